From an optimization exercise on the open Yosys and OpenROAD flow, aimed at small area, a short achievable clock period and few clock cycles; shortcuts taken in it are not production practice.
RTL that was checked went through simulation tests only; none was proved equivalent to the original.
Order is by start time. A run may have started before the one above it ended, and the first run may already hold edits.
Not every run is shown, and edits may drop behaviour that the tests do not exercise.
For runs 3, 7 and 10 to 12, only the layout was checked, not whether the RTL still works.
Power and IR drop assume default switching activity.

$ cat run.sh
#!/bin/bash
# synth_recipe.tcl (not shown) runs the flow's synth.tcl, then flattens the netlist and writes it again
# the make line also repeats each setting of config.mk as NAME=value (left out here)
make -C /OpenROAD-flow-scripts/flow DESIGN_CONFIG=/design/flow/config.mk WORK_HOME=/design/flow/orfs CLKGATE_MAP_FILE= SYNTH_SCRIPT=/design/flow/synth_recipe.tcl finish
$ cat config.mk
export PLATFORM = sky130hd
export DESIGN_NAME = simplevm_core
export DESIGN_NICKNAME = simplevm_core
export VERILOG_FILES = /design/flow/design.v
export SDC_FILE = /design/flow/constraint.sdc
export NUM_CORES = 4
export LEC_CHECK = 0
export CAP_MARGIN = 20
export CORE_MARGIN = 2
export CORE_UTILIZATION = 40
export SLEW_MARGIN = 20
$ cat constraint.sdc
create_clock -name core_clock -period 15.0 [get_ports {clk}]
set_input_delay 3.0000 -clock core_clock [delete_from_list [all_inputs] [get_ports {clk}]]
set_output_delay 3.0000 -clock core_clock [all_outputs]
set_load 0.01 [all_outputs]
$ cat design.v
module simplevm_core (
    input  wire        clk,
    input  wire        rst,           
    output reg         mem_req,
    output reg         mem_we,
    output reg  [11:0] mem_addr,
    output reg  [7:0]  mem_wdata,
    input  wire        mem_ready,
    input  wire [7:0]  mem_rdata,
    output reg         out_valid,
    output reg  [7:0]  out_byte,
    output wire        halted,
    output wire        faulted,
    output wire [7:0]  exit_code,
    output wire [2:0]  fault_kind,
    output wire [15:0] fault_pc,
    output wire [15:0] fault_word,
    output wire [3:0]  flags
);
    localparam [2:0] F_INVALID_OPCODE  = 3'd3;
    localparam [2:0] F_STACK_OVERFLOW  = 3'd5;
    localparam [2:0] F_STACK_UNDERFLOW = 3'd6;
    localparam [2:0] F_MEMORY_BOUNDS   = 3'd7;
    localparam [3:0] S_HDR0   = 4'd0,    
                     S_HDR1   = 4'd1,    
                     S_FETCH0 = 4'd2,    
                     S_FETCH1 = 4'd3,    
                     S_EXEC   = 4'd4,    
                     S_PUSH   = 4'd5,    
                     S_POP    = 4'd6,    
                     S_PRINT  = 4'd7,    
                     S_HALT   = 4'd8,
                     S_FAULT  = 4'd9;
    reg [3:0]  state;
    reg [7:0]  x [0:15];
    reg [15:0] pc;
    reg [15:0] ipc;       
    reg [15:0] ir;
    reg [11:0] sp;
    reg [15:0] crr;
    reg        f_ov, f_zd, f_nzr, f_lt;
    reg [12:0] pptr;      
    reg [7:0]  code_r;
    reg [2:0]  fkind_r;
    reg [15:0] fpc_r;
    reg [15:0] fword_r;
    assign halted     = (state == S_HALT);
    assign faulted    = (state == S_FAULT);
    assign exit_code  = code_r;
    assign fault_kind = fkind_r;
    assign fault_pc   = fpc_r;
    assign fault_word = fword_r;
    assign flags      = {f_lt, f_nzr, f_zd, f_ov};
    wire [3:0]  op_a = ir[15:12];
    wire [3:0]  op_b = ir[11:8];
    wire [3:0]  op_c = ir[7:4];
    wire [3:0]  op_d = ir[3:0];
    wire [7:0]  op_cd  = ir[7:0];
    wire [11:0] op_bcd = ir[11:0];
    wire [7:0] xc = x[op_c];
    wire [7:0] xd = x[op_d];
    wire [8:0]  sum  = {1'b0, xc} + {1'b0, xd};
    wire [8:0]  diff = {1'b0, xc} - {1'b0, xd};
    wire [15:0] prod = xc * xd;
    wire [7:0]  quot = (xd == 8'd0) ? 8'd0 : xc / xd;
    wire [7:0]  rem  = (xd == 8'd0) ? 8'd0 : xc % xd;
    always @(*) begin
        mem_req   = 1'b0;
        mem_we    = 1'b0;
        mem_addr  = 12'd0;
        mem_wdata = 8'd0;
        case (state)
            S_HDR0:   begin mem_req = 1'b1; mem_addr = 12'd0; end
            S_HDR1:   begin mem_req = 1'b1; mem_addr = 12'd1; end
            S_FETCH0: begin mem_req = (pc <= 16'd4094); mem_addr = pc[11:0]; end
            S_FETCH1: begin mem_req = 1'b1; mem_addr = pc[11:0] + 12'd1; end
            S_PUSH:   begin mem_req = 1'b1; mem_we = 1'b1; mem_addr = sp; mem_wdata = x[op_d]; end
            S_POP:    begin mem_req = 1'b1; mem_addr = sp + 12'd1; end
            S_PRINT:  begin mem_req = ~pptr[12]; mem_addr = pptr[11:0]; end
            default:  ;
        endcase
    end
    wire done_access = mem_req & mem_ready;
    integer i;
    always @(posedge clk) begin
        out_valid <= 1'b0;
        if (rst) begin
            state   <= S_HDR0;
            for (i = 0; i < 16; i = i + 1) x[i] <= 8'd0;
            pc      <= 16'd0;
            ipc     <= 16'd0;
            ir      <= 16'd0;
            sp      <= 12'd4095;
            crr     <= 16'd0;
            f_ov    <= 1'b0;
            f_zd    <= 1'b0;
            f_nzr   <= 1'b0;
            f_lt    <= 1'b0;
            pptr    <= 13'd0;
            code_r  <= 8'd0;
            fkind_r <= 3'd0;
            fpc_r   <= 16'd0;
            fword_r <= 16'd0;
            out_byte <= 8'd0;
        end else begin
            case (state)
                S_HDR0: if (done_access) begin
                    pc[15:8] <= mem_rdata;
                    state    <= S_HDR1;
                end
                S_HDR1: if (done_access) begin
                    pc[7:0] <= mem_rdata;
                    state   <= S_FETCH0;
                end
                S_FETCH0: begin
                    if (pc > 16'd4094) begin
                        fkind_r <= F_MEMORY_BOUNDS;
                        fpc_r   <= pc;
                        fword_r <= 16'd0;
                        state   <= S_FAULT;
                    end else if (done_access) begin
                        ir[15:8] <= mem_rdata;
                        ipc      <= pc;
                        state    <= S_FETCH1;
                    end
                end
                S_FETCH1: if (done_access) begin
                    ir[7:0] <= mem_rdata;
                    pc      <= pc + 16'd2;
                    state   <= S_EXEC;
                end
                S_EXEC: begin
                    state <= S_FETCH0;
                    case (op_a)
                        4'h0: begin
                            if (op_b == 4'h0) begin
                                code_r <= xd;
                                state  <= S_HALT;
                            end else if (op_b == 4'h1) begin
                                pc <= crr;
                            end else begin
                                state <= S_FAULT;
                            end
                        end
                        4'h1: begin
                            case (op_b)
                                4'h0: begin
                                    x[op_c] <= sum[7:0];
                                    if (sum[8]) f_ov <= 1'b1;
                                end
                                4'h1: begin
                                    x[op_c] <= diff[7:0];
                                    if (diff[8]) f_ov <= 1'b1;
                                end
                                4'h2: begin
                                    x[op_c] <= prod[7:0];
                                    if (prod[15:8] != 8'd0) f_ov <= 1'b1;
                                end
                                4'h3: begin
                                    if (xd == 8'd0) begin
                                        f_zd <= 1'b1;
                                    end else begin
                                        x[op_c] <= quot;
                                        x[15]   <= rem;
                                        if (rem != 8'd0) f_nzr <= 1'b1;
                                    end
                                end
                                4'h4: begin
                                    if (xc < xd) f_lt <= 1'b1;
                                end
                                default: state <= S_FAULT;
                            endcase
                        end
                        4'h2: x[op_b] <= op_cd;
                        4'h3: begin
                            if (f_lt) begin
                                pc   <= {4'd0, op_bcd};
                                f_lt <= 1'b0;
                            end
                        end
                        4'h4: begin
                            pptr  <= {1'b0, op_bcd};
                            state <= S_PRINT;
                        end
                        4'h5: begin
                            crr <= pc;
                            pc  <= {4'd0, op_bcd};
                        end
                        4'h6: begin
                            if (op_b == 4'h0) begin
                                if (sp == 12'd0) begin
                                    fkind_r <= F_STACK_OVERFLOW;
                                    fpc_r   <= ipc;
                                    fword_r <= ir;
                                    state   <= S_FAULT;
                                end else begin
                                    state <= S_PUSH;
                                end
                            end else if (op_b == 4'h1) begin
                                if (sp == 12'd4095) begin
                                    fkind_r <= F_STACK_UNDERFLOW;
                                    fpc_r   <= ipc;
                                    fword_r <= ir;
                                    state   <= S_FAULT;
                                end else begin
                                    state <= S_POP;
                                end
                            end else begin
                                state <= S_FAULT;
                            end
                        end
                        4'h7: x[op_b] <= xd;
                        4'h8: pc <= {4'd0, op_bcd};
                        4'h9: begin
                            case (op_b)
                                4'h0: x[op_c] <= xc | xd;
                                4'h1: x[op_c] <= xc & xd;
                                4'h2: x[op_c] <= xc ^ xd;
                                4'h3: x[op_c] <= ~xc;
                                default: state <= S_FAULT;
                            endcase
                        end
                        default: state <= S_FAULT;
                    endcase
                    if ((op_a == 4'h0 && op_b > 4'h1) ||
                        (op_a == 4'h1 && op_b > 4'h4) ||
                        (op_a == 4'h6 && op_b > 4'h1) ||
                        (op_a == 4'h9 && op_b > 4'h3) ||
                        (op_a > 4'h9)) begin
                        fkind_r <= F_INVALID_OPCODE;
                        fpc_r   <= ipc;
                        fword_r <= ir;
                    end
                end
                S_PUSH: if (done_access) begin
                    sp    <= sp - 12'd1;
                    state <= S_FETCH0;
                end
                S_POP: if (done_access) begin
                    x[op_d] <= mem_rdata;
                    sp      <= sp + 12'd1;
                    state   <= S_FETCH0;
                end
                S_PRINT: begin
                    if (pptr[12]) begin
                        fkind_r <= F_MEMORY_BOUNDS;
                        fpc_r   <= ipc;
                        fword_r <= ir;
                        state   <= S_FAULT;
                    end else if (done_access) begin
                        if (mem_rdata == 8'd0) begin
                            x[14] <= 8'd0;
                            state <= S_FETCH0;
                        end else begin
                            out_valid <= 1'b1;
                            out_byte  <= mem_rdata;
                            pptr      <= pptr + 13'd1;
                        end
                    end
                end
                default: ;   
            endcase
        end
    end
endmodule
==> results_dict.tcl, run 1 <==
set metrics [dict create \
    hold_path.startpoint "fword_r[2]" \
    post-dp-hpwl_um 51400 \
    drive_above_1_share 0.0984 \
    hp-class "register to register" \
    max_freq_ghz 0.0710 \
    r2r_setup_slack_ps 920 \
    slowest_stage "mux4_1" \
    setup_slack_ps 922 \
    cts-root-buf "clkbuf_16" \
    cpMostUsedCell "ha_1" \
    crit_arrival_ps 14360 \
    worstMarginPinSlew_ps 1130 \
    power.density_nw_per_um2 153 \
    syn_inst 2279 \
    synth_flop_cell "dfxtp_1" \
    syn-cell-area_um2 20100 \
    n_antenna_cell 0 \
    die-width_um 228 \
    postCtsSetupBuffers 0 \
    ys_types 81 \
    path_clk_slew_ps 70 \
    drv_cap 0 \
    critPathRequiredTime_ps 15290 \
    first_global_vias 17333 \
    antenna_found_initial 0 \
    yosys_warnings 1 \
    dr_total_vias 18329 \
    final_antenna_net_count 0 \
    syn_avg_cell_area_um2 8.84 \
    drtIter0Drc 2143 \
    status "complete, no violations" \
    post-route-period-util 0.939 \
    grt.overflow.total 0 \
    remaining_drc_errors 0 \
    max_slew_margin 0.244 \
    finalMaxSlewViolations 0 \
    wl_um 70900 \
    rsz0062_at_grt "false" \
    initial_core_util 0.403 \
    critPathLaunchType "register" \
    grt_util_all_layers 0.266 \
    setup_viol 0 \
    fin_tns_setup_ps 0 \
    placed_cell_area_um2 21600 \
    crit_path_end "x[15][0]" \
    ir_drop_v 0.0000855 \
    dp_cells 2935 \
    cts_sinks 285 \
    leakagePower_uw 0.00867 \
    area_delta_synth_final_pct 13.7 \
    grt_pass1_wl_um 108000 \
    r2r_cells 56 \
    max_stage_delay_ps 580 \
    cp-end-kind "register" \
    grt_max_degree 80 \
    rows 82 \
    firstDrtPassIters 6 \
    clockBufferDepth 3 \
    cts_tree "built" \
    min_period_ps 14080 \
    io_pins 91 \
    post-place-ws_ps 593 \
    synth.ff_latch_count 285 \
    insertion_delay_ps 560 \
    crit_fanout 21 \
    coreArea_um2 50000 \
    fin_skew_ps 26.4 \
    vias_per_cell 6.11 \
    fill_cells 4868 \
    htree_levels 2 \
    rr_endpoint "x[15][0]" \
    synth-edff-count 128 \
    async_reset_ff_frac 0 \
    wl_per_cell_um 23.7 \
    dieArea_um2 52200 \
    hold_viol_final 0 \
    worstSetupPathType "register to register" \
    port-buffer-count 90 \
    stdcell_area_um2 22900 \
    cts_buffers 35 \
    yosysSeqAreaShare 0.347 \
    final_nets 2457 \
    gp_congestion 0.963 \
    die_h_um 228 \
    fin_cells 2999 \
]
-- power breakdown --
group / switching (uW) / total (uW) / leakage, uW / internal [uW]
clock network: 350 / 913 / 0.000605 / 563
logic: 969 / 1600 / 0.00547 / 629
registers: 114 / 991 / 0.00259 / 876
-- critical path: cells and delay by family (launching register included) --
| family | cells | cell delay, ps |
|---|---|---|
| buffers and inverters | 4 | 820 |
| AO/OA/AOI/OAI | 25 | 4520 |
| flip-flops | 1 | 540 |
| AND/OR/NAND/NOR | 16 | 4170 |
| multiplexers | 4 | 1540 |
| adder cells (fa/ha/maj) | 7 | 2190 |
-- per-stage QoR --
step / hold slack, ps / utilization / total power (uW)
finish: 448 / 0.458 / 3500
global route: 470 / 0.458 / 3710
detailed placement: 446 / 0.433 / 2570
CTS: 453 / 0.458 / 3490
global placement: 441 / 0.433 / 2550
floorplan: 436 / - / 2070
-- cell families (layout without fill, tap and decap cells) --
kind of cell / count (synthesis) / in the layout / synth area share
AND/OR/NAND/NOR: 908 / 908 / 0.199
adder cells (fa/ha/maj): 145 / 145 / 0.105
buffers and inverters: 257 / 305 / 0.0524
AO/OA/AOI/OAI: 490 / 490 / 0.157
XOR/XNOR: 64 / 64 / 0.0278
multiplexers: 130 / 130 / 0.112
flip-flops: 285 / 285 / 0.347
-- per-layer routing --
metal	share of wire	up-vias	GRT usage
met5	0	-	0
met4	0.031	0	0.0862
met3	0.088	121	0.0417
met2	0.44	943	0.410
met1	0.44	9009	0.383
li1	-	8256	-
-- placed cells by master (no fill, tap or decap), types with 13 or more instances in the layout --
master	count
nor2_1	339
nand2_1	290
a21oi_1	176
dfxtp_1	154
edfxtp_1	128
ha_1	106
inv_1	94
nand3_1	93
clkdlybuf4s50_1	89
o21ai_0	82
mux4_2	70
buf_4	50
nor3_1	43
xnor2_1	42
fa_1	39
mux2i_1	38
clkbuf_16	37
and3_1	30
a21o_1	24
xor2_1	22
a311oi_1	19
mux2_2	17
nand2b_1	17
nand4_1	16
o211ai_1	16
o22ai_1	16
a221oi_1	16
a31oi_1	13
a211oi_1	13
-- flip-flops by register name, summed over array words and instances, names as in the netlist, named ones only --
register,count
x,128
out_valid,1
ir,16
out_byte,8
sp,12
pptr,13
pc,16
state,4
f_lt,1
fkind_r,3
fword_r,16
ipc,16
crr,16
f_nzr,1
code_r,8
f_zd,1
fpc_r,16
f_ov,1
-- layout make-up --
| type | instances | area, um^2 | area share |
|---|---|---|---|
| inverters | 101 | 382 | 0.0167 |
| clock buffers | 54 | 1070 | 0.0467 |
| clock inverters | 9 | 168 | 0.00732 |
| multi-input cells | 1737 | 12100 | 0.530 |
| repair buffers | 141 | 1300 | 0.0568 |
| well taps | 672 | 841 | 0.0367 |
| flip-flops and latches | 285 | 6990 | 0.305 |
-- Yosys cell counts (39+ instances only) --
| cell | instances | area, um^2 |
|---|---|---|
| mux4_2 | 70 | 1580 |
| o21ai_0 | 83 | 415 |
| a21oi_1 | 178 | 891 |
| edfxtp_1 | 128 | 3840 |
| nor3_1 | 45 | 225 |
| ha_1 | 106 | 1330 |
| nand2_1 | 290 | 1090 |
| inv_1 | 94 | 353 |
| xnor2_1 | 42 | 368 |
| nand3_1 | 93 | 465 |
| fa_1 | 39 | 781 |
| nor2_1 | 340 | 1280 |
| dfxtp_1 | 157 | 3140 |
| clkbuf_1 | 123 | 462 |
-- worst min-delay path by stage --
stage                      end  cells past startpoint  slack [ps]
global route           crr[10]                      2         470
floorplan               crr[0]                      2         440
finish              fword_r[2]                      2         450
global placement       crr[11]                      2         440
detailed placement  fword_r[2]                      2         450
CTS                 fword_r[2]                      2         450
-- timing repair --
| item | CTS | global route |
|---|---|---|
| hold endpoints to repair | 0 | 0 |
| resized for setup | 0 | 5 |
| hold buffers | 0 | 0 |
| endpoints found under the setup margin | 0 | 24 |
Testbench counts, summed over its fixed seeds: cycles 150,670.
==> run 2: changes to the inputs <==
==> design.v (replaced) <==
module simplevm_core (
    input  wire        clk,
    input  wire        rst,           
    output reg         mem_req,
    output reg         mem_we,
    output reg  [11:0] mem_addr,
    output wire [7:0]  mem_wdata,
    input  wire        mem_ready,
    input  wire [7:0]  mem_rdata,
    output reg         out_valid,
    output wire [7:0]  out_byte,
    output wire        halted,
    output wire        faulted,
    output wire [7:0]  exit_code,
    output wire [2:0]  fault_kind,
    output wire [15:0] fault_pc,
    output wire [15:0] fault_word,
    output wire [3:0]  flags
);
    localparam [2:0] F_INVALID_OPCODE  = 3'd3;
    localparam [2:0] F_STACK_OVERFLOW  = 3'd5;
    localparam [2:0] F_STACK_UNDERFLOW = 3'd6;
    localparam [2:0] F_MEMORY_BOUNDS   = 3'd7;
    localparam [3:0] S_HDR0  = 4'd0,
                     S_HDR1  = 4'd1,
                     S_F0    = 4'd2,    
                     S_F1    = 4'd3,    
                     S_PUSH  = 4'd4,
                     S_POP   = 4'd5,
                     S_PRINT = 4'd6,
                     S_FF    = 4'd7,    
                     S_FX2   = 4'd8,    
                     S_FX1   = 4'd9,
                     S_END   = 4'd10;
    localparam [3:0] A_NONE = 4'd0,
                     A_ADD  = 4'd1,
                     A_SUB  = 4'd2,
                     A_MUL  = 4'd3,
                     A_DIV  = 4'd4,    
                     A_DIV2 = 4'd5,    
                     A_CMP  = 4'd6,
                     A_OR   = 4'd7,
                     A_AND  = 4'd8,
                     A_XOR  = 4'd9,
                     A_NOT  = 4'd10,
                     A_MOVI = 4'd11,
                     A_MOVR = 4'd12;
    reg [3:0]  state;
    reg        fault_r;
    reg        ex;        
    reg [7:0]  x [0:15];
    reg [15:0] ma;        
    reg [15:0] ir;
    reg [7:0]  opa;       
    reg [7:0]  opb;       
    reg [3:0]  ek;        
    reg [3:0]  edst;
    reg [11:0] sp;
    reg [12:0] crr;
    reg        f_ov, f_zd, f_nzr, f_lt;
    reg [12:0] pptr;
    reg [2:0]  fkind_r;
    reg [5:0]  drem;
    reg [5:0]  dqh;
    assign halted     = (state == S_END) & ~fault_r;
    assign faulted    = (state == S_END) & fault_r;
    assign exit_code  = opb;
    assign out_byte   = opb;
    assign mem_wdata  = opb;
    assign fault_kind = fkind_r;
    assign fault_pc   = ma;
    assign fault_word = ir;
    assign flags      = {f_lt, f_nzr, f_zd, f_ov};
    wire [3:0] op_a = ir[15:12];
    wire [3:0] op_b = ir[11:8];
    wire [3:0] op_c = ir[7:4];
    wire [3:0] op_d = ir[3:0];
    wire [3:0] rsel = (state == S_F1) ? mem_rdata[3:0] : op_c;
    wire [7:0] xr   = x[rsel];
    wire [8:0]  sum  = {1'b0, opa} + {1'b0, opb};
    wire [8:0]  diff = {1'b0, opa} - {1'b0, opb};
    wire [15:0] prod = opa * opb;
    reg [8:0] da;
    reg [5:0] daq;
    reg [8:0] db;
    reg [1:0] dbq;
    reg [9:0] dt;
    integer k;
    always @(*) begin
        da = 9'd0;
        for (k = 7; k >= 2; k = k - 1) begin
            da = {da[7:0], opa[k]};
            dt = {1'b0, da} - {2'b0, opb};
            daq[k-2] = ~dt[9];
            if (~dt[9]) da = dt[8:0];
        end
        db = {3'd0, drem};
        for (k = 1; k >= 0; k = k - 1) begin
            db = {db[7:0], opa[k]};
            dt = {1'b0, db} - {2'b0, opb};
            dbq[k] = ~dt[9];
            if (~dt[9]) db = dt[8:0];
        end
    end
    reg       we;
    reg [3:0] wa;
    reg [7:0] wd;
    reg       we15;
    wire [7:0] wd15 = db[7:0];
    always @(*) begin
        we = 1'b1; wa = edst; wd = sum[7:0]; we15 = 1'b0;
        case (ek)
            A_ADD:  wd = sum[7:0];
            A_SUB:  wd = diff[7:0];
            A_MUL:  wd = prod[7:0];
            A_DIV2: begin wd = {dqh, dbq}; we15 = 1'b1; end
            A_OR:   wd = opa | opb;
            A_AND:  wd = opa & opb;
            A_XOR:  wd = opa ^ opb;
            A_NOT:  wd = ~opa;
            A_MOVI: wd = ir[7:0];
            A_MOVR: wd = opb;
            default: we = 1'b0;
        endcase
        if (state == S_POP) begin
            we = mem_ready; wa = op_d; wd = mem_rdata;
        end else if (state == S_PRINT) begin
            we = mem_ready & ~pptr[12] & (mem_rdata == 8'd0); wa = 4'd14; wd = 8'd0;
        end
    end
    wire [7:0] xr_fwd = (we15 && rsel == 4'd15) ? wd15 :
                        (we && wa == rsel)      ? wd : xr;
    integer i;
    always @(posedge clk) begin
        if (rst) begin
            for (i = 0; i < 16; i = i + 1) x[i] <= 8'd0;
        end else begin
            for (i = 0; i < 16; i = i + 1)
                if (i == 15 && we15) x[i] <= wd15;
                else if (we && wa == i) x[i] <= wd;
        end
    end
    wire is_ret  = (op_a == 4'h0) & (op_b == 4'h1);
    wire is_jlt  = (op_a == 4'h3);
    wire is_call = (op_a == 4'h5);
    wire is_jmp  = (op_a == 4'h8);
    wire jump = ex & (is_ret | is_call | is_jmp | (is_jlt & f_lt));
    wire [15:0] fa = jump ? (is_ret ? {3'd0, crr} : {4'd0, ir[11:0]}) : ma;
    wire        fa_bad = (fa > 16'd4094);
    reg [3:0] dk;
    always @(*) begin
        dk = A_NONE;
        case (op_a)
            4'h1: case (op_b)
                4'h0: dk = A_ADD;
                4'h1: dk = A_SUB;
                4'h2: dk = A_MUL;
                4'h3: dk = (opb == 8'd0) ? A_NONE : A_DIV;
                4'h4: dk = A_CMP;
                default: ;
            endcase
            4'h2: dk = A_MOVI;
            4'h7: dk = A_MOVR;
            4'h9: case (op_b[1:0])
                2'd0: dk = A_OR;
                2'd1: dk = A_AND;
                2'd2: dk = A_XOR;
                default: dk = A_NOT;
            endcase
            default: ;
        endcase
    end
    wire [3:0] ha = ir[15:12];
    wire [3:0] hb = ir[11:8];
    wire h_invalid = ((ha == 4'h0) & (hb > 4'h1)) |
                     ((ha == 4'h1) & (hb > 4'h4)) |
                     ((ha == 4'h6) & (hb > 4'h1)) |
                     ((ha == 4'h9) & (hb > 4'h3)) |
                     (ha > 4'h9);
    wire h_halt  = (ha == 4'h0) & (hb == 4'h0);
    wire h_push  = (ha == 4'h6) & (hb == 4'h0);
    wire h_pop   = (ha == 4'h6) & (hb == 4'h1);
    wire h_print = (ha == 4'h4);
    wire div_busy = (ek == A_DIV);
    always @(*) begin
        mem_req  = 1'b0;
        mem_we   = 1'b0;
        mem_addr = fa[11:0];
        case (state)
            S_HDR0:  begin mem_req = 1'b1; mem_addr = 12'd0; end
            S_HDR1:  begin mem_req = 1'b1; mem_addr = 12'd1; end
            S_F0:    begin mem_req = ~fa_bad; end
            S_F1:    begin mem_req = ~div_busy; mem_addr = ma[11:0]; end
            S_PUSH:  begin mem_req = 1'b1; mem_we = 1'b1; mem_addr = sp; end
            S_POP:   begin mem_req = 1'b1; mem_addr = pptr[11:0]; end
            S_PRINT: begin mem_req = ~pptr[12]; mem_addr = pptr[11:0]; end
            default: ;
        endcase
    end
    wire done_access = mem_req & mem_ready;
    wire [11:0] sp_step = sp + ((state == S_PUSH) ? 12'hfff : 12'h001);
    wire [12:0] ma_step = ((state == S_F0) ? fa[12:0] : ma[12:0]) +
                          ((state == S_FX1 || state == S_FX2) ? 13'h1fff : 13'h0001);
    always @(posedge clk) begin
        out_valid <= 1'b0;
        if (rst) begin
            state   <= S_HDR0;
            fault_r <= 1'b0;
            ex      <= 1'b0;
            ma      <= 16'd0;
            ir      <= 16'd0;
            opa     <= 8'd0;
            opb     <= 8'd0;
            ek      <= A_NONE;
            edst    <= 4'd0;
            sp      <= 12'd4095;
            crr     <= 13'd0;
            f_ov    <= 1'b0;
            f_zd    <= 1'b0;
            f_nzr   <= 1'b0;
            f_lt    <= 1'b0;
            pptr    <= 13'd0;
            fkind_r <= 3'd0;
            drem    <= 6'd0;
            dqh     <= 6'd0;
        end else begin
            ek <= A_NONE;
            case (ek)
                A_ADD: if (sum[8]) f_ov <= 1'b1;
                A_SUB: if (diff[8]) f_ov <= 1'b1;
                A_MUL: if (prod[15:8] != 8'd0) f_ov <= 1'b1;
                A_CMP: if (diff[8]) f_lt <= 1'b1;
                A_DIV: begin
                    drem <= da[5:0];
                    dqh  <= daq;
                    ek   <= A_DIV2;
                end
                A_DIV2: if (db[7:0] != 8'd0) f_nzr <= 1'b1;
                default: ;
            endcase
            case (state)
                S_HDR0: if (done_access) begin
                    ma[15:8] <= mem_rdata;
                    state    <= S_HDR1;
                end
                S_HDR1: if (done_access) begin
                    ma[7:0] <= mem_rdata;
                    state   <= S_F0;
                end
                S_F0: begin
                    ex <= 1'b0;
                    if (ex) begin
                        ek   <= dk;
                        edst <= (op_a == 4'h2 || op_a == 4'h7) ? op_b : op_c;
                        opa  <= xr;
                        if (op_a == 4'h1 && op_b == 4'h3 && opb == 8'd0) f_zd <= 1'b1;
                        if (is_jlt && f_lt) f_lt <= 1'b0;
                        if (is_call) crr <= ma[12:0];
                    end
                    if (fa_bad) begin
                        ma    <= fa;
                        state <= S_FF;
                    end else if (done_access) begin
                        ir[15:8] <= mem_rdata;
                        ma       <= {3'd0, ma_step};
                        state    <= S_F1;
                    end else begin
                        ma <= fa;
                    end
                end
                S_F1: if (done_access) begin
                    ir[7:0] <= mem_rdata;
                    opb     <= xr_fwd;
                    ma      <= {3'd0, ma_step};
                    if (h_invalid) begin
                        fkind_r <= F_INVALID_OPCODE;
                        state   <= S_FX2;
                    end else if (h_halt) begin
                        state   <= S_END;
                    end else if (h_push) begin
                        if (sp == 12'd0) begin
                            fkind_r <= F_STACK_OVERFLOW;
                            state   <= S_FX2;
                        end else state <= S_PUSH;
                    end else if (h_pop) begin
                        if (sp == 12'd4095) begin
                            fkind_r <= F_STACK_UNDERFLOW;
                            state   <= S_FX2;
                        end else begin
                            pptr  <= {1'b0, sp_step};
                            state <= S_POP;
                        end
                    end else if (h_print) begin
                        pptr  <= {1'b0, ir[11:8], mem_rdata};
                        state <= S_PRINT;
                    end else begin
                        ex    <= 1'b1;
                        state <= S_F0;
                    end
                end
                S_PUSH: if (done_access) begin
                    sp    <= sp_step;
                    state <= S_F0;
                end
                S_POP: if (done_access) begin
                    sp    <= pptr[11:0];
                    state <= S_F0;
                end
                S_PRINT: begin
                    if (pptr[12]) begin
                        fkind_r <= F_MEMORY_BOUNDS;
                        state   <= S_FX2;
                    end else if (done_access) begin
                        if (mem_rdata == 8'd0) begin
                            state <= S_F0;
                        end else begin
                            out_valid <= 1'b1;
                            opb       <= mem_rdata;
                            pptr      <= pptr + 13'd1;
                        end
                    end
                end
                S_FF: if (ek == A_NONE) begin
                    fkind_r <= F_MEMORY_BOUNDS;
                    ir      <= 16'd0;
                    fault_r <= 1'b1;
                    state   <= S_END;
                end
                S_FX2: begin
                    ma    <= {3'd0, ma_step};
                    state <= S_FX1;
                end
                S_FX1: begin
                    ma      <= {3'd0, ma_step};
                    fault_r <= 1'b1;
                    state   <= S_END;
                end
                default: ;
            endcase
        end
    end
endmodule
==> results_dict.tcl, run 2 <==
set metrics [dict create \
    final_cell_mix "391 x nor2_1, 252 x nand2_1, 248 x dfxtp_1" \
    dieArea_um2 52700 \
    drtIter0Drc 1985 \
    slowest_stage "a2111oi_4" \
    cts_resized 0 \
    async_reset_ff_frac 0 \
    n_antenna_cell 0 \
    firstDrtPassIters 6 \
    postCtsSetupBuffers 0 \
    drive_above_1_share 0.0781 \
    wl_met3_um 5760 \
    wl_um 75500 \
    synth_top_area_cell "dfxtp_1" \
    synthDominantCellAreaShare 0.244 \
    cpMostUsedCell "ha_1" \
    cts_sinks 248 \
    grt_pass1_wl_um 115000 \
    grt_util_all_layers 0.276 \
    grt.overflow.total 0 \
    io_pins 91 \
    max_freq_ghz 0.0788 \
    worstSetupPathType "register to register" \
    worst_hold_slack_ps 472 \
    max_slew_margin 0.291 \
    rows 82 \
    met1Wirelength_um 32500 \
    area_delta_synth_final_pct 12.3 \
    yosysSeqAreaShare 0.244 \
    ys_types 91 \
    dr_wl_met2_um 34100 \
    setup_viol 0 \
    grt_max_degree 94 \
    post-route-period-util 0.846 \
    dr_total_vias 19975 \
    finalMaxSlewViolations 0 \
    die-width_um 229 \
    syn_avg_cell_area_um2 7.79 \
    final_common_cell "nor2_1" \
    status "complete, no violations" \
    syn-cell-area_um2 20300 \
    fin_skew_ps 10.7 \
    critPathRequiredTime_ps 15470 \
    rsz0062_at_grt "false" \
    drv_cap 0 \
    crit_family "compound AO/OA/AOI/OAI gates" \
    cts_buffers 30 \
    largest_register_ffs 128 \
    cts_tree "built" \
    gp_congestion 0.983 \
    wl_per_cell_um 22.8 \
    coreArea_um2 50200 \
    dr.max_layer_used "met5" \
    final_nets 2825 \
    die_h_um 229 \
    vias_per_cell 6.03 \
    remaining_drc_errors 0 \
    yosys_warnings 2 \
    clockBufferDepth 3 \
    cp-end-kind "register" \
    synth-edff-count 0 \
    initial_core_util 0.405 \
    first_global_vias 18961 \
    min_period_ps 12680 \
    port-buffer-count 90 \
    crit_arrival_ps 13150 \
    hold_viol_final 0 \
    worstMarginPinSlew_ps 1060 \
    synth_most_common_cell "nor2_1" \
    fin_tns_setup_ps 0 \
    fill_cells 5001 \
    ctsHoldBuffers 0 \
    synthTopCellsByCount "397 x nor2_1, 252 x nand2_1, 248 x dfxtp_1, 171 x a21oi_1, 157 x mux2i_1" \
    path_clk_slew_ps 60 \
    critPathBufInv 4 \
    hp-class "register to register" \
    crit_fanout 11 \
    synth_flop_cell "dfxtp_1" \
    synth.ff_latch_count 248 \
    max_flop_register "x" \
    cts-root-buf "clkbuf_16" \
    syn_inst 2609 \
    max_stage_delay_ps 700 \
    largestRegisters "x x128, ir x16, ma x16" \
    post-dp-hpwl_um 53500 \
    final_antenna_net_count 0 \
    yosys-top-cells-area "dfxtp_1 24%, ha_1 9.4%, mux2i_1 7.7%" \
    htree_levels 1 \
    insertion_delay_ps 580 \
    critPathLaunchType "register" \
    antenna_found_initial 1 \
]
## run 2: changes by cell type in the layout (fill, tap and decap cells not counted), moves of 19 or more
cell      previous run  this run
inv_1               94       124
mux4_2              70         2
mux2i_1             38       153
o21ai_0             82       112
ha_1               106       152
edfxtp_1           128         0
dfxtp_1            154       248
nand2_1            290       252
nor2_1             339       391
a211oi_1            13        67
a22oi_1             11        30
nand3_1             93        46
mux2_2              17        45
## run 2: final cells by class
type,instances,area (um^2),area share
Sequential cell,248,4960,0.217
Clock buffer,40,850,0.0372
Timing Repair Buffer,147,1330,0.0583
Multi-Input combinational cell,2060,14300,0.624
Tap cell,672,841,0.0368
Inverter,128,480,0.0210
Clock inverter,15,120,0.00526
## run 2: path summary, 6_finish.rpt
path                            startpoint  endpoint  slack (ps)  cells after the start
worst max-delay path                opa[7]   drem[2]        2320                     48
worst min-delay path               fault_r   fault_r         470                      2
worst max register to register      opa[7]   drem[2]        2320                     48
worst min register to register     fault_r   fault_r         470                      2
## run 2: cell families (layout without fill, tap and decap cells)
group                      Yosys count  count (layout)  share of synthesized area
AOI/OAI and AO/OA                  661             661                      0.220
other                                1               2                   0.000184
adders and majority gates          199             199                      0.140
and+or+nand+nor                    925             925                      0.201
xor gates and xnor gates            69              69                     0.0297
DFF                                248             248                      0.244
buffers and inverters              302             330                     0.0605
muxes                              204             204                      0.104
## run 2: stage by stage
stage | cell area, um^2 | utilization | worst slack [ps] | cells
after floorplan | 20300 | - | 3720 | 2610
after global placement | 21800 | 0.435 | 2740 | 3254
after detailed placement | 21800 | 0.435 | 2330 | 3254
after CTS | 22800 | 0.455 | 2260 | 3309
after global routing | 22800 | 0.455 | 1160 | 3310
final | 22800 | 0.455 | 2320 | 3310
## run 2: routing by layer
metal / global-route usage / vias to the layer above
li1: - / 9325
met1: 0.368 / 9572
met2: 0.445 / 901
met3: 0.0472 / 175
met4: 0.108 / 2
met5: 0 / -
## run 2: tightest hold or removal path, stage by stage, from the launching register on
cell     delay (ps)
dfxtp_1         310
inv_1            60
a21oi_1          50
Testbench counts for the RTL of run 2, summed over its fixed seeds: cycles 107,336.
Power of run 2 is not shown: the default activity estimate is doubtful for this run.
==> run 3: changes to the inputs <==
--- a/design.v
+++ b/design.v
@@ -37,7 +37,7 @@
                      A_SUB  = 4'd2,
                      A_MUL  = 4'd3,
                      A_DIV  = 4'd4,    
-                     A_DIV2 = 4'd5,    
+                     A_DIVS = 4'd5,    
                      A_CMP  = 4'd6,
                      A_OR   = 4'd7,
                      A_AND  = 4'd8,
@@ -45,6 +45,38 @@
                      A_NOT  = 4'd10,
                      A_MOVI = 4'd11,
                      A_MOVR = 4'd12;
+    function [9:0] cla9;
+        input [8:0] a;
+        input [8:0] b;
+        input       cin;
+        reg   [8:0] g, p, gg, pp, gn, pn;
+        integer     s, j;
+        begin
+            g = a & b;
+            p = a ^ b;
+            gg = g;
+            gg[0] = g[0] | (p[0] & cin);
+            pp = p;
+            for (s = 1; s < 9; s = s * 2) begin
+                gn = gg;
+                pn = pp;
+                for (j = s; j < 9; j = j + 1) begin
+                    gn[j] = gg[j] | (pp[j] & gg[j-s]);
+                    pn[j] = pp[j] & pp[j-s];
+                end
+                gg = gn;
+                pp = pn;
+            end
+            cla9 = {gg[8], p ^ {gg[7:0], cin}};
+        end
+    endfunction
+    function [2:0] msb8;
+        input [7:0] v;
+        begin
+            msb8 = v[7] ? 3'd7 : v[6] ? 3'd6 : v[5] ? 3'd5 : v[4] ? 3'd4 :
+                   v[3] ? 3'd3 : v[2] ? 3'd2 : v[1] ? 3'd1 : 3'd0;
+        end
+    endfunction
     reg [3:0]  state;
     reg        fault_r;
     reg        ex;        
@@ -60,8 +92,8 @@
     reg        f_ov, f_zd, f_nzr, f_lt;
     reg [12:0] pptr;
     reg [2:0]  fkind_r;
-    reg [5:0]  drem;
-    reg [5:0]  dqh;
+    reg [7:0]  drem;      
+    reg [2:0]  dcnt;      
     assign halted     = (state == S_END) & ~fault_r;
     assign faulted    = (state == S_END) & fault_r;
     assign exit_code  = opb;
@@ -77,43 +109,47 @@
     wire [3:0] op_d = ir[3:0];
     wire [3:0] rsel = (state == S_F1) ? mem_rdata[3:0] : op_c;
     wire [7:0] xr   = x[rsel];
-    wire [8:0]  sum  = {1'b0, opa} + {1'b0, opb};
-    wire [8:0]  diff = {1'b0, opa} - {1'b0, opb};
-    wire [15:0] prod = opa * opb;
-    reg [8:0] da;
-    reg [5:0] daq;
-    reg [8:0] db;
-    reg [1:0] dbq;
-    reg [9:0] dt;
-    integer k;
-    always @(*) begin
-        da = 9'd0;
-        for (k = 7; k >= 2; k = k - 1) begin
-            da = {da[7:0], opa[k]};
-            dt = {1'b0, da} - {2'b0, opb};
-            daq[k-2] = ~dt[9];
-            if (~dt[9]) da = dt[8:0];
-        end
-        db = {3'd0, drem};
-        for (k = 1; k >= 0; k = k - 1) begin
-            db = {db[7:0], opa[k]};
-            dt = {1'b0, db} - {2'b0, opb};
-            dbq[k] = ~dt[9];
-            if (~dt[9]) db = dt[8:0];
-        end
-    end
+    wire       is_add = (ek == A_ADD);
+    wire [9:0] as     = cla9({1'b0, opa}, {1'b0, is_add ? opb : ~opb}, ~is_add);
+    wire [7:0] asum   = as[7:0];
+    wire       acarry = as[8];           
+    wire [15:0] prod  = opa * opb;
+    wire [2:0] la    = msb8(opa);
+    wire [2:0] lb    = msb8(opb);
+    wire       dz0   = (opa == 8'd0) | (la < lb);         
+    wire       dn0   = (la == lb);                       
+    wire [2:0] dn    = la - lb;
+    wire [15:0] dsh  = {8'd0, opa} << (3'd7 - dn);
+    wire [9:0] dst   = cla9({drem, opa[7]}, {1'b1, ~opb}, 1'b1);
+    wire       dq    = dst[9];
+    wire [7:0] dr    = dq ? dst[7:0] : {drem[6:0], opa[7]};
     reg       we;
     reg [3:0] wa;
     reg [7:0] wd;
     reg       we15;
-    wire [7:0] wd15 = db[7:0];
+    reg [7:0] wd15;
+    reg       div_busy;
     always @(*) begin
-        we = 1'b1; wa = edst; wd = sum[7:0]; we15 = 1'b0;
+        we = 1'b1; wa = edst; wd = asum; we15 = 1'b0; wd15 = opa; div_busy = 1'b0;
         case (ek)
-            A_ADD:  wd = sum[7:0];
-            A_SUB:  wd = diff[7:0];
+            A_ADD, A_SUB: wd = asum;
             A_MUL:  wd = prod[7:0];
-            A_DIV2: begin wd = {dqh, dbq}; we15 = 1'b1; end
+            A_DIV: begin
+                if (dz0) begin
+                    wd = 8'd0; we15 = 1'b1; wd15 = opa;
+                end else if (dn0) begin
+                    wd = {7'd0, acarry}; we15 = 1'b1; wd15 = acarry ? asum : opa;
+                end else begin
+                    we = 1'b0; div_busy = 1'b1;
+                end
+            end
+            A_DIVS: begin
+                if (dcnt == 3'd0) begin
+                    wd = {opa[6:0], dq}; we15 = 1'b1; wd15 = dr;
+                end else begin
+                    we = 1'b0; div_busy = 1'b1;
+                end
+            end
             A_OR:   wd = opa | opb;
             A_AND:  wd = opa & opb;
             A_XOR:  wd = opa ^ opb;
@@ -181,7 +217,6 @@
     wire h_push  = (ha == 4'h6) & (hb == 4'h0);
     wire h_pop   = (ha == 4'h6) & (hb == 4'h1);
     wire h_print = (ha == 4'h4);
-    wire div_busy = (ek == A_DIV);
     always @(*) begin
         mem_req  = 1'b0;
         mem_we   = 1'b0;
@@ -190,7 +225,7 @@
             S_HDR0:  begin mem_req = 1'b1; mem_addr = 12'd0; end
             S_HDR1:  begin mem_req = 1'b1; mem_addr = 12'd1; end
             S_F0:    begin mem_req = ~fa_bad; end
-            S_F1:    begin mem_req = ~div_busy; mem_addr = ma[11:0]; end
+            S_F1:    begin mem_req = 1'b1; mem_addr = ma[11:0]; end
             S_PUSH:  begin mem_req = 1'b1; mem_we = 1'b1; mem_addr = sp; end
             S_POP:   begin mem_req = 1'b1; mem_addr = pptr[11:0]; end
             S_PRINT: begin mem_req = ~pptr[12]; mem_addr = pptr[11:0]; end
@@ -207,35 +242,39 @@
             state   <= S_HDR0;
             fault_r <= 1'b0;
             ex      <= 1'b0;
-            ma      <= 16'd0;
-            ir      <= 16'd0;
-            opa     <= 8'd0;
-            opb     <= 8'd0;
             ek      <= A_NONE;
-            edst    <= 4'd0;
             sp      <= 12'd4095;
             crr     <= 13'd0;
             f_ov    <= 1'b0;
             f_zd    <= 1'b0;
             f_nzr   <= 1'b0;
             f_lt    <= 1'b0;
-            pptr    <= 13'd0;
-            fkind_r <= 3'd0;
-            drem    <= 6'd0;
-            dqh     <= 6'd0;
         end else begin
             ek <= A_NONE;
             case (ek)
-                A_ADD: if (sum[8]) f_ov <= 1'b1;
-                A_SUB: if (diff[8]) f_ov <= 1'b1;
+                A_ADD: if (acarry) f_ov <= 1'b1;
+                A_SUB: if (~acarry) f_ov <= 1'b1;
                 A_MUL: if (prod[15:8] != 8'd0) f_ov <= 1'b1;
-                A_CMP: if (diff[8]) f_lt <= 1'b1;
+                A_CMP: if (~acarry) f_lt <= 1'b1;
                 A_DIV: begin
-                    drem <= da[5:0];
-                    dqh  <= daq;
-                    ek   <= A_DIV2;
+                    if (dz0) begin
+                        if (opa != 8'd0) f_nzr <= 1'b1;
+                    end else if (dn0) begin
+                        if ((acarry ? asum : opa) != 8'd0) f_nzr <= 1'b1;
+                    end else begin
+                        drem <= dsh[15:8];
+                        opa  <= dsh[7:0];
+                        dcnt <= dn;
+                        ek   <= A_DIVS;
+                    end
+                end
+                A_DIVS: begin
+                    drem <= dr;
+                    opa  <= {opa[6:0], dq};
+                    dcnt <= dcnt - 3'd1;
+                    if (dcnt != 3'd0) ek <= A_DIVS;
+                    else if (dr != 8'd0) f_nzr <= 1'b1;
                 end
-                A_DIV2: if (db[7:0] != 8'd0) f_nzr <= 1'b1;
                 default: ;
             endcase
             case (state)
@@ -268,7 +307,7 @@
                         ma <= fa;
                     end
                 end
-                S_F1: if (done_access) begin
+                S_F1: if (done_access && !div_busy) begin
                     ir[7:0] <= mem_rdata;
                     opb     <= xr_fwd;
                     ma      <= {3'd0, ma_step};
==> results_dict.tcl, run 3 <==
set metrics [dict create \
    status "complete, no violations" \
    largestRegisters "x x128, ir x16, ma x16" \
    hp-class "register to register" \
    gp_congestion 0.940 \
    synth_top_area_cell "dfxtp_1" \
    max_freq_ghz 0.142 \
    leakagePower_uw 0.00788 \
    max_stage_delay_ps 940 \
    htree_levels 1 \
    rows 79 \
    setup_viol 0 \
    antenna_found_initial 2 \
    grt_pass1_wl_um 105000 \
    drive_above_1_share 0.0679 \
    drv_cap 0 \
    cts_resized 0 \
    hold_viol_final 0 \
    grt_max_degree 95 \
    largest_register_ffs 128 \
    synth_flop_cell "dfxtp_1" \
    post-place-ws_ps 8650 \
    initial_core_util 0.407 \
    cp-end-kind "output port" \
    post-route-period-util 0.470 \
    yosys_warnings 2 \
    synth.ff_latch_count 247 \
    synthDominantCellAreaShare 0.177 \
    insertion_delay_ps 590 \
    remaining_drc_errors 0 \
    cts_buffers 29 \
    max_slew_margin 0.279 \
    final_antenna_net_count 0 \
    coreArea_um2 46800 \
    rsz0062_at_grt "false" \
    yosys-top-cells-area "dfxtp_1 18%, edfxtp_1 12%, ha_1 6.7%" \
    max_flop_register "x" \
    setup_slack_ps 7940 \
    fill_cells 4588 \
    post-dp-hpwl_um 49300 \
    grt.overflow.total 0 \
    fin_tns_setup_ps 0 \
    worstMarginPinSlew_ps 1080 \
    slowest_stage "dfxtp_1" \
    synth-edff-count 79 \
    n_antenna_cell 0 \
    area_delta_synth_final_pct 11.4 \
    final_nets 2415 \
    critPathLaunchType "register" \
    ctsHoldBuffers 0 \
    async_reset_ff_frac 0 \
    final_cell_mix "314 x nor2_1, 217 x nand2_1, 168 x dfxtp_1" \
    min_period_ps 7060 \
    syn_avg_cell_area_um2 8.37 \
    die_h_um 222 \
    ys_types 106 \
    r2r_setup_slack_ps 9190 \
    path_clk_slew_ps 60 \
    ir_drop_v 0.000130 \
    crit_fanout 25 \
    clockBufferDepth 3 \
    cts_tree "built" \
    crit_arrival_ps 4060 \
    yosysSeqAreaShare 0.301 \
    synth_most_common_cell "nor2_1" \
    finalMaxSlewViolations 0 \
    wl_um 68700 \
    die-width_um 222 \
    synthTopCellsByCount "314 x nor2_1, 217 x nand2_1, 168 x dfxtp_1, 130 x a21oi_1, 119 x mux2i_1" \
    syn_inst 2274 \
    first_global_vias 17407 \
    power.density_nw_per_um2 143 \
    io_pins 91 \
    dieArea_um2 49400 \
    cts_sinks 247 \
    dp_cells 2836 \
    wl_per_cell_um 23.8 \
    postCtsSetupBuffers 0 \
    fin_cells 2891 \
    vias_per_cell 6.24 \
    cts-root-buf "clkbuf_16" \
    fin_skew_ps 11.3 \
    final_common_cell "nor2_1" \
    dr_total_vias 18046 \
    firstDrtPassIters 7 \
    critPathRequiredTime_ps 12000 \
    grt_util_all_layers 0.271 \
    port-buffer-count 90 \
    worstSetupPathType "register to output port" \
    cpMostUsedCell "nand2_1" \
    drtIter0Drc 1857 \
    crit_chain "nand4bb_1 -> nand2_1 -> a221o_1 -> nand2_1 -> o21ai_0 -> clkdlybuf4s50_1" \
    syn-cell-area_um2 19000 \
]
==> run 3: changes by cell type in the layout (fill, tap and decap cells not counted), moves of 36 or more <==
cell      previous run  this run
edfxtp_1             0        79
mux2_2              45         9
dfxtp_1            248       168
mux2i_1            153       116
nor2_1             391       314
a21oi_1            171       130
ha_1               152       102
==> run 3: area by class of cell <==
type                            instances  area, um^2  area share
Multi-Input combinational cell       1749       12200       0.573
Sequential cell                       247        5740       0.270
Timing Repair Buffer                  125        1170      0.0551
Clock buffer                           39         827      0.0390
Tap cell                              607         759      0.0358
Inverter                              109         409      0.0193
Clock inverter                         15         165     0.00778
==> run 3: where the power goes <==
| group | total (uW) | leakage, uW | internal (uW) | switching, uW |
|---|---|---|---|---|
| combinational | 1450 | 0.00532 | 555 | 896 |
| sequential | 844 | 0.00208 | 746 | 97.3 |
| clock | 748 | 0.000481 | 440 | 308 |
| total | 3040 | 0.00788 | 1740 | 1300 |
==> run 3: per-stage QoR <==
step           hold WS, ps  utilization  cell area (um^2)  power, uW
3_5_place_dp           464        0.432             20200       2280
5_1_grt                507        0.454             21200       3210
3_3_place_gp           467        0.432             20200       2270
4_1_cts                481        0.454             21200       3030
6_report               488        0.454             21200       3040
2_1_floorplan          437            -             19000       1790
==> run 3: path summary, 6_finish.rpt <==
path         startpoint  cells after the start          end
min reg2reg    x[11][6]                      2     x[11][6]
min            x[11][6]                      2     x[11][6]
max            state[2]                      6  mem_addr[8]
max reg2reg      opb[3]                     17     x[15][7]
==> run 3: critical path, delay by kind of cell, from the launching register on <==
family / cells / cell delay (ps)
and+or+nand+nor: 3 / 1450
DFF: 1 / 940
AOI/OAI and AO/OA: 2 / 420
buffers and inverters: 1 / 620
==> run 3: layer usage <==
metal,track usage,wire length (um),vias up
li1,-,-,8256
met1,0.371,29700,8794
met2,0.438,31300,835
met3,0.0335,5200,159
met4,0.101,2520,2
met5,0,13,-
==> run 3: cell families after synthesis <==
logic type,Yosys count,synth area share
AO/OA/AOI/OAI,605,0.223
adder cells (fa/ha/maj),143,0.110
XOR/XNOR,59,0.0271
multiplexers,132,0.0722
flip-flops,247,0.301
buffers and inverters,278,0.0632
AND/OR/NAND/NOR,810,0.203
==> run 4: changes to the inputs <==
--- a/design.v
+++ b/design.v
@@ -113,7 +113,18 @@
     wire [9:0] as     = cla9({1'b0, opa}, {1'b0, is_add ? opb : ~opb}, ~is_add);
     wire [7:0] asum   = as[7:0];
     wire       acarry = as[8];           
-    wire [15:0] prod  = opa * opb;
+    reg  [10:0] mlo;
+    reg         mhi;
+    integer m;
+    always @(*) begin
+        mlo = 11'd0;
+        mhi = 1'b0;
+        for (m = 0; m < 8; m = m + 1) begin
+            mlo = mlo + (({3'd0, opa & {8{opb[m]}}} << m) & 11'h0ff);
+            mhi = mhi | (|((opa & {8{opb[m]}}) >> (8 - m)));
+        end
+    end
+    wire        mov = mhi | (|mlo[10:8]);
     wire [2:0] la    = msb8(opa);
     wire [2:0] lb    = msb8(opb);
     wire       dz0   = (opa == 8'd0) | (la < lb);         
@@ -133,7 +144,7 @@
         we = 1'b1; wa = edst; wd = asum; we15 = 1'b0; wd15 = opa; div_busy = 1'b0;
         case (ek)
             A_ADD, A_SUB: wd = asum;
-            A_MUL:  wd = prod[7:0];
+            A_MUL:  wd = mlo[7:0];
             A_DIV: begin
                 if (dz0) begin
                     wd = 8'd0; we15 = 1'b1; wd15 = opa;
@@ -166,15 +177,13 @@
     end
     wire [7:0] xr_fwd = (we15 && rsel == 4'd15) ? wd15 :
                         (we && wa == rsel)      ? wd : xr;
+    wire [7:0] wdm   = wd & {8{~rst}};
+    wire [7:0] wd15m = (we15 ? wd15 : wd) & {8{~rst}};
     integer i;
     always @(posedge clk) begin
-        if (rst) begin
-            for (i = 0; i < 16; i = i + 1) x[i] <= 8'd0;
-        end else begin
-            for (i = 0; i < 16; i = i + 1)
-                if (i == 15 && we15) x[i] <= wd15;
-                else if (we && wa == i) x[i] <= wd;
-        end
+        for (i = 0; i < 15; i = i + 1)
+            if (rst || (we && wa == i)) x[i] <= wdm;
+        if (rst || we15 || (we && wa == 4'd15)) x[15] <= wd15m;
     end
     wire is_ret  = (op_a == 4'h0) & (op_b == 4'h1);
     wire is_jlt  = (op_a == 4'h3);
@@ -254,7 +263,7 @@
             case (ek)
                 A_ADD: if (acarry) f_ov <= 1'b1;
                 A_SUB: if (~acarry) f_ov <= 1'b1;
-                A_MUL: if (prod[15:8] != 8'd0) f_ov <= 1'b1;
+                A_MUL: if (mov) f_ov <= 1'b1;
                 A_CMP: if (~acarry) f_lt <= 1'b1;
                 A_DIV: begin
                     if (dz0) begin
--- a/config.mk
+++ b/config.mk
@@ -5,6 +5,7 @@
 export SDC_FILE = /design/flow/constraint.sdc
 export NUM_CORES = 4
 export LEC_CHECK = 0
+export ABC_AREA = 1
 export CAP_MARGIN = 20
 export CORE_MARGIN = 2
 export CORE_UTILIZATION = 40
==> results_dict.tcl, run 4 <==
set metrics [dict create \
    status "complete, no violations" \
    vias_per_cell 5.56 \
    final_cell_mix "561 x nand2_1, 265 x inv_1, 218 x nor2_1" \
    power.density_nw_per_um2 151 \
    ys_types 64 \
    syn-cell-area_um2 17300 \
    hold_path_depth 2 \
    leakagePower_uw 0.00848 \
    yosys_warnings 2 \
    htree_levels 1 \
    die_h_um 212 \
    grt_pass1_wl_um 91800 \
    multiInputGateArea_um2 8840 \
    drive_above_1_share 0.0603 \
    fin_tns_setup_ps 0 \
    setup_slack_ps 8210 \
    clockBufferDepth 3 \
    wl_per_cell_um 21.3 \
    max_flop_register "x" \
    cp-end-kind "output port" \
    crit_arrival_ps 3790 \
    synthDominantCellAreaShare 0.359 \
    gp_congestion 0.973 \
    fin_skew_ps 25.6 \
    fin_util 0.459 \
    firstDrtPassIters 7 \
    worstSetupPathType "register to output port" \
    critPathRequiredTime_ps 12000 \
    post-dp-hpwl_um 45900 \
    synth_most_common_cell "nand2_1" \
    hold_viol_final 0 \
    rows 76 \
    grt_util_all_layers 0.271 \
    area_delta_synth_final_pct 13.7 \
    synth_flop_cell "edfxtp_1" \
    dr_total_vias 15888 \
    port-buffer-count 90 \
    cts_sinks 247 \
    wl_um 60800 \
    drtIter0Drc 1750 \
    drv_cap 0 \
    rsz0062_at_grt "false" \
    cts_resized 0 \
    syn_avg_cell_area_um2 7.92 \
    antenna_found_initial 1 \
    setup_viol 0 \
    synth.ff_latch_count 247 \
    crit_fanout 16 \
    initial_core_util 0.404 \
    fill_cells 4305 \
    dieArea_um2 45000 \
    post-route-period-util 0.452 \
    first_global_vias 15328 \
    cts_tree "built" \
    critPathLaunchType "register" \
    coreArea_um2 42900 \
    yosysSeqAreaShare 0.405 \
    placed_cell_area_um2 18700 \
    insertion_delay_ps 600 \
    yosys-top-cells-area "edfxtp_1 36%, nand2_1 12%, ha_1 5.8%" \
    min_period_ps 6790 \
    syn_inst 2185 \
    hp-class "register to register" \
    remaining_drc_errors 0 \
    slowest_stage "clkdlybuf4s50_1" \
    dp_cells 2804 \
    max_freq_ghz 0.147 \
    layout.area.seq_um2 7020 \
    final_common_cell "nand2_1" \
    grt.overflow.total 0 \
    cts_buffers 29 \
    largestRegisters "x x128, ir x16, ma x16" \
    io_pins 91 \
    async_reset_ff_frac 0 \
    fin_cells 2859 \
    postCtsSetupBuffers 0 \
    max_stage_delay_ps 490 \
    synth_top_area_cell "edfxtp_1" \
    max_slew_margin 0.254 \
    die-width_um 212 \
    largest_register_ffs 128 \
    ir_drop_v 0.0000904 \
    cts-root-buf "clkbuf_16" \
    crit_chain "inv_1 -> ha_1 -> nand2_2 -> nor2_4 -> nor2_2 -> nand2_2 -> nand2_4 -> o21ai_0 -> nand2_1 -> nor2_1 -> nand3_1 -> nand3_2 -> nand2_4 -> clkdlybuf4s50_1" \
    synth-edff-count 207 \
    stdcell_area_um2 19700 \
    path_clk_slew_ps 60 \
    post-place-ws_ps 8620 \
    ctsHoldBuffers 0 \
    r2r_cells 20 \
    worstMarginPinSlew_ps 1110 \
    grt_max_degree 42 \
    final_nets 2368 \
    final_antenna_net_count 0 \
    synthTopCellsByCount "561 x nand2_1, 266 x inv_1, 222 x nor2_1, 207 x edfxtp_1, 180 x o21ai_0" \
    finalMaxSlewViolations 0 \
]
[run 4: cell count changes after synthesis, moves of 30 or more]
cell,delta
edfxtp_1,+128
inv_1,+164
o21ai_0,+83
a211oi_1,-68
clkbuf_1,-48
nor2_1,-92
mux2i_1,-115
nand3_1,+30
dfxtp_1,-128
a21oi_1,-42
nand2_1,+344
buf_2,-35
[run 4: critical path, delay by kind of cell, from the launching register on]
family,cells,cell delay (ps)
flip-flops,1,480
AO/OA/AOI/OAI,1,410
AND/OR/NAND/NOR,10,1370
adder cells (fa/ha/maj),1,230
buffers and inverters,2,710
[run 4: cell families (layout without fill, tap and decap cells)]
group,Yosys count,in the layout,synth area share
xor gates and xnor gates,48,48,0.0243
AOI/OAI and AO/OA,448,448,0.158
DFF,247,247,0.405
and+or+nand+nor,974,974,0.236
muxes,4,4,0.00231
buffers and inverters,357,445,0.0850
adders and majority gates,107,107,0.0891
other,0,1,0
[run 4: metal layers]
layer / vias to the layer above / global-route usage / share of wire
met5: - / 0 / 0
met4: 0 / 0.0932 / 0.031
met3: 118 / 0.0381 / 0.069
met2: 656 / 0.454 / 0.47
met1: 7574 / 0.360 / 0.43
li1: 7540 / - / -
[run 4: worst paths after layout]
check          from       to  slack, ps
max           ir[9]  mem_req       8210
max reg2reg  opb[0]  x[9][7]       9400
min          crr[2]   crr[2]        480
min reg2reg  crr[2]   crr[2]        480
[run 4: area by class of cell]
cell class | count | share of cell area
antenna | 1 | 0.000127
tap | 585 | 0.0372
inverter | 278 | 0.0533
clock buffer | 35 | 0.0380
clock inverter | 19 | 0.0110
timing repair buffer | 113 | 0.0546
multi-input combinational | 1581 | 0.449
sequential | 247 | 0.357
[run 4: through the flow]
| stage | hold slack, ps | total power, uW |
|---|---|---|
| after global routing | 505 | 3150 |
| after floorplan | 430 | 1780 |
| final | 479 | 2970 |
| after detailed placement | 467 | 2240 |
| after CTS | 481 | 2960 |
| after global placement | 460 | 2230 |
[run 4: power breakdown]
group	total, uW	switching (uW)	internal, uW
combinational	1270	832	433
sequential	982	86.0	896
clock	718	304	413
Testbench counts for the RTL of run 4, summed over its fixed seeds: cycles 108,018.
==> run 5: changes to the inputs <==
==> flow/run.sh (new file) <==
#!/bin/bash
# Standard layout; timing repair aims for extra setup slack so that the
# critical paths get sized for speed even though the clock is met.
bash standard.sh SETUP_SLACK_MARGIN=9.5 finish > standard.log 2>&1
==> standard.sh (new file) <==
#!/bin/bash
# synth_recipe.tcl (not shown) runs the flow's synth.tcl, then flattens the netlist and writes it again
# the make line also repeats each setting of config.mk as NAME=value (left out here)
make -C /OpenROAD-flow-scripts/flow DESIGN_CONFIG=/design/flow/config.mk WORK_HOME=/design/flow/orfs CLKGATE_MAP_FILE= SYNTH_SCRIPT=/design/flow/synth_recipe.tcl "${@:-finish}"
removed: run.sh
==> results_dict.tcl, run 5 <==
set metrics [dict create \
    synth_flop_cell "edfxtp_1" \
    final_cell_mix "526 x nand2_1, 259 x inv_1, 207 x edfxtp_1" \
    antenna_found_initial 0 \
    combPwrFrac 0.447 \
    path_clk_slew_ps 70 \
    cts_buffers 29 \
    gp_congestion 0.973 \
    post-place-ws_ps 8620 \
    rr_endpoint "ma[8]" \
    async_reset_ff_frac 0 \
    syn_avg_cell_area_um2 7.92 \
    initial_core_util 0.404 \
    leakagePower_uw 0.00906 \
    hp-class "register to register" \
    n_antenna_cell 0 \
    cpMostUsedCell "buf_4" \
    insertion_delay_ps 600 \
    setup_viol 0 \
    syn_inst 2185 \
    ys_types 64 \
    max_flop_register "x" \
    r2r_cells 38 \
    internal_power_uw 1790 \
    grt.overflow.total 0 \
    final_common_cell "nand2_1" \
    switchingPower_uw 1290 \
    max_slew_margin 0.226 \
    fill_cells 4185 \
    area_delta_synth_final_pct 21.4 \
    ir_drop_v 0.0000870 \
    dr_total_vias 16529 \
    firstDrtPassIters 7 \
    worst_hold_slack_ps 481 \
    r2r_setup_slack_ps 9150 \
    cp-startpoint "ex" \
    critPathRequiredTime_ps 15330 \
    power.density_nw_per_um2 146 \
    status "complete, no violations" \
    crit_arrival_ps 6180 \
    wl_per_cell_um 21.4 \
    fin_util 0.490 \
    wl_um 63300 \
    synthDominantCellAreaShare 0.359 \
    die_h_um 212 \
    synthTopCellsByCount "561 x nand2_1, 266 x inv_1, 222 x nor2_1, 207 x edfxtp_1, 180 x o21ai_0" \
    cts-root-buf "clkbuf_16" \
    drv_cap 0 \
    clockBufferDepth 3 \
    cp-end-kind "register" \
    yosysSeqAreaShare 0.405 \
    grt_pass1_wl_um 95000 \
    remaining_drc_errors 0 \
    rows 76 \
    grt_max_degree 42 \
    synth-edff-count 207 \
    yosys_warnings 2 \
    worstSetupPathType "register to register" \
    rsz0062_at_grt "true" \
    critPathLaunchType "register" \
    setup_slack_ps 9150 \
    yosys-top-cells-area "edfxtp_1 36%, nand2_1 12%, ha_1 5.8%" \
    cts_sinks 247 \
    fin_skew_ps 24.0 \
    io_pins 91 \
    min_period_ps 5850 \
    max_stage_delay_ps 1090 \
    hold_path.startpoint "fault_r" \
    placed_cell_area_um2 18700 \
    synth_most_common_cell "nand2_1" \
    hold_path_depth 2 \
    largestRegisters "x x128, ir x16, ma x16" \
    grt_util_all_layers 0.279 \
    hold_viol_final 0 \
    layout.area.seq_um2 7020 \
    multiInputGateArea_um2 9370 \
    min_to "fault_r" \
    slowest_stage "dfxtp_1" \
    seq_power_share 0.319 \
    post-dp-hpwl_um 45900 \
    dieArea_um2 45000 \
    syn-cell-area_um2 17300 \
    worstMarginPinSlew_ps 1160 \
    htree_levels 1 \
    post-route-period-util 0.390 \
    coreArea_um2 42900 \
    synth.ff_latch_count 247 \
    stdcell_area_um2 21000 \
    final_nets 2471 \
    largest_register_ffs 128 \
    vias_per_cell 5.58 \
    fin_tns_setup_ps 0 \
    first_global_vias 15974 \
    finalMaxSlewViolations 0 \
    drtIter0Drc 1921 \
    crit_fanout 15 \
    r2r-start "ex" \
    synth_top_area_cell "edfxtp_1" \
    cts_tree "built" \
    switching_share 0.419 \
    final_antenna_net_count 0 \
    die-width_um 212 \
    max_freq_ghz 0.171 \
    drive_above_1_share 0.145 \
    port-buffer-count 90 \
    clkPwrFrac 0.234 \
]
## run 5: cell count changes in the layout (fill, tap and decap cells not counted), sizes merged
cell / previous run / this run
nand2: 575 / 577
clkinvlp: 1 / 5
buf: 23 / 134
inv: 276 / 274
diode: 1 / 0
clkbuf: 35 / 36
clkdlybuf4s50: 90 / 77
## run 5: logic make-up after synthesis
kind of cell,count (synthesis),share of synthesized area
simple gates,974,0.236
flops,247,0.405
compound gates,448,0.158
buf+inv,357,0.0850
fa+ha+maj,107,0.0891
mux,4,0.00231
xor+xnor,48,0.0243
## run 5: per-layer routing
| metal | part of all wire | GRT usage |
|---|---|---|
| met3 | 0.069 | 0.0307 |
| met2 | 0.47 | 0.471 |
| met4 | 0.036 | 0.102 |
| met1 | 0.42 | 0.371 |
| met5 | 0 | 0 |
## run 5: layout make-up
cell class	instances	area share
clock buffers	35	0.0356
clock inverters	19	0.0103
inverters	278	0.0505
multi-input cells	1583	0.446
flip-flops and latches	247	0.334
well taps	585	0.0348
repair buffers	212	0.0886
repair inverters	2	0.000595
## run 5: metrics by stage
step	total power (uW)	std cells
floorplan	1780	2185
global placement	2230	2804
detailed placement	2240	2804
CTS	3010	2943
global route	3260	2961
finish	3080	2961
## run 5: timing repair
action,4_1_cts,5_1_grt
hold buffers,0,0
gates cloned,4,1
endpoints found under the setup margin,150,152
pin swaps,20,31
gates resized for setup,115,115
setup buffers,81,17
## run 5: worst max-delay path by stage
stage,endpoint,slack [ps],depth (start not counted)
finish,ma[8],9150,38
global route,ma[8],9000,45
CTS,mem_req,9310,14
detailed placement,x[12][3],8620,10
global placement,x[4][0],8710,10
floorplan,mem_addr[8],9970,7
## run 5: worst max-delay path: cells and delay by family, from the launching register on
kind                   cells  cell delay [ps]
DFF                        1             1090
buffers and inverters     29             3370
AOI/OAI and AO/OA          1              100
and+or+nand+nor            8             1000
## run 5: power groups by stage
stage / clock network, uW / registers, uW / logic, uW
6_report: 721 / 981 / 1380
5_1_grt: 755 / 991 / 1510
4_1_cts: 731 / 977 / 1310
3_5_place_dp: 0 / 993 / 1240
3_3_place_gp: 0 / 994 / 1240
2_1_floorplan: 0 / 962 / 821
==> run 6: changes to the inputs <==
==> design.v (replaced) <==
module simplevm_core (
    input  wire        clk,
    input  wire        rst,           
    output wire        mem_req,
    output wire        mem_we,
    output wire [11:0] mem_addr,
    output wire [7:0]  mem_wdata,
    input  wire        mem_ready,
    input  wire [7:0]  mem_rdata,
    output reg         out_valid,
    output wire [7:0]  out_byte,
    output wire        halted,
    output wire        faulted,
    output wire [7:0]  exit_code,
    output wire [2:0]  fault_kind,
    output wire [15:0] fault_pc,
    output wire [15:0] fault_word,
    output wire [3:0]  flags
);
    localparam [2:0] F_INVALID_OPCODE  = 3'd3;
    localparam [2:0] F_STACK_OVERFLOW  = 3'd5;
    localparam [2:0] F_STACK_UNDERFLOW = 3'd6;
    localparam [2:0] F_MEMORY_BOUNDS   = 3'd7;
    localparam [3:0] A_NONE = 4'd0,
                     A_ADD  = 4'd1,
                     A_SUB  = 4'd2,
                     A_MUL  = 4'd3,
                     A_DIV  = 4'd4,    
                     A_DIVS = 4'd5,    
                     A_CMP  = 4'd6,
                     A_OR   = 4'd7,
                     A_AND  = 4'd8,
                     A_XOR  = 4'd9,
                     A_NOT  = 4'd10,
                     A_MOVI = 4'd11,
                     A_MOVR = 4'd12;
    function [9:0] cla9;
        input [8:0] a;
        input [8:0] b;
        input       cin;
        reg   [8:0] g, p, gg, pp, gn, pn;
        integer     s, j;
        begin
            g = a & b;
            p = a ^ b;
            gg = g;
            gg[0] = g[0] | (p[0] & cin);
            pp = p;
            for (s = 1; s < 9; s = s * 2) begin
                gn = gg;
                pn = pp;
                for (j = s; j < 9; j = j + 1) begin
                    gn[j] = gg[j] | (pp[j] & gg[j-s]);
                    pn[j] = pp[j] & pp[j-s];
                end
                gg = gn;
                pp = pn;
            end
            cla9 = {gg[8], p ^ {gg[7:0], cin}};
        end
    endfunction
    function [2:0] msb8;
        input [7:0] v;
        begin
            msb8 = v[7] ? 3'd7 : v[6] ? 3'd6 : v[5] ? 3'd5 : v[4] ? 3'd4 :
                   v[3] ? 3'd3 : v[2] ? 3'd2 : v[1] ? 3'd1 : 3'd0;
        end
    endfunction
    reg        s_hdr0, s_hdr1;    
    reg        s_f0;              
    reg        s_f1;              
    reg        s_push, s_pop, s_print;
    reg        s_ff;              
    reg        s_fx;              
    reg        halted_r, faulted_r;
    reg        ex;        
    reg [7:0]  x [0:15];
    reg [15:0] ma;        
    reg [11:0] maddr;     
    reg        mreq, mwe;
    reg        pbit;      
    reg [15:0] ir;
    reg [7:0]  opa;       
    reg [7:0]  opb;       
    reg [3:0]  ek;        
    reg [3:0]  edst;
    reg [11:0] sp;
    reg [12:0] crr;
    reg        f_ov, f_zd, f_nzr, f_lt;
    reg [2:0]  fkind_r;
    reg [7:0]  drem;      
    reg [2:0]  dcnt;      
    assign mem_req    = mreq;
    assign mem_we     = mwe;
    assign mem_addr   = maddr;
    assign halted     = halted_r;
    assign faulted    = faulted_r;
    assign exit_code  = opb;
    assign out_byte   = opb;
    assign mem_wdata  = opb;
    assign fault_kind = fkind_r;
    assign fault_pc   = ma;
    assign fault_word = ir;
    assign flags      = {f_lt, f_nzr, f_zd, f_ov};
    wire [3:0] op_a = ir[15:12];
    wire [3:0] op_b = ir[11:8];
    wire [3:0] op_c = ir[7:4];
    wire [3:0] op_d = ir[3:0];
    wire [3:0] rsel = s_f1 ? mem_rdata[3:0] : op_c;
    wire [7:0] xr   = x[rsel];
    wire       is_add = (ek == A_ADD);
    wire [9:0] as     = cla9({1'b0, opa}, {1'b0, is_add ? opb : ~opb}, ~is_add);
    wire [7:0] asum   = as[7:0];
    wire       acarry = as[8];           
    reg  [10:0] mlo;
    reg         mhi;
    integer m;
    always @(*) begin
        mlo = 11'd0;
        mhi = 1'b0;
        for (m = 0; m < 8; m = m + 1) begin
            mlo = mlo + (({3'd0, opa & {8{opb[m]}}} << m) & 11'h0ff);
            mhi = mhi | (|((opa & {8{opb[m]}}) >> (8 - m)));
        end
    end
    wire        mov = mhi | (|mlo[10:8]);
    wire [2:0] la    = msb8(opa);
    wire [2:0] lb    = msb8(opb);
    wire       dz0   = (opa == 8'd0) | (la < lb);         
    wire       dn0   = (la == lb);                       
    wire [2:0] dn    = la - lb;
    wire [15:0] dsh  = {8'd0, opa} << (3'd7 - dn);
    wire [9:0] dst   = cla9({drem, opa[7]}, {1'b1, ~opb}, 1'b1);
    wire       dq    = dst[9];
    wire [7:0] dr    = dq ? dst[7:0] : {drem[6:0], opa[7]};
    reg       we;
    reg [3:0] wa;
    reg [7:0] wd;
    reg       we15;
    reg [7:0] wd15;
    reg       div_busy;
    always @(*) begin
        we = 1'b1; wa = edst; wd = asum; we15 = 1'b0; wd15 = opa; div_busy = 1'b0;
        case (ek)
            A_ADD, A_SUB: wd = asum;
            A_MUL:  wd = mlo[7:0];
            A_DIV: begin
                if (dz0) begin
                    wd = 8'd0; we15 = 1'b1; wd15 = opa;
                end else if (dn0) begin
                    wd = {7'd0, acarry}; we15 = 1'b1; wd15 = acarry ? asum : opa;
                end else begin
                    we = 1'b0; div_busy = 1'b1;
                end
            end
            A_DIVS: begin
                if (dcnt == 3'd0) begin
                    wd = {opa[6:0], dq}; we15 = 1'b1; wd15 = dr;
                end else begin
                    we = 1'b0; div_busy = 1'b1;
                end
            end
            A_OR:   wd = opa | opb;
            A_AND:  wd = opa & opb;
            A_XOR:  wd = opa ^ opb;
            A_NOT:  wd = ~opa;
            A_MOVI: wd = ir[7:0];
            A_MOVR: wd = opb;
            default: we = 1'b0;
        endcase
        if (s_pop) begin
            we = mem_ready; wa = op_d; wd = mem_rdata;
        end else if (s_print) begin
            we = mem_ready & ~pbit & (mem_rdata == 8'd0); wa = 4'd14; wd = 8'd0;
        end
    end
    wire [7:0] xr_fwd = (we15 && rsel == 4'd15) ? wd15 :
                        (we && wa == rsel)      ? wd : xr;
    wire [7:0] wdm   = wd & {8{~s_hdr0}};
    wire [7:0] wd15m = (we15 ? wd15 : wd) & {8{~s_hdr0}};
    integer i;
    always @(posedge clk) begin
        for (i = 0; i < 15; i = i + 1)
            if (s_hdr0 || (we && wa == i)) x[i] <= wdm;
        if (s_hdr0 || we15 || (we && wa == 4'd15)) x[15] <= wd15m;
    end
    reg [3:0] dk;
    always @(*) begin
        dk = A_NONE;
        case (op_a)
            4'h1: case (op_b)
                4'h0: dk = A_ADD;
                4'h1: dk = A_SUB;
                4'h2: dk = A_MUL;
                4'h3: dk = (opb == 8'd0) ? A_NONE : A_DIV;
                4'h4: dk = A_CMP;
                default: ;
            endcase
            4'h2: dk = A_MOVI;
            4'h7: dk = A_MOVR;
            4'h9: case (op_b[1:0])
                2'd0: dk = A_OR;
                2'd1: dk = A_AND;
                2'd2: dk = A_XOR;
                default: dk = A_NOT;
            endcase
            default: ;
        endcase
    end
    wire h_invalid = ((op_a == 4'h0) & (op_b > 4'h1)) |
                     ((op_a == 4'h1) & (op_b > 4'h4)) |
                     ((op_a == 4'h6) & (op_b > 4'h1)) |
                     ((op_a == 4'h9) & (op_b > 4'h3)) |
                     (op_a > 4'h9);
    wire h_halt  = (op_a == 4'h0) & (op_b == 4'h0);
    wire h_ret   = (op_a == 4'h0) & (op_b == 4'h1);
    wire h_push  = (op_a == 4'h6) & (op_b == 4'h0);
    wire h_pop   = (op_a == 4'h6) & (op_b == 4'h1);
    wire h_print = (op_a == 4'h4);
    wire h_jlt   = (op_a == 4'h3);
    wire h_call  = (op_a == 4'h5);
    wire h_jmp   = (op_a == 4'h8);
    wire lt_now = f_lt | ((ek == A_CMP) & ~acarry);
    wire [12:0] ma_pm  = ma[12:0] + (s_fx ? 13'h1fff : 13'h0001);
    wire        jump   = h_ret | h_call | h_jmp | (h_jlt & lt_now);
    wire [12:0] target = h_ret ? crr : {1'b0, op_b, mem_rdata};
    wire [12:0] nxt    = jump ? target : ma_pm;
    wire        nxt_bad = nxt[12] | (&nxt[11:0]);
    wire        seq_bad = ma_pm[12] | (&ma_pm[11:0]);
    wire [11:0] sp_step = sp + (s_push ? 12'hfff : 12'h001);
    wire [12:0] pp_inc  = {1'b0, maddr} + 13'd1;
    wire done   = mem_ready;             
    wire f1_go  = s_f1 & done & ~div_busy;
    wire back_f0 = ((s_push | s_pop) & done) |
                   (s_print & ~pbit & done & (mem_rdata == 8'd0));
    always @(posedge clk) begin
        if (rst) begin
            s_hdr0    <= 1'b1;
            s_hdr1    <= 1'b0;
            s_f0      <= 1'b0;
            s_f1      <= 1'b0;
            s_push    <= 1'b0;
            s_pop     <= 1'b0;
            s_print   <= 1'b0;
            s_ff      <= 1'b0;
            s_fx      <= 1'b0;
            halted_r  <= 1'b0;
            faulted_r <= 1'b0;
            maddr     <= 12'd0;
            mreq      <= 1'b1;
            mwe       <= 1'b0;
            ex        <= 1'b0;
            ek        <= A_NONE;
            out_valid <= 1'b0;
        end else begin
            out_valid <= 1'b0;
            ek <= A_NONE;
            if (ek == A_DIV && !dz0 && !dn0) ek <= A_DIVS;
            if (ek == A_DIVS && dcnt != 3'd0) ek <= A_DIVS;
            if (s_hdr0 && done) begin
                maddr  <= 12'd1;
                s_hdr0 <= 1'b0;
                s_hdr1 <= 1'b1;
            end
            if (s_hdr1 && done) begin
                maddr  <= {ma[11:8], mem_rdata};
                mreq   <= ~((ma[15:12] != 4'd0) | ((ma[11:8] == 4'hf) & (mem_rdata == 8'hff)));
                s_hdr1 <= 1'b0;
                s_f0   <= 1'b1;
            end
            if (s_f0) begin
                ex <= 1'b0;
                if (ex) ek <= dk;
                if (!mreq) begin
                    s_f0 <= 1'b0;
                    s_ff <= 1'b1;
                end else if (done) begin
                    maddr <= ma_pm[11:0];
                    s_f0  <= 1'b0;
                    s_f1  <= 1'b1;
                end
            end
            if (f1_go) begin
                s_f1 <= 1'b0;
                if (h_invalid) begin
                    mreq <= 1'b0;
                    s_fx <= 1'b1;
                end else if (h_halt) begin
                    mreq     <= 1'b0;
                    halted_r <= 1'b1;
                end else if (h_push) begin
                    if (sp == 12'd0) begin
                        mreq <= 1'b0;
                        s_fx <= 1'b1;
                    end else begin
                        maddr  <= sp;
                        mwe    <= 1'b1;
                        s_push <= 1'b1;
                    end
                end else if (h_pop) begin
                    if (sp == 12'd4095) begin
                        mreq <= 1'b0;
                        s_fx <= 1'b1;
                    end else begin
                        maddr <= sp_step;
                        s_pop <= 1'b1;
                    end
                end else if (h_print) begin
                    maddr   <= {op_b, mem_rdata};
                    s_print <= 1'b1;
                end else begin
                    ex    <= 1'b1;
                    maddr <= nxt[11:0];
                    mreq  <= ~nxt_bad;
                    s_f0  <= 1'b1;
                end
            end
            if (back_f0) begin
                maddr   <= ma_pm[11:0];
                mreq    <= ~seq_bad;
                mwe     <= 1'b0;
                s_push  <= 1'b0;
                s_pop   <= 1'b0;
                s_print <= 1'b0;
                s_f0    <= 1'b1;
            end
            if (s_print) begin
                if (pbit) begin
                    s_print <= 1'b0;
                    s_fx    <= 1'b1;
                end else if (done && mem_rdata != 8'd0) begin
                    out_valid <= 1'b1;
                    maddr     <= pp_inc[11:0];
                    mreq      <= ~pp_inc[12];
                end
            end
            if (s_ff && ek == A_NONE) begin
                s_ff      <= 1'b0;
                faulted_r <= 1'b1;
            end
            if (s_fx) begin
                s_fx      <= 1'b0;
                faulted_r <= 1'b1;
            end
        end
    end
    always @(posedge clk) begin
        case (ek)
            A_ADD: if (acarry) f_ov <= 1'b1;
            A_SUB: if (~acarry) f_ov <= 1'b1;
            A_MUL: if (mov) f_ov <= 1'b1;
            A_CMP: if (~acarry) f_lt <= 1'b1;
            A_DIV: begin
                if (dz0) begin
                    if (opa != 8'd0) f_nzr <= 1'b1;
                end else if (dn0) begin
                    if ((acarry ? asum : opa) != 8'd0) f_nzr <= 1'b1;
                end else begin
                    drem <= dsh[15:8];
                    opa  <= dsh[7:0];
                    dcnt <= dn;
                end
            end
            A_DIVS: begin
                drem <= dr;
                opa  <= {opa[6:0], dq};
                dcnt <= dcnt - 3'd1;
                if (dcnt == 3'd0 && dr != 8'd0) f_nzr <= 1'b1;
            end
            default: ;
        endcase
        if (s_hdr0) begin
            sp    <= 12'd4095;
            crr   <= 13'd0;
            f_ov  <= 1'b0;
            f_zd  <= 1'b0;
            f_nzr <= 1'b0;
            f_lt  <= 1'b0;
        end
        if (s_hdr0 && done) ma[15:8] <= mem_rdata;
        if (s_hdr1 && done) ma[7:0]  <= mem_rdata;
        if (s_f0) begin
            if (ex) begin
                edst <= (op_a == 4'h2 || op_a == 4'h7) ? op_b : op_c;
                opa  <= xr;
                if (op_a == 4'h1 && op_b == 4'h3 && opb == 8'd0) f_zd <= 1'b1;
            end
            if (mreq && done) begin
                ir[15:8] <= mem_rdata;
                ma       <= {3'd0, ma_pm};
            end
        end
        if (f1_go) begin
            ir[7:0] <= mem_rdata;
            opb     <= xr_fwd;
            if (h_invalid) fkind_r <= F_INVALID_OPCODE;
            else if (h_push && sp == 12'd0) fkind_r <= F_STACK_OVERFLOW;
            else if (h_pop && sp == 12'd4095) fkind_r <= F_STACK_UNDERFLOW;
            if (h_print) pbit <= 1'b0;
            if (!h_invalid && !h_halt && !h_push && !h_pop && !h_print) begin
                ma <= {3'd0, nxt};
                if (h_call) crr <= ma_pm;
                if (h_jlt && lt_now) f_lt <= 1'b0;
            end
        end
        if (back_f0) ma <= {3'd0, ma_pm};
        if (s_push && done) sp <= sp_step;
        if (s_pop && done)  sp <= maddr;
        if (s_print) begin
            if (pbit) fkind_r <= F_MEMORY_BOUNDS;
            else if (done && mem_rdata != 8'd0) begin
                opb  <= mem_rdata;
                pbit <= pp_inc[12];
            end
        end
        if (s_ff && ek == A_NONE) begin
            fkind_r <= F_MEMORY_BOUNDS;
            ir      <= 16'd0;
        end
        if (s_fx) ma <= {3'd0, ma_pm};
    end
endmodule
==> run.sh (new file) <==
#!/bin/bash
# synth_recipe.tcl (not shown) runs the flow's synth.tcl, then flattens the netlist and writes it again
# the make line also repeats each setting of config.mk as NAME=value (left out here)
make -C /OpenROAD-flow-scripts/flow DESIGN_CONFIG=/design/flow/config.mk WORK_HOME=/design/flow/orfs CLKGATE_MAP_FILE= SYNTH_SCRIPT=/design/flow/synth_recipe.tcl finish
removed: flow/run.sh
removed: standard.sh
==> results_dict.tcl, run 6 <==
set metrics [dict create \
    worstSetupPathType "primary input to register" \
    setup_viol 0 \
    syn-cell-area_um2 17600 \
    synth_most_common_cell "nand2_1" \
    placed_cell_area_um2 18900 \
    final_nets 2534 \
    seq_power_share 0.282 \
    synth-edff-count 155 \
    cts-root-buf "clkbuf_16" \
    internal_power_uw 2340 \
    use_met3 0.0341 \
    syn_inst 2368 \
    cts_sinks 254 \
    grt_pass1_wl_um 99800 \
    synth.ff_latch_count 254 \
    cts_resized 0 \
    coreArea_um2 43200 \
    async_reset_ff_frac 0 \
    hold_viol_final 0 \
    synth_top_area_cell "edfxtp_1" \
    final_cell_mix "650 x nand2_1, 267 x inv_1, 168 x o21ai_0" \
    top_usage_layer "met2" \
    critPathBufInv 2 \
    firstDrtPassIters 6 \
    largest_register_ffs 128 \
    postCtsSetupBuffers 0 \
    worstMarginPinSlew_ps 1030 \
    io_pins 91 \
    max_stage_delay_ps 700 \
    largestRegisters "x x128, ir x16, ma x16" \
    critPathLaunchType "primary input" \
    leakagePower_uw 0.00857 \
    crit_chain "clkdlybuf4s50_1 -> nand2_1 -> nor2_4 -> nand2_2 -> nor3_4 -> inv_2 -> nor3_4 -> nand2_1 -> o31ai_1" \
    final_antenna_net_count 0 \
    insertion_delay_ps 590 \
    crit_arrival_ps 6610 \
    crit_fanout 31 \
    remaining_drc_errors 0 \
    gp_congestion 0.984 \
    slowest_stage "nor3_4" \
    crit_family "simple AND/OR/NAND/NOR gates" \
    wl_um 66100 \
    synthDominantCellAreaShare 0.265 \
    first_global_vias 16358 \
    yosys-top-cells-area "edfxtp_1 27%, nand2_1 14%, dfxtp_1 11%" \
    min_period_ps 6110 \
    grt_max_degree 32 \
    synth_flop_cell "edfxtp_1" \
    antenna_found_initial 0 \
    syn_avg_cell_area_um2 7.41 \
    post-dp-hpwl_um 50200 \
    rsz0062_at_grt "false" \
    finalMaxSlewViolations 0 \
    fin_skew_ps 11.3 \
    power.density_nw_per_um2 226 \
    synthTopCellsByCount "650 x nand2_1, 267 x inv_1, 178 x o21ai_0, 155 x edfxtp_1" \
    cts_tree "built" \
    max_flop_register "x" \
    grt.overflow.total 0 \
    use_met1 0.373 \
    clkPwrFrac 0.169 \
    cts_buffers 30 \
    drtIter0Drc 1555 \
    path_clk_slew_ps 60 \
    die-width_um 213 \
    ir_drop_v 0.000113 \
    clockBufferDepth 3 \
    drv_cap 0 \
    fin_tns_setup_ps 0 \
    combPwrFrac 0.549 \
    wl_per_cell_um 21.8 \
    p_total_uw 4500 \
    stdcell_area_um2 19900 \
    worst_hold_slack_ps 477 \
    critPathRequiredTime_ps 15500 \
    max_slew_margin 0.305 \
    ys_types 56 \
    final_common_cell "nand2_1" \
    yosys_warnings 2 \
    grt_util_all_layers 0.289 \
    dr_total_vias 17163 \
    cp-end-kind "register" \
    htree_levels 1 \
    post-place-ws_ps 8390 \
    rows 76 \
    hp-class "register to register" \
    setup_slack_ps 8890 \
    n_antenna_cell 0 \
    yosysSeqAreaShare 0.378 \
    port-buffer-count 90 \
    max_freq_ghz 0.164 \
    switchingPower_uw 2160 \
    switching_share 0.479 \
    status "complete, no violations" \
    ctsHoldBuffers 0 \
    drive_above_1_share 0.0581 \
    grt_use_met2 0.499 \
    dieArea_um2 45600 \
    post-route-period-util 0.407 \
    die_h_um 213 \
    area_delta_synth_final_pct 13.5 \
    initial_core_util 0.407 \
    vias_per_cell 5.67 \
]
==> run 6: cell types whose count changed in the layout (fill, tap and decap cells not counted), moves of 28 or more <==
| cell | previous run | this run |
|---|---|---|
| a21oi_1 | 86 | 152 |
| buf_4 | 104 | 18 |
| dfxtp_1 | 38 | 99 |
| edfxtp_1 | 207 | 155 |
| nand2_1 | 526 | 650 |
| nand2_2 | 34 | 6 |
| nand3_1 | 63 | 136 |
| nor2_1 | 206 | 151 |
==> run 6: logic make-up after synthesis <==
logic type,after synthesis,synth area share
adders and majority gates,105,0.0864
xor gates and xnor gates,32,0.0160
and+or+nand+nor,1084,0.265
DFF,254,0.378
buffers and inverters,390,0.0891
AOI/OAI and AO/OA,503,0.166
==> run 6: final cells by class <==
type	count	area (um^2)
fill	4432	23200
multi-input combinational	1724	9360
sequential	254	6640
inverter	300	1130
timing repair buffer	108	1040
clock buffer	40	828
tap	585	732
clock inverter	16	205
==> run 6: final timing paths <==
path	slack, ps	from	endpoint	depth (start not counted)
worst max-delay path	8890	mem_ready	crr[10]	9
worst max register to register	9370	opb[1]	crr[10]	17
worst min-delay path	480	f_ov	f_ov	2
worst min register to register	480	f_ov	f_ov	2
==> run 6: power by group through the flow <==
stage / logic [uW] / clock network, uW / registers [uW]
after floorplan: 1610 / 0 / 1170
after global placement: 2420 / 0 / 1280
after detailed placement: 2420 / 0 / 1280
after CTS: 2440 / 770 / 1270
after global routing: 2750 / 796 / 1290
final: 2470 / 760 / 1270
==> run 6: layer usage <==
metal  share of wire  wire length (um)  vias to the layer above
met5               0                 0                        -
met1            0.41             27400                     8209
met3           0.067              4460                      134
met2            0.48             31700                      721
met4           0.038              2540                        0
li1                -                 -                     8099
==> run 6: through the flow <==
| stage | utilization | cells |
|---|---|---|
| after floorplan | - | 2368 |
| after global placement | 0.438 | 2971 |
| after detailed placement | 0.438 | 2971 |
| after CTS | 0.462 | 3027 |
| after global routing | 0.462 | 3027 |
| final | 0.462 | 3027 |
==> run 6: worst min-delay path, delay by kind of cell, from the launching register on <==
| kind | cells | cell delay [ps] |
|---|---|---|
| DFF | 1 | 330 |
| buffers and inverters | 1 | 50 |
| AOI/OAI and AO/OA | 1 | 50 |
Testbench counts for the RTL of run 6, summed over its fixed seeds: cycles 108,018.
==> run 7: changes to the inputs <==
--- a/design.v
+++ b/design.v
@@ -87,7 +87,6 @@
     reg [11:0] sp;
     reg [12:0] crr;
     reg        f_ov, f_zd, f_nzr, f_lt;
-    reg [2:0]  fkind_r;
     reg [7:0]  drem;      
     reg [2:0]  dcnt;      
     assign mem_req    = mreq;
@@ -98,7 +97,8 @@
     assign exit_code  = opb;
     assign out_byte   = opb;
     assign mem_wdata  = opb;
-    assign fault_kind = fkind_r;
+    assign fault_kind = ((ir == 16'd0) | (ir[15:12] == 4'h4)) ? F_MEMORY_BOUNDS :
+                        (ir[15:9] == 7'h30) ? (ir[8] ? F_STACK_UNDERFLOW : F_STACK_OVERFLOW) : F_INVALID_OPCODE;
     assign fault_pc   = ma;
     assign fault_word = ir;
     assign flags      = {f_lt, f_nzr, f_zd, f_ov};
@@ -393,9 +393,6 @@
         if (f1_go) begin
             ir[7:0] <= mem_rdata;
             opb     <= xr_fwd;
-            if (h_invalid) fkind_r <= F_INVALID_OPCODE;
-            else if (h_push && sp == 12'd0) fkind_r <= F_STACK_OVERFLOW;
-            else if (h_pop && sp == 12'd4095) fkind_r <= F_STACK_UNDERFLOW;
             if (h_print) pbit <= 1'b0;
             if (!h_invalid && !h_halt && !h_push && !h_pop && !h_print) begin
                 ma <= {3'd0, nxt};
@@ -407,16 +404,12 @@
         if (s_push && done) sp <= sp_step;
         if (s_pop && done)  sp <= maddr;
         if (s_print) begin
-            if (pbit) fkind_r <= F_MEMORY_BOUNDS;
-            else if (done && mem_rdata != 8'd0) begin
+            if (!pbit && done && mem_rdata != 8'd0) begin
                 opb  <= mem_rdata;
                 pbit <= pp_inc[12];
             end
         end
-        if (s_ff && ek == A_NONE) begin
-            fkind_r <= F_MEMORY_BOUNDS;
-            ir      <= 16'd0;
-        end
+        if (s_ff && ek == A_NONE) ir <= 16'd0;
         if (s_fx) ma <= {3'd0, ma_pm};
     end
 endmodule
==> flow/run.sh (new file) <==
#!/bin/bash
# Standard layout; timing repair aims for extra setup slack so that the
# critical paths get sized for speed even though the clock is met.
bash standard.sh SETUP_SLACK_MARGIN=10 finish > standard.log 2>&1
==> standard.sh (new file) <==
#!/bin/bash
# synth_recipe.tcl (not shown) runs the flow's synth.tcl, then flattens the netlist and writes it again
# the make line also repeats each setting of config.mk as NAME=value (left out here)
make -C /OpenROAD-flow-scripts/flow DESIGN_CONFIG=/design/flow/config.mk WORK_HOME=/design/flow/orfs CLKGATE_MAP_FILE= SYNTH_SCRIPT=/design/flow/synth_recipe.tcl "${@:-finish}"
removed: run.sh
==> results_dict.tcl, run 7 <==
set metrics [dict create \
    die-width_um 213 \
    drv_cap 0 \
    fin_skew_ps 14.8 \
    critPathRequiredTime_ps 15280 \
    status "complete, no violations" \
    crit_fanout 8 \
    ir_drop_v 0.000121 \
    grt.overflow.total 0 \
    synth.ff_latch_count 251 \
    hp-class "register to register" \
    synth_flop_cell "edfxtp_1" \
    worstMarginPinSlew_ps 975 \
    synth_most_common_cell "nand2_1" \
    crit_arrival_ps 5260 \
    drive_above_1_share 0.106 \
    grt_max_degree 39 \
    wl_um 65400 \
    internal_power_uw 2370 \
    largestRegisters "x x128, ir x16, ma x16" \
    grt_util_all_layers 0.286 \
    final_cell_mix "540 x nand2_1, 262 x inv_1, 218 x o21ai_0" \
    initial_core_util 0.405 \
    port-buffer-count 90 \
    cts_tree "built" \
    wl_per_cell_um 21.9 \
    cts_buffers 29 \
    min_period_ps 4970 \
    clockBufferDepth 3 \
    max_slew_margin 0.347 \
    remaining_drc_errors 0 \
    critPathLaunchType "primary input" \
    clkPwrFrac 0.159 \
    fin_tns_setup_ps 0 \
    gp_congestion 1.01 \
    setup_viol 0 \
    setup_slack_ps 10030 \
    finalMaxSlewViolations 0 \
    cts_sinks 251 \
    syn_inst 2292 \
    synthTopCellsByCount "555 x nand2_1, 276 x inv_1, 221 x o21ai_0, 158 x a21oi_1, 155 x edfxtp_1" \
    worst_hold_slack_ps 467 \
    io_pins 91 \
    max_flop_register "x" \
    switchingPower_uw 2240 \
    leakagePower_uw 0.00867 \
    seq_power_share 0.270 \
    cts-root-buf "clkbuf_16" \
    worstSetupPathType "primary input to register" \
    first_global_vias 16490 \
    coreArea_um2 43000 \
    dr_total_vias 17121 \
    post-route-period-util 0.331 \
    switching_share 0.486 \
    antenna_found_initial 0 \
    max_freq_ghz 0.201 \
    yosys_warnings 2 \
    grt_pass1_wl_um 98400 \
    htree_levels 1 \
    dieArea_um2 45200 \
    ys_types 63 \
    firstDrtPassIters 7 \
    rsz0062_at_grt "true" \
    syn_avg_cell_area_um2 7.59 \
    die_h_um 213 \
    post-place-ws_ps 8400 \
    syn-cell-area_um2 17400 \
    drtIter0Drc 1875 \
    n_antenna_cell 0 \
    synth-edff-count 155 \
    area_delta_synth_final_pct 16.9 \
    largest_register_ffs 128 \
    synthDominantCellAreaShare 0.267 \
    p_total_uw 4610 \
    cp-end-kind "register" \
    path_clk_slew_ps 60 \
    final_antenna_net_count 0 \
    synth_top_area_cell "edfxtp_1" \
    fill_cells 4323 \
    power.density_nw_per_um2 227 \
    final_common_cell "nand2_1" \
    rows 76 \
    ctsHoldBuffers 0 \
    final_nets 2495 \
    insertion_delay_ps 590 \
    hold_viol_final 0 \
    post-dp-hpwl_um 48700 \
    yosysSeqAreaShare 0.378 \
    yosys-top-cells-area "edfxtp_1 27%, nand2_1 12%, dfxtp_1 11%" \
    vias_per_cell 5.73 \
    combPwrFrac 0.571 \
    async_reset_ff_frac 0 \
]
run 7: changes by cell type in the layout (fill, tap and decap cells not counted), sizes merged, moves of 6 or more:
cell and delta:
nand2 -94, buf +42, o21ai +42, nand3 -31
nor2 -24, xor2 +16, a31oi +13, nand4 -13
nor4 +13, clkdlybuf4s50 -9, a21boi -8, clkinvlp +8
a22o +6
run 7: worst max-delay path, cell delays in order:
cell and delay, ps:
clkdlybuf4s50_1 590, nor4_1 330, nand2_1 80, inv_1 80
nand2_1 150, nand3_2 240, nand3_1 270, o21ai_0 260
buf_4 240
run 7: cells by family (layout without fill, tap and decap cells):
kind of cell,count (synthesis),in the layout,share of synthesized area
fa+ha+maj,105,105,0.0871
mux,2,2,0.00115
compound gates,569,569,0.190
xor+xnor,45,45,0.0226
simple gates,926,926,0.229
flops,251,251,0.378
buf+inv,394,504,0.0919
run 7: stage by stage:
stage | area, um^2 | std cells | util
6_report | 20300 | 2987 | 0.473
5_1_grt | 20300 | 2987 | 0.473
4_1_cts | 20100 | 2968 | 0.467
3_5_place_dp | 18800 | 2904 | 0.438
3_3_place_gp | 18800 | 2903 | 0.437
2_1_floorplan | 17400 | 2292 | -
run 7: routing by layer:
layer,global-route usage,vias up,share of wire
li1,-,8007,-
met1,0.375,8138,0.42
met2,0.475,776,0.47
met3,0.0263,200,0.062
met4,0.138,0,0.058
met5,0,-,0
run 7: final timing paths:
path	from	end	slack, ps	cells after the start
hold / removal	f_nzr	f_nzr	470	2
setup / recovery	mem_rdata[4]	x[11][0]	10030	9
hold reg to reg	f_nzr	f_nzr	470	2
setup reg to reg	opb[5]	x[3][7]	10140	16
run 7: cell type report:
cell class / count / area [um^2] / area share
timing repair buffer: 149 / 1340 / 0.0659
clock inverter: 18 / 191 / 0.00941
timing repair inverter: 2 / 10.0 / 0.000492
inverter: 299 / 1160 / 0.0569
multi-input combinational: 1647 / 9510 / 0.467
clock buffer: 36 / 793 / 0.0390
tap: 585 / 732 / 0.0360
sequential: 251 / 6610 / 0.325
run 7: power by group through the flow:
stage	registers [uW]	clock network [uW]	logic, uW
6_report	1240	733	2630
5_1_grt	1260	765	2910
4_1_cts	1240	740	2570
3_5_place_dp	1250	0	2500
3_3_place_gp	1240	0	2490
2_1_floorplan	1180	0	1640
run 7: what timing repair did:
action	CTS	global route
setup buffers	9	17
gates resized for setup	92	39
pin swaps	6	7
endpoints found under the setup margin	165	111
cloned	1	2
==> run 8: changes to the inputs <==
--- a/design.v
+++ b/design.v
@@ -71,7 +71,6 @@
     reg        s_f1;              
     reg        s_push, s_pop, s_print;
     reg        s_ff;              
-    reg        s_fx;              
     reg        halted_r, faulted_r;
     reg        ex;        
     reg [7:0]  x [0:15];
@@ -81,13 +80,14 @@
     reg        pbit;      
     reg [15:0] ir;
     reg [7:0]  opa;       
+    reg        opx;       
     reg [7:0]  opb;       
     reg [3:0]  ek;        
     reg [3:0]  edst;
     reg [11:0] sp;
     reg [12:0] crr;
     reg        f_ov, f_zd, f_nzr, f_lt;
-    reg [7:0]  drem;      
+    reg [7:0]  dqs;       
     reg [2:0]  dcnt;      
     assign mem_req    = mreq;
     assign mem_we     = mwe;
@@ -109,9 +109,9 @@
     wire [3:0] rsel = s_f1 ? mem_rdata[3:0] : op_c;
     wire [7:0] xr   = x[rsel];
     wire       is_add = (ek == A_ADD);
-    wire [9:0] as     = cla9({1'b0, opa}, {1'b0, is_add ? opb : ~opb}, ~is_add);
+    wire [9:0] as     = cla9({opx, opa}, is_add ? {1'b0, opb} : {1'b1, ~opb}, ~is_add);
     wire [7:0] asum   = as[7:0];
-    wire       acarry = as[8];           
+    wire       acarry = is_add ? as[8] : as[9];   
     reg  [10:0] mlo;
     reg         mhi;
     integer m;
@@ -126,13 +126,12 @@
     wire        mov = mhi | (|mlo[10:8]);
     wire [2:0] la    = msb8(opa);
     wire [2:0] lb    = msb8(opb);
-    wire       dz0   = (opa == 8'd0) | (la < lb);         
-    wire       dn0   = (la == lb);                       
+    wire       dimm  = (la <= lb);        
     wire [2:0] dn    = la - lb;
-    wire [15:0] dsh  = {8'd0, opa} << (3'd7 - dn);
-    wire [9:0] dst   = cla9({drem, opa[7]}, {1'b1, ~opb}, 1'b1);
-    wire       dq    = dst[9];
-    wire [7:0] dr    = dq ? dst[7:0] : {drem[6:0], opa[7]};
+    wire [16:0] dsh  = {9'd0, opa} << (4'd8 - {1'b0, dn});
+    wire       div_last = ((ek == A_DIV) & dimm) | ((ek == A_DIVS) & (dcnt == 3'd0));
+    wire       dq    = acarry;
+    wire [7:0] dr    = dq ? asum : opa;
     reg       we;
     reg [3:0] wa;
     reg [7:0] wd;
@@ -144,18 +143,9 @@
         case (ek)
             A_ADD, A_SUB: wd = asum;
             A_MUL:  wd = mlo[7:0];
-            A_DIV: begin
-                if (dz0) begin
-                    wd = 8'd0; we15 = 1'b1; wd15 = opa;
-                end else if (dn0) begin
-                    wd = {7'd0, acarry}; we15 = 1'b1; wd15 = acarry ? asum : opa;
-                end else begin
-                    we = 1'b0; div_busy = 1'b1;
-                end
-            end
-            A_DIVS: begin
-                if (dcnt == 3'd0) begin
-                    wd = {opa[6:0], dq}; we15 = 1'b1; wd15 = dr;
+            A_DIV, A_DIVS: begin
+                if (div_last) begin
+                    wd = {dqs[6:0], dq}; we15 = 1'b1; wd15 = dr;
                 end else begin
                     we = 1'b0; div_busy = 1'b1;
                 end
@@ -168,21 +158,19 @@
             A_MOVR: wd = opb;
             default: we = 1'b0;
         endcase
-        if (s_pop) begin
-            we = mem_ready; wa = op_d; wd = mem_rdata;
-        end else if (s_print) begin
-            we = mem_ready & ~pbit & (mem_rdata == 8'd0); wa = 4'd14; wd = 8'd0;
-        end
     end
     wire [7:0] xr_fwd = (we15 && rsel == 4'd15) ? wd15 :
                         (we && wa == rsel)      ? wd : xr;
-    wire [7:0] wdm   = wd & {8{~s_hdr0}};
-    wire [7:0] wd15m = (we15 ? wd15 : wd) & {8{~s_hdr0}};
+    wire       pop_we = s_pop;
+    wire       prt_we = s_print & mem_ready & ~pbit & (mem_rdata == 8'd0);
+    wire [7:0] wdp    = s_pop ? mem_rdata : (s_print | s_hdr0) ? 8'd0 : wd;
+    wire [7:0] wd15m  = we15 ? wd15 : wdp;
     integer i;
     always @(posedge clk) begin
         for (i = 0; i < 15; i = i + 1)
-            if (s_hdr0 || (we && wa == i)) x[i] <= wdm;
-        if (s_hdr0 || we15 || (we && wa == 4'd15)) x[15] <= wd15m;
+            if (s_hdr0 || (we && wa == i) || (pop_we && op_d == i) || (prt_we && i == 14))
+                x[i] <= wdp;
+        if (s_hdr0 || we15 || (we && wa == 4'd15) || (pop_we && op_d == 4'd15)) x[15] <= wd15m;
     end
     reg [3:0] dk;
     always @(*) begin
@@ -221,7 +209,7 @@
     wire h_call  = (op_a == 4'h5);
     wire h_jmp   = (op_a == 4'h8);
     wire lt_now = f_lt | ((ek == A_CMP) & ~acarry);
-    wire [12:0] ma_pm  = ma[12:0] + (s_fx ? 13'h1fff : 13'h0001);
+    wire [12:0] ma_pm  = ma[12:0] + 13'd2;
     wire        jump   = h_ret | h_call | h_jmp | (h_jlt & lt_now);
     wire [12:0] target = h_ret ? crr : {1'b0, op_b, mem_rdata};
     wire [12:0] nxt    = jump ? target : ma_pm;
@@ -243,7 +231,6 @@
             s_pop     <= 1'b0;
             s_print   <= 1'b0;
             s_ff      <= 1'b0;
-            s_fx      <= 1'b0;
             halted_r  <= 1'b0;
             faulted_r <= 1'b0;
             maddr     <= 12'd0;
@@ -255,7 +242,7 @@
         end else begin
             out_valid <= 1'b0;
             ek <= A_NONE;
-            if (ek == A_DIV && !dz0 && !dn0) ek <= A_DIVS;
+            if (ek == A_DIV && !dimm) ek <= A_DIVS;
             if (ek == A_DIVS && dcnt != 3'd0) ek <= A_DIVS;
             if (s_hdr0 && done) begin
                 maddr  <= 12'd1;
@@ -275,7 +262,7 @@
                     s_f0 <= 1'b0;
                     s_ff <= 1'b1;
                 end else if (done) begin
-                    maddr <= ma_pm[11:0];
+                    maddr <= pp_inc[11:0];
                     s_f0  <= 1'b0;
                     s_f1  <= 1'b1;
                 end
@@ -284,14 +271,14 @@
                 s_f1 <= 1'b0;
                 if (h_invalid) begin
                     mreq <= 1'b0;
-                    s_fx <= 1'b1;
+                    faulted_r <= 1'b1;
                 end else if (h_halt) begin
                     mreq     <= 1'b0;
                     halted_r <= 1'b1;
                 end else if (h_push) begin
                     if (sp == 12'd0) begin
                         mreq <= 1'b0;
-                        s_fx <= 1'b1;
+                        faulted_r <= 1'b1;
                     end else begin
                         maddr  <= sp;
                         mwe    <= 1'b1;
@@ -300,7 +287,7 @@
                 end else if (h_pop) begin
                     if (sp == 12'd4095) begin
                         mreq <= 1'b0;
-                        s_fx <= 1'b1;
+                        faulted_r <= 1'b1;
                     end else begin
                         maddr <= sp_step;
                         s_pop <= 1'b1;
@@ -327,7 +314,7 @@
             if (s_print) begin
                 if (pbit) begin
                     s_print <= 1'b0;
-                    s_fx    <= 1'b1;
+                    faulted_r <= 1'b1;
                 end else if (done && mem_rdata != 8'd0) begin
                     out_valid <= 1'b1;
                     maddr     <= pp_inc[11:0];
@@ -338,10 +325,6 @@
                 s_ff      <= 1'b0;
                 faulted_r <= 1'b1;
             end
-            if (s_fx) begin
-                s_fx      <= 1'b0;
-                faulted_r <= 1'b1;
-            end
         end
     end
     always @(posedge clk) begin
@@ -350,22 +333,19 @@
             A_SUB: if (~acarry) f_ov <= 1'b1;
             A_MUL: if (mov) f_ov <= 1'b1;
             A_CMP: if (~acarry) f_lt <= 1'b1;
-            A_DIV: begin
-                if (dz0) begin
-                    if (opa != 8'd0) f_nzr <= 1'b1;
-                end else if (dn0) begin
-                    if ((acarry ? asum : opa) != 8'd0) f_nzr <= 1'b1;
-                end else begin
-                    drem <= dsh[15:8];
-                    opa  <= dsh[7:0];
-                    dcnt <= dn;
-                end
+            default: ;
+        endcase
+        if (div_last && dr != 8'd0) f_nzr <= 1'b1;
+        case (ek)
+            A_DIV: if (!dimm) begin
+                {opx, opa} <= dsh[16:8];
+                dqs  <= dsh[7:0];
+                dcnt <= dn;
             end
             A_DIVS: begin
-                drem <= dr;
-                opa  <= {opa[6:0], dq};
+                {opx, opa} <= {dr, dqs[7]};
+                dqs  <= {dqs[6:0], dq};
                 dcnt <= dcnt - 3'd1;
-                if (dcnt == 3'd0 && dr != 8'd0) f_nzr <= 1'b1;
             end
             default: ;
         endcase
@@ -377,39 +357,33 @@
             f_nzr <= 1'b0;
             f_lt  <= 1'b0;
         end
-        if (s_hdr0 && done) ma[15:8] <= mem_rdata;
-        if (s_hdr1 && done) ma[7:0]  <= mem_rdata;
+        if (s_hdr0) ma[15:8] <= mem_rdata;
+        if (s_hdr1) ma[7:0]  <= mem_rdata;
+        if (s_f0)   ir[15:8] <= mem_rdata;
+        if (s_f1)   ir[7:0]  <= mem_rdata;
+        if (s_f1 && !div_busy) opb <= xr_fwd;
+        if (s_f1 && h_call) crr <= ma_pm;
+        if (s_f1 && h_print) pbit <= 1'b0;
+        if (s_print) opb <= mem_rdata;
         if (s_f0) begin
             if (ex) begin
                 edst <= (op_a == 4'h2 || op_a == 4'h7) ? op_b : op_c;
                 opa  <= xr;
+                opx  <= 1'b0;
+                dqs  <= 8'd0;
                 if (op_a == 4'h1 && op_b == 4'h3 && opb == 8'd0) f_zd <= 1'b1;
             end
-            if (mreq && done) begin
-                ir[15:8] <= mem_rdata;
-                ma       <= {3'd0, ma_pm};
-            end
         end
-        if (f1_go) begin
-            ir[7:0] <= mem_rdata;
-            opb     <= xr_fwd;
-            if (h_print) pbit <= 1'b0;
-            if (!h_invalid && !h_halt && !h_push && !h_pop && !h_print) begin
-                ma <= {3'd0, nxt};
-                if (h_call) crr <= ma_pm;
-                if (h_jlt && lt_now) f_lt <= 1'b0;
-            end
+        if (f1_go && !h_invalid && !h_halt && !h_push && !h_pop && !h_print) begin
+            ma <= {3'd0, nxt};
+            if (h_jlt && lt_now) f_lt <= 1'b0;
         end
         if (back_f0) ma <= {3'd0, ma_pm};
         if (s_push && done) sp <= sp_step;
         if (s_pop && done)  sp <= maddr;
         if (s_print) begin
-            if (!pbit && done && mem_rdata != 8'd0) begin
-                opb  <= mem_rdata;
-                pbit <= pp_inc[12];
-            end
+            if (!pbit && done && mem_rdata != 8'd0) pbit <= pp_inc[12];
         end
         if (s_ff && ek == A_NONE) ir <= 16'd0;
-        if (s_fx) ma <= {3'd0, ma_pm};
     end
 endmodule
==> results_dict.tcl, run 8 <==
set metrics [dict create \
    status "complete, no violations" \
    ir_drop_v 0.000101 \
    stdcell_area_um2 19200 \
    fin_skew_ps 16.4 \
    grt.overflow.total 0 \
    hold_viol_final 0 \
    wl_per_cell_um 22.3 \
    antenna_found_initial 0 \
    path_clk_slew_ps 60 \
    firstDrtPassIters 5 \
    min_to "f_ov" \
    drtIter0Drc 1667 \
    area_delta_synth_final_pct 17.5 \
    dieArea_um2 42500 \
    largest_register_ffs 128 \
    syn_avg_cell_area_um2 8.02 \
    leakagePower_uw 0.00829 \
    die-width_um 206 \
    hold_path_depth 2 \
    initial_core_util 0.403 \
    min_period_ps 4990 \
    yosys_warnings 2 \
    yosys-top-cells-area "edfxtp_1 33%, nand2_1 12%, dfxtp_1 8.6%" \
    r2r_setup_slack_ps 10180 \
    fin_tns_setup_ps 0 \
    clockBufferDepth 3 \
    grt_util_all_layers 0.279 \
    remaining_drc_errors 0 \
    die_h_um 206 \
    rr_endpoint "x[15][6]" \
    dr_total_vias 15365 \
    largestRegisters "x x128, ir x16, ma x16" \
    final_cell_mix "497 x nand2_1, 288 x inv_1, 181 x edfxtp_1" \
    crit_fanout 5 \
    post-dp-hpwl_um 43400 \
    post-route-period-util 0.333 \
    cts_sinks 251 \
    r2r_cells 16 \
    synth_flop_cell "edfxtp_1" \
    r2r-start "opb[3]" \
    grt_pass1_wl_um 89800 \
    worstSetupPathType "register to output port" \
    max_slew_margin 0.331 \
    max_flop_register "x" \
    hold_path.startpoint "f_ov" \
    final_antenna_net_count 0 \
    placed_cell_area_um2 17600 \
    hp-class "register to register" \
    rows 74 \
    cp-end-kind "output port" \
    setup_viol 0 \
    worst_hold_slack_ps 449 \
    cts_tree "built" \
    yosysSeqAreaShare 0.418 \
    worstMarginPinSlew_ps 1000 \
    fill_cells 4026 \
    drv_cap 0 \
    ys_types 61 \
    n_antenna_cell 0 \
    synth_most_common_cell "nand2_1" \
    finalMaxSlewViolations 0 \
    wl_um 59500 \
    power.density_nw_per_um2 186 \
    crit_arrival_ps 1990 \
    synthTopCellsByCount "506 x nand2_1, 296 x inv_1, 181 x edfxtp_1, 165 x o21ai_0, 134 x nor2_1" \
    syn_inst 2038 \
    first_global_vias 14770 \
    synth-edff-count 181 \
    final_common_cell "nand2_1" \
    final_nets 2220 \
    cts_buffers 30 \
    synth.ff_latch_count 251 \
    drive_above_1_share 0.0961 \
    port-buffer-count 90 \
    vias_per_cell 5.74 \
    coreArea_um2 40600 \
    grt_max_degree 27 \
    max_freq_ghz 0.200 \
    async_reset_ff_frac 0 \
    rsz0062_at_grt "true" \
    synth_top_area_cell "edfxtp_1" \
    syn-cell-area_um2 16300 \
    insertion_delay_ps 580 \
    critPathRequiredTime_ps 12000 \
    htree_levels 1 \
    io_pins 91 \
    ctsHoldBuffers 0 \
    gp_congestion 0.967 \
    cts-root-buf "clkbuf_16" \
    critPathLaunchType "register" \
    synthDominantCellAreaShare 0.332 \
]
==> run 8: how the worst max path moves through the flow <==
stage	to	start	slack, ps	depth (start not counted)
after floorplan	ma[1]	mem_ready	10220	8
after global placement	opb[3]	mem_rdata[1]	8840	12
after detailed placement	opb[3]	mem_rdata[1]	8870	12
after CTS	fault_kind[2]	ir[1]	9890	5
after global routing	opb[2]	mem_rdata[1]	9970	9
final	fault_kind[2]	ir[11]	10010	7
==> run 8: worst max-delay path: stages (launching register included) <==
cell     delay, ps
dfxtp_2        490
nor2_2          80
inv_2          130
nor2_2          60
inv_2           80
nor2_4          40
a311o_1        380
buf_2          150
==> run 8: timing repair <==
action / CTS / global route
gates resized for setup: 60 / 42
gates cloned: 0 / 1
setup endpoints to repair: 133 / 97
pin swaps: 4 / 9
endpoints found under the hold margin: 0 / 0
setup buffers: 19 / 15
==> run 8: area by class of cell <==
type	count	area [um^2]	share of cell area
multi-input combinational	1390	8190	0.426
sequential	251	6860	0.357
timing repair buffer	135	1350	0.0704
inverter	314	1190	0.0621
clock buffer	42	857	0.0446
tap	532	666	0.0347
clock inverter	12	87.6	0.00456
==> run 8: kinds of logic after synthesis <==
kind of cell | after synthesis | share of synthesized area
and+or+nand+nor | 801 | 0.206
AOI/OAI and AO/OA | 456 | 0.175
buffers and inverters | 397 | 0.0987
DFF | 251 | 0.418
adders and majority gates | 87 | 0.0781
xor gates and xnor gates | 45 | 0.0241
muxes | 1 | 0.000612
==> run 8: report_power, final <==
| part | internal, uW | total, uW | switching (uW) |
|---|---|---|---|
| sequential | 965 | 1140 | 171 |
| clock | 398 | 699 | 300 |
| combinational | 605 | 1730 | 1130 |
| total | 1970 | 3570 | 1600 |
==> run 8: layer usage <==
layer,share of wire,vias up,global-route usage
met5,0,-,0
met4,0.041,0,0.103
met3,0.074,162,0.0383
met2,0.47,770,0.473
met1,0.41,7330,0.364
li1,-,7103,-
==> run 8: per-stage QoR <==
step | utilization | std cells | setup slack [ps] | total power (uW)
floorplan | - | 2038 | 10220 | 2130
global placement | 0.434 | 2587 | 8840 | 2700
detailed placement | 0.434 | 2587 | 8870 | 2700
CTS | 0.466 | 2660 | 9890 | 3480
global route | 0.474 | 2676 | 9970 | 3790
finish | 0.474 | 2676 | 10010 | 3570
Testbench counts for the RTL of run 8, summed over its fixed seeds: cycles 108,018.
==> run 9: changes to the inputs <==
==> flow/run.sh (replaced) <==
#!/bin/bash
# Standard layout; timing repair aims for extra setup slack so that the
# critical paths get sized for speed even though the clock is met.
bash standard.sh SETUP_SLACK_MARGIN=10.5 finish > standard.log 2>&1
==> results_dict.tcl, run 9 <==
set metrics [dict create \
    die-width_um 206 \
    ctsHoldBuffers 0 \
    crit_family "flip-flops" \
    cts_sinks 251 \
    rows 74 \
    power.density_nw_per_um2 188 \
    yosys-top-cells-area "edfxtp_1 33%, nand2_1 12%, dfxtp_1 8.6%" \
    max_stage_delay_ps 400 \
    rsz0062_at_grt "true" \
    wl_um 62700 \
    ys_types 61 \
    coreArea_um2 40600 \
    post-route-period-util 0.320 \
    drv_cap 0 \
    ir_drop_v 0.0000919 \
    cts-root-buf "clkbuf_16" \
    largestRegisters "x x128, ir x16, ma x16" \
    max_slew_margin 0.298 \
    leakagePower_uw 0.00902 \
    fin_skew_ps 23.4 \
    synth-edff-count 181 \
    initial_core_util 0.403 \
    critPathBufInv 3 \
    max_flop_register "x" \
    use_met1 0.370 \
    path_clk_slew_ps 60 \
    slowest_stage "dfxtp_4" \
    cp-end-kind "output port" \
    async_reset_ff_frac 0 \
    htree_levels 1 \
    synth.ff_latch_count 251 \
    area_delta_synth_final_pct 26.7 \
    dr_total_vias 15841 \
    first_global_vias 15139 \
    yosysSeqAreaShare 0.418 \
    final_antenna_net_count 0 \
    antenna_found_initial 1 \
    hold_path_depth 2 \
    r2r_cells 22 \
    syn-cell-area_um2 16300 \
    critPathRequiredTime_ps 12000 \
    max_freq_ghz 0.208 \
    dieArea_um2 42500 \
    largest_register_ffs 128 \
    min_period_ps 4810 \
    yosys_warnings 2 \
    synth_flop_cell "edfxtp_1" \
    synth_most_common_cell "nand2_1" \
    syn_inst 2038 \
    grt_util_all_layers 0.289 \
    synthDominantCellAreaShare 0.332 \
    grt_use_met2 0.480 \
    cts_tree "built" \
    cp.depth 6 \
    p_total_uw 3900 \
    hp-class "register to register" \
    clockBufferDepth 3 \
    drtIter0Drc 1580 \
    vias_per_cell 5.76 \
    hold_viol_final 0 \
    worstMarginPinSlew_ps 1050 \
    setup_slack_ps 10190 \
    firstDrtPassIters 6 \
    cts_buffers 30 \
    fin_tns_setup_ps 0 \
    crit_chain "nor2_4 -> inv_2 -> nor2_4 -> buf_6 -> a311o_1 -> buf_2" \
    final_nets 2294 \
    synthTopCellsByCount "506 x nand2_1, 296 x inv_1, 181 x edfxtp_1, 165 x o21ai_0, 134 x nor2_1" \
    wl_per_cell_um 22.8 \
    port-buffer-count 90 \
    fin_util 0.511 \
    post-dp-hpwl_um 44300 \
    worstSetupPathType "register to output port" \
    post-place-ws_ps 8990 \
    final_common_cell "nand2_1" \
    status "complete, no violations" \
    crit_arrival_ps 1810 \
    gp_congestion 0.962 \
    n_antenna_cell 0 \
    drive_above_1_share 0.185 \
    crit_fanout 11 \
    grt_pass1_wl_um 92500 \
    die_h_um 206 \
    use_met3 0.0457 \
    insertion_delay_ps 580 \
    remaining_drc_errors 0 \
    grt_max_degree 27 \
    top_usage_layer "met2" \
    io_pins 91 \
    syn_avg_cell_area_um2 8.02 \
    cpMostUsedCell "nor2_4" \
    synth_top_area_cell "edfxtp_1" \
    grt.overflow.total 0 \
    final_cell_mix "472 x nand2_1, 256 x inv_1, 181 x edfxtp_1" \
    finalMaxSlewViolations 0 \
    critPathLaunchType "register" \
    setup_viol 0 \
]
-- run 9: worst min-delay path, stage by stage, from the launching register on --
cell     delay [ps]
dfxtp_1         310
inv_1            50
a21oi_1          50
-- run 9: kinds of logic (layout without fill, tap and decap cells) --
family                   count (synthesis)  after routing  share of synthesized area
buffers and inverters                  397            578                     0.0987
XOR/XNOR                                45             45                     0.0241
AND/OR/NAND/NOR                        801            801                      0.206
AO/OA/AOI/OAI                          456            456                      0.175
multiplexers                             1              1                   0.000612
adder cells (fa/ha/maj)                 87             87                     0.0781
flip-flops                             251            251                      0.418
-- run 9: per-stage QoR --
stage	instance area, um^2	instances	hold WS [ps]
final	20700	2751	449
after global routing	20700	2751	476
after CTS	19900	2710	455
after detailed placement	17700	2585	444
after global placement	17700	2585	442
after floorplan	16500	2038	429
-- run 9: worst paths after layout --
kind,start,end,slack [ps]
setup / recovery,ir[15],fault_kind[2],10190
hold / removal,f_ov,f_ov,450
setup reg to reg,opb[3],x[15][7],10410
hold reg to reg,f_ov,f_ov,450
-- run 9: what timing repair did --
action | 4_1_cts | 5_1_grt
resized for setup | 302 | 115
cloned | 3 | 0
setup buffers | 67 | 41
endpoints found under the setup margin | 390 | 258
pin swaps | 47 | 54
-- run 9: power breakdown --
group | switching (uW) | internal (uW)
clock | 309 | 438
combinational | 1270 | 741
sequential | 169 | 973
total | 1740 | 2150
-- run 9: metal layers --
layer	part of all wire	wire length (um)
met1	0.41	25700
met2	0.47	29500
met3	0.077	4800
met4	0.044	2740
met5	0.00018	11
-- run 9: layout make-up --
| type | count | area (um^2) |
|---|---|---|
| Clock inverter | 15 | 168 |
| Multi-Input combinational cell | 1390 | 8900 |
| Clock buffer | 40 | 828 |
| Timing Repair Buffer | 209 | 1970 |
| Inverter | 314 | 1250 |
| Fill cell | 3935 | 19800 |
| Tap cell | 532 | 666 |
| Sequential cell | 251 | 6920 |
==> run 10: changes to the inputs <==
--- a/design.v
+++ b/design.v
@@ -89,6 +89,7 @@
     reg        f_ov, f_zd, f_nzr, f_lt;
     reg [7:0]  dqs;       
     reg [2:0]  dcnt;      
+    reg [2:0]  fkind_r;
     assign mem_req    = mreq;
     assign mem_we     = mwe;
     assign mem_addr   = maddr;
@@ -97,8 +98,7 @@
     assign exit_code  = opb;
     assign out_byte   = opb;
     assign mem_wdata  = opb;
-    assign fault_kind = ((ir == 16'd0) | (ir[15:12] == 4'h4)) ? F_MEMORY_BOUNDS :
-                        (ir[15:9] == 7'h30) ? (ir[8] ? F_STACK_UNDERFLOW : F_STACK_OVERFLOW) : F_INVALID_OPCODE;
+    assign fault_kind = fkind_r;
     assign fault_pc   = ma;
     assign fault_word = ir;
     assign flags      = {f_lt, f_nzr, f_zd, f_ov};
@@ -385,5 +385,8 @@
             if (!pbit && done && mem_rdata != 8'd0) pbit <= pp_inc[12];
         end
         if (s_ff && ek == A_NONE) ir <= 16'd0;
+        if (s_f1) fkind_r <= h_invalid ? F_INVALID_OPCODE :
+                             h_push    ? F_STACK_OVERFLOW : F_STACK_UNDERFLOW;
+        if (s_print || s_ff) fkind_r <= F_MEMORY_BOUNDS;
     end
 endmodule
==> flow/run.sh (replaced) <==
#!/bin/bash
# Standard layout; timing repair aims for extra setup slack so that the
# critical paths get sized for speed even though the clock is met.
bash standard.sh SETUP_SLACK_MARGIN=10 finish > standard.log 2>&1
==> results_dict.tcl, run 10 <==
set metrics [dict create \
    status "complete, no violations" \
    path_clk_slew_ps 60 \
    critPathBufInv 1 \
    io_pins 91 \
    clockBufferDepth 3 \
    final_cell_mix "460 x nand2_1, 302 x inv_1, 181 x edfxtp_1" \
    critPathLaunchType "register" \
    setup_slack_ps 10060 \
    drtIter0Drc 1889 \
    worstSetupPathType "register to output port" \
    synth_most_common_cell "nand2_1" \
    area_delta_synth_final_pct 16.4 \
    use_met3 0.0402 \
    rows 73 \
    final_common_cell "nand2_1" \
    min_period_ps 4940 \
    max_slew_margin 0.394 \
    synthTopCellsByCount "472 x nand2_1, 303 x inv_1, 181 x edfxtp_1, 166 x o21ai_0, 124 x nor2_1" \
    layout.area.seq_um2 6900 \
    dr_total_vias 15599 \
    r2r_cells 17 \
    synth-edff-count 181 \
    grt_use_met2 0.480 \
    use_met1 0.378 \
    synth_top_area_cell "edfxtp_1" \
    hold_path_depth 2 \
    ir_drop_v 0.000109 \
    cp-startpoint "opb[7]" \
    power.density_nw_per_um2 179 \
    antenna_found_initial 1 \
    crit_fanout 10 \
    max_stage_delay_ps 710 \
    cp.depth 1 \
    synth-compound-area-share 0.179 \
    hold_viol_final 0 \
    cts_tree "built" \
    yosys-top-cells-area "edfxtp_1 33%, nand2_1 11%, dfxtp_1 9.0%" \
    grt_pass1_wl_um 92400 \
    yosys_warnings 2 \
    switching_share 0.453 \
    setup_viol 0 \
    p_total_uw 3390 \
    largestRegisters "x x128, ir x16, ma x16" \
    yosysSeqAreaShare 0.423 \
    seq_power_share 0.327 \
    hold_path.startpoint "halted_r" \
    critPathRequiredTime_ps 12000 \
    cts_sinks 254 \
    syn-cell-area_um2 16300 \
    slowest_stage "edfxtp_1" \
    die_h_um 206 \
    n_antenna_cell 0 \
    synthDominantCellAreaShare 0.333 \
    max_freq_ghz 0.202 \
    fin_skew_ps 17.8 \
    max_flop_register "x" \
    post-route-period-util 0.330 \
    crit_arrival_ps 1940 \
    clkPwrFrac 0.198 \
    r2r-start "opb[4]" \
    gp_congestion 1.02 \
    grt_util_all_layers 0.290 \
    grt.overflow.total 0 \
    ctsHoldBuffers 0 \
    drv_cap 0 \
    cts_buffers 28 \
    final_nets 2197 \
    internal_power_uw 1860 \
    post-place-ws_ps 8790 \
    cts-root-buf "clkbuf_16" \
    insertion_delay_ps 580 \
    synth_xor_area_frac 0.0242 \
    fill_cells 4010 \
    initial_core_util 0.408 \
    port-buffer-count 90 \
    wl_per_cell_um 23.2 \
    async_reset_ff_frac 0 \
    finalMaxSlewViolations 0 \
    post-dp-hpwl_um 45700 \
    fin_tns_setup_ps 0 \
    remaining_drc_errors 0 \
    synth_comb_area_leader "simple AND/OR/NAND/NOR gates" \
    wl_um 61400 \
    final_antenna_net_count 0 \
    synth_flop_cell "edfxtp_1" \
    synthMuxAreaShare 0.000691 \
    cp-end-kind "output port" \
    grt_max_degree 25 \
    synth.ff_latch_count 254 \
    crit_chain "clkdlybuf4s50_1" \
    top_usage_layer "met2" \
    rsz0062_at_grt "true" \
    yosys.area_share.simple 0.198 \
    synth_fa_ha_area_frac 0.0783 \
    fin_util 0.474 \
    vias_per_cell 5.90 \
    firstDrtPassIters 6 \
    crit_family "flip-flops" \
    worst_hold_slack_ps 463 \
    syn_avg_cell_area_um2 8.09 \
    syn_inst 2015 \
    hp-class "register to register" \
    first_global_vias 15094 \
    drive_above_1_share 0.0769 \
    largest_register_ffs 128 \
    ys_types 61 \
    combPwrFrac 0.475 \
    worstMarginPinSlew_ps 906 \
    coreArea_um2 40000 \
    multiInputGateArea_um2 8020 \
    die-width_um 206 \
    leakagePower_uw 0.00819 \
    htree_levels 1 \
    switchingPower_uw 1540 \
    dieArea_um2 42400 \
]
[run 10: cell types whose count changed after synthesis, sizes merged, moves of 7 or more]
cell    change
o22ai       +7
nand2      -42
o211ai     -12
o221ai     +11
a22o        +9
nor2       -13
nor3        +8
nand4       +7
[run 10: layout make-up]
type,instances,area share
repair buffers,132,0.0677
well taps,525,0.0346
clock inverters,12,0.00561
inverters,321,0.0640
multi-input cells,1362,0.423
flip-flops and latches,254,0.364
clock buffers,39,0.0413
[run 10: layer usage]
metal	vias to the layer above	share of wire
li1	7056	-
met1	7494	0.40
met2	866	0.47
met3	181	0.085
met4	2	0.052
met5	-	0.00021
[run 10: cells by family after synthesis]
kind of cell,after synthesis
muxes,1
adders and majority gates,87
DFF,254
and+or+nand+nor,766
buffers and inverters,399
AOI/OAI and AO/OA,463
xor gates and xnor gates,45
[run 10: final timing paths]
kind	slack [ps]	end
worst max-delay path	10060	out_byte[7]
worst min-delay path	460	halted_r
worst min register to register	460	halted_r
worst max register to register	10140	x[7][7]
[run 10: power by group through the flow]
stage	logic (uW)	clock network (uW)	registers, uW
final	1610	673	1110
after global routing	1770	709	1120
after CTS	1530	681	1100
after detailed placement	1490	0	1120
after global placement	1480	0	1130
after floorplan	1000	0	1040
[run 10: what timing repair did]
| item | 4_1_cts | 5_1_grt |
|---|---|---|
| pin swaps | 2 | 3 |
| resized for setup | 38 | 34 |
| endpoints found under the setup margin | 238 | 217 |
| setup buffers | 22 | 7 |
[run 10: tightest hold or removal path, delay by kind of cell, from the launching register on]
family          cells  cell delay, ps
buf+inv             1              50
flops               1             310
compound gates      1              60
[run 10: through the flow]
stage | instances | cell area (um^2)
finish | 2645 | 19000
floorplan | 2015 | 16300
global placement | 2565 | 17600
detailed placement | 2565 | 17600
CTS | 2638 | 18800
global route | 2645 | 19000
==> run 11: changes to the inputs <==
--- a/config.mk
+++ b/config.mk
@@ -8,5 +8,5 @@
 export ABC_AREA = 1
 export CAP_MARGIN = 20
 export CORE_MARGIN = 2
-export CORE_UTILIZATION = 40
+export CORE_UTILIZATION = 60
 export SLEW_MARGIN = 20
==> results_dict.tcl, run 11 <==
set metrics [dict create \
    status "complete, no violations" \
    clockBufferDepth 3 \
    io_pins 91 \
    fin_tns_setup_ps 0 \
    setup_slack_ps 9980 \
    insertion_delay_ps 570 \
    async_reset_ff_frac 0 \
    synthTopCellsByCount "472 x nand2_1, 303 x inv_1, 181 x edfxtp_1, 166 x o21ai_0, 124 x nor2_1" \
    use_met1 0.506 \
    die-width_um 169 \
    post-dp-hpwl_um 43600 \
    grt.overflow.total 0 \
    hold_viol_final 0 \
    cts-root-buf "clkbuf_16" \
    critPathRequiredTime_ps 15400 \
    htree_levels 1 \
    syn_avg_cell_area_um2 8.09 \
    final_cell_mix "463 x nand2_1, 301 x inv_1, 181 x edfxtp_1" \
    grt_pass1_wl_um 89700 \
    grt_use_met2 0.679 \
    ir_drop_v 0.0000989 \
    cp-end-kind "register" \
    synth_most_common_cell "nand2_1" \
    area_delta_synth_final_pct 14.4 \
    rsz0062_at_grt "false" \
    yosys_warnings 2 \
    synth_flop_cell "edfxtp_1" \
    path_clk_slew_ps 70 \
    wl_per_cell_um 24.4 \
    crit_arrival_ps 5420 \
    synth-edff-count 181 \
    crit_fanout 8 \
    remaining_drc_errors 0 \
    synthDominantCellAreaShare 0.333 \
    leakagePower_uw 0.00816 \
    hp-class "register to register" \
    yosysSeqAreaShare 0.423 \
    cts_buffers 27 \
    grt_max_degree 25 \
    gp_congestion 1.03 \
    drtIter0Drc 2441 \
    coreArea_um2 26800 \
    post-route-period-util 0.335 \
    syn-cell-area_um2 16300 \
    fill_cells 2112 \
    final_antenna_net_count 0 \
    min_period_ps 5020 \
    worstSetupPathType "primary input to register" \
    synth_top_area_cell "edfxtp_1" \
    cts_tree "built" \
    rows 60 \
    synth.ff_latch_count 254 \
    drive_above_1_share 0.0755 \
    final_nets 2195 \
    ys_types 61 \
    max_flop_register "x" \
    setup_viol 0 \
    dieArea_um2 28500 \
    firstDrtPassIters 9 \
    fin_skew_ps 14.6 \
    power.density_nw_per_um2 183 \
    max_slew_margin 0.394 \
    drv_cap 0 \
    ctsHoldBuffers 0 \
    grt_util_all_layers 0.413 \
    largestRegisters "x x128, ir x16, ma x16" \
    p_total_uw 3410 \
    finalMaxSlewViolations 0 \
    max_freq_ghz 0.199 \
    port-buffer-count 90 \
    post-place-ws_ps 8870 \
    die_h_um 169 \
    use_met3 0.0769 \
    wl_um 60100 \
    dr_total_vias 16303 \
    worstMarginPinSlew_ps 907 \
    final_common_cell "nand2_1" \
    syn_inst 2015 \
    antenna_found_initial 0 \
    n_antenna_cell 0 \
    cts_sinks 254 \
    top_usage_layer "met2" \
    initial_core_util 0.608 \
    critPathLaunchType "primary input" \
    largest_register_ffs 128 \
    yosys-top-cells-area "edfxtp_1 33%, nand2_1 11%, dfxtp_1 9.0%" \
    first_global_vias 15571 \
    vias_per_cell 6.63 \
]
run 11: cell counts after synthesis:
No cell type changed its count.
run 11: critical path, cell delays in order:
cell,delay [ps]
clkdlybuf4s15_2,300
nand2_2,160
nand2_2,110
nor2_2,350
inv_2,140
nor2_2,400
nand2_1,120
o2111a_1,150
a41oi_1,370
o211ai_1,140
a22oi_1,180
run 11: worst paths after layout:
path / cells after the start / to / slack, ps / start
min reg2reg: 2 / halted_r / 470 / halted_r
max: 11 / opb[1] / 9980 / mem_rdata[3]
min: 2 / halted_r / 470 / halted_r
max reg2reg: 19 / x[4][7] / 10170 / opa[2]
run 11: per-layer routing:
metal | routed length, um | share of wire
met1 | 20800 | 0.35
met4 | 4780 | 0.079
met2 | 27500 | 0.46
met5 | 0 | 0
met3 | 7010 | 0.12
run 11: cell type report:
type                       count  area (um^2)  area share
multi-input combinational   1362         7940       0.426
sequential                   254         6910       0.370
timing repair buffer         131         1260      0.0676
inverter                     321         1210      0.0651
clock buffer                  27          676      0.0362
tap                          341          427      0.0229
clock inverter                23          224      0.0120
run 11: through the flow:
step,cell area (um^2),util,instances,hold slack (ps)
2_1_floorplan,16300,-,2015,430
3_3_place_gp,17300,0.647,2380,442
3_5_place_dp,17300,0.647,2380,447
4_1_cts,18500,0.690,2451,463
5_1_grt,18600,0.696,2459,503
6_report,18600,0.696,2459,469
run 11: cells by family (layout without fill, tap and decap cells):
| logic type | after synthesis | after routing | share of synthesized area |
|---|---|---|---|
| xor+xnor | 45 | 45 | 0.0242 |
| fa+ha+maj | 87 | 87 | 0.0783 |
| mux | 1 | 1 | 0.000691 |
| buf+inv | 399 | 502 | 0.0975 |
| flops | 254 | 254 | 0.423 |
| compound gates | 463 | 463 | 0.179 |
| simple gates | 766 | 766 | 0.198 |
run 11: power breakdown:
group	switching, uW	total, uW	internal, uW	leakage [uW]
logic	1090	1610	525	0.00528
clock network	315	688	373	0.000415
registers	161	1110	953	0.00246
total	1560	3410	1850	0.00816
run 11: repair_timing:
item                       CTS  global route
pin swaps                    1             3
setup endpoints to repair   75           206
gates resized for setup     30            31
setup buffers               21             8
==> run 12: changes to the inputs <==
--- a/design.v
+++ b/design.v
@@ -112,20 +112,17 @@
     wire [9:0] as     = cla9({opx, opa}, is_add ? {1'b0, opb} : {1'b1, ~opb}, ~is_add);
     wire [7:0] asum   = as[7:0];
     wire       acarry = is_add ? as[8] : as[9];   
-    reg  [10:0] mlo;
-    reg         mhi;
+    wire [2:0] la    = msb8(opa);
+    wire [2:0] lb    = msb8(opb);
+    reg  [8:0]  mlo;
     integer m;
     always @(*) begin
-        mlo = 11'd0;
-        mhi = 1'b0;
-        for (m = 0; m < 8; m = m + 1) begin
-            mlo = mlo + (({3'd0, opa & {8{opb[m]}}} << m) & 11'h0ff);
-            mhi = mhi | (|((opa & {8{opb[m]}}) >> (8 - m)));
-        end
+        mlo = 9'd0;
+        for (m = 0; m < 8; m = m + 1)
+            mlo = mlo + (({1'b0, opa & {8{opb[m]}}} << m) & 9'h0ff);
     end
-    wire        mov = mhi | (|mlo[10:8]);
-    wire [2:0] la    = msb8(opa);
-    wire [2:0] lb    = msb8(opb);
+    wire [3:0]  lsum = {1'b0, la} + {1'b0, lb};
+    wire        mov  = lsum[3] | ((lsum == 4'd7) & mlo[8]);
     wire       dimm  = (la <= lb);        
     wire [2:0] dn    = la - lb;
     wire [16:0] dsh  = {9'd0, opa} << (4'd8 - {1'b0, dn});
@@ -211,10 +208,11 @@
     wire lt_now = f_lt | ((ek == A_CMP) & ~acarry);
     wire [12:0] ma_pm  = ma[12:0] + 13'd2;
     wire        jump   = h_ret | h_call | h_jmp | (h_jlt & lt_now);
-    wire [12:0] target = h_ret ? crr : {1'b0, op_b, mem_rdata};
-    wire [12:0] nxt    = jump ? target : ma_pm;
-    wire        nxt_bad = nxt[12] | (&nxt[11:0]);
-    wire        seq_bad = ma_pm[12] | (&ma_pm[11:0]);
+    wire        tsel   = s_hdr1 | (s_f1 & (jump | h_print));
+    wire [15:0] target = (s_f1 & h_ret) ? {3'd0, crr} :
+                         {(s_hdr1 ? op_a : 4'd0), op_b, mem_rdata};
+    wire [15:0] nxt    = tsel ? target : {3'd0, ma_pm};
+    wire        nxt_bad = (nxt[15:12] != 4'd0) | (&nxt[11:0]);
     wire [11:0] sp_step = sp + (s_push ? 12'hfff : 12'h001);
     wire [12:0] pp_inc  = {1'b0, maddr} + 13'd1;
     wire done   = mem_ready;             
@@ -245,13 +243,13 @@
             if (ek == A_DIV && !dimm) ek <= A_DIVS;
             if (ek == A_DIVS && dcnt != 3'd0) ek <= A_DIVS;
             if (s_hdr0 && done) begin
-                maddr  <= 12'd1;
+                maddr  <= pp_inc[11:0];
                 s_hdr0 <= 1'b0;
                 s_hdr1 <= 1'b1;
             end
             if (s_hdr1 && done) begin
-                maddr  <= {ma[11:8], mem_rdata};
-                mreq   <= ~((ma[15:12] != 4'd0) | ((ma[11:8] == 4'hf) & (mem_rdata == 8'hff)));
+                maddr  <= nxt[11:0];
+                mreq   <= ~nxt_bad;
                 s_hdr1 <= 1'b0;
                 s_f0   <= 1'b1;
             end
@@ -293,7 +291,7 @@
                         s_pop <= 1'b1;
                     end
                 end else if (h_print) begin
-                    maddr   <= {op_b, mem_rdata};
+                    maddr   <= nxt[11:0];
                     s_print <= 1'b1;
                 end else begin
                     ex    <= 1'b1;
@@ -303,8 +301,8 @@
                 end
             end
             if (back_f0) begin
-                maddr   <= ma_pm[11:0];
-                mreq    <= ~seq_bad;
+                maddr   <= nxt[11:0];
+                mreq    <= ~nxt_bad;
                 mwe     <= 1'b0;
                 s_push  <= 1'b0;
                 s_pop   <= 1'b0;
@@ -357,9 +355,8 @@
             f_nzr <= 1'b0;
             f_lt  <= 1'b0;
         end
-        if (s_hdr0) ma[15:8] <= mem_rdata;
-        if (s_hdr1) ma[7:0]  <= mem_rdata;
-        if (s_f0)   ir[15:8] <= mem_rdata;
+        if (s_hdr0 || s_f0) ir[15:8] <= mem_rdata;
+        if (s_hdr1) ma <= nxt;
         if (s_f1)   ir[7:0]  <= mem_rdata;
         if (s_f1 && !div_busy) opb <= xr_fwd;
         if (s_f1 && h_call) crr <= ma_pm;
@@ -375,10 +372,10 @@
             end
         end
         if (f1_go && !h_invalid && !h_halt && !h_push && !h_pop && !h_print) begin
-            ma <= {3'd0, nxt};
+            ma <= nxt;
             if (h_jlt && lt_now) f_lt <= 1'b0;
         end
-        if (back_f0) ma <= {3'd0, ma_pm};
+        if (back_f0) ma <= nxt;
         if (s_push && done) sp <= sp_step;
         if (s_pop && done)  sp <= maddr;
         if (s_print) begin
==> flow/run.sh (replaced) <==
#!/bin/bash
# Standard layout with two changes: the port buffers are buf_2 cells, and
# timing repair aims for extra setup slack so that the critical paths get
# sized for speed even though the clock is met.
bash standard.sh 'BUFFER_PORTS_ARGS=-buffer_cell sky130_fd_sc_hd__buf_2' SETUP_SLACK_MARGIN=10 finish > standard.log 2>&1
--- a/config.mk
+++ b/config.mk
@@ -8,5 +8,5 @@
 export ABC_AREA = 1
 export CAP_MARGIN = 20
 export CORE_MARGIN = 2
-export CORE_UTILIZATION = 60
+export CORE_UTILIZATION = 40
 export SLEW_MARGIN = 20
==> results_dict.tcl, run 12 <==
set metrics [dict create \
    final_nets 2157 \
    yosys-top-cells-area "edfxtp_1 34%, nand2_1 12%, dfxtp_1 8.7%" \
    fill_cells 3943 \
    worstMarginPinSlew_ps 967 \
    critPathRequiredTime_ps 15250 \
    antenna_found_initial 2 \
    largest_register_ffs 128 \
    max_freq_ghz 0.204 \
    post-dp-hpwl_um 39400 \
    max_slew_margin 0.354 \
    rsz0062_at_grt "true" \
    crit_fanout 16 \
    power.density_nw_per_um2 160 \
    yosysSeqAreaShare 0.430 \
    htree_levels 1 \
    synth_top_area_cell "edfxtp_1" \
    synth_flop_cell "edfxtp_1" \
    area_delta_synth_final_pct 12.8 \
    final_common_cell "nand2_1" \
    synth-compound-area-share 0.152 \
    synthTopCellsByCount "510 x nand2_1, 283 x inv_1, 184 x edfxtp_1, 151 x o21ai_0, 125 x nor2_1" \
    first_global_vias 13986 \
    port-buffer-count 90 \
    async_reset_ff_frac 0 \
    coreArea_um2 39700 \
    cp-end-kind "register" \
    synth_xor_area_frac 0.0299 \
    cts-root-buf "clkbuf_16" \
    syn-cell-area_um2 16100 \
    final_antenna_net_count 0 \
    r2r_setup_slack_ps 10100 \
    cts_buffers 28 \
    grt_max_degree 26 \
    cts_tree "built" \
    largestRegisters "x x128, ir x16, ma x16" \
    fin_skew_ps 14.4 \
    hp-class "register to register" \
    status "complete, no violations" \
    final_cell_mix "502 x nand2_1, 282 x inv_1, 184 x edfxtp_1" \
    ir_drop_v 0.0000981 \
    vias_per_cell 5.56 \
    wl_um 53200 \
    drv_cap 0 \
    remaining_drc_errors 0 \
    syn_inst 1993 \
    drtIter0Drc 1518 \
    grt_util_all_layers 0.251 \
    yosys_warnings 2 \
    min_period_ps 4900 \
    post-route-period-util 0.326 \
    die_h_um 205 \
    initial_core_util 0.405 \
    dieArea_um2 41900 \
    grt_pass1_wl_um 81300 \
    synth_fa_ha_area_frac 0.0795 \
    synthMuxAreaShare 0 \
    ys_types 60 \
    die-width_um 205 \
    cts_sinks 254 \
    yosys.area_share.simple 0.214 \
    syn_avg_cell_area_um2 8.08 \
    firstDrtPassIters 6 \
    synth_comb_area_leader "simple AND/OR/NAND/NOR gates" \
    insertion_delay_ps 550 \
    max_flop_register "x" \
    wl_per_cell_um 20.4 \
    hold_viol_final 0 \
    synthDominantCellAreaShare 0.343 \
    leakagePower_uw 0.00822 \
    synth-edff-count 184 \
    layout.area.seq_um2 6940 \
    synth_most_common_cell "nand2_1" \
    synth.ff_latch_count 254 \
    rows 73 \
    io_pins 91 \
    path_clk_slew_ps 60 \
    gp_congestion 0.953 \
    crit_arrival_ps 5140 \
    clockBufferDepth 3 \
    ctsHoldBuffers 0 \
    setup_viol 0 \
    finalMaxSlewViolations 0 \
    drive_above_1_share 0.118 \
    grt.overflow.total 0 \
    multiInputGateArea_um2 7800 \
    worstSetupPathType "register to register" \
    critPathLaunchType "register" \
    dr_total_vias 14490 \
    p_total_uw 2900 \
    fin_tns_setup_ps 0 \
]
run 12: changes by cell type after synthesis, sizes merged, moves of 8 or more:
cell and delta:
nand2 +51, inv -23, o211ai +23, o22ai -22
o221ai -16, nand3 +14, o21ai -13, nor4 -9
a21oi -8, a221oi -8
run 12: cell type report:
cell class / count / share of cell area
Timing Repair Buffer: 117 / 0.0362
Tap cell: 525 / 0.0362
Antenna cell: 2 / 0.000275
Clock inverter: 13 / 0.0124
Clock buffer: 39 / 0.0426
Inverter: 296 / 0.0612
Multi-Input combinational cell: 1361 / 0.429
Sequential cell: 254 / 0.382
run 12: layer usage:
layer,vias to the layer above,global-route usage,routed length [um]
met3,106,0.0382,4060
met4,0,0.0756,1480
met1,6937,0.332,22500
met5,-,0,0
li1,6821,-,-
met2,626,0.425,25200
run 12: cells by family after synthesis:
logic type / count (synthesis)
XOR/XNOR: 55
flip-flops: 254
AND/OR/NAND/NOR: 821
AO/OA/AOI/OAI: 397
adder cells (fa/ha/maj): 88
buffers and inverters: 378
run 12: through the flow:
step | util | std cells | instance area (um^2) | worst slack (ps) | hold slack (ps)
6_report | 0.457 | 2607 | 18200 | 10100 | 471
5_1_grt | 0.457 | 2605 | 18200 | 9870 | 505
4_1_cts | 0.453 | 2599 | 18000 | 10000 | 487
3_5_place_dp | 0.425 | 2537 | 16900 | 9270 | 472
3_3_place_gp | 0.425 | 2536 | 16900 | 9140 | 452
2_1_floorplan | - | 1993 | 16100 | 10150 | 429
run 12: repair_timing:
action | CTS | global route
resized for setup | 12 | 34
pin swaps | 0 | 5
setup buffers | 10 | 6
endpoints found under the setup margin | 188 | 174
run 12: power by group:
part | internal, uW | leakage, uW | switching (uW) | total [uW]
logic | 371 | 0.00527 | 738 | 1110
registers | 919 | 0.00246 | 121 | 1040
clock network | 464 | 0.000486 | 289 | 752
run 12: critical path, stage by stage (launching register included):
cell and delay [ps]:
edfxtp_1 530, buf_4 210, nand2_1 50, inv_1 40, fa_1 470, inv_1 60, fa_1 500, fa_1 550
inv_1 40, ha_1 330, fa_2 510, nand2_1 90, o2111ai_1 110, a211oi_1 280, o221ai_1 260, nand2_1 100
o21ai_1 70, buf_4 230, nand2_1 70, o21ai_0 90
run 12: path summary, 6_finish.rpt:
| path | start | end | depth (start not counted) |
|---|---|---|---|
| setup reg to reg | opb[2] | x[15][6] | 19 |
| setup / recovery | opb[2] | x[15][6] | 19 |
| hold / removal | f_zd | f_zd | 2 |
| hold reg to reg | f_zd | f_zd | 2 |
==> run 13: changes to the inputs <==
--- a/design.v
+++ b/design.v
@@ -83,7 +83,6 @@
     reg        opx;       
     reg [7:0]  opb;       
     reg [3:0]  ek;        
-    reg [3:0]  edst;
     reg [11:0] sp;
     reg [12:0] crr;
     reg        f_ov, f_zd, f_nzr, f_lt;
@@ -136,7 +135,7 @@
     reg [7:0] wd15;
     reg       div_busy;
     always @(*) begin
-        we = 1'b1; wa = edst; wd = asum; we15 = 1'b0; wd15 = opa; div_busy = 1'b0;
+        we = 1'b1; wa = op_c; wd = asum; we15 = 1'b0; wd15 = opa; div_busy = 1'b0;
         case (ek)
             A_ADD, A_SUB: wd = asum;
             A_MUL:  wd = mlo[7:0];
@@ -151,8 +150,6 @@
             A_AND:  wd = opa & opb;
             A_XOR:  wd = opa ^ opb;
             A_NOT:  wd = ~opa;
-            A_MOVI: wd = ir[7:0];
-            A_MOVR: wd = opb;
             default: we = 1'b0;
         endcase
     end
@@ -160,14 +157,18 @@
                         (we && wa == rsel)      ? wd : xr;
     wire       pop_we = s_pop;
     wire       prt_we = s_print & mem_ready & ~pbit & (mem_rdata == 8'd0);
-    wire [7:0] wdp    = s_pop ? mem_rdata : (s_print | s_hdr0) ? 8'd0 : wd;
+    wire       mv_we  = s_f0 & ex & ((op_a == 4'h2) | (op_a == 4'h7));
+    wire [7:0] mv_wd  = op_a[2] ? opb : ir[7:0];
+    wire [7:0] wdp    = s_pop ? mem_rdata : (s_print | s_hdr0) ? 8'd0 : mv_we ? mv_wd : wd;
     wire [7:0] wd15m  = we15 ? wd15 : wdp;
     integer i;
     always @(posedge clk) begin
         for (i = 0; i < 15; i = i + 1)
-            if (s_hdr0 || (we && wa == i) || (pop_we && op_d == i) || (prt_we && i == 14))
+            if (s_hdr0 || (we && wa == i) || (mv_we && op_b == i) || (pop_we && op_d == i) ||
+                (prt_we && i == 14))
                 x[i] <= wdp;
-        if (s_hdr0 || we15 || (we && wa == 4'd15) || (pop_we && op_d == 4'd15)) x[15] <= wd15m;
+        if (s_hdr0 || we15 || (we && wa == 4'd15) || (mv_we && op_b == 4'd15) ||
+            (pop_we && op_d == 4'd15)) x[15] <= wd15m;
     end
     reg [3:0] dk;
     always @(*) begin
@@ -181,8 +182,6 @@
                 4'h4: dk = A_CMP;
                 default: ;
             endcase
-            4'h2: dk = A_MOVI;
-            4'h7: dk = A_MOVR;
             4'h9: case (op_b[1:0])
                 2'd0: dk = A_OR;
                 2'd1: dk = A_AND;
@@ -357,14 +356,13 @@
         end
         if (s_hdr0 || s_f0) ir[15:8] <= mem_rdata;
         if (s_hdr1) ma <= nxt;
-        if (s_f1)   ir[7:0]  <= mem_rdata;
+        if (s_f1 && !div_busy) ir[7:0] <= mem_rdata;
         if (s_f1 && !div_busy) opb <= xr_fwd;
         if (s_f1 && h_call) crr <= ma_pm;
         if (s_f1 && h_print) pbit <= 1'b0;
         if (s_print) opb <= mem_rdata;
         if (s_f0) begin
             if (ex) begin
-                edst <= (op_a == 4'h2 || op_a == 4'h7) ? op_b : op_c;
                 opa  <= xr;
                 opx  <= 1'b0;
                 dqs  <= 8'd0;
==> results_dict.tcl, run 13 <==
set metrics [dict create \
    synth-edff-count 180 \
    final_nets 2137 \
    leakagePower_uw 0.00821 \
    cp-end-kind "register" \
    hp-class "register to register" \
    hold_path.startpoint "fkind_r[2]" \
    die-width_um 204 \
    max_freq_ghz 0.203 \
    max_slew_margin 0.243 \
    grt.overflow.total 0 \
    dr_total_vias 14512 \
    drv_cap 0 \
    antenna_found_initial 2 \
    finalMaxSlewViolations 0 \
    r2r_cells 14 \
    max_flop_register "x" \
    final_antenna_net_count 0 \
    post-dp-hpwl_um 40500 \
    critPathRequiredTime_ps 15330 \
    grt_use_met2 0.437 \
    final_common_cell "nand2_1" \
    setup_slack_ps 10080 \
    status "complete, no violations" \
    setup_viol 0 \
    wl_per_cell_um 21.3 \
    largest_register_ffs 128 \
    grt_pass1_wl_um 84000 \
    async_reset_ff_frac 0 \
    drive_above_1_share 0.126 \
    fin_skew_ps 17.0 \
    area_delta_synth_final_pct 15.0 \
    min_period_ps 4920 \
    fin_tns_setup_ps 0 \
    cts_tree "built" \
    initial_core_util 0.403 \
    use_met3 0.0396 \
    grt_max_degree 30 \
    fill_cells 3863 \
    die_h_um 204 \
    gp_congestion 0.938 \
    synth.ff_latch_count 250 \
    clockBufferDepth 3 \
    rsz0062_at_grt "true" \
    synth_most_common_cell "nand2_1" \
    worstMarginPinSlew_ps 1130 \
    yosysSeqAreaShare 0.427 \
    synthTopCellsByCount "418 x nand2_1, 297 x inv_1, 180 x edfxtp_1, 164 x o21ai_0, 158 x nor2_1" \
    port-buffer-count 90 \
    syn_avg_cell_area_um2 8.11 \
    use_met1 0.361 \
    yosys-top-cells-area "edfxtp_1 34%, nand2_1 9.8%, dfxtp_1 8.8%" \
    worstSetupPathType "primary input to register" \
    post-place-ws_ps 9070 \
    rr_endpoint "x[4][7]" \
    synth_top_area_cell "edfxtp_1" \
    crit_fanout 6 \
    ir_drop_v 0.000102 \
    htree_levels 1 \
    syn-cell-area_um2 16000 \
    ctsHoldBuffers 0 \
    io_pins 91 \
    grt_util_all_layers 0.265 \
    drtIter0Drc 1331 \
    syn_inst 1967 \
    hold_path_depth 2 \
    cts_buffers 29 \
    remaining_drc_errors 0 \
    hold_viol_final 0 \
    yosys_warnings 2 \
    dieArea_um2 41500 \
    largestRegisters "x x128, ir x16, ma x16" \
    vias_per_cell 5.61 \
    critPathLaunchType "primary input" \
    insertion_delay_ps 580 \
    final_cell_mix "417 x nand2_1, 292 x inv_1, 180 x edfxtp_1" \
    first_global_vias 13882 \
    cts-root-buf "clkbuf_16" \
    firstDrtPassIters 6 \
    cts_sinks 250 \
    post-route-period-util 0.328 \
    r2r-start "opa[6]" \
    ys_types 52 \
    power.density_nw_per_um2 151 \
    coreArea_um2 39500 \
    path_clk_slew_ps 70 \
    r2r_setup_slack_ps 10110 \
    crit_arrival_ps 5250 \
    wl_um 55000 \
    synth_flop_cell "edfxtp_1" \
    min_to "fkind_r[2]" \
    synthDominantCellAreaShare 0.339 \
    rows 73 \
    top_usage_layer "met2" \
]
## run 13: layout make-up
type / instances / area [um^2] / share of cell area
Antenna cell: 1 / 2.50 / 0.000136
Clock buffer: 31 / 733 / 0.0400
Clock inverter: 23 / 412 / 0.0224
Inverter: 305 / 1150 / 0.0625
Multi-Input combinational cell: 1327 / 7800 / 0.425
Sequential cell: 250 / 6820 / 0.372
Tap cell: 525 / 657 / 0.0358
Timing Repair Buffer: 127 / 782 / 0.0426
## run 13: logic make-up (layout without fill, tap and decap cells)
kind of cell / after synthesis / in the layout / synth area share
compound gates: 456 / 456 / 0.177
xor+xnor: 52 / 52 / 0.0285
fa+ha+maj: 86 / 86 / 0.0787
buf+inv: 390 / 486 / 0.0986
flops: 250 / 250 / 0.427
other cells: 0 / 1 / 0
simple gates: 733 / 733 / 0.190
## run 13: routing by layer
| layer | wire length (um) | up-vias |
|---|---|---|
| met3 | 4270 | 102 |
| met2 | 25600 | 653 |
| met1 | 23500 | 6924 |
| met5 | 0 | - |
| li1 | - | 6833 |
| met4 | 1720 | 0 |
## run 13: repair_timing
action,4_1_cts,5_1_grt
setup buffers,21,2
setup endpoints to repair,108,156
hold endpoints to repair,0,0
resized for setup,23,32
pin swaps,2,8
## run 13: critical path, cell delays in order
cell,delay [ps]
buf_2,140
inv_2,130
a21oi_1,120
a21oi_2,240
nor2_2,100
nand2_1,130
inv_1,150
a221oi_1,320
nand4_1,230
a211oi_2,360
o211ai_1,120
o211ai_1,110
o21ai_0,110
## run 13: how the worst max path moves through the flow
stage                             from     end  slack [ps]  cells past startpoint
final                     mem_rdata[3]  opb[6]       10080                     13
after global routing      mem_rdata[3]  opb[6]        9990                     13
after CTS                 mem_rdata[3]  opb[1]       10000                     14
after detailed placement  mem_rdata[1]  opb[2]        9070                     14
after global placement    mem_rdata[1]  opb[2]        9160                     14
after floorplan           mem_rdata[1]  opb[4]       10080                     14
## run 13: stage by stage
stage	total power (uW)	hold WS, ps	instances	utilization	area [um^2]
after detailed placement	1860	465	2511	0.424	16800
after CTS	2730	478	2586	0.460	18200
after global placement	1850	451	2511	0.424	16800
after floorplan	1530	430	1967	-	16000
after global routing	2910	489	2588	0.464	18400
final	2770	476	2589	0.464	18400
## run 13: power breakdown
part           internal, uW  switching, uW
Combinational           324            618
Clock                   532            314
Sequential              876            107
Testbench counts for the RTL of run 13, summed over its fixed seeds: cycles 108,018.
==> run 14: changes to the inputs <==
==> flow/run.sh (replaced) <==
#!/bin/bash
# Standard layout with two changes: the port buffers are buf_2 cells, and
# timing repair aims for extra setup slack so that the critical paths get
# sized for speed even though the clock is met.
bash standard.sh 'BUFFER_PORTS_ARGS=-buffer_cell sky130_fd_sc_hd__buf_2' SETUP_SLACK_MARGIN=10.25 finish > standard.log 2>&1
==> results_dict.tcl, run 14 <==
set metrics [dict create \
    largest_register_ffs 128 \
    area_delta_synth_final_pct 16.8 \
    synthTopCellsByCount "418 x nand2_1, 297 x inv_1, 180 x edfxtp_1, 164 x o21ai_0, 158 x nor2_1" \
    port-buffer-count 90 \
    worstMarginPinSlew_ps 1030 \
    synth_most_common_cell "nand2_1" \
    insertion_delay_ps 580 \
    vias_per_cell 5.65 \
    synthMuxAreaShare 0 \
    worstSetupPathType "register to register" \
    max_freq_ghz 0.210 \
    dieArea_um2 41500 \
    hp-class "register to register" \
    final_antenna_net_count 0 \
    clockBufferDepth 3 \
    gp_congestion 0.978 \
    synthDominantCellAreaShare 0.339 \
    worst_hold_slack_ps 475 \
    drv_cap 0 \
    synth_xor_area_frac 0.0285 \
    fill_cells 3791 \
    max_flop_register "x" \
    leakagePower_uw 0.00827 \
    critPathRequiredTime_ps 15340 \
    synth_fa_ha_area_frac 0.0787 \
    io_pins 91 \
    max_slew_margin 0.312 \
    rows 73 \
    critPathLaunchType "register" \
    multiInputGateArea_um2 8050 \
    htree_levels 1 \
    grt_pass1_wl_um 84800 \
    syn_avg_cell_area_um2 8.11 \
    syn-cell-area_um2 16000 \
    drive_above_1_share 0.160 \
    post-route-period-util 0.317 \
    cts_tree "built" \
    syn_inst 1967 \
    yosys-top-cells-area "edfxtp_1 34%, nand2_1 9.8%, dfxtp_1 8.8%" \
    wl_um 55900 \
    ctsHoldBuffers 0 \
    firstDrtPassIters 5 \
    yosysSeqAreaShare 0.427 \
    grt_max_degree 30 \
    setup_viol 0 \
    ir_drop_v 0.0000944 \
    fin_skew_ps 10.6 \
    grt_util_all_layers 0.267 \
    die-width_um 204 \
    fin_tns_setup_ps 0 \
    layout.area.seq_um2 6820 \
    rsz0062_at_grt "true" \
    drtIter0Drc 1669 \
    antenna_found_initial 2 \
    cp-end-kind "register" \
    first_global_vias 14009 \
    status "complete, no violations" \
    remaining_drc_errors 0 \
    path_clk_slew_ps 60 \
    hold_viol_final 0 \
    crit_fanout 8 \
    synth_top_area_cell "edfxtp_1" \
    ys_types 52 \
    cts_sinks 250 \
    wl_per_cell_um 21.4 \
    final_common_cell "nand2_1" \
    synth-compound-area-share 0.177 \
    initial_core_util 0.403 \
    largestRegisters "x x128, ir x16, ma x16" \
    yosys_warnings 2 \
    cts-root-buf "clkbuf_16" \
    synth.ff_latch_count 250 \
    die_h_um 204 \
    final_nets 2161 \
    synth-edff-count 180 \
    yosys.area_share.simple 0.190 \
    grt.overflow.total 0 \
    synth_flop_cell "edfxtp_1" \
    min_period_ps 4760 \
    async_reset_ff_frac 0 \
    final_cell_mix "407 x nand2_1, 273 x inv_1, 180 x edfxtp_1" \
    coreArea_um2 39500 \
    post-dp-hpwl_um 40700 \
    crit_arrival_ps 5090 \
    cts_buffers 29 \
    finalMaxSlewViolations 0 \
    synth_comb_area_leader "simple AND/OR/NAND/NOR gates" \
    dr_total_vias 14770 \
    power.density_nw_per_um2 147 \
]
## run 14: cell counts after synthesis
Identical to the previous run, type by type.
## run 14: cells by family (layout without fill, tap and decap cells)
group	Yosys count	in the layout
AND/OR/NAND/NOR	733	733
AO/OA/AOI/OAI	456	456
buffers and inverters	390	510
flip-flops	250	250
adder cells (fa/ha/maj)	86	86
XOR/XNOR	52	52
other	0	2
## run 14: final cells by class
| type | count | share of cell area |
|---|---|---|
| Multi-Input combinational cell | 1327 | 0.432 |
| Sequential cell | 250 | 0.366 |
| Inverter | 305 | 0.0633 |
| Timing Repair Buffer | 151 | 0.0538 |
| Clock buffer | 32 | 0.0395 |
| Tap cell | 525 | 0.0352 |
| Clock inverter | 22 | 0.0101 |
| Antenna cell | 2 | 0.000268 |
## run 14: timing repair
action / CTS / global route
gates resized for setup: 63 / 82
endpoints found under the setup margin: 166 / 111
pin swaps: 19 / 37
setup buffers: 24 / 20
gates cloned: 1 / 1
## run 14: worst paths after layout
path | cells after the start | slack [ps] | from | endpoint
worst max-delay path | 16 | 10240 | opa[6] | x[15][7]
worst min-delay path | 2 | 470 | fkind_r[1] | fkind_r[1]
worst max register to register | 16 | 10240 | opa[6] | x[15][7]
worst min register to register | 2 | 470 | fkind_r[1] | fkind_r[1]
## run 14: per-layer routing
layer | track usage | vias to the layer above | routed length [um]
li1 | - | 6889 | -
met1 | 0.356 | 7014 | 23200
met2 | 0.437 | 721 | 25900
met3 | 0.0476 | 146 | 4710
met4 | 0.0884 | 0 | 2110
met5 | 0.0167 | - | 0
## run 14: power by group
| group | switching [uW] | internal [uW] | total [uW] |
|---|---|---|---|
| registers | 105 | 877 | 982 |
| clock network | 306 | 392 | 698 |
| logic | 666 | 390 | 1060 |
## run 14: stage by stage
stage               cells  utilization  area, um^2  power [uW]  setup WS (ps)
finish               2614        0.471       18600        2740          10240
detailed placement   2512        0.425       16800        1860           9290
CTS                  2591        0.460       18200        2640          10250
floorplan            1967            -       16000        1530          10240
global route         2613        0.471       18600        2880          10170
global placement     2512        0.425       16800        1850           9390
## run 14: worst max-delay path, cell delays in order (launching register included)
cell and delay (ps):
dfxtp_1 620, nand2_1 180, fa_1 520, inv_1 60, fa_1 560, fa_1 430, fa_1 560, ha_4 230
xnor2_2 190, o221ai_2 130, a211oi_2 180, o221ai_2 150, o211ai_1 230, o21ai_2 150, buf_6 200, nand2_1 60
nand2_1 60
==> run 15: changes to the inputs <==
--- a/config.mk
+++ b/config.mk
@@ -10,3 +10,4 @@
 export CORE_MARGIN = 2
 export CORE_UTILIZATION = 40
 export SLEW_MARGIN = 20
+export TNS_END_PERCENT = 5
==> results_dict.tcl, run 15 <==
set metrics [dict create \
    vias_per_cell 5.63 \
    switchingPower_uw 1040 \
    worstSetupPathType "primary input to register" \
    yosys-top-cells-area "edfxtp_1 34%, nand2_1 9.8%, dfxtp_1 8.8%" \
    ir_drop_v 0.0000964 \
    synth_flop_cell "edfxtp_1" \
    fill_cells 3832 \
    drv_cap 0 \
    die_h_um 204 \
    hp-class "register to register" \
    synth_most_common_cell "nand2_1" \
    fin_skew_ps 30.1 \
    clockBufferDepth 3 \
    final_nets 2138 \
    port-buffer-count 90 \
    setup_viol 0 \
    crit_chain "buf_2 -> inv_2 -> a21oi_2 -> a21oi_2 -> nor2_2 -> nand2_2 -> inv_1 -> a22o_1 -> a221oi_1 -> nand4_1 -> a211oi_2 -> nand2_1 -> nand2_1 -> a22oi_1" \
    grt.overflow.total 0 \
    max_stage_delay_ps 350 \
    status "complete, no violations" \
    layout.area.seq_um2 6810 \
    final_cell_mix "417 x nand2_1, 289 x inv_1, 180 x edfxtp_1" \
    switching_share 0.386 \
    area_delta_synth_final_pct 14.7 \
    path_clk_slew_ps 60 \
    clkPwrFrac 0.282 \
    yosys_warnings 2 \
    yosysSeqAreaShare 0.427 \
    max_slew_margin 0.282 \
    grt_max_degree 30 \
    synth-edff-count 180 \
    crit_fanout 6 \
    ys_types 52 \
    initial_core_util 0.403 \
    p_total_uw 2680 \
    coreArea_um2 39500 \
    syn_inst 1967 \
    finalMaxSlewViolations 0 \
    dr_total_vias 14584 \
    cts-root-buf "clkbuf_16" \
    insertion_delay_ps 590 \
    fin_tns_setup_ps 0 \
    internal_power_uw 1650 \
    combPwrFrac 0.354 \
    syn_avg_cell_area_um2 8.11 \
    syn-cell-area_um2 16000 \
    cts_tree "built" \
    cts_buffers 30 \
    post-route-period-util 0.326 \
    cp-end-kind "register" \
    n_antenna_cell 0 \
    largest_register_ffs 128 \
    drive_above_1_share 0.131 \
    power.density_nw_per_um2 147 \
    largestRegisters "x x128, ir x16, ma x16" \
    post-dp-hpwl_um 40500 \
    dieArea_um2 41500 \
    worstMarginPinSlew_ps 1080 \
    die-width_um 204 \
    synthDominantCellAreaShare 0.339 \
    firstDrtPassIters 6 \
    leakagePower_uw 0.00817 \
    first_global_vias 13855 \
    wl_per_cell_um 21.3 \
    crit_arrival_ps 5190 \
    wl_um 55100 \
    synth.ff_latch_count 250 \
    min_period_ps 4900 \
    gp_congestion 0.955 \
    final_antenna_net_count 0 \
    rows 73 \
    max_freq_ghz 0.204 \
    critPathLaunchType "primary input" \
    seq_power_share 0.364 \
    io_pins 91 \
    critPathRequiredTime_ps 15290 \
    htree_levels 1 \
    final_common_cell "nand2_1" \
    multiInputGateArea_um2 7850 \
    synthTopCellsByCount "418 x nand2_1, 297 x inv_1, 180 x edfxtp_1, 164 x o21ai_0, 158 x nor2_1" \
    remaining_drc_errors 0 \
    hold_viol_final 0 \
    max_flop_register "x" \
    grt_util_all_layers 0.263 \
    synth_top_area_cell "edfxtp_1" \
    cts_sinks 250 \
    grt_pass1_wl_um 83600 \
    rsz0062_at_grt "true" \
    async_reset_ff_frac 0 \
    antenna_found_initial 0 \
    slowest_stage "a211oi_2" \
    drtIter0Drc 1430 \
]
run 15: path summary, 6_finish.rpt:
kind | slack, ps | end | from | cells after the start
worst max-delay path | 10100 | opb[1] | mem_rdata[3] | 14
worst min-delay path | 480 | halted_r | halted_r | 1
worst max register to register | 10180 | x[4][7] | opa[6] | 14
worst min register to register | 480 | halted_r | halted_r | 1
run 15: cells by family (layout without fill, tap and decap cells):
logic type / count (synthesis) / count (layout) / synth area share
fa+ha+maj: 86 / 86 / 0.0787
simple gates: 733 / 733 / 0.190
flops: 250 / 250 / 0.427
compound gates: 456 / 456 / 0.177
xor+xnor: 52 / 52 / 0.0285
buf+inv: 390 / 488 / 0.0986
run 15: power by group through the flow:
stage                     clock (uW)  combinational [uW]  sequential, uW
after global routing             792                1050             986
after CTS                        770                 923             975
after floorplan                    0                 582             947
final                            756                 950             977
after global placement             0                 853             993
after detailed placement           0                 864             990
run 15: per-layer routing:
layer | vias up | GRT usage | share of wire
met2 | 730 | 0.420 | 0.46
met4 | 0 | 0.0946 | 0.038
li1 | 6834 | - | -
met1 | 6887 | 0.359 | 0.42
met5 | - | 0 | 0
met3 | 133 | 0.0471 | 0.089
run 15: layout make-up:
type,count,share of cell area
Multi-Input combinational cell,1327,0.429
Timing Repair Buffer,127,0.0434
Sequential cell,250,0.372
Clock buffer,35,0.0443
Clock inverter,21,0.0123
Tap cell,525,0.0359
Inverter,305,0.0628
run 15: critical path, delay by kind of cell:
| family | cells | cell delay, ps |
|---|---|---|
| AO/OA/AOI/OAI | 6 | 1140 |
| AND/OR/NAND/NOR | 5 | 640 |
| buffers and inverters | 3 | 400 |
run 15: metrics by stage:
step	instances	hold WS, ps	util	setup WS (ps)	instance area, um^2
global placement	2510	452	0.424	9210	16800
CTS	2589	476	0.460	10100	18200
floorplan	1967	430	-	10160	16000
detailed placement	2510	453	0.424	9150	16800
global route	2590	491	0.463	9970	18300
finish	2590	478	0.463	10100	18300
run 15: repair_timing:
| item | 4_1_cts | 5_1_grt |
|---|---|---|
| setup buffers | 23 | 1 |
| setup endpoints to repair | 272 | 296 |
| hold buffers | 0 | 0 |
| pin swaps | 12 | 4 |
| resized for setup | 32 | 27 |
==> run 16: changes to the inputs <==
--- a/config.mk
+++ b/config.mk
@@ -9,5 +9,5 @@
 export CAP_MARGIN = 20
 export CORE_MARGIN = 2
 export CORE_UTILIZATION = 40
+export CTS_BUF_LIST = sky130_fd_sc_hd__clkbuf_4 sky130_fd_sc_hd__clkbuf_8
 export SLEW_MARGIN = 20
-export TNS_END_PERCENT = 5
==> results_dict.tcl, run 16 <==
set metrics [dict create \
    status "complete, no violations" \
    yosys_warnings 2 \
    synthDominantCellAreaShare 0.339 \
    syn-cell-area_um2 16000 \
    antenna_found_initial 1 \
    synth-edff-count 180 \
    synthTopCellsByCount "418 x nand2_1, 297 x inv_1, 180 x edfxtp_1, 164 x o21ai_0, 158 x nor2_1" \
    fin_util 0.471 \
    dp_cells 2512 \
    drive_above_1_share 0.169 \
    ir_drop_v 0.0000711 \
    crit_arrival_ps 1700 \
    worstMarginPinSlew_ps 1060 \
    fin_cells 2644 \
    coreArea_um2 39500 \
    cp-end-kind "output port" \
    hold_path.startpoint "fkind_r[1]" \
    dr.max_layer_used "met4" \
    synth.ff_latch_count 250 \
    final_common_cell "nand2_1" \
    crit_fanout 7 \
    dieArea_um2 41500 \
    insertion_delay_ps 590 \
    critPathLaunchType "register" \
    setup_viol 0 \
    rows 73 \
    r2r_cells 17 \
    cts_sinks 250 \
    wl_per_cell_um 21.2 \
    cts-root-buf "clkbuf_8" \
    min_to "fkind_r[1]" \
    grt_pass1_wl_um 85000 \
    ctsHoldBuffers 0 \
    yosys-top-cells-area "edfxtp_1 34%, nand2_1 9.8%, dfxtp_1 8.8%" \
    p_total_uw 2730 \
    largestRegisters "x x128, ir x16, ma x16" \
    dr_total_vias 14807 \
    dr_wl_met2_um 26100 \
    placed_cell_area_um2 16800 \
    largest_register_ffs 128 \
    hold_path_depth 2 \
    leakagePower_uw 0.00833 \
    post-dp-hpwl_um 40700 \
    area_delta_synth_final_pct 16.8 \
    final_nets 2179 \
    synth_flop_cell "edfxtp_1" \
    die_h_um 204 \
    synth_top_area_cell "edfxtp_1" \
    grt_util_all_layers 0.269 \
    power.density_nw_per_um2 146 \
    synth_most_common_cell "nand2_1" \
    grt.overflow.total 0 \
    wl_um 56100 \
    drtIter0Drc 1408 \
    met1Wirelength_um 23300 \
    remaining_drc_errors 0 \
    post-route-period-util 0.313 \
    fin_tns_setup_ps 0 \
    drv_cap 0 \
    vias_per_cell 5.60 \
    first_global_vias 14152 \
    max_slew_margin 0.296 \
    critPathRequiredTime_ps 12000 \
    rr_endpoint "x[2][6]" \
    firstDrtPassIters 6 \
    max_flop_register "x" \
    syn_avg_cell_area_um2 8.11 \
    ys_types 52 \
    initial_core_util 0.403 \
    max_freq_ghz 0.213 \
    min_period_ps 4700 \
    die-width_um 204 \
    hold_viol_final 0 \
    io_pins 91 \
    wl_met3_um 4830 \
    clockBufferDepth 3 \
    stdcell_area_um2 18600 \
    worstSetupPathType "register to output port" \
    yosysSeqAreaShare 0.427 \
    port-buffer-count 90 \
    htree_levels 2 \
    syn_inst 1967 \
    async_reset_ff_frac 0 \
    cts_buffers 44 \
    path_clk_slew_ps 60 \
    r2r-start "opb[5]" \
    gp_congestion 0.978 \
    rsz0062_at_grt "true" \
    fin_skew_ps 21.1 \
    grt_max_degree 30 \
    final_antenna_net_count 0 \
    final_cell_mix "410 x nand2_1, 276 x inv_1, 180 x edfxtp_1" \
    cts_tree "built" \
    finalMaxSlewViolations 0 \
    hp-class "register to register" \
    r2r_setup_slack_ps 10310 \
]
-- run 16: cells by family after synthesis --
| family | after synthesis | synth area share |
|---|---|---|
| AOI/OAI and AO/OA | 456 | 0.177 |
| and+or+nand+nor | 733 | 0.190 |
| adders and majority gates | 86 | 0.0787 |
| buffers and inverters | 390 | 0.0986 |
| xor gates and xnor gates | 52 | 0.0285 |
| DFF | 250 | 0.427 |
-- run 16: through the flow --
step                setup WS [ps]  hold WS, ps
floorplan                   10240          430
global placement             9390          452
detailed placement           9290          465
CTS                         10170          480
global route                10140          496
finish                      10310          475
-- run 16: worst max path at each step --
stage                       end  slack (ps)          from
finish              out_byte[2]       10310        opb[2]
global route            x[2][6]       10140        opb[5]
CTS                    x[14][6]       10170        opb[0]
detailed placement       opb[2]        9290  mem_rdata[3]
global placement         opb[2]        9390  mem_rdata[3]
floorplan                opb[4]       10240  mem_rdata[3]
-- run 16: layer usage --
metal  up-vias  global-route usage
li1       6926                   -
met4         0              0.0897
met5         -                   0
met3       144              0.0578
met1      7008               0.353
met2       729               0.440
-- run 16: worst max-delay path, stage by stage (launching register included) --
cell and delay [ps]:
edfxtp_1 570, buf_4 210, buf_4 170, buf_2 150
-- run 16: what timing repair did --
item | in CTS | in global routing
resized for setup | 52 | 74
gates cloned | 1 | 1
pin swaps | 17 | 36
setup endpoints to repair | 165 | 109
setup buffers | 27 | 20
hold endpoints to repair | 0 | 0
-- run 16: layout make-up --
class | instances | area (um^2)
clock buffer | 66 | 796
timing repair buffer | 154 | 1010
sequential | 250 | 6810
multi-input combinational | 1327 | 8050
inverter | 305 | 1160
antenna | 2 | 5.00
tap | 525 | 657
clock inverter | 15 | 158
fill | 3793 | 20900
-- run 16: report_power, final --
part / switching, uW / leakage, uW / internal (uW)
clock network: 300 / 0.000495 / 393
registers: 105 / 0.00243 / 876
logic: 660 / 0.00541 / 391
==> run 17: changes to the inputs <==
--- a/design.v
+++ b/design.v
@@ -113,13 +113,96 @@
     wire       acarry = is_add ? as[8] : as[9];   
     wire [2:0] la    = msb8(opa);
     wire [2:0] lb    = msb8(opb);
-    reg  [8:0]  mlo;
-    integer m;
-    always @(*) begin
-        mlo = 9'd0;
-        for (m = 0; m < 8; m = m + 1)
-            mlo = mlo + (({1'b0, opa & {8{opb[m]}}} << m) & 9'h0ff);
-    end
+    wire pp00 = opa[0] & opb[0];
+    wire pp01 = opa[1] & opb[0];
+    wire pp02 = opa[2] & opb[0];
+    wire pp03 = opa[3] & opb[0];
+    wire pp04 = opa[4] & opb[0];
+    wire pp05 = opa[5] & opb[0];
+    wire pp06 = opa[6] & opb[0];
+    wire pp07 = opa[7] & opb[0];
+    wire pp10 = opa[0] & opb[1];
+    wire pp11 = opa[1] & opb[1];
+    wire pp12 = opa[2] & opb[1];
+    wire pp13 = opa[3] & opb[1];
+    wire pp14 = opa[4] & opb[1];
+    wire pp15 = opa[5] & opb[1];
+    wire pp16 = opa[6] & opb[1];
+    wire pp20 = opa[0] & opb[2];
+    wire pp21 = opa[1] & opb[2];
+    wire pp22 = opa[2] & opb[2];
+    wire pp23 = opa[3] & opb[2];
+    wire pp24 = opa[4] & opb[2];
+    wire pp25 = opa[5] & opb[2];
+    wire pp30 = opa[0] & opb[3];
+    wire pp31 = opa[1] & opb[3];
+    wire pp32 = opa[2] & opb[3];
+    wire pp33 = opa[3] & opb[3];
+    wire pp34 = opa[4] & opb[3];
+    wire pp40 = opa[0] & opb[4];
+    wire pp41 = opa[1] & opb[4];
+    wire pp42 = opa[2] & opb[4];
+    wire pp43 = opa[3] & opb[4];
+    wire pp50 = opa[0] & opb[5];
+    wire pp51 = opa[1] & opb[5];
+    wire pp52 = opa[2] & opb[5];
+    wire pp60 = opa[0] & opb[6];
+    wire pp61 = opa[1] & opb[6];
+    wire pp70 = opa[0] & opb[7];
+    wire ms0 = pp02 ^ pp11 ^ pp20;
+    wire mc0 = (pp02 & pp11) | (pp02 & pp20) | (pp11 & pp20);
+    wire ms1 = pp03 ^ pp12 ^ pp21;
+    wire mc1 = (pp03 & pp12) | (pp03 & pp21) | (pp12 & pp21);
+    wire ms2 = pp04 ^ pp13 ^ pp22;
+    wire mc2 = (pp04 & pp13) | (pp04 & pp22) | (pp13 & pp22);
+    wire ms3 = pp31 ^ pp40;
+    wire mc3 = pp31 & pp40;
+    wire ms4 = pp05 ^ pp14 ^ pp23;
+    wire mc4 = (pp05 & pp14) | (pp05 & pp23) | (pp14 & pp23);
+    wire ms5 = pp32 ^ pp41 ^ pp50;
+    wire mc5 = (pp32 & pp41) | (pp32 & pp50) | (pp41 & pp50);
+    wire ms6 = pp06 ^ pp15 ^ pp24;
+    wire mc6 = (pp06 & pp15) | (pp06 & pp24) | (pp15 & pp24);
+    wire ms7 = pp33 ^ pp42 ^ pp51;
+    wire mc7 = (pp33 & pp42) | (pp33 & pp51) | (pp42 & pp51);
+    wire ms8 = pp07 ^ pp16 ^ pp25;
+    wire mc8 = (pp07 & pp16) | (pp07 & pp25) | (pp16 & pp25);
+    wire ms9 = pp34 ^ pp43 ^ pp52;
+    wire mc9 = (pp34 & pp43) | (pp34 & pp52) | (pp43 & pp52);
+    wire ms10 = pp61 ^ pp70;
+    wire mc10 = pp61 & pp70;
+    wire ms11 = mc0 ^ ms1 ^ pp30;
+    wire mc11 = (mc0 & ms1) | (mc0 & pp30) | (ms1 & pp30);
+    wire ms12 = mc1 ^ ms2 ^ ms3;
+    wire mc12 = (mc1 & ms2) | (mc1 & ms3) | (ms2 & ms3);
+    wire ms13 = mc2 ^ mc3 ^ ms4;
+    wire mc13 = (mc2 & mc3) | (mc2 & ms4) | (mc3 & ms4);
+    wire ms14 = mc4 ^ mc5 ^ ms6;
+    wire mc14 = (mc4 & mc5) | (mc4 & ms6) | (mc5 & ms6);
+    wire ms15 = ms7 ^ pp60;
+    wire mc15 = ms7 & pp60;
+    wire ms16 = mc6 ^ mc7 ^ ms8;
+    wire mc16 = (mc6 & mc7) | (mc6 & ms8) | (mc7 & ms8);
+    wire ms17 = ms9 ^ ms10;
+    wire mc17 = ms9 & ms10;
+    wire ms18 = mc8 ^ mc9 ^ mc10;
+    wire mc18 = (mc8 & mc9) | (mc8 & mc10) | (mc9 & mc10);
+    wire ms19 = mc12 ^ ms13 ^ ms5;
+    wire mc19 = (mc12 & ms13) | (mc12 & ms5) | (ms13 & ms5);
+    wire ms20 = mc13 ^ ms14 ^ ms15;
+    wire mc20 = (mc13 & ms14) | (mc13 & ms15) | (ms14 & ms15);
+    wire ms21 = mc14 ^ mc15 ^ ms16;
+    wire mc21 = (mc14 & mc15) | (mc14 & ms16) | (mc15 & ms16);
+    wire ms22 = mc16 ^ mc17 ^ ms18;
+    wire mc22 = (mc16 & mc17) | (mc16 & ms18) | (mc17 & ms18);
+    wire ms23 = mc20 ^ ms21 ^ ms17;
+    wire mc23 = (mc20 & ms21) | (mc20 & ms17) | (ms21 & ms17);
+    wire ms24 = mc23 ^ mc21 ^ ms22;
+    wire mc24 = (mc23 & mc21) | (mc23 & ms22) | (mc21 & ms22);
+    wire [8:0] mra = {ms24, ms23, mc19, ms19, mc11, ms11, ms0, pp01, pp00};
+    wire [8:0] mrb = {1'b0, 1'b0, ms20, 1'b0, ms12, 1'b0, 1'b0, pp10, 1'b0};
+    wire [9:0]  msum = cla9(mra, mrb, 1'b0);
+    wire [8:0]  mlo  = msum[8:0];
     wire [3:0]  lsum = {1'b0, la} + {1'b0, lb};
     wire        mov  = lsum[3] | ((lsum == 4'd7) & mlo[8]);
     wire       dimm  = (la <= lb);        
==> flow/run.sh (replaced) <==
#!/bin/bash
# Standard layout with two changes: the port buffers are buf_2 cells, and
# timing repair aims for extra setup slack so that the critical paths get
# sized for speed even though the clock is met.
bash standard.sh 'BUFFER_PORTS_ARGS=-buffer_cell sky130_fd_sc_hd__buf_2' SETUP_SLACK_MARGIN=10.55 finish > standard.log 2>&1
==> results_dict.tcl, run 17 <==
set metrics [dict create \
    critPathRequiredTime_ps 15360 \
    die-width_um 205 \
    synth.ff_latch_count 250 \
    power.density_nw_per_um2 149 \
    largestRegisters "x x128, ir x16, ma x16" \
    die_h_um 205 \
    ys_types 64 \
    dr_total_vias 15286 \
    final_antenna_net_count 0 \
    worstMarginPinSlew_ps 1070 \
    setup_viol 0 \
    io_pins 91 \
    min_period_ps 4480 \
    largest_register_ffs 128 \
    synth_flop_cell "edfxtp_1" \
    synth_xor_area_frac 0.0276 \
    yosys_warnings 2 \
    coreArea_um2 39800 \
    clockBufferDepth 3 \
    multiInputGateArea_um2 8530 \
    setup_slack_ps 10520 \
    dieArea_um2 42100 \
    insertion_delay_ps 620 \
    finalMaxSlewViolations 0 \
    initial_core_util 0.407 \
    gp_congestion 0.960 \
    grt_pass1_wl_um 87600 \
    status "complete, no violations" \
    syn_inst 2020 \
    cts_sinks 250 \
    syn_avg_cell_area_um2 8.02 \
    grt.overflow.total 0 \
    synthTopCellsByCount "492 x nand2_1, 259 x inv_1, 180 x edfxtp_1, 161 x o21ai_0, 149 x nor2_1" \
    max_freq_ghz 0.223 \
    layout.area.seq_um2 6820 \
    synth_top_area_cell "edfxtp_1" \
    path_clk_slew_ps 70 \
    rows 73 \
    area_delta_synth_final_pct 20.0 \
    critPathLaunchType "primary input" \
    grt_max_degree 26 \
    synthDominantCellAreaShare 0.334 \
    async_reset_ff_frac 0 \
    post-dp-hpwl_um 41700 \
    cts-root-buf "clkbuf_8" \
    hp-class "register to register" \
    ctsHoldBuffers 0 \
    cp-end-kind "register" \
    rsz0062_at_grt "true" \
    synthMuxAreaShare 0.000618 \
    crit_fanout 6 \
    fin_cells 2728 \
    fin_skew_ps 26.9 \
    vias_per_cell 5.60 \
    cts_tree "built" \
    synth_most_common_cell "nand2_1" \
    post-route-period-util 0.299 \
    hold_viol_final 0 \
    wl_per_cell_um 21.4 \
    syn-cell-area_um2 16200 \
    fin_util 0.488 \
    port-buffer-count 90 \
    n_antenna_cell 0 \
    cts_buffers 47 \
    drive_above_1_share 0.197 \
    htree_levels 2 \
    synth_fa_ha_area_frac 0.0720 \
    fill_cells 3937 \
    worstSetupPathType "primary input to register" \
    synth_comb_area_leader "simple AND/OR/NAND/NOR gates" \
    antenna_found_initial 0 \
    fin_tns_setup_ps 0 \
    yosys-top-cells-area "edfxtp_1 33%, nand2_1 11%, dfxtp_1 8.6%" \
    drtIter0Drc 1261 \
    final_cell_mix "465 x nand2_1, 248 x inv_1, 180 x edfxtp_1" \
    dp_cells 2562 \
    max_flop_register "x" \
    yosysSeqAreaShare 0.420 \
    grt_util_all_layers 0.276 \
    synth-compound-area-share 0.158 \
    final_common_cell "nand2_1" \
    post-place-ws_ps 9410 \
    max_slew_margin 0.287 \
    leakagePower_uw 0.00877 \
    ir_drop_v 0.0000666 \
    drv_cap 0 \
    remaining_drc_errors 0 \
    synth-edff-count 180 \
    yosys.area_share.simple 0.230 \
    wl_um 58300 \
    final_nets 2255 \
    crit_arrival_ps 4840 \
    firstDrtPassIters 6 \
    first_global_vias 14538 \
]
==> run 17: cell count changes after synthesis, sizes merged, moves of 7 or more <==
| cell | change |
|---|---|
| nand2 | +89 |
| inv | -38 |
| nand3 | +33 |
| a22o | -10 |
| o211ai | +7 |
| o2111ai | +8 |
| a21oi | -7 |
| o221ai | -18 |
| a221oi | -10 |
==> run 17: power by group <==
group	internal [uW]	switching, uW
clock	421	325
sequential	884	114
combinational	419	740
==> run 17: final cells by class <==
class | count | area share
Multi-Input combinational cell | 1414 | 0.439
Sequential cell | 250 | 0.351
Timing Repair Buffer | 180 | 0.0684
Inverter | 271 | 0.0545
Clock buffer | 57 | 0.0384
Tap cell | 525 | 0.0338
Clock inverter | 31 | 0.0153
==> run 17: kinds of logic after synthesis <==
family / count (synthesis)
adder cells (fa/ha/maj): 80
multiplexers: 1
flip-flops: 250
AO/OA/AOI/OAI: 420
AND/OR/NAND/NOR: 862
buffers and inverters: 356
XOR/XNOR: 51
==> run 17: critical path, cell delays in order <==
cell	delay, ps
buf_8	100
inv_6	60
nand2_2	100
o21ai_2	90
nand2_4	170
nor2_4	80
buf_4	130
nand2_1	50
nand4_1	240
a2111oi_4	530
nand2_1	100
o211ai_1	90
a22oi_1	80
==> run 17: metrics by stage <==
stage / cell area, um^2 / power [uW] / hold WS [ps]
after floorplan: 16500 / 1640 / 430
after global placement: 17200 / 1990 / 438
after detailed placement: 17200 / 1990 / 456
after CTS: 19000 / 2830 / 465
after global routing: 19400 / 3050 / 491
final: 19400 / 2900 / 467
==> run 17: worst paths after layout <==
| check | startpoint | to | slack (ps) | cells after the start |
|---|---|---|---|---|
| max | mem_rdata[2] | opb[1] | 10520 | 13 |
| max reg2reg | opa[5] | x[1][7] | 10610 | 14 |
| min | ex | ex | 470 | 2 |
| min reg2reg | ex | ex | 470 | 2 |
==> run 17: per-layer routing <==
| layer | GRT usage | vias up | routed length, um |
|---|---|---|---|
| met2 | 0.443 | 711 | 26600 |
| met4 | 0.114 | 0 | 2290 |
| met3 | 0.0467 | 139 | 4590 |
| met1 | 0.370 | 7289 | 24900 |
| met5 | 0 | - | 0 |
| li1 | - | 7147 | - |
==> run 17: repair_timing <==
item | CTS | global route
hold endpoints to repair | 0 | 0
cloned | 0 | 1
setup endpoints to repair | 254 | 293
setup buffers | 55 | 22
pin swaps | 28 | 25
resized for setup | 70 | 52
Testbench counts for the RTL of run 17, summed over its fixed seeds: cycles 108,018.
==> run 18: changes to the inputs <==
==> flow/run.sh (replaced) <==
#!/bin/bash
# Standard layout with two changes: the port buffers are buf_2 cells, and
# timing repair aims for extra setup slack so that the critical paths get
# sized for speed even though the clock is met.
bash standard.sh 'BUFFER_PORTS_ARGS=-buffer_cell sky130_fd_sc_hd__buf_2' SETUP_SLACK_MARGIN=10.4 finish > standard.log 2>&1
--- a/config.mk
+++ b/config.mk
@@ -8,6 +8,6 @@
 export ABC_AREA = 1
 export CAP_MARGIN = 20
 export CORE_MARGIN = 2
-export CORE_UTILIZATION = 40
+export CORE_UTILIZATION = 50
 export CTS_BUF_LIST = sky130_fd_sc_hd__clkbuf_4 sky130_fd_sc_hd__clkbuf_8
 export SLEW_MARGIN = 20
==> results_dict.tcl, run 18 <==
set metrics [dict create \
    cts-root-buf "clkbuf_8" \
    post-route-period-util 0.304 \
    crit_arrival_ps 4900 \
    ctsHoldBuffers 0 \
    io_pins 91 \
    firstDrtPassIters 6 \
    insertion_delay_ps 610 \
    finalMaxSlewViolations 0 \
    grt_pass1_wl_um 84700 \
    synth_top_area_cell "edfxtp_1" \
    yosysSeqAreaShare 0.420 \
    final_common_cell "nand2_1" \
    ys_types 64 \
    synth_flop_cell "edfxtp_1" \
    synthDominantCellAreaShare 0.334 \
    power.density_nw_per_um2 149 \
    ir_drop_v 0.000103 \
    drtIter0Drc 1635 \
    initial_core_util 0.511 \
    grt_max_degree 26 \
    drive_above_1_share 0.164 \
    r2r_setup_slack_ps 10550 \
    final_antenna_net_count 0 \
    htree_levels 2 \
    largest_register_ffs 128 \
    syn-cell-area_um2 16200 \
    hold_viol_final 0 \
    cts_sinks 250 \
    crit_fanout 8 \
    dieArea_um2 33900 \
    fin_skew_ps 15.9 \
    dr.max_layer_used "met4" \
    remaining_drc_errors 0 \
    r2r-start "opb[3]" \
    synth-edff-count 180 \
    leakagePower_uw 0.00842 \
    critPathRequiredTime_ps 15340 \
    yosys_warnings 2 \
    dr_total_vias 15038 \
    fin_util 0.584 \
    vias_per_cell 5.88 \
    status "complete, no violations" \
    fin_tns_setup_ps 0 \
    worst_hold_slack_ps 453 \
    die-width_um 184 \
    wl_met3_um 5080 \
    antenna_found_initial 1 \
    rows 65 \
    cp-startpoint "mem_rdata[1]" \
    post-dp-hpwl_um 40900 \
    worstMarginPinSlew_ps 1110 \
    cts_tree "built" \
    yosys-top-cells-area "edfxtp_1 33%, nand2_1 11%, dfxtp_1 8.6%" \
    hp-class "register to register" \
    min_period_ps 4560 \
    stdcell_area_um2 18500 \
    port-buffer-count 90 \
    worstSetupPathType "primary input to register" \
    grt_util_all_layers 0.332 \
    max_slew_margin 0.260 \
    largestRegisters "x x128, ir x16, ma x16" \
    hold_path.startpoint "halted_r" \
    first_global_vias 14077 \
    clockBufferDepth 3 \
    synth.ff_latch_count 250 \
    cts_buffers 45 \
    setup_viol 0 \
    placed_cell_area_um2 17100 \
    critPathLaunchType "primary input" \
    syn_avg_cell_area_um2 8.02 \
    gp_congestion 1.02 \
    wl_um 55900 \
    cp-end-kind "register" \
    area_delta_synth_final_pct 14.4 \
    max_flop_register "x" \
    final_cell_mix "477 x nand2_1, 251 x inv_1, 180 x edfxtp_1" \
    path_clk_slew_ps 60 \
    synth_most_common_cell "nand2_1" \
    die_h_um 184 \
    final_nets 2209 \
    coreArea_um2 31700 \
    grt.overflow.total 0 \
    drv_cap 0 \
    dr_wl_met2_um 25400 \
    async_reset_ff_frac 0 \
    max_freq_ghz 0.219 \
    wl_per_cell_um 21.9 \
    rsz0062_at_grt "true" \
    syn_inst 2020 \
    met1Wirelength_um 23400 \
    synthTopCellsByCount "492 x nand2_1, 259 x inv_1, 180 x edfxtp_1, 161 x o21ai_0, 149 x nor2_1" \
]
[run 18: what timing repair did]
action | CTS | global route
pin swaps | 0 | 14
setup buffers | 21 | 10
gates resized for setup | 9 | 38
gates cloned | 0 | 0
endpoints found under the setup margin | 73 | 240
[run 18: layer usage]
layer,GRT usage,vias up
li1,-,7047
met4,0.113,0
met2,0.531,809
met3,0.0648,150
met1,0.451,7032
met5,0,-
[run 18: kinds of logic (layout without fill, tap and decap cells)]
family                     Yosys count  count (layout)  share of synthesized area
adders and majority gates           80              80                     0.0720
buffers and inverters              356             489                     0.0917
muxes                                1               1                   0.000618
xor gates and xnor gates            51              51                     0.0276
other                                0               1                          0
DFF                                250             250                      0.420
AOI/OAI and AO/OA                  420             420                      0.158
and+or+nand+nor                    862             862                      0.230
[run 18: final cells by class]
| cell class | count | area [um^2] |
|---|---|---|
| inverter | 271 | 1030 |
| timing repair buffer | 136 | 836 |
| antenna | 1 | 2.50 |
| clock buffer | 66 | 840 |
| clock inverter | 16 | 163 |
| multi-input combinational | 1414 | 8340 |
| fill | 2957 | 13200 |
| sequential | 250 | 6820 |
| tap | 402 | 503 |
[run 18: metrics by stage]
stage / power [uW] / worst slack, ps / std cells
5_1_grt: 2910 / 10390 / 2556
2_1_floorplan: 1640 / 10360 / 2020
3_5_place_dp: 1970 / 9600 / 2440
3_3_place_gp: 1960 / 9710 / 2440
6_report: 2770 / 10440 / 2556
4_1_cts: 2710 / 10320 / 2543
[run 18: power by group]
| group | leakage, uW | switching [uW] | internal [uW] |
|---|---|---|---|
| Combinational | 0.00547 | 695 | 353 |
| Clock | 0.000529 | 306 | 412 |
| Sequential | 0.00243 | 116 | 884 |
[run 18: path summary, 6_finish.rpt]
kind,to,cells after the start
setup / recovery,opb[4],13
hold / removal,halted_r,2
setup reg to reg,x[15][7],17
hold reg to reg,halted_r,2
[run 18: worst max-delay path, cell delays in order]
cell,delay [ps]
buf_2,130
inv_2,120
nand2_4,110
o21ai_4,80
nand2_4,150
nor2_4,100
nand2_1,70
nand4_1,150
or4_4,570
a21oi_4,160
nand2_1,60
o211ai_1,90
a31oi_1,110
==> run 19: changes to the inputs <==
--- a/config.mk
+++ b/config.mk
@@ -8,6 +8,6 @@
 export ABC_AREA = 1
 export CAP_MARGIN = 20
 export CORE_MARGIN = 2
-export CORE_UTILIZATION = 50
+export CORE_UTILIZATION = 40
 export CTS_BUF_LIST = sky130_fd_sc_hd__clkbuf_4 sky130_fd_sc_hd__clkbuf_8
 export SLEW_MARGIN = 20
==> results_dict.tcl, run 19 <==
set metrics [dict create \
    fin_util 0.469 \
    remaining_drc_errors 0 \
    dieArea_um2 42100 \
    drive_above_1_share 0.164 \
    setup_viol 0 \
    wl_um 56500 \
    coreArea_um2 39800 \
    leakagePower_uw 0.00839 \
    max_flop_register "x" \
    crit_fanout 6 \
    fin_skew_ps 42.0 \
    yosys-top-cells-area "edfxtp_1 33%, nand2_1 11%, dfxtp_1 8.6%" \
    post-route-period-util 0.305 \
    post-dp-hpwl_um 41300 \
    n_antenna_cell 0 \
    cts_sinks 250 \
    insertion_delay_ps 640 \
    grt.overflow.total 0 \
    grt_max_degree 26 \
    syn_avg_cell_area_um2 8.02 \
    crit_arrival_ps 4950 \
    grt_pass1_wl_um 85600 \
    die-width_um 205 \
    die_h_um 205 \
    wl_per_cell_um 21.1 \
    drtIter0Drc 1692 \
    yosys_warnings 2 \
    antenna_found_initial 0 \
    drv_cap 0 \
    rsz0062_at_grt "true" \
    first_global_vias 14256 \
    synth-edff-count 180 \
    largest_register_ffs 128 \
    cts_buffers 48 \
    syn-cell-area_um2 16200 \
    fin_cells 2679 \
    p_total_uw 2760 \
    io_pins 91 \
    critPathLaunchType "primary input" \
    path_clk_slew_ps 60 \
    layout.area.seq_um2 6820 \
    dr_total_vias 14974 \
    dp_cells 2561 \
    critPathRequiredTime_ps 15380 \
    status "complete, no violations" \
    synth_most_common_cell "nand2_1" \
    firstDrtPassIters 5 \
    final_nets 2207 \
    area_delta_synth_final_pct 15.3 \
    synth.ff_latch_count 250 \
    worstMarginPinSlew_ps 1050 \
    final_antenna_net_count 0 \
    post-place-ws_ps 9450 \
    synthTopCellsByCount "492 x nand2_1, 259 x inv_1, 180 x edfxtp_1, 161 x o21ai_0, 149 x nor2_1" \
    max_slew_margin 0.297 \
    htree_levels 2 \
    yosysSeqAreaShare 0.420 \
    ys_types 64 \
    ctsHoldBuffers 0 \
    async_reset_ff_frac 0 \
    initial_core_util 0.407 \
    port-buffer-count 90 \
    final_cell_mix "477 x nand2_1, 251 x inv_1, 180 x edfxtp_1" \
    clockBufferDepth 3 \
    gp_congestion 0.980 \
    synth_top_area_cell "edfxtp_1" \
    r2r_setup_slack_ps 10590 \
    rows 73 \
    fin_tns_setup_ps 0 \
    synthDominantCellAreaShare 0.334 \
    vias_per_cell 5.59 \
    ir_drop_v 0.0000601 \
    cp-end-kind "register" \
    min_period_ps 4570 \
    hp-class "register to register" \
    worstSetupPathType "primary input to register" \
    finalMaxSlewViolations 0 \
    grt_util_all_layers 0.269 \
    power.density_nw_per_um2 148 \
    setup_slack_ps 10430 \
    synth_flop_cell "edfxtp_1" \
    final_common_cell "nand2_1" \
    hold_viol_final 0 \
    largestRegisters "x x128, ir x16, ma x16" \
    multiInputGateArea_um2 8360 \
    max_freq_ghz 0.219 \
    cts_tree "built" \
    syn_inst 2020 \
    fill_cells 4048 \
    cts-root-buf "clkbuf_8" \
]
run 19: cell counts after synthesis:
Identical to the previous run, type by type.
run 19: cells by family (layout without fill, tap and decap cells):
| group | Yosys count | count (layout) | synth area share |
|---|---|---|---|
| DFF | 250 | 250 | 0.420 |
| and+or+nand+nor | 862 | 862 | 0.230 |
| AOI/OAI and AO/OA | 420 | 420 | 0.158 |
| xor gates and xnor gates | 51 | 51 | 0.0276 |
| muxes | 1 | 1 | 0.000618 |
| buffers and inverters | 356 | 490 | 0.0917 |
| adders and majority gates | 80 | 80 | 0.0720 |
run 19: what timing repair did:
item	4_1_cts	5_1_grt
endpoints found under the hold margin	0	0
setup endpoints to repair	145	293
setup buffers	22	8
gates resized for setup	23	29
pin swaps	4	11
run 19: critical path, cell delays in order:
cell and delay [ps]:
buf_6 110, clkinvlp_4 90, nand2_2 90, o21ai_2 70, nand2_2 230, nor2_4 100
buf_4 160, nand2_1 50, nand4_1 100, or4_4 510, a21oi_4 170, nand2_1 70
o211ai_1 90, a31oi_1 100
run 19: worst paths after layout:
kind / startpoint / to / cells after the start
worst max-delay path: mem_rdata[3] / opb[4] / 14
worst min-delay path: halted_r / halted_r / 2
worst max register to register: opb[3] / x[15][7] / 15
worst min register to register: halted_r / halted_r / 2
run 19: cell type report:
class                      count  area share
multi-input combinational   1414       0.448
sequential                   250       0.365
inverter                     271      0.0554
timing repair buffer         131      0.0431
clock buffer                  63      0.0417
tap                          525      0.0352
clock inverter                25      0.0122
run 19: per-layer routing:
layer / up-vias / global-route usage / wire, um
met5: - / 0 / 0
met4: 0 / 0.0899 / 1760
met3: 112 / 0.0418 / 4600
met2: 711 / 0.441 / 26400
met1: 7117 / 0.362 / 23800
li1: 7034 / - / -
run 19: power by group:
part	leakage [uW]	switching [uW]	total, uW	internal, uW
logic	0.00544	699	1040	342
clock network	0.000527	315	725	410
registers	0.00243	116	1000	884
run 19: metrics by stage:
stage	hold WS (ps)	cell area, um^2
3_3_place_gp	441	17200
2_1_floorplan	430	16500
3_5_place_dp	448	17200
4_1_cts	459	18500
5_1_grt	492	18700
6_report	454	18700
==> run 20: changes to the inputs <==
--- a/config.mk
+++ b/config.mk
@@ -6,8 +6,8 @@
 export NUM_CORES = 4
 export LEC_CHECK = 0
 export ABC_AREA = 1
-export CAP_MARGIN = 20
+export CAP_MARGIN = 5
 export CORE_MARGIN = 2
 export CORE_UTILIZATION = 40
 export CTS_BUF_LIST = sky130_fd_sc_hd__clkbuf_4 sky130_fd_sc_hd__clkbuf_8
-export SLEW_MARGIN = 20
+export SLEW_MARGIN = 5
==> results_dict.tcl, run 20 <==
set metrics [dict create \
    finalMaxSlewViolations 0 \
    critPathBufInv 2 \
    fin_tns_setup_ps 0 \
    synthTopCellsByCount "492 x nand2_1, 259 x inv_1, 180 x edfxtp_1, 161 x o21ai_0, 149 x nor2_1" \
    firstDrtPassIters 6 \
    cts_sinks 250 \
    final_common_cell "nand2_1" \
    ys_types 64 \
    rsz0062_at_grt "true" \
    cts-root-buf "clkbuf_8" \
    wl_per_cell_um 21.2 \
    final_nets 2196 \
    hp-class "register to register" \
    cts_buffers 44 \
    gp_congestion 0.980 \
    drive_above_1_share 0.160 \
    combPwrFrac 0.372 \
    dr_total_vias 14934 \
    min_period_ps 4650 \
    ctsHoldBuffers 0 \
    antenna_found_initial 0 \
    synth_most_common_cell "nand2_1" \
    rows 73 \
    p_total_uw 2770 \
    port-buffer-count 90 \
    r2r-start "opb[3]" \
    synthMuxAreaShare 0.000618 \
    hold_viol_final 0 \
    largestRegisters "x x128, ir x16, ma x16" \
    worstMarginPinSlew_ps 1090 \
    cp.depth 12 \
    vias_per_cell 5.60 \
    synth_flop_cell "edfxtp_1" \
    syn_inst 2020 \
    yosysSeqAreaShare 0.420 \
    seq_power_share 0.360 \
    coreArea_um2 39800 \
    yosys_warnings 2 \
    grt.overflow.total 0 \
    synth.ff_latch_count 250 \
    synth_xor_area_frac 0.0276 \
    r2r_setup_slack_ps 10450 \
    max_stage_delay_ps 370 \
    remaining_drc_errors 0 \
    fin_skew_ps 38.0 \
    crit_family "compound AO/OA/AOI/OAI gates" \
    crit_path_end "opb[0]" \
    crit_fanout 8 \
    stdcell_area_um2 18600 \
    n_antenna_cell 0 \
    grt_util_all_layers 0.270 \
    post-dp-hpwl_um 41300 \
    max_slew_margin 0.272 \
    switchingPower_uw 1120 \
    crit_arrival_ps 5010 \
    worstSetupPathType "primary input to register" \
    post-place-ws_ps 9440 \
    die-width_um 205 \
    path_clk_slew_ps 70 \
    power.density_nw_per_um2 149 \
    r2r_cells 16 \
    hold_path_depth 2 \
    worst_hold_slack_ps 462 \
    yosys-top-cells-area "edfxtp_1 33%, nand2_1 11%, dfxtp_1 8.6%" \
    max_freq_ghz 0.215 \
    async_reset_ff_frac 0 \
    max_flop_register "x" \
    largest_register_ffs 128 \
    critPathRequiredTime_ps 15360 \
    clockBufferDepth 3 \
    yosys.area_share.simple 0.230 \
    cp-end-kind "register" \
    initial_core_util 0.407 \
    ir_drop_v 0.0000584 \
    final_antenna_net_count 0 \
    grt_pass1_wl_um 85500 \
    die_h_um 205 \
    post-route-period-util 0.310 \
    cp-startpoint "mem_rdata[2]" \
    status "complete, no violations" \
    final_cell_mix "477 x nand2_1, 251 x inv_1, 180 x edfxtp_1" \
    synth_fa_ha_area_frac 0.0720 \
    drv_cap 0 \
    insertion_delay_ps 640 \
    placed_cell_area_um2 17200 \
    crit_chain "buf_2 -> inv_4 -> nand2_2 -> o21ai_1 -> nand2_2 -> nor2_4 -> nand2_1 -> nand2_1 -> a221oi_1 -> a31oi_2 -> o211ai_1 -> a22oi_1" \
    synth_top_area_cell "edfxtp_1" \
    critPathLaunchType "primary input" \
    internal_power_uw 1650 \
    synth_comb_area_leader "simple AND/OR/NAND/NOR gates" \
    setup_slack_ps 10350 \
    rr_endpoint "x[15][7]" \
    htree_levels 2 \
    synth-edff-count 180 \
    slowest_stage "a221oi_1" \
    wl_um 56500 \
    area_delta_synth_final_pct 14.9 \
    leakagePower_uw 0.00835 \
    first_global_vias 14268 \
    switching_share 0.405 \
    cts_tree "built" \
    syn_avg_cell_area_um2 8.02 \
    setup_viol 0 \
    dieArea_um2 42100 \
    synthDominantCellAreaShare 0.334 \
    drtIter0Drc 1674 \
    clkPwrFrac 0.268 \
    grt_max_degree 26 \
    synth-compound-area-share 0.158 \
    io_pins 91 \
    syn-cell-area_um2 16200 \
]
## run 20: per-stage QoR
| step | std cells | util |
|---|---|---|
| 2_1_floorplan | 2020 | - |
| 3_3_place_gp | 2561 | 0.432 |
| 3_5_place_dp | 2561 | 0.432 |
| 4_1_cts | 2665 | 0.465 |
| 5_1_grt | 2666 | 0.468 |
| 6_report | 2666 | 0.468 |
## run 20: cell type report
class,instances,area [um^2]
Inverter,271,1030
Sequential cell,250,6810
Clock inverter,26,289
Multi-Input combinational cell,1414,8340
Clock buffer,56,733
Tap cell,525,657
Timing Repair Buffer,124,749
Fill cell,4027,21200
## run 20: repair_timing
| item | in CTS | in global routing |
|---|---|---|
| endpoints found under the setup margin | 167 | 233 |
| pin swaps | 4 | 8 |
| resized for setup | 28 | 17 |
| setup buffers | 22 | 1 |
## run 20: metal layers
metal / routed length (um) / share of wire / GRT usage / up-vias
met5: 0 / 0 / 0 / -
met4: 2130 / 0.038 / 0.114 / 0
met3: 4610 / 0.082 / 0.0557 / 122
met2: 25900 / 0.46 / 0.431 / 702
met1: 23900 / 0.42 / 0.357 / 7101
li1: - / - / - / 7009
## run 20: worst min path at each step
stage / slack, ps / end / from
2_1_floorplan: 430 / f_ov / f_ov
3_3_place_gp: 440 / halted_r / halted_r
3_5_place_dp: 450 / halted_r / halted_r
4_1_cts: 460 / halted_r / halted_r
5_1_grt: 490 / halted_r / halted_r
6_report: 460 / halted_r / halted_r
## run 20: kinds of logic (layout without fill, tap and decap cells)
family                     count (synthesis)  in the layout
xor gates and xnor gates                  51             51
buffers and inverters                    356            477
muxes                                      1              1
and+or+nand+nor                          862            862
adders and majority gates                 80             80
AOI/OAI and AO/OA                        420            420
DFF                                      250            250
## run 20: tightest hold or removal path, delay by kind of cell, from the launching register on
family / cells / cell delay [ps]
flip-flops: 1 / 310
buffers and inverters: 1 / 50
AO/OA/AOI/OAI: 1 / 50
## run 20: power by group through the flow
stage	Clock (uW)	Combinational (uW)	Sequential (uW)
2_1_floorplan	0	676	959
3_3_place_gp	0	959	1010
3_5_place_dp	0	961	1010
4_1_cts	755	1010	995
5_1_grt	787	1130	1010
6_report	743	1030	998
==> run 21: changes to the inputs <==
--- a/config.mk
+++ b/config.mk
@@ -6,8 +6,9 @@
 export NUM_CORES = 4
 export LEC_CHECK = 0
 export ABC_AREA = 1
-export CAP_MARGIN = 5
+export CAP_MARGIN = 20
 export CORE_MARGIN = 2
 export CORE_UTILIZATION = 40
 export CTS_BUF_LIST = sky130_fd_sc_hd__clkbuf_4 sky130_fd_sc_hd__clkbuf_8
-export SLEW_MARGIN = 5
+export GPL_TIMING_DRIVEN = 1
+export SLEW_MARGIN = 20
==> results_dict.tcl, run 21 <==
set metrics [dict create \
    status "complete, no violations" \
    cts_tree "built" \
    max_freq_ghz 0.219 \
    grt_max_degree 26 \
    max_flop_register "x" \
    critPathRequiredTime_ps 15380 \
    setup_viol 0 \
    synth-edff-count 180 \
    io_pins 91 \
    yosys-top-cells-area "edfxtp_1 33%, nand2_1 11%, dfxtp_1 8.6%" \
    cts-root-buf "clkbuf_8" \
    switching_share 0.409 \
    fin_skew_ps 42.0 \
    wl_um 56500 \
    remaining_drc_errors 0 \
    fin_tns_setup_ps 0 \
    leakagePower_uw 0.00839 \
    largestRegisters "x x128, ir x16, ma x16" \
    n_antenna_cell 0 \
    grt.overflow.total 0 \
    dp_cells 2561 \
    cts_sinks 250 \
    firstDrtPassIters 5 \
    post-route-period-util 0.305 \
    max_stage_delay_ps 510 \
    clockBufferDepth 3 \
    vias_per_cell 5.59 \
    die_h_um 205 \
    dr_total_vias 14974 \
    grt_util_all_layers 0.269 \
    final_nets 2207 \
    initial_core_util 0.407 \
    yosys_warnings 2 \
    hp-class "register to register" \
    worstSetupPathType "primary input to register" \
    crit_chain "buf_6 -> clkinvlp_4 -> nand2_2 -> o21ai_2 -> nand2_2 -> nor2_4 -> buf_4 -> nand2_1 -> nand4_1 -> or4_4 -> a21oi_4 -> nand2_1 -> o211ai_1 -> a31oi_1" \
    area_delta_synth_final_pct 15.3 \
    clkPwrFrac 0.262 \
    syn_inst 2020 \
    cp-end-kind "register" \
    wl_per_cell_um 21.1 \
    htree_levels 2 \
    drive_above_1_share 0.164 \
    synthTopCellsByCount "492 x nand2_1, 259 x inv_1, 180 x edfxtp_1, 161 x o21ai_0, 149 x nor2_1" \
    final_common_cell "nand2_1" \
    hold_path_depth 2 \
    cts_buffers 48 \
    worstMarginPinSlew_ps 1050 \
    critPathLaunchType "primary input" \
    finalMaxSlewViolations 0 \
    crit_fanout 6 \
    synth_most_common_cell "nand2_1" \
    drtIter0Drc 1692 \
    seq_power_share 0.362 \
    r2r_cells 15 \
    hold_viol_final 0 \
    fin_cells 2679 \
    gp_congestion 0.980 \
    min_period_ps 4570 \
    internal_power_uw 1630 \
    grt_pass1_wl_um 85600 \
    die-width_um 205 \
    switchingPower_uw 1130 \
    dieArea_um2 42100 \
    syn_avg_cell_area_um2 8.02 \
    port-buffer-count 90 \
    antenna_found_initial 0 \
    largest_register_ffs 128 \
    max_slew_margin 0.297 \
    post-dp-hpwl_um 41300 \
    async_reset_ff_frac 0 \
    synthDominantCellAreaShare 0.334 \
    power.density_nw_per_um2 148 \
    yosysSeqAreaShare 0.420 \
    rows 73 \
    slowest_stage "or4_4" \
    combPwrFrac 0.376 \
    synth_flop_cell "edfxtp_1" \
    ys_types 64 \
    drv_cap 0 \
    final_antenna_net_count 0 \
    coreArea_um2 39800 \
    syn-cell-area_um2 16200 \
    synth_top_area_cell "edfxtp_1" \
    rsz0062_at_grt "true" \
    first_global_vias 14256 \
    crit_arrival_ps 4950 \
    ir_drop_v 0.0000601 \
    insertion_delay_ps 640 \
    path_clk_slew_ps 60 \
    final_cell_mix "477 x nand2_1, 251 x inv_1, 180 x edfxtp_1" \
    synth.ff_latch_count 250 \
]
[run 21: through the flow]
step                      setup WS, ps  instance area (um^2)   util  hold slack, ps  total power [uW]
after floorplan                  10360                 16500      -             430              1640
after global placement            9500                 17200  0.432             441              1970
after detailed placement          9450                 17200  0.432             448              1980
after CTS                        10280                 18500  0.465             459              2740
after global routing             10390                 18700  0.469             492              2910
final                            10430                 18700  0.469             454              2760
[run 21: cells by family after synthesis]
| group | share of synthesized area |
|---|---|
| flops | 0.420 |
| xor+xnor | 0.0276 |
| mux | 0.000618 |
| buf+inv | 0.0917 |
| simple gates | 0.230 |
| fa+ha+maj | 0.0720 |
| compound gates | 0.158 |
[run 21: metal layers]
metal  vias to the layer above  wire, um  track usage
met2                       711     26400        0.441
li1                       7034         -            -
met4                         0      1760       0.0899
met3                       112      4600       0.0418
met1                      7117     23800        0.362
met5                         -         0            0
[run 21: repair_timing]
action | CTS | global route
setup buffers | 22 | 8
hold buffers | 0 | 0
gates resized for setup | 23 | 29
setup endpoints to repair | 145 | 293
pin swaps | 4 | 11
[run 21: worst paths after layout]
path	start	endpoint	slack [ps]
max	mem_rdata[3]	opb[4]	10430
min	halted_r	halted_r	450
max reg2reg	opb[3]	x[15][7]	10590
min reg2reg	halted_r	halted_r	450
[run 21: final cells by class]
class | count | area [um^2]
clock inverter | 25 | 228
multi-input combinational | 1414 | 8360
sequential | 250 | 6820
inverter | 271 | 1030
clock buffer | 63 | 779
tap | 525 | 657
timing repair buffer | 131 | 805
fill | 4048 | 21100
[run 21: power groups by stage]
| stage | combinational, uW | clock [uW] | sequential (uW) |
|---|---|---|---|
| 3_5_place_dp | 964 | 0 | 1010 |
| 4_1_cts | 1010 | 734 | 996 |
| 3_3_place_gp | 959 | 0 | 1010 |
| 6_report | 1040 | 725 | 1000 |
| 2_1_floorplan | 676 | 0 | 959 |
| 5_1_grt | 1140 | 762 | 1010 |
[run 21: critical path, delay by kind of cell]
| family | cells | cell delay [ps] |
|---|---|---|
| compound gates | 4 | 430 |
| simple gates | 7 | 1150 |
| buf+inv | 3 | 360 |

## port drivers added, routing unchanged
Ports are ideal in the flow. The routed layouts listed here were re-timed in OpenROAD. Step 1: set_driving_cell puts a clkbuf_16 on clk and a buf_2 on each other input, an assumption about the parent block. Step 2 times the ports against the registers' clock, not the clock port: input delays grow and output delays shrink by t, the midpoint of the rising clock arrivals with the driver on. Slacks: ideal / step 1 / step 2; pairs: ideal / step 1.
run	shift t [ns]	setup slack, ns	worst setup path after step 2
run 1	0.601	0.922 / 0.922 / 0.922	register to register
run 2	0.632	2.315 / 2.315 / 2.315	register to register
run 3	0.643	7.944 / 7.889 / 8.532	register to output
run 4	0.645	8.215 / 8.159 / 8.649	input to register
run 5	0.643	9.152 / 9.131 / 8.879	input to register
run 6	0.641	8.889 / 8.922 / 8.280	input to register
run 7	0.635	10.028 / 9.986 / 9.422	input to register
run 8	0.621	10.012 / 9.960 / 9.487	input to register
run 9	0.626	10.193 / 10.140 / 9.840	input to register
run 10	0.626	10.057 / 10.007 / 9.470	input to register
run 11	0.619	9.979 / 9.928 / 9.391	input to register
run 12	0.593	10.103 / 10.103 / 9.544	input to register
run 13	0.627	10.077 / 10.064 / 9.438	input to register
run 14	0.625	10.243 / 10.243 / 9.628	input to register
run 15	0.627	10.104 / 10.093 / 9.467	input to register
run 16	0.631	10.305 / 10.257 / 9.651	input to register
run 17	0.663	10.518 / 10.477 / 9.852	input to register
run 18	0.653	10.438 / 10.397 / 9.789	input to register
run 19	0.674	10.431 / 10.437 / 9.767	input to register
run 20	0.669	10.354 / 10.383 / 9.714	input to register
run 21	0.674	10.431 / 10.437 / 9.767	input to register
After both steps setup and hold are still met in every run listed. For run 17, which loses most, drivers alone change the setup slack by -0.041 ns; drivers and shift together by -0.666 ns.
